Context: an optimization exercise on an open-source flow, tuned for small area, a short achievable clock period and few clock cycles per item. The choices shown serve that exercise and are no tape-out recipe.
In this exercise RTL edits were held to simulation tests only and were not proved equivalent to the original.
The runs stand in the order in which they began. Some may have run side by side, so a run need not build on the results above it, and the first need not be the original design.
The series may have gaps, and a smaller design here may also do less where the tests do not look.

### design/flow/run.sh
#!/bin/bash
# synth_recipe.tcl (not shown) runs the flow's synth.tcl, then flattens the netlist and writes it again
# the make line also repeats each setting of config.mk as NAME=value (left out here)
make -C /OpenROAD-flow-scripts/flow DESIGN_CONFIG=/design/flow/config.mk WORK_HOME=/design/flow/orfs CLKGATE_MAP_FILE= SYNTH_SCRIPT=/design/flow/synth_recipe.tcl finish
### design/flow/config.mk
export PLATFORM = sky130hd
export DESIGN_NAME = voice_filter
export DESIGN_NICKNAME = voice_filter
export VERILOG_FILES = /design/flow/design.v
export SDC_FILE = /design/flow/constraint.sdc
export NUM_CORES = 4
export LEC_CHECK = 0
export CAP_MARGIN = 20
export CORE_MARGIN = 2
export CORE_UTILIZATION = 40
export SLEW_MARGIN = 20
### design/flow/constraint.sdc
create_clock -name core_clock -period 22.0 [get_ports {clk}]
set_input_delay 4.4000 -clock core_clock [delete_from_list [all_inputs] [get_ports {clk}]]
set_output_delay 4.4000 -clock core_clock [all_outputs]
set_load 0.01 [all_outputs]
### design/flow/design.v
module fp_mul (
    input  wire [31:0] a,
    input  wire [31:0] b,
    output reg  [31:0] y
);
    wire        sa = a[31], sb = b[31];
    wire [7:0]  ea = a[30:23], eb = b[30:23];
    wire [22:0] fa = a[22:0],  fb = b[22:0];
    wire        s  = sa ^ sb;
    wire a_ez = (ea == 8'd0), b_ez = (eb == 8'd0);
    wire a_em = (ea == 8'hFF), b_em = (eb == 8'hFF);
    wire a_fz = (fa == 23'd0), b_fz = (fb == 23'd0);
    wire a_zero = a_ez & a_fz, b_zero = b_ez & b_fz;
    wire a_inf  = a_em & a_fz, b_inf  = b_em & b_fz;
    wire a_nan  = a_em & ~a_fz, b_nan = b_em & ~b_fz;
    wire [23:0] ma = {~a_ez, fa};
    wire [23:0] mb = {~b_ez, fb};
    wire [47:0] p  = ma * mb;
    function [4:0] lzc23(input [22:0] f);
        integer i;
        begin
            lzc23 = 5'd23;
            for (i = 0; i < 23; i = i + 1)
                if (f[i]) lzc23 = 5'd22 - i[4:0];
        end
    endfunction
    function [4:0] tzc23(input [22:0] f);
        integer i;
        begin
            tzc23 = 5'd23;
            for (i = 22; i >= 0; i = i - 1)
                if (f[i]) tzc23 = i[4:0];
        end
    endfunction
    wire [4:0] la = a_ez ? lzc23(fa) + 5'd1 : 5'd0;
    wire [4:0] lb = b_ez ? lzc23(fb) + 5'd1 : 5'd0;
    wire [5:0] lab = {1'b0, la} + {1'b0, lb};
    wire [8:0] uab = {1'b0, ea | {7'd0, a_ez}} + {1'b0, eb | {7'd0, b_ez}};
    wire signed [10:0] e0   = $signed({2'd0, uab}) - $signed({5'd0, lab}) - 11'sd127;
    wire signed [10:0] e0p1 = $signed({2'd0, uab}) - $signed({5'd0, lab}) - 11'sd126;
    wire        norm = ({1'b0, uab} >= {4'd0, lab} + 10'd128);
    wire [5:0]  sh_n = 6'd23 - lab;
    wire [8:0]  sh_s9 = 9'd151 - uab;
    wire [5:0]  sh_s = (uab < 9'd88) ? 6'd63 : sh_s9[5:0];
    wire [5:0]  sh   = norm ? sh_n : sh_s;
    wire [49:0] q = {p, 2'b00} >> sh;
    wire        c = q[26];
    wire [5:0]  tzp = {1'b0, tzc23(fa)} + {1'b0, tzc23(fb)} + 6'd2;
    wire        st_n = ({1'b0, tzp} <= {1'b0, sh});
    wire        st_c = ({1'b0, tzp} <= {1'b0, sh} + 7'd1);
    wire [23:0] mant   = c ? q[26:3] : q[25:2];
    wire        guard  = c ? q[2] : q[1];
    wire        sticky = c ? st_c : st_n;
    wire        rnd    = guard & (sticky | mant[0]);
    wire [7:0]  ef     = norm ? (c ? e0p1[7:0] : e0[7:0]) : {7'd0, mant[23]};
    wire [30:0] mag    = {ef, mant[22:0]} + {30'd0, rnd};
    wire        ovf    = norm & (c ? (e0p1 >= 11'sd255) : (e0 >= 11'sd255));
    always @(*) begin
        if (a_nan || b_nan || (a_inf && b_zero) || (b_inf && a_zero))
            y = 32'h7FC00000;
        else if (a_inf || b_inf || ovf)
            y = {s, 8'hFF, 23'd0};
        else if (a_zero || b_zero)
            y = {s, 31'd0};
        else
            y = {s, mag};
    end
endmodule
module fp_add (
    input  wire [31:0] a,
    input  wire [31:0] b,
    input  wire        sub,
    output reg  [31:0] y
);
    wire        sa = a[31];
    wire        sb = b[31] ^ sub;
    wire [7:0]  ea = a[30:23], eb = b[30:23];
    wire [22:0] fa = a[22:0],  fb = b[22:0];
    wire a_ez = (ea == 8'd0), b_ez = (eb == 8'd0);
    wire a_em = (ea == 8'hFF), b_em = (eb == 8'hFF);
    wire a_fz = (fa == 23'd0), b_fz = (fb == 23'd0);
    wire a_inf = a_em & a_fz, b_inf = b_em & b_fz;
    wire a_nan = a_em & ~a_fz, b_nan = b_em & ~b_fz;
    function [4:0] tzc24(input [23:0] m);
        integer i;
        begin
            tzc24 = 5'd24;
            for (i = 23; i >= 0; i = i - 1)
                if (m[i]) tzc24 = i[4:0];
        end
    endfunction
    wire [23:0] ma = {~a_ez, fa};
    wire [23:0] mb = {~b_ez, fb};
    wire [7:0]  ua = ea | {7'd0, a_ez};
    wire [7:0]  ub = eb | {7'd0, b_ez};
    wire [4:0]  tza = tzc24(ma);
    wire [4:0]  tzb = tzc24(mb);
    wire        swap = {eb, fb} > {ea, fa};
    wire [8:0]  dab = {1'b0, ua} - {1'b0, ub};
    wire [8:0]  dba = {1'b0, ub} - {1'b0, ua};
    wire [7:0]  d   = swap ? dba[7:0] : dab[7:0];
    wire        sx  = swap ? sb : sa;
    wire [7:0]  ex  = swap ? ub : ua;
    wire [23:0] mx  = swap ? mb : ma;
    wire [23:0] my  = swap ? ma : mb;
    wire [4:0]  tzy = swap ? tza : tzb;
    wire        eff_sub = sa ^ sb;
    wire        st_al = ({3'd0, tzy} + 8'd3 < d) & (tzy != 5'd24);
    wire [26:0] my_sh = (d >= 8'd27) ? 27'd0 : ({my, 3'b000} >> d[4:0]);
    wire [26:0] my_al = {my_sh[26:1], my_sh[0] | st_al};
    wire [27:0] sum = eff_sub ? ({1'b0, mx, 3'b000} - {1'b0, my_al})
                              : ({1'b0, mx, 3'b000} + {1'b0, my_al});
    wire [7:0]  exm1 = ex - 8'd1;
    wire [26:0] mark = (exm1 > 8'd26) ? 27'd0 : (27'h4000000 >> exm1[4:0]);
    reg  [31:0] v;
    reg  [4:0]  sh;
    always @(*) begin
        v  = {sum[26:0] | mark, 5'd0};
        sh = 5'd0;
        if (v[31:16] == 16'd0) begin v = v << 16; sh[4] = 1'b1; end
        if (v[31:24] == 8'd0)  begin v = v << 8;  sh[3] = 1'b1; end
        if (v[31:28] == 4'd0)  begin v = v << 4;  sh[2] = 1'b1; end
        if (v[31:30] == 2'd0)  begin v = v << 2;  sh[1] = 1'b1; end
        if (v[31] == 1'b0)     begin v = v << 1;  sh[0] = 1'b1; end
    end
    wire [26:0] nl = sum[26:0] << sh;
    reg [26:0] nm;
    reg [8:0]  ne;
    reg        guard, rest, lsb, rnd;
    reg [30:0] mag;
    always @(*) begin
        if (sum[27]) begin
            nm = {sum[27:2], sum[1] | sum[0]};
            ne = {1'b0, ex} + 9'd1;
        end else begin
            nm = nl;
            ne = {1'b0, ex} - {4'd0, sh};
        end
        guard = nm[2];
        rest  = nm[1] | nm[0];
        lsb   = nm[3];
        rnd   = guard & (rest | lsb);
        mag   = {(nm[26] ? ne[7:0] : 8'd0), nm[25:3]} + {30'd0, rnd};
        if (a_nan || b_nan || (a_inf && b_inf && (sa != sb)))
            y = 32'h7FC00000;
        else if (a_inf)
            y = {sa, 8'hFF, 23'd0};
        else if (b_inf)
            y = {sb, 8'hFF, 23'd0};
        else if (sum == 28'd0)
            y = {sa & sb, 31'd0};
        else if (ne >= 9'd255)
            y = {sx, 8'hFF, 23'd0};
        else
            y = {sx, mag};
    end
endmodule
module voice_filter (
    input  wire        clk,
    input  wire        rst,        
    input  wire        start,
    input  wire [31:0] x,
    input  wire        topo,       
    input  wire [1:0]  ftype,      
    input  wire [31:0] a0,
    input  wire [31:0] a1,
    input  wire [31:0] a2,
    input  wire [31:0] b1,
    input  wire [31:0] b2,
    input  wire [31:0] f1,
    input  wire [31:0] q,
    output reg         done,
    output reg  [31:0] y
);
    reg [31:0] x1, x2, y1, y2;     
    reg [31:0] low, band;          
    reg [31:0] acc, p;
    reg [6:1]  c;
    reg        svf;                
    reg [1:0]  ft;                 
    wire go = start;                
    wire bq_s = go & ~topo;
    wire bq1 = c[1] & ~svf, bq2 = c[2] & ~svf, bq3 = c[3] & ~svf,
         bq4 = c[4] & ~svf, bq5 = c[5] & ~svf;
    wire sv1 = c[1] & svf, sv2 = c[2] & svf, sv3 = c[3] & svf,
         sv4 = c[4] & svf, sv5 = c[5] & svf, sv6 = c[6] & svf;
    reg  [31:0] mul_a, mul_b, add_a, add_b;
    reg         add_sub;
    wire [31:0] mul_y, add_y;
    fp_mul u_mul (.a(mul_a), .b(mul_b), .y(mul_y));
    fp_add u_add (.a(add_a), .b(add_b), .sub(add_sub), .y(add_y));
    always @(*) begin
        mul_a = ({32{bq_s}} & a0) | ({32{bq1}} & a1) | ({32{bq2}} & a2)
              | ({32{bq3}} & b1) | ({32{bq4}} & b2)
              | ({32{sv1 | sv5}} & f1) | ({32{sv2}} & q);
        mul_b = ({32{bq_s}} & x) | ({32{bq1}} & x1) | ({32{bq2}} & x2)
              | ({32{bq3}} & y1) | ({32{bq4}} & y2)
              | ({32{sv1 | sv2}} & band) | ({32{sv5}} & acc);
        add_a = ({32{bq1}} & 32'h80000000) | ({32{bq2 | bq3 | bq4 | bq5 | sv4}} & acc)
              | ({32{sv2}} & low) | ({32{sv3}} & x) | ({32{sv6}} & band);
        add_b = ({32{sv3}} & low) | ({32{~sv3}} & p);
        add_sub = bq4 | bq5 | sv3 | sv4;
    end
    always @(*) begin
        if (svf)
            case (ft)
                2'd0:    y = low;
                2'd1:    y = add_y;
                default: y = acc;
            endcase
        else
            y = add_y;
    end
    always @(posedge clk) begin
        if (rst) begin
            x1   <= 32'd0;
            x2   <= 32'd0;
            y1   <= 32'd0;
            y2   <= 32'd0;
            low  <= 32'd0;
            band <= 32'd0;
            c    <= 6'd0;
            done <= 1'b0;
        end else begin
            done <= bq4 | sv5;
            c    <= {c[5] & svf, c[4:1], go};
            if (go) begin
                svf <= topo;
                ft  <= ftype;
            end
            if (bq_s | bq1 | bq2 | bq3 | bq4 | sv1 | sv2 | sv5)
                p <= mul_y;
            if (bq1 | bq2 | bq3 | bq4 | sv3 | sv4)
                acc <= add_y;
            if (bq2) begin
                x2 <= x1;
                x1 <= x;
            end
            if (bq5) begin
                y2 <= y1;
                y1 <= add_y;
            end
            if (sv2) low  <= add_y;
            if (sv6) band <= add_y;
        end
    end
endmodule
==> metrics.csv, run 1 <==
stage,metric,value,unit
sta,final_hold_viol_count,0,
setup_path,crit_slowest_cell,a222oi_1,
synthesis,synth_ff_type,dfxtp_1,
placed_design,gp_congestion,1.074,
placed_design,io_buffers,294,
sta,slew_viol_final,0,
route,dr.pass1.iters,10,
floorplan,ios,295,
cts,clkSinkCount,266,
route,first_iter_violations,7792,
cts,clk_latency,0.60,ns
floorplan,core_region_area,129200,µm²
floorplan,die_x,364.3,µm
final_layout,n_antenna_cell,0,
route,viasPerCell,6.222,
setup_path,cp_top_family,compound AO/OA/AOI/OAI gates,
global_routing,grt_pass1_wl,356.8,mm
floorplan,rows,132,
worst_hold_path,hold_start,y2[20],
sta,post-route-period-util,98.51,%
route,wl,245.3,mm
cts,root_buffer,clkbuf_16,
final_layout,area_growth,17.59,%
cts,cts-htree-levels,1,
setup_path,startpoint_type,input pin,
synthesis,postSynthAreaPerCell,7.442,µm²
synthesis,yosysWarningCount,3,
final_layout,nets,8494,
synthesis,synthCells,6979,
sta,tightest_slew,1.176,ns
setup_path,r2r_end,p[7],
route,drc_errors,0,
global_routing,antenna_found_initial,9,
synthesis,synth_area,51930,µm²
route,wl_per_cell,26.75,µm
synthesis,syn_nets,8068,
global_routing,grt-ovfl-total,0,
global_routing,grt_pass1_vias,54210,
sta,fmax,46.14,MHz
synthesis,synthTopCellsByArea,"fa_1, ha_1, dfxtp_1",
setup_path,cpPeakStageDelay,0.60,ns
setup_path,setup.worst_path.end_class,output port,
final_layout,fin_area,61070,µm²
cts,cts_tree,done,
setup_path,path_max_fanout,27,
global_routing,grt_max_degree,82,
setup_path,r2r_cells,40,
setup_path,worstPathRequired,17.60,ns
cts,clk_pin_slew,0.06,ns
route,vias,57070,
sta,fin_skew,0.01752,ns
worst_hold_path,hold_class,reg2reg,
global_routing,grt.total_usage,35.74,%
placed_design,hpwlAfterDp,193.6,mm
setup_path,r2r_slack,6.57,ns
synthesis,synth_common_cells,"nand2_1, nor2_1, inv_1",
synthesis,async_flop_share,0,%
final_layout,nFillCells,13180,
setup_path,critPathBufInv,8,
synthesis,synth.largest_area_cell,fa_1,
final_layout,final_layout_size_suffix_gt1_share,12.03,%
sta,maxSlewHeadroom,21.58,%
flow_run,drv_cap,0,
setup_path,crit_arrival,17.27,ns
floorplan,start_util,40.21,%
setup_path,critPathKind,in2out,
route,ant_nets,0,
sta,setup_viol,0,
synthesis,synth_seq_cells,266,
floorplan,die_y,364.3,µm
sta,fin_crit,21.67,ns
placed_design,placed_area,59670,µm²
cts,cts_buffers,31,
synthesis,yosysTopAreaCellShare,18.89,%
cts,clockBufferDepth,3,
synthesis,synthMostInstantiatedCell,nand2_1,
synthesis,synth_edf_count,67,
outcome,outcome,no timing/DRC/antenna violations,
synthesis,seq_area_frac_synth,11.54,%
synthesis,synth_cell_type_count,129,
final_layout,fin_util,47.28,%
worst_hold_path,hold_path_end,y2[20],
setup_path,regToRegStartpoint,svf,
worst_hold_path,worstHoldPathCells,2,
floorplan,dieArea,132700,µm²
## cell usage in the layout, fill, tap and decap left out, types with 28 or more instances in the layout
cell type / n
o22ai_1: 53
o211ai_1: 49
or2_2: 40
a22oi_1: 164
mux2i_1: 112
clkbuf_16: 31
nor2_1: 810
xnor2_1: 96
nand3_1: 152
nor3_1: 107
a211oi_1: 82
dfxtp_1: 198
inv_1: 701
a31oi_1: 77
nor2b_1: 38
o21ai_0: 223
and3_1: 84
nand2_1: 910
a211o_1: 28
fa_1: 490
clkdlybuf4s50_1: 291
and2_1: 40
o21bai_1: 31
o21ai_1: 30
or3_1: 52
nand2b_1: 64
a21oi_1: 545
a21o_1: 65
nand4_1: 65
nor4_1: 49
o31ai_1: 36
ha_1: 336
xor2_1: 33
buf_4: 556
o21a_1: 40
a222oi_1: 76
edfxtp_1: 67
## cell families (layout without fill, tap and decap cells)
group                      after synthesis  after routing  share of synthesized area [%]
AOI/OAI and AO/OA                     1881           1881                          24.71
xor gates and xnor gates               131            131                          2.209
adders and majority gates              827            827                          27.01
buffers and inverters                 1189           1640                          8.873
DFF                                    266            266                          11.54
muxes                                  154            154                          3.635
other                                    1              1                       0.007221
and+or+nand+nor                       2530           2530                          22.01
## state kept, by name (all words and copies together), names as in the netlist
name	count
done	1
x2	32
c	6
band	32
acc	32
x1	32
y2	32
p	32
low	32
ft	2
svf	1
y1	32
## metal layers
metal	up-vias	part of all wire [%]	track usage [%]
li1	25260	-	-
met1	27910	41	49.40
met2	3286	43	53.85
met3	612	11	7.433
met4	8	5.1	15.28
met5	-	0.022	0
## tightest hold or removal path, delay by kind of cell (launching register included)
family,cells,cell delay [ns]
AOI/OAI and AO/OA,1,0.05
and+or+nand+nor,1,0.05
DFF,1,0.31
## worst max path at each step
stage / start / endpoint / slack, ns / cells past startpoint
2_1_floorplan: x[27] / y[9] / 0.99 / 64
3_3_place_gp: x[25] / y[28] / -0.18 / 51
3_5_place_dp: x[12] / y[0] / -0.21 / 60
4_1_cts: x[27] / y[28] / 0.04 / 54
5_1_grt: x[14] / y[10] / -0.05 / 61
6_report: x[20] / y[27] / 0.33 / 50
## area by class of cell
type | count | area, µm² | area share (%)
clock inverters | 10 | 77.57 | 0.1270
multi-input cells | 5524 | 41910 | 68.63
clock buffers | 48 | 893.4 | 1.463
repair buffers | 860 | 7300 | 11.95
flip-flops and latches | 266 | 5997 | 9.820
well taps | 1742 | 2180 | 3.569
inverters | 722 | 2710 | 4.438
## per-stage QoR
stage	hold slack, ns	cells	worst slack, ns	setup TNS (ns)
floorplan	0.4357	6979	0.9913	0
global placement	0.4417	9101	-0.1821	-1.726
detailed placement	0.4462	9102	-0.2051	-2.470
CTS	0.4539	9162	0.03890	0
global route	0.4656	9172	-0.05454	-0.3822
finish	0.4538	9172	0.3284	0
## timing repair
action	in CTS	in global routing
setup buffers	2	10
endpoints found under the setup margin	29	31
pin swaps	3	29
hold buffers	0	0
gates resized for setup	8	69
Testbench counts, summed over its fixed seeds: cycles 22,527, items 4,096.
Power of run 1 is not shown: the default activity estimate is doubtful for this run.
==> run 2, diff against run 1 <==
--- a/design/flow/design.v
+++ b/design/flow/design.v
@@ -16,5 +16,6 @@
     wire [23:0] ma = {~a_ez, fa};
     wire [23:0] mb = {~b_ez, fb};
-    wire [47:0] p  = ma * mb;
+    wire [47:0] p;
+    mul24 u_m (.a(ma), .b(mb), .p(p));
     function [4:0] lzc23(input [22:0] f);
         integer i;
@@ -67,4 +68,690 @@
     end
 endmodule
+module mul24 (
+    input  wire [23:0] a,
+    input  wire [23:0] b,
+    output wire [47:0] p
+);
+    wire [26:0] bb = {3'b000, b} << 1;
+    wire [2:0] g0 = bb[2:0];
+    wire one0 = g0[0] ^ g0[1];
+    wire two0 = (g0 == 3'b011) | (g0 == 3'b100);
+    wire neg0 = g0[2] & ~(g0[1] & g0[0]);
+    wire [24:0] pp0;
+    assign pp0 = (({25{one0}} & {1'b0, a}) | ({25{two0}} & {a, 1'b0})) ^ {25{neg0}};
+    wire [2:0] g1 = bb[4:2];
+    wire one1 = g1[0] ^ g1[1];
+    wire two1 = (g1 == 3'b011) | (g1 == 3'b100);
+    wire neg1 = g1[2] & ~(g1[1] & g1[0]);
+    wire [24:0] pp1;
+    assign pp1 = (({25{one1}} & {1'b0, a}) | ({25{two1}} & {a, 1'b0})) ^ {25{neg1}};
+    wire [2:0] g2 = bb[6:4];
+    wire one2 = g2[0] ^ g2[1];
+    wire two2 = (g2 == 3'b011) | (g2 == 3'b100);
+    wire neg2 = g2[2] & ~(g2[1] & g2[0]);
+    wire [24:0] pp2;
+    assign pp2 = (({25{one2}} & {1'b0, a}) | ({25{two2}} & {a, 1'b0})) ^ {25{neg2}};
+    wire [2:0] g3 = bb[8:6];
+    wire one3 = g3[0] ^ g3[1];
+    wire two3 = (g3 == 3'b011) | (g3 == 3'b100);
+    wire neg3 = g3[2] & ~(g3[1] & g3[0]);
+    wire [24:0] pp3;
+    assign pp3 = (({25{one3}} & {1'b0, a}) | ({25{two3}} & {a, 1'b0})) ^ {25{neg3}};
+    wire [2:0] g4 = bb[10:8];
+    wire one4 = g4[0] ^ g4[1];
+    wire two4 = (g4 == 3'b011) | (g4 == 3'b100);
+    wire neg4 = g4[2] & ~(g4[1] & g4[0]);
+    wire [24:0] pp4;
+    assign pp4 = (({25{one4}} & {1'b0, a}) | ({25{two4}} & {a, 1'b0})) ^ {25{neg4}};
+    wire [2:0] g5 = bb[12:10];
+    wire one5 = g5[0] ^ g5[1];
+    wire two5 = (g5 == 3'b011) | (g5 == 3'b100);
+    wire neg5 = g5[2] & ~(g5[1] & g5[0]);
+    wire [24:0] pp5;
+    assign pp5 = (({25{one5}} & {1'b0, a}) | ({25{two5}} & {a, 1'b0})) ^ {25{neg5}};
+    wire [2:0] g6 = bb[14:12];
+    wire one6 = g6[0] ^ g6[1];
+    wire two6 = (g6 == 3'b011) | (g6 == 3'b100);
+    wire neg6 = g6[2] & ~(g6[1] & g6[0]);
+    wire [24:0] pp6;
+    assign pp6 = (({25{one6}} & {1'b0, a}) | ({25{two6}} & {a, 1'b0})) ^ {25{neg6}};
+    wire [2:0] g7 = bb[16:14];
+    wire one7 = g7[0] ^ g7[1];
+    wire two7 = (g7 == 3'b011) | (g7 == 3'b100);
+    wire neg7 = g7[2] & ~(g7[1] & g7[0]);
+    wire [24:0] pp7;
+    assign pp7 = (({25{one7}} & {1'b0, a}) | ({25{two7}} & {a, 1'b0})) ^ {25{neg7}};
+    wire [2:0] g8 = bb[18:16];
+    wire one8 = g8[0] ^ g8[1];
+    wire two8 = (g8 == 3'b011) | (g8 == 3'b100);
+    wire neg8 = g8[2] & ~(g8[1] & g8[0]);
+    wire [24:0] pp8;
+    assign pp8 = (({25{one8}} & {1'b0, a}) | ({25{two8}} & {a, 1'b0})) ^ {25{neg8}};
+    wire [2:0] g9 = bb[20:18];
+    wire one9 = g9[0] ^ g9[1];
+    wire two9 = (g9 == 3'b011) | (g9 == 3'b100);
+    wire neg9 = g9[2] & ~(g9[1] & g9[0]);
+    wire [24:0] pp9;
+    assign pp9 = (({25{one9}} & {1'b0, a}) | ({25{two9}} & {a, 1'b0})) ^ {25{neg9}};
+    wire [2:0] g10 = bb[22:20];
+    wire one10 = g10[0] ^ g10[1];
+    wire two10 = (g10 == 3'b011) | (g10 == 3'b100);
+    wire neg10 = g10[2] & ~(g10[1] & g10[0]);
+    wire [24:0] pp10;
+    assign pp10 = (({25{one10}} & {1'b0, a}) | ({25{two10}} & {a, 1'b0})) ^ {25{neg10}};
+    wire [2:0] g11 = bb[24:22];
+    wire one11 = g11[0] ^ g11[1];
+    wire two11 = (g11 == 3'b011) | (g11 == 3'b100);
+    wire neg11 = g11[2] & ~(g11[1] & g11[0]);
+    wire [24:0] pp11;
+    assign pp11 = (({25{one11}} & {1'b0, a}) | ({25{two11}} & {a, 1'b0})) ^ {25{neg11}};
+    wire [2:0] g12 = bb[26:24];
+    wire one12 = g12[0] ^ g12[1];
+    wire two12 = (g12 == 3'b011) | (g12 == 3'b100);
+    wire neg12 = g12[2] & ~(g12[1] & g12[0]);
+    wire [24:0] pp12;
+    assign pp12 = (({25{one12}} & {1'b0, a}) | ({25{two12}} & {a, 1'b0})) ^ {25{neg12}};
+    wire s1 = pp0[24] ^ pp1[22];
+    wire k2 = pp0[24] & pp1[22];
+    wire s3 = ~neg0 ^ pp1[23] ^ pp2[21];
+    wire k4 = (~neg0 & pp1[23]) | (~neg0 & pp2[21]) | (pp1[23] & pp2[21]);
+    wire s5 = pp1[24] ^ pp2[22];
+    wire k6 = pp1[24] & pp2[22];
+    wire s7 = pp0[16] ^ pp1[14];
+    wire k8 = pp0[16] & pp1[14];
+    wire s9 = pp0[17] ^ pp1[15];
+    wire k10 = pp0[17] & pp1[15];
+    wire s11 = pp0[18] ^ pp1[16] ^ pp2[14];
+    wire k12 = (pp0[18] & pp1[16]) | (pp0[18] & pp2[14]) | (pp1[16] & pp2[14]);
+    wire s13 = pp3[12] ^ pp4[10];
+    wire k14 = pp3[12] & pp4[10];
+    wire s15 = pp0[19] ^ pp1[17] ^ pp2[15];
+    wire k16 = (pp0[19] & pp1[17]) | (pp0[19] & pp2[15]) | (pp1[17] & pp2[15]);
+    wire s17 = pp3[13] ^ pp4[11];
+    wire k18 = pp3[13] & pp4[11];
+    wire s19 = pp0[20] ^ pp1[18] ^ pp2[16];
+    wire k20 = (pp0[20] & pp1[18]) | (pp0[20] & pp2[16]) | (pp1[18] & pp2[16]);
+    wire s21 = pp3[14] ^ pp4[12] ^ pp5[10];
+    wire k22 = (pp3[14] & pp4[12]) | (pp3[14] & pp5[10]) | (pp4[12] & pp5[10]);
+    wire s23 = pp6[8] ^ pp7[6];
+    wire k24 = pp6[8] & pp7[6];
+    wire s25 = pp0[21] ^ pp1[19] ^ pp2[17];
+    wire k26 = (pp0[21] & pp1[19]) | (pp0[21] & pp2[17]) | (pp1[19] & pp2[17]);
+    wire s27 = pp3[15] ^ pp4[13] ^ pp5[11];
+    wire k28 = (pp3[15] & pp4[13]) | (pp3[15] & pp5[11]) | (pp4[13] & pp5[11]);
+    wire s29 = pp6[9] ^ pp7[7];
+    wire k30 = pp6[9] & pp7[7];
+    wire s31 = pp0[22] ^ pp1[20] ^ pp2[18];
+    wire k32 = (pp0[22] & pp1[20]) | (pp0[22] & pp2[18]) | (pp1[20] & pp2[18]);
+    wire s33 = pp3[16] ^ pp4[14] ^ pp5[12];
+    wire k34 = (pp3[16] & pp4[14]) | (pp3[16] & pp5[12]) | (pp4[14] & pp5[12]);
+    wire s35 = pp6[10] ^ pp7[8] ^ pp8[6];
+    wire k36 = (pp6[10] & pp7[8]) | (pp6[10] & pp8[6]) | (pp7[8] & pp8[6]);
+    wire s37 = pp9[4] ^ pp10[2];
+    wire k38 = pp9[4] & pp10[2];
+    wire s39 = pp0[23] ^ pp1[21] ^ pp2[19];
+    wire k40 = (pp0[23] & pp1[21]) | (pp0[23] & pp2[19]) | (pp1[21] & pp2[19]);
+    wire s41 = pp3[17] ^ pp4[15] ^ pp5[13];
+    wire k42 = (pp3[17] & pp4[15]) | (pp3[17] & pp5[13]) | (pp4[15] & pp5[13]);
+    wire s43 = pp6[11] ^ pp7[9] ^ pp8[7];
+    wire k44 = (pp6[11] & pp7[9]) | (pp6[11] & pp8[7]) | (pp7[9] & pp8[7]);
+    wire s45 = pp9[5] ^ pp10[3];
+    wire k46 = pp9[5] & pp10[3];
+    wire s47 = pp2[20] ^ pp3[18] ^ pp4[16];
+    wire k48 = (pp2[20] & pp3[18]) | (pp2[20] & pp4[16]) | (pp3[18] & pp4[16]);
+    wire s49 = pp5[14] ^ pp6[12] ^ pp7[10];
+    wire k50 = (pp5[14] & pp6[12]) | (pp5[14] & pp7[10]) | (pp6[12] & pp7[10]);
+    wire s51 = pp8[8] ^ pp9[6] ^ pp10[4];
+    wire k52 = (pp8[8] & pp9[6]) | (pp8[8] & pp10[4]) | (pp9[6] & pp10[4]);
+    wire s53 = pp11[2] ^ pp12[0] ^ neg12;
+    wire k54 = (pp11[2] & pp12[0]) | (pp11[2] & neg12) | (pp12[0] & neg12);
+    wire s55 = pp3[19] ^ pp4[17] ^ pp5[15];
+    wire k56 = (pp3[19] & pp4[17]) | (pp3[19] & pp5[15]) | (pp4[17] & pp5[15]);
+    wire s57 = pp6[13] ^ pp7[11] ^ pp8[9];
+    wire k58 = (pp6[13] & pp7[11]) | (pp6[13] & pp8[9]) | (pp7[11] & pp8[9]);
+    wire s59 = pp9[7] ^ pp10[5] ^ pp11[3];
+    wire k60 = (pp9[7] & pp10[5]) | (pp9[7] & pp11[3]) | (pp10[5] & pp11[3]);
+    wire s61 = pp12[1] ^ 1'b1 ^ s3;
+    wire k62 = (pp12[1] & 1'b1) | (pp12[1] & s3) | (1'b1 & s3);
+    wire s63 = pp3[20] ^ pp4[18] ^ pp5[16];
+    wire k64 = (pp3[20] & pp4[18]) | (pp3[20] & pp5[16]) | (pp4[18] & pp5[16]);
+    wire s65 = pp6[14] ^ pp7[12] ^ pp8[10];
+    wire k66 = (pp6[14] & pp7[12]) | (pp6[14] & pp8[10]) | (pp7[12] & pp8[10]);
+    wire s67 = pp9[8] ^ pp10[6] ^ pp11[4];
+    wire k68 = (pp9[8] & pp10[6]) | (pp9[8] & pp11[4]) | (pp10[6] & pp11[4]);
+    wire s69 = pp12[2] ^ 1'b1 ^ s5;
+    wire k70 = (pp12[2] & 1'b1) | (pp12[2] & s5) | (1'b1 & s5);
+    wire s71 = ~neg1 ^ pp2[23] ^ pp3[21];
+    wire k72 = (~neg1 & pp2[23]) | (~neg1 & pp3[21]) | (pp2[23] & pp3[21]);
+    wire s73 = pp4[19] ^ pp5[17] ^ pp6[15];
+    wire k74 = (pp4[19] & pp5[17]) | (pp4[19] & pp6[15]) | (pp5[17] & pp6[15]);
+    wire s75 = pp7[13] ^ pp8[11] ^ pp9[9];
+    wire k76 = (pp7[13] & pp8[11]) | (pp7[13] & pp9[9]) | (pp8[11] & pp9[9]);
+    wire s77 = pp10[7] ^ pp11[5] ^ pp12[3];
+    wire k78 = (pp10[7] & pp11[5]) | (pp10[7] & pp12[3]) | (pp11[5] & pp12[3]);
+    wire s79 = pp2[24] ^ pp3[22] ^ pp4[20];
+    wire k80 = (pp2[24] & pp3[22]) | (pp2[24] & pp4[20]) | (pp3[22] & pp4[20]);
+    wire s81 = pp5[18] ^ pp6[16] ^ pp7[14];
+    wire k82 = (pp5[18] & pp6[16]) | (pp5[18] & pp7[14]) | (pp6[16] & pp7[14]);
+    wire s83 = pp8[12] ^ pp9[10] ^ pp10[8];
+    wire k84 = (pp8[12] & pp9[10]) | (pp8[12] & pp10[8]) | (pp9[10] & pp10[8]);
+    wire s85 = pp11[6] ^ pp12[4];
+    wire k86 = pp11[6] & pp12[4];
+    wire s87 = ~neg2 ^ pp3[23] ^ pp4[21];
+    wire k88 = (~neg2 & pp3[23]) | (~neg2 & pp4[21]) | (pp3[23] & pp4[21]);
+    wire s89 = pp5[19] ^ pp6[17] ^ pp7[15];
+    wire k90 = (pp5[19] & pp6[17]) | (pp5[19] & pp7[15]) | (pp6[17] & pp7[15]);
+    wire s91 = pp8[13] ^ pp9[11] ^ pp10[9];
+    wire k92 = (pp8[13] & pp9[11]) | (pp8[13] & pp10[9]) | (pp9[11] & pp10[9]);
+    wire s93 = pp3[24] ^ pp4[22] ^ pp5[20];
+    wire k94 = (pp3[24] & pp4[22]) | (pp3[24] & pp5[20]) | (pp4[22] & pp5[20]);
+    wire s95 = pp6[18] ^ pp7[16] ^ pp8[14];
+    wire k96 = (pp6[18] & pp7[16]) | (pp6[18] & pp8[14]) | (pp7[16] & pp8[14]);
+    wire s97 = pp9[12] ^ pp10[10];
+    wire k98 = pp9[12] & pp10[10];
+    wire s99 = ~neg3 ^ pp4[23] ^ pp5[21];
+    wire k100 = (~neg3 & pp4[23]) | (~neg3 & pp5[21]) | (pp4[23] & pp5[21]);
+    wire s101 = pp6[19] ^ pp7[17] ^ pp8[15];
+    wire k102 = (pp6[19] & pp7[17]) | (pp6[19] & pp8[15]) | (pp7[17] & pp8[15]);
+    wire s103 = pp4[24] ^ pp5[22] ^ pp6[20];
+    wire k104 = (pp4[24] & pp5[22]) | (pp4[24] & pp6[20]) | (pp5[22] & pp6[20]);
+    wire s105 = pp7[18] ^ pp8[16];
+    wire k106 = pp7[18] & pp8[16];
+    wire s107 = ~neg4 ^ pp5[23] ^ pp6[21];
+    wire k108 = (~neg4 & pp5[23]) | (~neg4 & pp6[21]) | (pp5[23] & pp6[21]);
+    wire s109 = pp5[24] ^ pp6[22];
+    wire k110 = pp5[24] & pp6[22];
+    wire s111 = pp0[10] ^ pp1[8];
+    wire k112 = pp0[10] & pp1[8];
+    wire s113 = pp0[11] ^ pp1[9];
+    wire k114 = pp0[11] & pp1[9];
+    wire s115 = pp0[12] ^ pp1[10] ^ pp2[8];
+    wire k116 = (pp0[12] & pp1[10]) | (pp0[12] & pp2[8]) | (pp1[10] & pp2[8]);
+    wire s117 = pp3[6] ^ pp4[4];
+    wire k118 = pp3[6] & pp4[4];
+    wire s119 = pp0[13] ^ pp1[11] ^ pp2[9];
+    wire k120 = (pp0[13] & pp1[11]) | (pp0[13] & pp2[9]) | (pp1[11] & pp2[9]);
+    wire s121 = pp3[7] ^ pp4[5];
+    wire k122 = pp3[7] & pp4[5];
+    wire s123 = pp0[14] ^ pp1[12] ^ pp2[10];
+    wire k124 = (pp0[14] & pp1[12]) | (pp0[14] & pp2[10]) | (pp1[12] & pp2[10]);
+    wire s125 = pp3[8] ^ pp4[6] ^ pp5[4];
+    wire k126 = (pp3[8] & pp4[6]) | (pp3[8] & pp5[4]) | (pp4[6] & pp5[4]);
+    wire s127 = pp6[2] ^ pp7[0];
+    wire k128 = pp6[2] & pp7[0];
+    wire s129 = pp0[15] ^ pp1[13] ^ pp2[11];
+    wire k130 = (pp0[15] & pp1[13]) | (pp0[15] & pp2[11]) | (pp1[13] & pp2[11]);
+    wire s131 = pp3[9] ^ pp4[7] ^ pp5[5];
+    wire k132 = (pp3[9] & pp4[7]) | (pp3[9] & pp5[5]) | (pp4[7] & pp5[5]);
+    wire s133 = pp6[3] ^ pp7[1];
+    wire k134 = pp6[3] & pp7[1];
+    wire s135 = pp2[12] ^ pp3[10] ^ pp4[8];
+    wire k136 = (pp2[12] & pp3[10]) | (pp2[12] & pp4[8]) | (pp3[10] & pp4[8]);
+    wire s137 = pp5[6] ^ pp6[4] ^ pp7[2];
+    wire k138 = (pp5[6] & pp6[4]) | (pp5[6] & pp7[2]) | (pp6[4] & pp7[2]);
+    wire s139 = pp8[0] ^ neg8 ^ s7;
+    wire k140 = (pp8[0] & neg8) | (pp8[0] & s7) | (neg8 & s7);
+    wire s141 = pp2[13] ^ pp3[11] ^ pp4[9];
+    wire k142 = (pp2[13] & pp3[11]) | (pp2[13] & pp4[9]) | (pp3[11] & pp4[9]);
+    wire s143 = pp5[7] ^ pp6[5] ^ pp7[3];
+    wire k144 = (pp5[7] & pp6[5]) | (pp5[7] & pp7[3]) | (pp6[5] & pp7[3]);
+    wire s145 = pp8[1] ^ s9 ^ k8;
+    wire k146 = (pp8[1] & s9) | (pp8[1] & k8) | (s9 & k8);
+    wire s147 = pp5[8] ^ pp6[6] ^ pp7[4];
+    wire k148 = (pp5[8] & pp6[6]) | (pp5[8] & pp7[4]) | (pp6[6] & pp7[4]);
+    wire s149 = pp8[2] ^ pp9[0] ^ neg9;
+    wire k150 = (pp8[2] & pp9[0]) | (pp8[2] & neg9) | (pp9[0] & neg9);
+    wire s151 = s11 ^ s13 ^ k10;
+    wire k152 = (s11 & s13) | (s11 & k10) | (s13 & k10);
+    wire s153 = pp5[9] ^ pp6[7] ^ pp7[5];
+    wire k154 = (pp5[9] & pp6[7]) | (pp5[9] & pp7[5]) | (pp6[7] & pp7[5]);
+    wire s155 = pp8[3] ^ pp9[1] ^ s15;
+    wire k156 = (pp8[3] & pp9[1]) | (pp8[3] & s15) | (pp9[1] & s15);
+    wire s157 = s17 ^ k12 ^ k14;
+    wire k158 = (s17 & k12) | (s17 & k14) | (k12 & k14);
+    wire s159 = pp8[4] ^ pp9[2] ^ pp10[0];
+    wire k160 = (pp8[4] & pp9[2]) | (pp8[4] & pp10[0]) | (pp9[2] & pp10[0]);
+    wire s161 = neg10 ^ s19 ^ s21;
+    wire k162 = (neg10 & s19) | (neg10 & s21) | (s19 & s21);
+    wire s163 = s23 ^ k16 ^ k18;
+    wire k164 = (s23 & k16) | (s23 & k18) | (k16 & k18);
+    wire s165 = pp8[5] ^ pp9[3] ^ pp10[1];
+    wire k166 = (pp8[5] & pp9[3]) | (pp8[5] & pp10[1]) | (pp9[3] & pp10[1]);
+    wire s167 = s25 ^ s27 ^ s29;
+    wire k168 = (s25 & s27) | (s25 & s29) | (s27 & s29);
+    wire s169 = k20 ^ k22 ^ k24;
+    wire k170 = (k20 & k22) | (k20 & k24) | (k22 & k24);
+    wire s171 = pp11[0] ^ neg11 ^ s31;
+    wire k172 = (pp11[0] & neg11) | (pp11[0] & s31) | (neg11 & s31);
+    wire s173 = s33 ^ s35 ^ s37;
+    wire k174 = (s33 & s35) | (s33 & s37) | (s35 & s37);
+    wire s175 = k26 ^ k28 ^ k30;
+    wire k176 = (k26 & k28) | (k26 & k30) | (k28 & k30);
+    wire s177 = pp11[1] ^ s39 ^ s41;
+    wire k178 = (pp11[1] & s39) | (pp11[1] & s41) | (s39 & s41);
+    wire s179 = s43 ^ s45 ^ k32;
+    wire k180 = (s43 & s45) | (s43 & k32) | (s45 & k32);
+    wire s181 = k34 ^ k36 ^ k38;
+    wire k182 = (k34 & k36) | (k34 & k38) | (k36 & k38);
+    wire s183 = s1 ^ s47 ^ s49;
+    wire k184 = (s1 & s47) | (s1 & s49) | (s47 & s49);
+    wire s185 = s51 ^ s53 ^ k40;
+    wire k186 = (s51 & s53) | (s51 & k40) | (s53 & k40);
+    wire s187 = k42 ^ k44 ^ k46;
+    wire k188 = (k42 & k44) | (k42 & k46) | (k44 & k46);
+    wire s189 = k2 ^ s55 ^ s57;
+    wire k190 = (k2 & s55) | (k2 & s57) | (s55 & s57);
+    wire s191 = s59 ^ s61 ^ k48;
+    wire k192 = (s59 & s61) | (s59 & k48) | (s61 & k48);
+    wire s193 = k50 ^ k52 ^ k54;
+    wire k194 = (k50 & k52) | (k50 & k54) | (k52 & k54);
+    wire s195 = k4 ^ s63 ^ s65;
+    wire k196 = (k4 & s63) | (k4 & s65) | (s63 & s65);
+    wire s197 = s67 ^ s69 ^ k56;
+    wire k198 = (s67 & s69) | (s67 & k56) | (s69 & k56);
+    wire s199 = k58 ^ k60 ^ k62;
+    wire k200 = (k58 & k60) | (k58 & k62) | (k60 & k62);
+    wire s201 = k6 ^ s71 ^ s73;
+    wire k202 = (k6 & s71) | (k6 & s73) | (s71 & s73);
+    wire s203 = s75 ^ s77 ^ k64;
+    wire k204 = (s75 & s77) | (s75 & k64) | (s77 & k64);
+    wire s205 = k66 ^ k68 ^ k70;
+    wire k206 = (k66 & k68) | (k66 & k70) | (k68 & k70);
+    wire s207 = 1'b1 ^ s79 ^ s81;
+    wire k208 = (1'b1 & s79) | (1'b1 & s81) | (s79 & s81);
+    wire s209 = s83 ^ s85 ^ k72;
+    wire k210 = (s83 & s85) | (s83 & k72) | (s85 & k72);
+    wire s211 = k74 ^ k76 ^ k78;
+    wire k212 = (k74 & k76) | (k74 & k78) | (k76 & k78);
+    wire s213 = pp11[7] ^ pp12[5] ^ s87;
+    wire k214 = (pp11[7] & pp12[5]) | (pp11[7] & s87) | (pp12[5] & s87);
+    wire s215 = s89 ^ s91 ^ k80;
+    wire k216 = (s89 & s91) | (s89 & k80) | (s91 & k80);
+    wire s217 = k82 ^ k84 ^ k86;
+    wire k218 = (k82 & k84) | (k82 & k86) | (k84 & k86);
+    wire s219 = pp11[8] ^ pp12[6] ^ 1'b1;
+    wire k220 = (pp11[8] & pp12[6]) | (pp11[8] & 1'b1) | (pp12[6] & 1'b1);
+    wire s221 = s93 ^ s95 ^ s97;
+    wire k222 = (s93 & s95) | (s93 & s97) | (s95 & s97);
+    wire s223 = k88 ^ k90 ^ k92;
+    wire k224 = (k88 & k90) | (k88 & k92) | (k90 & k92);
+    wire s225 = pp9[13] ^ pp10[11] ^ pp11[9];
+    wire k226 = (pp9[13] & pp10[11]) | (pp9[13] & pp11[9]) | (pp10[11] & pp11[9]);
+    wire s227 = pp12[7] ^ s99 ^ s101;
+    wire k228 = (pp12[7] & s99) | (pp12[7] & s101) | (s99 & s101);
+    wire s229 = k94 ^ k96 ^ k98;
+    wire k230 = (k94 & k96) | (k94 & k98) | (k96 & k98);
+    wire s231 = pp9[14] ^ pp10[12] ^ pp11[10];
+    wire k232 = (pp9[14] & pp10[12]) | (pp9[14] & pp11[10]) | (pp10[12] & pp11[10]);
+    wire s233 = pp12[8] ^ 1'b1 ^ s103;
+    wire k234 = (pp12[8] & 1'b1) | (pp12[8] & s103) | (1'b1 & s103);
+    wire s235 = s105 ^ k100 ^ k102;
+    wire k236 = (s105 & k100) | (s105 & k102) | (k100 & k102);
+    wire s237 = pp7[19] ^ pp8[17] ^ pp9[15];
+    wire k238 = (pp7[19] & pp8[17]) | (pp7[19] & pp9[15]) | (pp8[17] & pp9[15]);
+    wire s239 = pp10[13] ^ pp11[11] ^ pp12[9];
+    wire k240 = (pp10[13] & pp11[11]) | (pp10[13] & pp12[9]) | (pp11[11] & pp12[9]);
+    wire s241 = s107 ^ k104 ^ k106;
+    wire k242 = (s107 & k104) | (s107 & k106) | (k104 & k106);
+    wire s243 = pp7[20] ^ pp8[18] ^ pp9[16];
+    wire k244 = (pp7[20] & pp8[18]) | (pp7[20] & pp9[16]) | (pp8[18] & pp9[16]);
+    wire s245 = pp10[14] ^ pp11[12] ^ pp12[10];
+    wire k246 = (pp10[14] & pp11[12]) | (pp10[14] & pp12[10]) | (pp11[12] & pp12[10]);
+    wire s247 = 1'b1 ^ s109 ^ k108;
+    wire k248 = (1'b1 & s109) | (1'b1 & k108) | (s109 & k108);
+    wire s249 = ~neg5 ^ pp6[23] ^ pp7[21];
+    wire k250 = (~neg5 & pp6[23]) | (~neg5 & pp7[21]) | (pp6[23] & pp7[21]);
+    wire s251 = pp8[19] ^ pp9[17] ^ pp10[15];
+    wire k252 = (pp8[19] & pp9[17]) | (pp8[19] & pp10[15]) | (pp9[17] & pp10[15]);
+    wire s253 = pp11[13] ^ pp12[11] ^ k110;
+    wire k254 = (pp11[13] & pp12[11]) | (pp11[13] & k110) | (pp12[11] & k110);
+    wire s255 = pp6[24] ^ pp7[22] ^ pp8[20];
+    wire k256 = (pp6[24] & pp7[22]) | (pp6[24] & pp8[20]) | (pp7[22] & pp8[20]);
+    wire s257 = pp9[18] ^ pp10[16] ^ pp11[14];
+    wire k258 = (pp9[18] & pp10[16]) | (pp9[18] & pp11[14]) | (pp10[16] & pp11[14]);
+    wire s259 = pp12[12] ^ 1'b1;
+    wire k260 = pp12[12] & 1'b1;
+    wire s261 = ~neg6 ^ pp7[23] ^ pp8[21];
+    wire k262 = (~neg6 & pp7[23]) | (~neg6 & pp8[21]) | (pp7[23] & pp8[21]);
+    wire s263 = pp9[19] ^ pp10[17] ^ pp11[15];
+    wire k264 = (pp9[19] & pp10[17]) | (pp9[19] & pp11[15]) | (pp10[17] & pp11[15]);
+    wire s265 = pp7[24] ^ pp8[22] ^ pp9[20];
+    wire k266 = (pp7[24] & pp8[22]) | (pp7[24] & pp9[20]) | (pp8[22] & pp9[20]);
+    wire s267 = pp10[18] ^ pp11[16];
+    wire k268 = pp10[18] & pp11[16];
+    wire s269 = ~neg7 ^ pp8[23] ^ pp9[21];
+    wire k270 = (~neg7 & pp8[23]) | (~neg7 & pp9[21]) | (pp8[23] & pp9[21]);
+    wire s271 = pp8[24] ^ pp9[22];
+    wire k272 = pp8[24] & pp9[22];
+    wire s273 = pp0[6] ^ pp1[4];
+    wire k274 = pp0[6] & pp1[4];
+    wire s275 = pp0[7] ^ pp1[5];
+    wire k276 = pp0[7] & pp1[5];
+    wire s277 = pp0[8] ^ pp1[6] ^ pp2[4];
+    wire k278 = (pp0[8] & pp1[6]) | (pp0[8] & pp2[4]) | (pp1[6] & pp2[4]);
+    wire s279 = pp3[2] ^ pp4[0];
+    wire k280 = pp3[2] & pp4[0];
+    wire s281 = pp0[9] ^ pp1[7] ^ pp2[5];
+    wire k282 = (pp0[9] & pp1[7]) | (pp0[9] & pp2[5]) | (pp1[7] & pp2[5]);
+    wire s283 = pp3[3] ^ pp4[1];
+    wire k284 = pp3[3] & pp4[1];
+    wire s285 = pp2[6] ^ pp3[4] ^ pp4[2];
+    wire k286 = (pp2[6] & pp3[4]) | (pp2[6] & pp4[2]) | (pp3[4] & pp4[2]);
+    wire s287 = pp5[0] ^ neg5 ^ s111;
+    wire k288 = (pp5[0] & neg5) | (pp5[0] & s111) | (neg5 & s111);
+    wire s289 = pp2[7] ^ pp3[5] ^ pp4[3];
+    wire k290 = (pp2[7] & pp3[5]) | (pp2[7] & pp4[3]) | (pp3[5] & pp4[3]);
+    wire s291 = pp5[1] ^ s113 ^ k112;
+    wire k292 = (pp5[1] & s113) | (pp5[1] & k112) | (s113 & k112);
+    wire s293 = pp5[2] ^ pp6[0] ^ neg6;
+    wire k294 = (pp5[2] & pp6[0]) | (pp5[2] & neg6) | (pp6[0] & neg6);
+    wire s295 = s115 ^ s117 ^ k114;
+    wire k296 = (s115 & s117) | (s115 & k114) | (s117 & k114);
+    wire s297 = pp5[3] ^ pp6[1] ^ s119;
+    wire k298 = (pp5[3] & pp6[1]) | (pp5[3] & s119) | (pp6[1] & s119);
+    wire s299 = s121 ^ k116 ^ k118;
+    wire k300 = (s121 & k116) | (s121 & k118) | (k116 & k118);
+    wire s301 = neg7 ^ s123 ^ s125;
+    wire k302 = (neg7 & s123) | (neg7 & s125) | (s123 & s125);
+    wire s303 = s127 ^ k120 ^ k122;
+    wire k304 = (s127 & k120) | (s127 & k122) | (k120 & k122);
+    wire s305 = s129 ^ s131 ^ s133;
+    wire k306 = (s129 & s131) | (s129 & s133) | (s131 & s133);
+    wire s307 = k124 ^ k126 ^ k128;
+    wire k308 = (k124 & k126) | (k124 & k128) | (k126 & k128);
+    wire s309 = s135 ^ s137 ^ s139;
+    wire k310 = (s135 & s137) | (s135 & s139) | (s137 & s139);
+    wire s311 = k130 ^ k132 ^ k134;
+    wire k312 = (k130 & k132) | (k130 & k134) | (k132 & k134);
+    wire s313 = s141 ^ s143 ^ s145;
+    wire k314 = (s141 & s143) | (s141 & s145) | (s143 & s145);
+    wire s315 = k136 ^ k138 ^ k140;
+    wire k316 = (k136 & k138) | (k136 & k140) | (k138 & k140);
+    wire s317 = s147 ^ s149 ^ s151;
+    wire k318 = (s147 & s149) | (s147 & s151) | (s149 & s151);
+    wire s319 = k142 ^ k144 ^ k146;
+    wire k320 = (k142 & k144) | (k142 & k146) | (k144 & k146);
+    wire s321 = s153 ^ s155 ^ s157;
+    wire k322 = (s153 & s155) | (s153 & s157) | (s155 & s157);
+    wire s323 = k148 ^ k150 ^ k152;
+    wire k324 = (k148 & k150) | (k148 & k152) | (k150 & k152);
+    wire s325 = s159 ^ s161 ^ s163;
+    wire k326 = (s159 & s161) | (s159 & s163) | (s161 & s163);
+    wire s327 = k154 ^ k156 ^ k158;
+    wire k328 = (k154 & k156) | (k154 & k158) | (k156 & k158);
+    wire s329 = s165 ^ s167 ^ s169;
+    wire k330 = (s165 & s167) | (s165 & s169) | (s167 & s169);
+    wire s331 = k160 ^ k162 ^ k164;
+    wire k332 = (k160 & k162) | (k160 & k164) | (k162 & k164);
+    wire s333 = s171 ^ s173 ^ s175;
+    wire k334 = (s171 & s173) | (s171 & s175) | (s173 & s175);
+    wire s335 = k166 ^ k168 ^ k170;
+    wire k336 = (k166 & k168) | (k166 & k170) | (k168 & k170);
+    wire s337 = s177 ^ s179 ^ s181;
+    wire k338 = (s177 & s179) | (s177 & s181) | (s179 & s181);
+    wire s339 = k172 ^ k174 ^ k176;
+    wire k340 = (k172 & k174) | (k172 & k176) | (k174 & k176);
+    wire s341 = s183 ^ s185 ^ s187;
+    wire k342 = (s183 & s185) | (s183 & s187) | (s185 & s187);
+    wire s343 = k178 ^ k180 ^ k182;
+    wire k344 = (k178 & k180) | (k178 & k182) | (k180 & k182);
+    wire s345 = s189 ^ s191 ^ s193;
+    wire k346 = (s189 & s191) | (s189 & s193) | (s191 & s193);
+    wire s347 = k184 ^ k186 ^ k188;
+    wire k348 = (k184 & k186) | (k184 & k188) | (k186 & k188);
+    wire s349 = s195 ^ s197 ^ s199;
+    wire k350 = (s195 & s197) | (s195 & s199) | (s197 & s199);
+    wire s351 = k190 ^ k192 ^ k194;
+    wire k352 = (k190 & k192) | (k190 & k194) | (k192 & k194);
+    wire s353 = s201 ^ s203 ^ s205;
+    wire k354 = (s201 & s203) | (s201 & s205) | (s203 & s205);
+    wire s355 = k196 ^ k198 ^ k200;
+    wire k356 = (k196 & k198) | (k196 & k200) | (k198 & k200);
+    wire s357 = s207 ^ s209 ^ s211;
+    wire k358 = (s207 & s209) | (s207 & s211) | (s209 & s211);
+    wire s359 = k202 ^ k204 ^ k206;
+    wire k360 = (k202 & k204) | (k202 & k206) | (k204 & k206);
+    wire s361 = s213 ^ s215 ^ s217;
+    wire k362 = (s213 & s215) | (s213 & s217) | (s215 & s217);
+    wire s363 = k208 ^ k210 ^ k212;
+    wire k364 = (k208 & k210) | (k208 & k212) | (k210 & k212);
+    wire s365 = s219 ^ s221 ^ s223;
+    wire k366 = (s219 & s221) | (s219 & s223) | (s221 & s223);
+    wire s367 = k214 ^ k216 ^ k218;
+    wire k368 = (k214 & k216) | (k214 & k218) | (k216 & k218);
+    wire s369 = s225 ^ s227 ^ s229;
+    wire k370 = (s225 & s227) | (s225 & s229) | (s227 & s229);
+    wire s371 = k220 ^ k222 ^ k224;
+    wire k372 = (k220 & k222) | (k220 & k224) | (k222 & k224);
+    wire s373 = s231 ^ s233 ^ s235;
+    wire k374 = (s231 & s233) | (s231 & s235) | (s233 & s235);
+    wire s375 = k226 ^ k228 ^ k230;
+    wire k376 = (k226 & k228) | (k226 & k230) | (k228 & k230);
+    wire s377 = s237 ^ s239 ^ s241;
+    wire k378 = (s237 & s239) | (s237 & s241) | (s239 & s241);
+    wire s379 = k232 ^ k234 ^ k236;
+    wire k380 = (k232 & k234) | (k232 & k236) | (k234 & k236);
+    wire s381 = s243 ^ s245 ^ s247;
+    wire k382 = (s243 & s245) | (s243 & s247) | (s245 & s247);
+    wire s383 = k238 ^ k240 ^ k242;
+    wire k384 = (k238 & k240) | (k238 & k242) | (k240 & k242);
+    wire s385 = s249 ^ s251 ^ s253;
+    wire k386 = (s249 & s251) | (s249 & s253) | (s251 & s253);
+    wire s387 = k244 ^ k246 ^ k248;
+    wire k388 = (k244 & k246) | (k244 & k248) | (k246 & k248);
+    wire s389 = s255 ^ s257 ^ s259;
+    wire k390 = (s255 & s257) | (s255 & s259) | (s257 & s259);
+    wire s391 = k250 ^ k252 ^ k254;
+    wire k392 = (k250 & k252) | (k250 & k254) | (k252 & k254);
+    wire s393 = pp12[13] ^ s261 ^ s263;
+    wire k394 = (pp12[13] & s261) | (pp12[13] & s263) | (s261 & s263);
+    wire s395 = k256 ^ k258 ^ k260;
+    wire k396 = (k256 & k258) | (k256 & k260) | (k258 & k260);
+    wire s397 = pp12[14] ^ 1'b1 ^ s265;
+    wire k398 = (pp12[14] & 1'b1) | (pp12[14] & s265) | (1'b1 & s265);
+    wire s399 = s267 ^ k262 ^ k264;
+    wire k400 = (s267 & k262) | (s267 & k264) | (k262 & k264);
+    wire s401 = pp10[19] ^ pp11[17] ^ pp12[15];
+    wire k402 = (pp10[19] & pp11[17]) | (pp10[19] & pp12[15]) | (pp11[17] & pp12[15]);
+    wire s403 = s269 ^ k266 ^ k268;
+    wire k404 = (s269 & k266) | (s269 & k268) | (k266 & k268);
+    wire s405 = pp10[20] ^ pp11[18] ^ pp12[16];
+    wire k406 = (pp10[20] & pp11[18]) | (pp10[20] & pp12[16]) | (pp11[18] & pp12[16]);
+    wire s407 = 1'b1 ^ s271 ^ k270;
+    wire k408 = (1'b1 & s271) | (1'b1 & k270) | (s271 & k270);
+    wire s409 = ~neg8 ^ pp9[23] ^ pp10[21];
+    wire k410 = (~neg8 & pp9[23]) | (~neg8 & pp10[21]) | (pp9[23] & pp10[21]);
+    wire s411 = pp11[19] ^ pp12[17] ^ k272;
+    wire k412 = (pp11[19] & pp12[17]) | (pp11[19] & k272) | (pp12[17] & k272);
+    wire s413 = pp9[24] ^ pp10[22] ^ pp11[20];
+    wire k414 = (pp9[24] & pp10[22]) | (pp9[24] & pp11[20]) | (pp10[22] & pp11[20]);
+    wire s415 = pp12[18] ^ 1'b1;
+    wire k416 = pp12[18] & 1'b1;
+    wire s417 = ~neg9 ^ pp10[23] ^ pp11[21];
+    wire k418 = (~neg9 & pp10[23]) | (~neg9 & pp11[21]) | (pp10[23] & pp11[21]);
+    wire s419 = pp10[24] ^ pp11[22];
+    wire k420 = pp10[24] & pp11[22];
+    wire s421 = pp0[4] ^ pp1[2];
+    wire k422 = pp0[4] & pp1[2];
+    wire s423 = pp0[5] ^ pp1[3];
+    wire k424 = pp0[5] & pp1[3];
+    wire s425 = pp2[2] ^ pp3[0] ^ neg3;
+    wire k426 = (pp2[2] & pp3[0]) | (pp2[2] & neg3) | (pp3[0] & neg3);
+    wire s427 = pp2[3] ^ pp3[1] ^ s275;
+    wire k428 = (pp2[3] & pp3[1]) | (pp2[3] & s275) | (pp3[1] & s275);
+    wire s429 = neg4 ^ s277 ^ s279;
+    wire k430 = (neg4 & s277) | (neg4 & s279) | (s277 & s279);
+    wire s431 = s281 ^ s283 ^ k278;
+    wire k432 = (s281 & s283) | (s281 & k278) | (s283 & k278);
+    wire s433 = s285 ^ s287 ^ k282;
+    wire k434 = (s285 & s287) | (s285 & k282) | (s287 & k282);
+    wire s435 = s289 ^ s291 ^ k286;
+    wire k436 = (s289 & s291) | (s289 & k286) | (s291 & k286);
+    wire s437 = s293 ^ s295 ^ k290;
+    wire k438 = (s293 & s295) | (s293 & k290) | (s295 & k290);
+    wire s439 = s297 ^ s299 ^ k294;
+    wire k440 = (s297 & s299) | (s297 & k294) | (s299 & k294);
+    wire s441 = s301 ^ s303 ^ k298;
+    wire k442 = (s301 & s303) | (s301 & k298) | (s303 & k298);
+    wire s443 = s305 ^ s307 ^ k302;
+    wire k444 = (s305 & s307) | (s305 & k302) | (s307 & k302);
+    wire s445 = s309 ^ s311 ^ k306;
+    wire k446 = (s309 & s311) | (s309 & k306) | (s311 & k306);
+    wire s447 = s313 ^ s315 ^ k310;
+    wire k448 = (s313 & s315) | (s313 & k310) | (s315 & k310);
+    wire s449 = s317 ^ s319 ^ k314;
+    wire k450 = (s317 & s319) | (s317 & k314) | (s319 & k314);
+    wire s451 = s321 ^ s323 ^ k318;
+    wire k452 = (s321 & s323) | (s321 & k318) | (s323 & k318);
+    wire s453 = s325 ^ s327 ^ k322;
+    wire k454 = (s325 & s327) | (s325 & k322) | (s327 & k322);
+    wire s455 = s329 ^ s331 ^ k326;
+    wire k456 = (s329 & s331) | (s329 & k326) | (s331 & k326);
+    wire s457 = s333 ^ s335 ^ k330;
+    wire k458 = (s333 & s335) | (s333 & k330) | (s335 & k330);
+    wire s459 = s337 ^ s339 ^ k334;
+    wire k460 = (s337 & s339) | (s337 & k334) | (s339 & k334);
+    wire s461 = s341 ^ s343 ^ k338;
+    wire k462 = (s341 & s343) | (s341 & k338) | (s343 & k338);
+    wire s463 = s345 ^ s347 ^ k342;
+    wire k464 = (s345 & s347) | (s345 & k342) | (s347 & k342);
+    wire s465 = s349 ^ s351 ^ k346;
+    wire k466 = (s349 & s351) | (s349 & k346) | (s351 & k346);
+    wire s467 = s353 ^ s355 ^ k350;
+    wire k468 = (s353 & s355) | (s353 & k350) | (s355 & k350);
+    wire s469 = s357 ^ s359 ^ k354;
+    wire k470 = (s357 & s359) | (s357 & k354) | (s359 & k354);
+    wire s471 = s361 ^ s363 ^ k358;
+    wire k472 = (s361 & s363) | (s361 & k358) | (s363 & k358);
+    wire s473 = s365 ^ s367 ^ k362;
+    wire k474 = (s365 & s367) | (s365 & k362) | (s367 & k362);
+    wire s475 = s369 ^ s371 ^ k366;
+    wire k476 = (s369 & s371) | (s369 & k366) | (s371 & k366);
+    wire s477 = s373 ^ s375 ^ k370;
+    wire k478 = (s373 & s375) | (s373 & k370) | (s375 & k370);
+    wire s479 = s377 ^ s379 ^ k374;
+    wire k480 = (s377 & s379) | (s377 & k374) | (s379 & k374);
+    wire s481 = s381 ^ s383 ^ k378;
+    wire k482 = (s381 & s383) | (s381 & k378) | (s383 & k378);
+    wire s483 = s385 ^ s387 ^ k382;
+    wire k484 = (s385 & s387) | (s385 & k382) | (s387 & k382);
+    wire s485 = s389 ^ s391 ^ k386;
+    wire k486 = (s389 & s391) | (s389 & k386) | (s391 & k386);
+    wire s487 = s393 ^ s395 ^ k390;
+    wire k488 = (s393 & s395) | (s393 & k390) | (s395 & k390);
+    wire s489 = s397 ^ s399 ^ k394;
+    wire k490 = (s397 & s399) | (s397 & k394) | (s399 & k394);
+    wire s491 = s401 ^ s403 ^ k398;
+    wire k492 = (s401 & s403) | (s401 & k398) | (s403 & k398);
+    wire s493 = s405 ^ s407 ^ k402;
+    wire k494 = (s405 & s407) | (s405 & k402) | (s407 & k402);
+    wire s495 = s409 ^ s411 ^ k406;
+    wire k496 = (s409 & s411) | (s409 & k406) | (s411 & k406);
+    wire s497 = s413 ^ s415 ^ k410;
+    wire k498 = (s413 & s415) | (s413 & k410) | (s415 & k410);
+    wire s499 = pp12[19] ^ s417 ^ k414;
+    wire k500 = (pp12[19] & s417) | (pp12[19] & k414) | (s417 & k414);
+    wire s501 = pp12[20] ^ 1'b1 ^ s419;
+    wire k502 = (pp12[20] & 1'b1) | (pp12[20] & s419) | (1'b1 & s419);
+    wire s503 = ~neg10 ^ pp11[23] ^ pp12[21];
+    wire k504 = (~neg10 & pp11[23]) | (~neg10 & pp12[21]) | (pp11[23] & pp12[21]);
+    wire s505 = pp11[24] ^ pp12[22];
+    wire k506 = pp11[24] & pp12[22];
+    wire s507 = pp0[2] ^ pp1[0];
+    wire k508 = pp0[2] & pp1[0];
+    wire s509 = pp0[3] ^ pp1[1];
+    wire k510 = pp0[3] & pp1[1];
+    wire s511 = pp2[0] ^ neg2 ^ s421;
+    wire k512 = (pp2[0] & neg2) | (pp2[0] & s421) | (neg2 & s421);
+    wire s513 = pp2[1] ^ s423 ^ k422;
+    wire k514 = (pp2[1] & s423) | (pp2[1] & k422) | (s423 & k422);
+    wire s515 = s273 ^ s425 ^ k424;
+    wire k516 = (s273 & s425) | (s273 & k424) | (s425 & k424);
+    wire s517 = k274 ^ s427 ^ k426;
+    wire k518 = (k274 & s427) | (k274 & k426) | (s427 & k426);
+    wire s519 = k276 ^ s429 ^ k428;
+    wire k520 = (k276 & s429) | (k276 & k428) | (s429 & k428);
+    wire s521 = k280 ^ s431 ^ k430;
+    wire k522 = (k280 & s431) | (k280 & k430) | (s431 & k430);
+    wire s523 = k284 ^ s433 ^ k432;
+    wire k524 = (k284 & s433) | (k284 & k432) | (s433 & k432);
+    wire s525 = k288 ^ s435 ^ k434;
+    wire k526 = (k288 & s435) | (k288 & k434) | (s435 & k434);
+    wire s527 = k292 ^ s437 ^ k436;
+    wire k528 = (k292 & s437) | (k292 & k436) | (s437 & k436);
+    wire s529 = k296 ^ s439 ^ k438;
+    wire k530 = (k296 & s439) | (k296 & k438) | (s439 & k438);
+    wire s531 = k300 ^ s441 ^ k440;
+    wire k532 = (k300 & s441) | (k300 & k440) | (s441 & k440);
+    wire s533 = k304 ^ s443 ^ k442;
+    wire k534 = (k304 & s443) | (k304 & k442) | (s443 & k442);
+    wire s535 = k308 ^ s445 ^ k444;
+    wire k536 = (k308 & s445) | (k308 & k444) | (s445 & k444);
+    wire s537 = k312 ^ s447 ^ k446;
+    wire k538 = (k312 & s447) | (k312 & k446) | (s447 & k446);
+    wire s539 = k316 ^ s449 ^ k448;
+    wire k540 = (k316 & s449) | (k316 & k448) | (s449 & k448);
+    wire s541 = k320 ^ s451 ^ k450;
+    wire k542 = (k320 & s451) | (k320 & k450) | (s451 & k450);
+    wire s543 = k324 ^ s453 ^ k452;
+    wire k544 = (k324 & s453) | (k324 & k452) | (s453 & k452);
+    wire s545 = k328 ^ s455 ^ k454;
+    wire k546 = (k328 & s455) | (k328 & k454) | (s455 & k454);
+    wire s547 = k332 ^ s457 ^ k456;
+    wire k548 = (k332 & s457) | (k332 & k456) | (s457 & k456);
+    wire s549 = k336 ^ s459 ^ k458;
+    wire k550 = (k336 & s459) | (k336 & k458) | (s459 & k458);
+    wire s551 = k340 ^ s461 ^ k460;
+    wire k552 = (k340 & s461) | (k340 & k460) | (s461 & k460);
+    wire s553 = k344 ^ s463 ^ k462;
+    wire k554 = (k344 & s463) | (k344 & k462) | (s463 & k462);
+    wire s555 = k348 ^ s465 ^ k464;
+    wire k556 = (k348 & s465) | (k348 & k464) | (s465 & k464);
+    wire s557 = k352 ^ s467 ^ k466;
+    wire k558 = (k352 & s467) | (k352 & k466) | (s467 & k466);
+    wire s559 = k356 ^ s469 ^ k468;
+    wire k560 = (k356 & s469) | (k356 & k468) | (s469 & k468);
+    wire s561 = k360 ^ s471 ^ k470;
+    wire k562 = (k360 & s471) | (k360 & k470) | (s471 & k470);
+    wire s563 = k364 ^ s473 ^ k472;
+    wire k564 = (k364 & s473) | (k364 & k472) | (s473 & k472);
+    wire s565 = k368 ^ s475 ^ k474;
+    wire k566 = (k368 & s475) | (k368 & k474) | (s475 & k474);
+    wire s567 = k372 ^ s477 ^ k476;
+    wire k568 = (k372 & s477) | (k372 & k476) | (s477 & k476);
+    wire s569 = k376 ^ s479 ^ k478;
+    wire k570 = (k376 & s479) | (k376 & k478) | (s479 & k478);
+    wire s571 = k380 ^ s481 ^ k480;
+    wire k572 = (k380 & s481) | (k380 & k480) | (s481 & k480);
+    wire s573 = k384 ^ s483 ^ k482;
+    wire k574 = (k384 & s483) | (k384 & k482) | (s483 & k482);
+    wire s575 = k388 ^ s485 ^ k484;
+    wire k576 = (k388 & s485) | (k388 & k484) | (s485 & k484);
+    wire s577 = k392 ^ s487 ^ k486;
+    wire k578 = (k392 & s487) | (k392 & k486) | (s487 & k486);
+    wire s579 = k396 ^ s489 ^ k488;
+    wire k580 = (k396 & s489) | (k396 & k488) | (s489 & k488);
+    wire s581 = k400 ^ s491 ^ k490;
+    wire k582 = (k400 & s491) | (k400 & k490) | (s491 & k490);
+    wire s583 = k404 ^ s493 ^ k492;
+    wire k584 = (k404 & s493) | (k404 & k492) | (s493 & k492);
+    wire s585 = k408 ^ s495 ^ k494;
+    wire k586 = (k408 & s495) | (k408 & k494) | (s495 & k494);
+    wire s587 = k412 ^ s497 ^ k496;
+    wire k588 = (k412 & s497) | (k412 & k496) | (s497 & k496);
+    wire s589 = k416 ^ s499 ^ k498;
+    wire k590 = (k416 & s499) | (k416 & k498) | (s499 & k498);
+    wire s591 = k418 ^ s501 ^ k500;
+    wire k592 = (k418 & s501) | (k418 & k500) | (s501 & k500);
+    wire s593 = k420 ^ s503 ^ k502;
+    wire k594 = (k420 & s503) | (k420 & k502) | (s503 & k502);
+    wire s595 = 1'b1 ^ s505 ^ k504;
+    wire k596 = (1'b1 & s505) | (1'b1 & k504) | (s505 & k504);
+    wire s597 = ~neg11 ^ pp12[23] ^ k506;
+    wire k598 = (~neg11 & pp12[23]) | (~neg11 & k506) | (pp12[23] & k506);
+    wire [47:0] r0 = {s597, s595, s593, s591, s589, s587, s585, s583, s581, s579, s577, s575, s573, s571, s569, s567, s565, s563, s561, s559, s557, s555, s553, s551, s549, s547, s545, s543, s541, s539, s537, s535, s533, s531, s529, s527, s525, s523, s521, s519, s517, s515, s513, s511, s509, neg1, pp0[1], pp0[0]};
+    wire [47:0] r1 = {k596, k594, k592, k590, k588, k586, k584, k582, k580, k578, k576, k574, k572, k570, k568, k566, k564, k562, k560, k558, k556, k554, k552, k550, k548, k546, k544, k542, k540, k538, k536, k534, k532, k530, k528, k526, k524, k522, k520, k518, k516, k514, k512, k510, k508, s507, 1'b0, neg0};
+    assign p = r0 + r1;
+endmodule
 module fp_add (
     input  wire [31:0] a,
@@ -94,16 +781,16 @@
     wire [7:0]  ua = ea | {7'd0, a_ez};
     wire [7:0]  ub = eb | {7'd0, b_ez};
-    wire [4:0]  tza = tzc24(ma);
-    wire [4:0]  tzb = tzc24(mb);
-    wire        swap = {eb, fb} > {ea, fa};
+    wire        eff_sub = sa ^ sb;
     wire [8:0]  dab = {1'b0, ua} - {1'b0, ub};
     wire [8:0]  dba = {1'b0, ub} - {1'b0, ua};
-    wire [7:0]  d   = swap ? dba[7:0] : dab[7:0];
-    wire        sx  = swap ? sb : sa;
-    wire [7:0]  ex  = swap ? ub : ua;
-    wire [23:0] mx  = swap ? mb : ma;
-    wire [23:0] my  = swap ? ma : mb;
-    wire [4:0]  tzy = swap ? tza : tzb;
-    wire        eff_sub = sa ^ sb;
+    wire        ge  = ~dab[8];
+    wire [7:0]  d   = ge ? dab[7:0] : dba[7:0];
+    wire        sx  = ge ? sa : sb;
+    wire        sy  = ge ? sb : sa;
+    wire [7:0]  ex  = ge ? ua : ub;
+    wire [23:0] mx  = ge ? ma : mb;
+    wire [23:0] my  = ge ? mb : ma;
+    wire [4:0]  tzy = ge ? tzc24(mb) : tzc24(ma);
+    wire        near = eff_sub & (d[7:1] == 7'd0);
     wire        st_al = ({3'd0, tzy} + 8'd3 < d) & (tzy != 5'd24);
     wire [26:0] my_sh = (d >= 8'd27) ? 27'd0 : ({my, 3'b000} >> d[4:0]);
@@ -111,10 +798,34 @@
     wire [27:0] sum = eff_sub ? ({1'b0, mx, 3'b000} - {1'b0, my_al})
                               : ({1'b0, mx, 3'b000} + {1'b0, my_al});
+    reg  [26:0] fm;
+    reg  [8:0]  fe;
+    always @(*) begin
+        if (sum[27]) begin
+            fm = {sum[27:2], sum[1] | sum[0]};
+            fe = {1'b0, ex} + 9'd1;
+        end else if (sum[26] | ~eff_sub) begin
+            fm = sum[26:0];
+            fe = {1'b0, ex};
+        end else begin
+            fm = {sum[25:0], 1'b0};
+            fe = {1'b0, ex} - 9'd1;
+        end
+    end
+    wire        f_rnd = fm[2] & (fm[1] | fm[0] | fm[3]);
+    wire [30:0] f_mag = {(fm[26] ? fe[7:0] : 8'd0), fm[25:3]} + {30'd0, f_rnd};
+    wire        f_ovf = (fe >= 9'd255);
+    wire        f_zero = (sum == 28'd0);
+    wire [24:0] yd  = d[0] ? {1'b0, my} : {my, 1'b0};
+    wire [25:0] n1  = {1'b0, mx, 1'b0} - {1'b0, yd};
+    wire [25:0] n2  = {1'b0, yd} - {1'b0, mx, 1'b0};
+    wire        neg = n1[25];
+    wire [24:0] r   = neg ? n2[24:0] : n1[24:0];
+    wire        n_s = neg ? sy : sx;
     wire [7:0]  exm1 = ex - 8'd1;
-    wire [26:0] mark = (exm1 > 8'd26) ? 27'd0 : (27'h4000000 >> exm1[4:0]);
+    wire [24:0] mark = (exm1 > 8'd24) ? 25'd0 : (25'h1000000 >> exm1[4:0]);
     reg  [31:0] v;
     reg  [4:0]  sh;
     always @(*) begin
-        v  = {sum[26:0] | mark, 5'd0};
+        v  = {r | mark, 7'd0};
         sh = 5'd0;
         if (v[31:16] == 16'd0) begin v = v << 16; sh[4] = 1'b1; end
@@ -124,22 +835,10 @@
         if (v[31] == 1'b0)     begin v = v << 1;  sh[0] = 1'b1; end
     end
-    wire [26:0] nl = sum[26:0] << sh;
-    reg [26:0] nm;
-    reg [8:0]  ne;
-    reg        guard, rest, lsb, rnd;
-    reg [30:0] mag;
+    wire [24:0] nl = r << sh;
+    wire [7:0]  ne = ex - {3'd0, sh};
+    wire        n_rnd = (sh == 5'd0) & r[0] & r[1];
+    wire [30:0] n_mag = {(nl[24] ? ne : 8'd0), nl[23:1]} + {30'd0, n_rnd};
+    wire        n_zero = (r == 25'd0);
     always @(*) begin
-        if (sum[27]) begin
-            nm = {sum[27:2], sum[1] | sum[0]};
-            ne = {1'b0, ex} + 9'd1;
-        end else begin
-            nm = nl;
-            ne = {1'b0, ex} - {4'd0, sh};
-        end
-        guard = nm[2];
-        rest  = nm[1] | nm[0];
-        lsb   = nm[3];
-        rnd   = guard & (rest | lsb);
-        mag   = {(nm[26] ? ne[7:0] : 8'd0), nm[25:3]} + {30'd0, rnd};
         if (a_nan || b_nan || (a_inf && b_inf && (sa != sb)))
             y = 32'h7FC00000;
@@ -148,10 +847,12 @@
         else if (b_inf)
             y = {sb, 8'hFF, 23'd0};
-        else if (sum == 28'd0)
+        else if (near ? n_zero : f_zero)
             y = {sa & sb, 31'd0};
-        else if (ne >= 9'd255)
+        else if (near)
+            y = {n_s, n_mag};
+        else if (f_ovf)
             y = {sx, 8'hFF, 23'd0};
         else
-            y = {sx, mag};
+            y = {sx, f_mag};
     end
 endmodule
@@ -181,4 +882,5 @@
     wire go = start;                
     wire bq_s = go & ~topo;
+    wire sv_s = go & topo;
     wire bq1 = c[1] & ~svf, bq2 = c[2] & ~svf, bq3 = c[3] & ~svf,
          bq4 = c[4] & ~svf, bq5 = c[5] & ~svf;
@@ -191,12 +893,12 @@
     fp_add u_add (.a(add_a), .b(add_b), .sub(add_sub), .y(add_y));
     always @(*) begin
-        mul_a = ({32{bq_s}} & a0) | ({32{bq1}} & a1) | ({32{bq2}} & a2)
+        mul_a = ({32{bq_s}} & a0) | ({32{sv_s}} & 32'h3F800000) | ({32{bq1}} & a1) | ({32{bq2}} & a2)
               | ({32{bq3}} & b1) | ({32{bq4}} & b2)
               | ({32{sv1 | sv5}} & f1) | ({32{sv2}} & q);
-        mul_b = ({32{bq_s}} & x) | ({32{bq1}} & x1) | ({32{bq2}} & x2)
+        mul_b = ({32{bq_s | sv_s}} & x) | ({32{bq1}} & x1) | ({32{bq2}} & x2)
               | ({32{bq3}} & y1) | ({32{bq4}} & y2)
               | ({32{sv1 | sv2}} & band) | ({32{sv5}} & acc);
-        add_a = ({32{bq1}} & 32'h80000000) | ({32{bq2 | bq3 | bq4 | bq5 | sv4}} & acc)
-              | ({32{sv2}} & low) | ({32{sv3}} & x) | ({32{sv6}} & band);
+        add_a = ({32{bq1 | sv1}} & 32'h80000000) | ({32{bq2 | bq3 | bq4 | bq5 | sv3 | sv4}} & acc)
+              | ({32{sv2}} & low) | ({32{sv6}} & band);
         add_b = ({32{sv3}} & low) | ({32{~sv3}} & p);
         add_sub = bq4 | bq5 | sv3 | sv4;
@@ -229,7 +931,7 @@
                 ft  <= ftype;
             end
-            if (bq_s | bq1 | bq2 | bq3 | bq4 | sv1 | sv2 | sv5)
+            if (go | bq1 | bq2 | bq3 | bq4 | sv1 | sv2 | sv5)
                 p <= mul_y;
-            if (bq1 | bq2 | bq3 | bq4 | sv3 | sv4)
+            if (bq1 | bq2 | bq3 | bq4 | sv1 | sv3 | sv4)
                 acc <= add_y;
             if (bq2) begin
--- a/design/flow/config.mk
+++ b/design/flow/config.mk
@@ -6,6 +6,8 @@
 export NUM_CORES = 4
 export LEC_CHECK = 0
+export ABC_AREA = 1
 export CAP_MARGIN = 20
 export CORE_MARGIN = 2
 export CORE_UTILIZATION = 40
+export GPL_TIMING_DRIVEN = 0
 export SLEW_MARGIN = 20
==> run 2 against run 1 <==
Still clean on timing, DRC and antenna. Flip-flop and latch count stayed put. Sequential share of layout area is 0.78 points higher. Final area is 7.4% lower. Synthesized cell count is 17% higher. Clock-buffer cell count is 11 lower. Critical endpoint is now y[28].
==> metrics.csv, run 2 <==
stage,metric,value,unit,change
sta,maxSlewHeadroom,11.60,%,-10 points
synthesis,syn_nets,8956,,+11%
flow_run,drv_cap,0,,unchanged
synthesis,synth_seq_cells,266,,unchanged
synthesis,yosysTopAreaCellShare,14.03,%,-4.9 points
synthesis,synth_ff_type,dfxtp_1,,
route,wl,265.1,mm,+8.0%
floorplan,core_region_area,124000,µm²,-4.0%
sta,final_hold_viol_count,0,,unchanged
setup_path,startpoint_type,flop,,
synthesis,postSynthAreaPerCell,6.155,µm²,-17%
synthesis,synth_cell_type_count,76,,-41%
global_routing,grt.total_usage,39.97,%,+4.2 points
worst_hold_path,hold_class,reg2reg,,
sta,fin_crit,19.42,ns,-2.255 ns
global_routing,grt_pass1_vias,56280,,+3.8%
placed_design,io_buffers,293,,-0.34%
synthesis,synth_common_cells,"nand2_1, inv_1, o21ai_0",,
final_layout,nFillCells,13490,,+2.4%
final_layout,nets,9321,,+9.7%
setup_path,worstPathRequired,17.60,ns,about the same
synthesis,synthCells,8139,,+17%
placed_design,hpwlAfterDp,219.8,mm,+14%
sta,rsz0062_at_grt,false,,
synthesis,synthMostInstantiatedCell,nand2_1,,
final_layout,final_layout_size_suffix_gt1_share,4.162,%,-7.9 points
synthesis,synthTopCellsByArea,"nand2_1, fa_1, inv_1",,
cts,clk_latency,0.59,ns,about the same
cts,root_buffer,clkbuf_16,,
final_layout,area_growth,12.95,%,
synthesis,synth.largest_area_cell,nand2_1,,
route,drc_errors,0,,unchanged
route,wl_per_cell,26.07,µm,-2.5%
synthesis,synth_edf_count,67,,unchanged
setup_path,setup.worst_path.end_class,output port,,
sta,slew_viol_final,0,,unchanged
placed_design,placed_area,55580,µm²,-6.9%
final_layout,fin_area,56580,µm²,-7.4%
synthesis,synth_area,50090,µm²,-3.5%
sta,setup_viol,0,,unchanged
route,ant_nets,0,,unchanged
cts,clkSinkCount,266,,unchanged
outcome,outcome,no timing/DRC/antenna violations,,
cts,cts_tree,done,,
setup_path,cpPeakStageDelay,0.59,ns,about the same
sta,fin_tns_setup,0,ns,unchanged
cts,post_cts_resize_count,0,,-8
floorplan,dieArea,128100,µm²,-3.5%
global_routing,grt_pass1_wl,380.1,mm,+6.5%
synthesis,async_flop_share,0,%,unchanged
final_layout,mostFrequentLayoutCells,"nand2_1, inv_1, o21ai_0",,
synthesis,yosysWarningCount,3,,unchanged
synthesis,seq_area_frac_synth,11.97,%,+0.42 points
final_layout,mostFrequentLayoutCell,nand2_1,,
sta,post-route-period-util,88.26,%,-10 points
global_routing,grt_max_degree,24,,-71%
floorplan,rows,129,,-2.3%
setup_path,crit_slowest_cell,clkdlybuf4s50_1,,
floorplan,die_x,357.9,µm,-1.8%
floorplan,die_y,357.9,µm,-1.8%
route,first_iter_violations,9082,,+17%
sta,fin_skew,0.02469,ns,+0.007161 ns
cts,cts_hold_buffers,0,,unchanged
route,dr.pass1.iters,7,,-3
floorplan,ios,295,,unchanged
cts,cts-htree-levels,1,,unchanged
route,viasPerCell,5.970,,-4.0%
global_routing,grt-ovfl-total,0,,unchanged
sta,tightest_slew,1.326,ns,+0.1497 ns
cts,post_cts_buffers,0,,-2
placed_design,gp_congestion,1.064,,-0.93%
setup_path,path_max_fanout,10,,-63%
setup_path,crit_arrival,15.02,ns,-2.25 ns
setup_path,critPathKind,reg2out,,
sta,fmax,51.50,MHz,+12%
cts,cts_buffers,31,,unchanged
floorplan,start_util,40.41,%,+0.20 points
setup_path,cpMostUsedCell,nand2_1,,
global_routing,antenna_found_initial,4,,-5
cts,clockBufferDepth,3,,unchanged
cts,clk_pin_slew,0.07,ns,about the same
route,vias,60710,,+6.4%
run 2: cell types whose count changed after synthesis, sizes merged, moves of 82 or more:
cell / before / now
mux2i: 115 / 17
a211oi: 101 / 11
nand3: 154 / 564
a22oi: 168 / 2
xor2: 33 / 384
and3: 85 / 3
nor2: 817 / 642
o22ai: 53 / 318
nand2: 917 / 1895
inv: 718 / 1177
fa: 490 / 256
o21ai: 260 / 728
run 2: cells by family after synthesis:
logic type / Yosys count / synth area share, %
simple gates: 3430 / 29.11
compound gates: 1831 / 20.83
buf+inv: 1600 / 12.31
fa+ha+maj: 555 / 17.70
xor+xnor: 439 / 7.735
flops: 266 / 11.97
mux: 17 / 0.3397
other cells: 1 / 0.007486
run 2: final timing paths:
kind	from	end	slack, ns	depth (start not counted)
max reg2reg	svf	p[16]	6.28	52
max	svf	y[28]	2.58	67
min	y2[23]	y2[23]	0.45	2
min reg2reg	y2[23]	y2[23]	0.45	2
run 2: layout make-up:
type | instances | area (µm²) | area share [%]
antenna | 3 | 7.507 | 0.01327
clock inverter | 21 | 158.9 | 0.2808
timing repair buffer | 332 | 3233 | 5.714
clock buffer | 37 | 818.3 | 1.446
buffer | 412 | 1704 | 3.012
tap | 1637 | 2048 | 3.620
sequential | 266 | 5996 | 10.60
multi-input combinational | 6273 | 38150 | 67.43
inverter | 1188 | 4461 | 7.884
run 2: metal layers:
metal | part of all wire, % | global-route usage (%) | vias up | wire length, µm
met1 | 43 | 57.45 | 28980 | 115000
met4 | 3.9 | 12.70 | 0 | 10280
met3 | 12 | 9.822 | 531 | 32490
met2 | 40 | 58.19 | 3748 | 107300
li1 | - | - | 27450 | -
met5 | 0 | 0 | - | 0
run 2: worst max-delay path: cells and delay by family (launching register included):
kind	cells	cell delay, ns
and+or+nand+nor	36	5.60
buffers and inverters	15	4.00
AOI/OAI and AO/OA	10	2.53
adders and majority gates	6	1.76
DFF	1	0.43
run 2: through the flow:
| step | utilization, % | hold WS (ns) | setup WS [ns] | instances |
|---|---|---|---|---|
| 2_1_floorplan | - | 0.4245 | 7.560 | 8139 |
| 3_3_place_gp | 44.43 | 0.4352 | 2.230 | 10070 |
| 5_1_grt | 45.64 | 0.4746 | 1.888 | 10170 |
| 4_1_cts | 45.63 | 0.4529 | 3.096 | 10170 |
| 6_report | 45.64 | 0.4540 | 2.584 | 10170 |
| 3_5_place_dp | 44.84 | 0.4444 | 3.625 | 10110 |
Testbench counts for the RTL of run 2, summed over its fixed seeds: cycles 22,527, items 4,096.
Power of run 2 is not shown: default switching activity piles up to over one toggle a cycle in this logic, so the estimate is an artifact.
==> run 3, diff against run 2 <==
--- a/design/flow/design.v
+++ b/design/flow/design.v
@@ -39,11 +39,17 @@
     wire [8:0] uab = {1'b0, ea | {7'd0, a_ez}} + {1'b0, eb | {7'd0, b_ez}};
     wire signed [10:0] e0   = $signed({2'd0, uab}) - $signed({5'd0, lab}) - 11'sd127;
-    wire signed [10:0] e0p1 = $signed({2'd0, uab}) - $signed({5'd0, lab}) - 11'sd126;
-    wire        norm = ({1'b0, uab} >= {4'd0, lab} + 10'd128);
+    wire signed [10:0] e0p1 = e0 + 11'sd1;
+    wire        norm = (e0 > 11'sd0);
     wire [5:0]  sh_n = 6'd23 - lab;
     wire [8:0]  sh_s9 = 9'd151 - uab;
     wire [5:0]  sh_s = (uab < 9'd88) ? 6'd63 : sh_s9[5:0];
     wire [5:0]  sh   = norm ? sh_n : sh_s;
-    wire [49:0] q = {p, 2'b00} >> sh;
+    wire [49:0] v0 = {p, 2'b00};
+    wire [49:0] v1 = sh[5] ? {32'd0, v0[49:32]} : v0;
+    wire [41:0] v2 = sh[4] ? {8'd0, v1[49:16]} : v1[41:0];
+    wire [33:0] v3 = sh[3] ? v2[41:8] : v2[33:0];
+    wire [29:0] v4 = sh[2] ? v3[33:4] : v3[29:0];
+    wire [27:0] v5 = sh[1] ? v4[29:2] : v4[27:0];
+    wire [26:0] q  = sh[0] ? v5[27:1] : v5[26:0];
     wire        c = q[26];
     wire [5:0]  tzp = {1'b0, tzc23(fa)} + {1'b0, tzc23(fb)} + 6'd2;
@@ -781,64 +787,70 @@
     wire [7:0]  ua = ea | {7'd0, a_ez};
     wire [7:0]  ub = eb | {7'd0, b_ez};
-    wire        eff_sub = sa ^ sb;
+    wire [4:0]  tza = tzc24(ma);
+    wire [4:0]  tzb = tzc24(mb);
+    wire        swap = {eb, fb} > {ea, fa};
     wire [8:0]  dab = {1'b0, ua} - {1'b0, ub};
     wire [8:0]  dba = {1'b0, ub} - {1'b0, ua};
-    wire        ge  = ~dab[8];
-    wire [7:0]  d   = ge ? dab[7:0] : dba[7:0];
-    wire        sx  = ge ? sa : sb;
-    wire        sy  = ge ? sb : sa;
-    wire [7:0]  ex  = ge ? ua : ub;
-    wire [23:0] mx  = ge ? ma : mb;
-    wire [23:0] my  = ge ? mb : ma;
-    wire [4:0]  tzy = ge ? tzc24(mb) : tzc24(ma);
-    wire        near = eff_sub & (d[7:1] == 7'd0);
+    wire [7:0]  d   = swap ? dba[7:0] : dab[7:0];
+    wire        sx  = swap ? sb : sa;
+    wire [7:0]  ex  = swap ? ub : ua;
+    wire [23:0] mx  = swap ? mb : ma;
+    wire [23:0] my  = swap ? ma : mb;
+    wire [4:0]  tzy = swap ? tza : tzb;
+    wire        eff_sub = sa ^ sb;
     wire        st_al = ({3'd0, tzy} + 8'd3 < d) & (tzy != 5'd24);
     wire [26:0] my_sh = (d >= 8'd27) ? 27'd0 : ({my, 3'b000} >> d[4:0]);
     wire [26:0] my_al = {my_sh[26:1], my_sh[0] | st_al};
-    wire [27:0] sum = eff_sub ? ({1'b0, mx, 3'b000} - {1'b0, my_al})
-                              : ({1'b0, mx, 3'b000} + {1'b0, my_al});
-    reg  [26:0] fm;
-    reg  [8:0]  fe;
+    wire [27:0] sum = {1'b0, mx, 3'b000} + ({1'b0, my_al} ^ {28{eff_sub}})
+                    + {27'd0, eff_sub};
+    function [4:0] lzc27(input [26:0] v);
+        reg [31:0] w;
+        reg [15:0] n1;  reg [15:0] p1;
+        reg [7:0]  n2;  reg [15:0] p2;
+        reg [3:0]  n4;  reg [11:0] p4;
+        reg [1:0]  n8;  reg [7:0]  p8;
+        integer k;
+        begin
+            w = {v, 1'b1, 4'd0};
+            for (k = 0; k < 16; k = k + 1) begin
+                n1[k] = ~(w[2*k+1] | w[2*k]);
+                p1[k] = ~w[2*k+1];
+            end
+            for (k = 0; k < 8; k = k + 1) begin
+                n2[k] = n1[2*k+1] & n1[2*k];
+                p2[2*k +: 2] = n1[2*k+1] ? {1'b1, p1[2*k]} : {1'b0, p1[2*k+1]};
+            end
+            for (k = 0; k < 4; k = k + 1) begin
+                n4[k] = n2[2*k+1] & n2[2*k];
+                p4[3*k +: 3] = n2[2*k+1] ? {1'b1, p2[4*k +: 2]} : {1'b0, p2[4*k+2 +: 2]};
+            end
+            for (k = 0; k < 2; k = k + 1) begin
+                n8[k] = n4[2*k+1] & n4[2*k];
+                p8[4*k +: 4] = n4[2*k+1] ? {1'b1, p4[6*k +: 3]} : {1'b0, p4[6*k+3 +: 3]};
+            end
+            lzc27 = n8[1] ? {1'b1, p8[3:0]} : {1'b0, p8[7:4]};
+        end
+    endfunction
+    wire [4:0]  lz   = lzc27(sum[26:0]);
+    wire [7:0]  exm1 = ex - 8'd1;
+    wire [4:0]  sh   = ({3'd0, lz} > exm1) ? exm1[4:0] : lz;
+    wire [26:0] nl   = sum[26:0] << sh;
+    reg [26:0] nm;
+    reg [8:0]  ne;
+    reg        guard, rest, lsb, rnd;
+    reg [30:0] mag;
     always @(*) begin
         if (sum[27]) begin
-            fm = {sum[27:2], sum[1] | sum[0]};
-            fe = {1'b0, ex} + 9'd1;
-        end else if (sum[26] | ~eff_sub) begin
-            fm = sum[26:0];
-            fe = {1'b0, ex};
+            nm = {sum[27:2], sum[1] | sum[0]};
+            ne = {1'b0, ex} + 9'd1;
         end else begin
-            fm = {sum[25:0], 1'b0};
-            fe = {1'b0, ex} - 9'd1;
+            nm = nl;
+            ne = {1'b0, ex} - {4'd0, sh};
         end
-    end
-    wire        f_rnd = fm[2] & (fm[1] | fm[0] | fm[3]);
-    wire [30:0] f_mag = {(fm[26] ? fe[7:0] : 8'd0), fm[25:3]} + {30'd0, f_rnd};
-    wire        f_ovf = (fe >= 9'd255);
-    wire        f_zero = (sum == 28'd0);
-    wire [24:0] yd  = d[0] ? {1'b0, my} : {my, 1'b0};
-    wire [25:0] n1  = {1'b0, mx, 1'b0} - {1'b0, yd};
-    wire [25:0] n2  = {1'b0, yd} - {1'b0, mx, 1'b0};
-    wire        neg = n1[25];
-    wire [24:0] r   = neg ? n2[24:0] : n1[24:0];
-    wire        n_s = neg ? sy : sx;
-    wire [7:0]  exm1 = ex - 8'd1;
-    wire [24:0] mark = (exm1 > 8'd24) ? 25'd0 : (25'h1000000 >> exm1[4:0]);
-    reg  [31:0] v;
-    reg  [4:0]  sh;
-    always @(*) begin
-        v  = {r | mark, 7'd0};
-        sh = 5'd0;
-        if (v[31:16] == 16'd0) begin v = v << 16; sh[4] = 1'b1; end
-        if (v[31:24] == 8'd0)  begin v = v << 8;  sh[3] = 1'b1; end
-        if (v[31:28] == 4'd0)  begin v = v << 4;  sh[2] = 1'b1; end
-        if (v[31:30] == 2'd0)  begin v = v << 2;  sh[1] = 1'b1; end
-        if (v[31] == 1'b0)     begin v = v << 1;  sh[0] = 1'b1; end
-    end
-    wire [24:0] nl = r << sh;
-    wire [7:0]  ne = ex - {3'd0, sh};
-    wire        n_rnd = (sh == 5'd0) & r[0] & r[1];
-    wire [30:0] n_mag = {(nl[24] ? ne : 8'd0), nl[23:1]} + {30'd0, n_rnd};
-    wire        n_zero = (r == 25'd0);
-    always @(*) begin
+        guard = nm[2];
+        rest  = nm[1] | nm[0];
+        lsb   = nm[3];
+        rnd   = guard & (rest | lsb);
+        mag   = {(nm[26] ? ne[7:0] : 8'd0), nm[25:3]} + {30'd0, rnd};
         if (a_nan || b_nan || (a_inf && b_inf && (sa != sb)))
             y = 32'h7FC00000;
@@ -847,12 +859,10 @@
         else if (b_inf)
             y = {sb, 8'hFF, 23'd0};
-        else if (near ? n_zero : f_zero)
+        else if (sum == 28'd0)
             y = {sa & sb, 31'd0};
-        else if (near)
-            y = {n_s, n_mag};
-        else if (f_ovf)
+        else if (ne >= 9'd255)
             y = {sx, 8'hFF, 23'd0};
         else
-            y = {sx, f_mag};
+            y = {sx, mag};
     end
 endmodule
@@ -876,4 +886,5 @@
     reg [31:0] x1, x2, y1, y2;     
     reg [31:0] low, band;          
+    reg        zx1, zx2, zy1, zy2, zlow, zband;
     reg [31:0] acc, p;
     reg [6:1]  c;
@@ -881,10 +892,9 @@
     reg [1:0]  ft;                 
     wire go = start;                
-    wire bq_s = go & ~topo;
-    wire sv_s = go & topo;
     wire bq1 = c[1] & ~svf, bq2 = c[2] & ~svf, bq3 = c[3] & ~svf,
          bq4 = c[4] & ~svf, bq5 = c[5] & ~svf;
     wire sv1 = c[1] & svf, sv2 = c[2] & svf, sv3 = c[3] & svf,
          sv4 = c[4] & svf, sv5 = c[5] & svf, sv6 = c[6] & svf;
+    wire dflt = ~(c[1] | c[2] | c[3] | c[4] | sv5);
     reg  [31:0] mul_a, mul_b, add_a, add_b;
     reg         add_sub;
@@ -893,13 +903,13 @@
     fp_add u_add (.a(add_a), .b(add_b), .sub(add_sub), .y(add_y));
     always @(*) begin
-        mul_a = ({32{bq_s}} & a0) | ({32{sv_s}} & 32'h3F800000) | ({32{bq1}} & a1) | ({32{bq2}} & a2)
-              | ({32{bq3}} & b1) | ({32{bq4}} & b2)
-              | ({32{sv1 | sv5}} & f1) | ({32{sv2}} & q);
-        mul_b = ({32{bq_s | sv_s}} & x) | ({32{bq1}} & x1) | ({32{bq2}} & x2)
-              | ({32{bq3}} & y1) | ({32{bq4}} & y2)
-              | ({32{sv1 | sv2}} & band) | ({32{sv5}} & acc);
-        add_a = ({32{bq1 | sv1}} & 32'h80000000) | ({32{bq2 | bq3 | bq4 | bq5 | sv3 | sv4}} & acc)
-              | ({32{sv2}} & low) | ({32{sv6}} & band);
-        add_b = ({32{sv3}} & low) | ({32{~sv3}} & p);
+        mul_a = ({32{dflt}} & a0) | ({32{bq1}} & a1) | ({32{c[2]}} & a2)
+              | ({32{bq3}} & b1) | ({32{c[4]}} & b2)
+              | ({32{sv1 | sv5}} & f1) | ({32{sv3}} & q);
+        mul_b = ({32{dflt}} & x) | ({32{bq1 & ~zx1}} & x1) | ({32{c[2] & ~zx2}} & x2)
+              | ({32{bq3 & ~zy1}} & y1) | ({32{c[4] & ~zy2}} & y2)
+              | ({32{(sv1 | sv3) & ~zband}} & band) | ({32{sv5}} & acc);
+        add_a = ({32{bq1}} & 32'h80000000) | ({32{bq2 | bq3 | bq4 | bq5 | sv3 | sv4}} & acc)
+              | ({32{sv2 & ~zlow}} & low) | ({32{sv6 & ~zband}} & band);
+        add_b = ({32{sv3 & ~zlow}} & low) | ({32{~sv3}} & p);
         add_sub = bq4 | bq5 | sv3 | sv4;
     end
@@ -915,11 +925,22 @@
     end
     always @(posedge clk) begin
+        p <= mul_y;
+        if (bq2) begin
+            x2 <= x1;
+            x1 <= x;
+        end
+        if (bq5) begin
+            y2 <= y1;
+            y1 <= add_y;
+        end
+        if (sv2) low  <= add_y;
+        if (sv6) band <= add_y;
         if (rst) begin
-            x1   <= 32'd0;
-            x2   <= 32'd0;
-            y1   <= 32'd0;
-            y2   <= 32'd0;
-            low  <= 32'd0;
-            band <= 32'd0;
+            zx1   <= 1'b1;
+            zx2   <= 1'b1;
+            zy1   <= 1'b1;
+            zy2   <= 1'b1;
+            zlow  <= 1'b1;
+            zband <= 1'b1;
             c    <= 6'd0;
             done <= 1'b0;
@@ -931,18 +952,18 @@
                 ft  <= ftype;
             end
-            if (go | bq1 | bq2 | bq3 | bq4 | sv1 | sv2 | sv5)
-                p <= mul_y;
-            if (bq1 | bq2 | bq3 | bq4 | sv1 | sv3 | sv4)
+            if (bq1 | bq2 | bq3 | bq4 | sv3 | sv4)
                 acc <= add_y;
+            else if (go & topo)
+                acc <= x;
             if (bq2) begin
-                x2 <= x1;
-                x1 <= x;
+                zx2 <= zx1;
+                zx1 <= 1'b0;
             end
             if (bq5) begin
-                y2 <= y1;
-                y1 <= add_y;
+                zy2 <= zy1;
+                zy1 <= 1'b0;
             end
-            if (sv2) low  <= add_y;
-            if (sv6) band <= add_y;
+            if (sv2) zlow  <= 1'b0;
+            if (sv6) zband <= 1'b0;
         end
     end
--- a/design/flow/config.mk
+++ b/design/flow/config.mk
@@ -9,5 +9,6 @@
 export CAP_MARGIN = 20
 export CORE_MARGIN = 2
-export CORE_UTILIZATION = 40
+export CORE_UTILIZATION = 45
 export GPL_TIMING_DRIVEN = 0
+export SETUP_SLACK_MARGIN = 5
 export SLEW_MARGIN = 20
==> run 3 against run 2 <==
Synthesized cell count decreased by 19%. Critical path depth up 21. Hold slack worse by 0.0050 ns. Core utilization up 10 points. Worst setup slack better by 2.5 ns. Maximum frequency rose by 14%. Synthesized area is 11% lower.
==> metrics.csv, run 3 <==
stage,metric,value,unit,change
synthesis,seq_area_frac_synth,17.39,%,+5.4 points
floorplan,rows,115,,-11%
synthesis,synth_ff_type,edfxtp_1,,
synthesis,synthCells,6600,,-19%
cts,root_buffer,clkbuf_16,,
outcome,outcome,no timing/DRC/antenna violations,,
floorplan,core_region_area,98130,µm²,-21%
sta,tightest_slew,1.293,ns,-0.03292 ns
route,wl,235.5,mm,-11%
setup_path,cpPeakStageDelay,0.51,ns,-0.08 ns
global_routing,grt_max_degree,46,,+92%
worst_hold_path,hold_class,reg2reg,,
route,vias,52430,,-14%
route,viasPerCell,6.193,,+3.7%
placed_design,dpl.cell_count,8222,,-19%
synthesis,async_flop_share,0,%,unchanged
synthesis,synth_cell_type_count,69,,-9.2%
worst_hold_path,hold_start,y1[28],,
setup_path,critPathKind,reg2out,,
cts,clk_pin_slew,0.07,ns,about the same
final_layout,mostFrequentLayoutCell,nand2_1,,
global_routing,antenna_found_initial,9,,+5
setup_path,startpoint_type,flop,,
route,dr.pass1.iters,9,,+2
sta,maxSlewHeadroom,13.13,%,+1.5 points
global_routing,grt_pass1_wl,331.5,mm,-13%
synthesis,synth.largest_area_cell,edfxtp_1,,
setup_path,regToRegStartpoint,svf,,
synthesis,yosysTopAreaCellShare,15.36,%,+1.3 points
route,drc_errors,0,,unchanged
synthesis,synthTopCellsByArea,"edfxtp_1, nand2_1, fa_1",,
sta,slew_viol_final,0,,unchanged
synthesis,synthMostInstantiatedCell,nand2_1,,
flow_run,drv_cap,0,,unchanged
setup_path,crit_arrival,12.56,ns,-2.46 ns
final_layout,mostFrequentLayoutCells,"nand2_1, inv_1, nand3_1",,
global_routing,grt_pass1_vias,48240,,-14%
route,first_iter_violations,7332,,-19%
global_routing,grt-ovfl-total,0,,unchanged
sta,post-route-period-util,77.11,%,-11 points
cts,cts-htree-levels,1,,unchanged
route,wl_per_cell,27.81,µm,+6.7%
setup_path,setup.worst_path.end_class,output port,,
floorplan,die_y,318.1,µm,-11%
setup_path,path_max_fanout,8,,-2
synthesis,yosysWarningCount,3,,unchanged
cts,cts_hold_buffers,0,,unchanged
sta,fmax,58.95,MHz,+14%
final_layout,fin_cells,8466,,-17%
cts,cts_buffers,27,,-13%
synthesis,synth_edf_count,227,,+240%
final_layout,area_growth,24.10,%,
synthesis,synth_common_cells,"nand2_1, inv_1, nand3_1",,
synthesis,synth_seq_cells,272,,+2.3%
final_layout,nets,7922,,-15%
final_layout,fin_util,56.13,%,+10 points
setup_path,crit_slowest_cell,o21ai_0,,
setup_path,cpMostUsedCell,nand2_1,,
cts,clkSinkCount,272,,+2.3%
placed_design,hpwlAfterDp,189.2,mm,-14%
floorplan,ios,295,,unchanged
sta,fin_skew,0.01690,ns,-0.007787 ns
setup_path,worstPathRequired,17.60,ns,about the same
sta,setup_viol,0,,unchanged
sta,fin_crit,16.96,ns,-2.452 ns
sta,rsz0062_at_grt,true,,
sta,final_hold_viol_count,0,,unchanged
route,ant_nets,0,,unchanged
placed_design,io_buffers,293,,unchanged
synthesis,syn_nets,7367,,-18%
floorplan,start_util,45.23,%,+4.8 points
cts,clockBufferDepth,3,,unchanged
placed_design,gp_congestion,1.111,,+4.4%
synthesis,synth_area,44390,µm²,-11%
cts,cts_tree,done,,
floorplan,die_x,318.1,µm,-11%
global_routing,grt.total_usage,44.38,%,+4.4 points
final_layout,final_layout_size_suffix_gt1_share,13.53,%,+9.4 points
cts,clk_latency,0.58,ns,about the same
setup_path,crit_start,svf,,
synthesis,postSynthAreaPerCell,6.725,µm²,+9.3%
floorplan,dieArea,101200,µm²,-21%
-- run 3: worst paths after layout --
| path | to | cells after the start | slack, ns |
|---|---|---|---|
| worst max-delay path | y[0] | 88 | 5.04 |
| worst min-delay path | y2[28] | 0 | 0.45 |
| worst max register to register | p[18] | 48 | 5.43 |
| worst min register to register | y2[28] | 0 | 0.45 |
-- run 3: per-stage QoR --
stage               TNS [ns]  hold WS (ns)  area [µm²]  worst slack, ns
floorplan                  0        0.4264       44390            5.245
global placement      -1.036        0.4276       48940          -0.5889
detailed placement         0        0.4318       49540           0.3190
CTS                        0        0.4459       52910            4.988
global route               0        0.4553       55080            4.674
finish                     0        0.4490       55080            5.036
-- run 3: critical path: cells and delay by family, from the launching register on --
kind	cells	cell delay [ns]
AO/OA/AOI/OAI	21	3.33
XOR/XNOR	2	0.25
adder cells (fa/ha/maj)	7	1.53
buffers and inverters	23	2.59
flip-flops	1	0.50
AND/OR/NAND/NOR	35	3.73
-- run 3: cell families (layout without fill, tap and decap cells) --
group	after synthesis	count (layout)	synth area share (%)
compound gates	1223	1223	16.49
xor+xnor	417	417	8.229
mux	10	10	0.2255
fa+ha+maj	505	505	18.51
simple gates	2898	2898	27.98
flops	272	272	17.39
buf+inv	1274	1850	11.17
other cells	1	4	0.008449
-- run 3: cell type report --
class	count	area, µm²
Fill cell	9678	43050
Multi-Input combinational cell	5054	34490
Sequential cell	272	7717
Timing Repair Buffer	525	4950
Inverter	958	3684
Buffer	316	1700
Tap cell	1287	1610
Clock buffer	35	757.0
Clock inverter	15	158.9
Timing Repair inverter	1	8.758
Antenna cell	3	7.507
-- run 3: layer usage --
metal / global-route usage, % / part of all wire [%] / vias up
met1: 61.00 / 40 / 25010
li1: - / - / 23000
met3: 18.14 / 16 / 632
met5: 0 / 0.034 / -
met2: 60.68 / 39 / 3780
met4: 18.93 / 5.6 / 8
-- run 3: timing repair --
item                                    in CTS  in global routing
setup buffers                              101                 83
pin swaps                                  100                135
gates cloned                                 3                  2
endpoints found under the hold margin        0                  0
endpoints found under the setup margin      58                 56
gates resized for setup                    470                382
Testbench counts for the RTL of run 3, summed over its fixed seeds: cycles 22,527, items 4,096.
Power of run 3 is left out for the same reason.
==> run 4, diff against run 3 <==
--- a/design/flow/design.v
+++ b/design/flow/design.v
@@ -888,29 +888,27 @@
     reg        zx1, zx2, zy1, zy2, zlow, zband;
     reg [31:0] acc, p;
-    reg [6:1]  c;
+    reg [5:1]  b;
+    reg [6:1]  s;
+    reg        c2, c4;             
+    reg        dflt;               
+    reg        sel_acc;            
+    reg        sel_sub;            
     reg        svf;                
     reg [1:0]  ft;                 
     wire go = start;                
-    wire bq1 = c[1] & ~svf, bq2 = c[2] & ~svf, bq3 = c[3] & ~svf,
-         bq4 = c[4] & ~svf, bq5 = c[5] & ~svf;
-    wire sv1 = c[1] & svf, sv2 = c[2] & svf, sv3 = c[3] & svf,
-         sv4 = c[4] & svf, sv5 = c[5] & svf, sv6 = c[6] & svf;
-    wire dflt = ~(c[1] | c[2] | c[3] | c[4] | sv5);
     reg  [31:0] mul_a, mul_b, add_a, add_b;
-    reg         add_sub;
     wire [31:0] mul_y, add_y;
     fp_mul u_mul (.a(mul_a), .b(mul_b), .y(mul_y));
-    fp_add u_add (.a(add_a), .b(add_b), .sub(add_sub), .y(add_y));
+    fp_add u_add (.a(add_a), .b(add_b), .sub(sel_sub), .y(add_y));
     always @(*) begin
-        mul_a = ({32{dflt}} & a0) | ({32{bq1}} & a1) | ({32{c[2]}} & a2)
-              | ({32{bq3}} & b1) | ({32{c[4]}} & b2)
-              | ({32{sv1 | sv5}} & f1) | ({32{sv3}} & q);
-        mul_b = ({32{dflt}} & x) | ({32{bq1 & ~zx1}} & x1) | ({32{c[2] & ~zx2}} & x2)
-              | ({32{bq3 & ~zy1}} & y1) | ({32{c[4] & ~zy2}} & y2)
-              | ({32{(sv1 | sv3) & ~zband}} & band) | ({32{sv5}} & acc);
-        add_a = ({32{bq1}} & 32'h80000000) | ({32{bq2 | bq3 | bq4 | bq5 | sv3 | sv4}} & acc)
-              | ({32{sv2 & ~zlow}} & low) | ({32{sv6 & ~zband}} & band);
-        add_b = ({32{sv3 & ~zlow}} & low) | ({32{~sv3}} & p);
-        add_sub = bq4 | bq5 | sv3 | sv4;
+        mul_a = ({32{dflt}} & a0) | ({32{b[1]}} & a1) | ({32{c2}} & a2)
+              | ({32{b[3]}} & b1) | ({32{c4}} & b2)
+              | ({32{s[1] | s[5]}} & f1) | ({32{s[3]}} & q);
+        mul_b = ({32{dflt}} & x) | ({32{b[1] & ~zx1}} & x1) | ({32{c2 & ~zx2}} & x2)
+              | ({32{b[3] & ~zy1}} & y1) | ({32{c4 & ~zy2}} & y2)
+              | ({32{(s[1] | s[3]) & ~zband}} & band) | ({32{s[5]}} & acc);
+        add_a = ({32{b[1]}} & 32'h80000000) | ({32{sel_acc}} & acc)
+              | ({32{s[2] & ~zlow}} & low) | ({32{s[6] & ~zband}} & band);
+        add_b = ({32{s[3] & ~zlow}} & low) | ({32{~s[3]}} & p);
     end
     always @(*) begin
@@ -926,44 +924,56 @@
     always @(posedge clk) begin
         p <= mul_y;
-        if (bq2) begin
+        if (b[2]) begin
             x2 <= x1;
             x1 <= x;
         end
-        if (bq5) begin
+        if (b[5]) begin
             y2 <= y1;
             y1 <= add_y;
         end
-        if (sv2) low  <= add_y;
-        if (sv6) band <= add_y;
+        if (s[2]) low  <= add_y;
+        if (s[6]) band <= add_y;
         if (rst) begin
-            zx1   <= 1'b1;
-            zx2   <= 1'b1;
-            zy1   <= 1'b1;
-            zy2   <= 1'b1;
-            zlow  <= 1'b1;
-            zband <= 1'b1;
-            c    <= 6'd0;
-            done <= 1'b0;
+            zx1     <= 1'b1;
+            zx2     <= 1'b1;
+            zy1     <= 1'b1;
+            zy2     <= 1'b1;
+            zlow    <= 1'b1;
+            zband   <= 1'b1;
+            b       <= 5'd0;
+            s       <= 6'd0;
+            c2      <= 1'b0;
+            c4      <= 1'b0;
+            dflt    <= 1'b1;
+            sel_acc <= 1'b0;
+            sel_sub <= 1'b0;
+            done    <= 1'b0;
         end else begin
-            done <= bq4 | sv5;
-            c    <= {c[5] & svf, c[4:1], go};
+            done    <= b[4] | s[5];
+            b       <= {b[4:1], go & ~topo};
+            s       <= {s[5:1], go & topo};
+            c2      <= b[1] | s[1];
+            c4      <= b[3] | s[3];
+            dflt    <= ~(go | b[1] | b[2] | b[3] | s[1] | s[2] | s[3] | s[4]);
+            sel_acc <= b[1] | b[2] | b[3] | b[4] | s[2] | s[3];
+            sel_sub <= b[3] | b[4] | s[2] | s[3];
             if (go) begin
                 svf <= topo;
                 ft  <= ftype;
             end
-            if (bq1 | bq2 | bq3 | bq4 | sv3 | sv4)
+            if (b[1] | b[2] | b[3] | b[4] | s[3] | s[4])
                 acc <= add_y;
             else if (go & topo)
                 acc <= x;
-            if (bq2) begin
+            if (b[2]) begin
                 zx2 <= zx1;
                 zx1 <= 1'b0;
             end
-            if (bq5) begin
+            if (b[5]) begin
                 zy2 <= zy1;
                 zy1 <= 1'b0;
             end
-            if (sv2) zlow  <= 1'b0;
-            if (sv6) zband <= 1'b0;
+            if (s[2]) zlow  <= 1'b0;
+            if (s[6]) zband <= 1'b0;
         end
     end
==> design/flow/flow/run.sh (new file) <==
#!/bin/bash
# The standard layout (standard.sh, which runs ORFS from the standard
# synthesis to the final layout and writes each tool's log under orfs/), with
# one change: buffer_ports buffers the input and output ports with
# sky130_fd_sc_hd__buf_2 cells instead of the cell it picks by default.
# standard.sh's own output goes to standard.log in this folder.
set -e
export BUFFER_PORTS_ARGS="-buffer_cell sky130_fd_sc_hd__buf_2"
echo 'export BUFFER_PORTS_ARGS = -buffer_cell sky130_fd_sc_hd__buf_2' >> config.mk
bash standard.sh > standard.log 2>&1
==> design/flow/standard.sh (new file) <==
#!/bin/bash
# synth_recipe.tcl (not shown) runs the flow's synth.tcl, then flattens the netlist and writes it again
# the make line also repeats each setting of config.mk as NAME=value (left out here)
make -C /OpenROAD-flow-scripts/flow DESIGN_CONFIG=/design/flow/config.mk WORK_HOME=/design/flow/orfs CLKGATE_MAP_FILE= SYNTH_SCRIPT=/design/flow/synth_recipe.tcl "${@:-finish}"
--- a/design/flow/config.mk
+++ b/design/flow/config.mk
@@ -9,6 +9,7 @@
 export CAP_MARGIN = 20
 export CORE_MARGIN = 2
-export CORE_UTILIZATION = 45
+export CORE_UTILIZATION = 40
 export GPL_TIMING_DRIVEN = 0
 export SETUP_SLACK_MARGIN = 5
 export SLEW_MARGIN = 20
+export BUFFER_PORTS_ARGS = -buffer_cell sky130_fd_sc_hd__buf_2
removed: design/flow/run.sh
==> run 4 against run 3 <==
Critical endpoint is now y[4]. Global-route usage shrank 7.5 points. Critical path type unchanged. Die area grew 13%. Highest routed layer unchanged. Maximum frequency grew 1.7%.
==> metrics.csv, run 4 <==
stage,metric,value,unit,change
outcome,outcome,no timing/DRC/antenna violations,,
cts,cts_hold_buffers,0,,unchanged
synthesis,synthTopCellsByArea,"edfxtp_1, nand2_1, fa_1",,
synthesis,async_flop_share,0,%,unchanged
route,vias,50430,,-3.8%
route,first_iter_violations,6509,,-11%
global_routing,grt.busiest_layer,met2,,
setup_path,path_max_fanout,10,,+2
sta,fin_crit,16.68,ns,-0.2802 ns
synthesis,postSynthAreaPerCell,6.756,µm²,+0.46%
sta,final_hold_viol_count,0,,unchanged
global_routing,use_met3,7.944,%,-10 points
floorplan,die_x,337.7,µm,+6.2%
sta,rsz0062_at_grt,true,,
route,viasPerCell,5.863,,-5.3%
sta,fmax,59.94,MHz,+1.7%
synthesis,synth_common_cells,"nand2_1, inv_1, nand3_1",,
final_layout,multi_input_area,33370,µm²,-3.2%
placed_design,io_buffers,294,,+0.34%
synthesis,synth.largest_area_cell,edfxtp_1,,
floorplan,die_y,337.7,µm,+6.2%
final_layout,seq_area,7935,µm²,+2.8%
global_routing,grt_pass1_wl,312.8,mm,-5.6%
setup_path,crit_arrival,12.28,ns,-0.28 ns
setup_path,crit_slowest_cell,dfxtp_4,,
final_layout,final_layout_size_suffix_gt1_share,14.18,%,+0.65 points
global_routing,met1_usage,50.04,%,-11 points
global_routing,grt.met2_usage,55.67,%,-5.0 points
route,dr.pass1.iters,8,,-1
final_layout,nets,7851,,-0.90%
synthesis,synth_area,44550,µm²,+0.37%
sta,fin_tns_setup,0,ns,unchanged
worst_hold_path,hold_class,reg2reg,,
sta,maxSlewHeadroom,17.10,%,+4.0 points
flow_run,drv_cap,0,,unchanged
placed_design,placed_area,48390,µm²,-2.3%
synthesis,synth_ff_type,edfxtp_1,,
cts,cts_tree,done,,
setup_path,cpPeakStageDelay,0.35,ns,-0.16 ns
floorplan,start_util,40.31,%,-4.9 points
synthesis,syn_nets,7362,,-0.068%
route,drc_errors,0,,unchanged
final_layout,nFillCells,11540,,+19%
final_layout,mostFrequentLayoutCell,nand2_1,,
setup_path,worstPathRequired,17.60,ns,about the same
global_routing,grt_pass1_vias,47530,,-1.5%
final_layout,fin_area,52290,µm²,-5.1%
global_routing,grt.total_usage,36.85,%,-7.5 points
cts,clockBufferDepth,3,,unchanged
cts,clk_latency,0.61,ns,+0.03 ns
sta,setup_viol,0,,unchanged
cts,cts-htree-levels,1,,unchanged
setup_path,setup.worst_path.end_class,output port,,
synthesis,synthCells,6594,,-0.091%
sta,post-route-period-util,75.84,%,-1.3 points
synthesis,yosysTopAreaCellShare,15.30,%,-0.057 points
global_routing,grt-ovfl-total,0,,unchanged
placed_design,gp_congestion,1.101,,-0.91%
synthesis,synth_edf_count,227,,unchanged
placed_design,dp_slack,1.139,ns,+0.8205 ns
global_routing,antenna_found_initial,9,,unchanged
synthesis,synthMostInstantiatedCell,nand2_1,,
route,wl_per_cell,25.18,µm,-9.5%
final_layout,mostFrequentLayoutCells,"nand2_1, inv_1, nand3_1",,
floorplan,rows,122,,+6.1%
synthesis,yosysWarningCount,3,,unchanged
floorplan,ios,295,,unchanged
cts,clkSinkCount,282,,+3.7%
final_layout,area_growth,17.38,%,
synthesis,synth_cell_type_count,75,,+8.7%
final_layout,fin_cells,8601,,+1.6%
setup_path,critPathKind,reg2out,,
synthesis,seq_area_frac_synth,17.77,%,+0.39 points
route,ant_nets,0,,unchanged
placed_design,dpl.cell_count,8410,,+2.3%
synthesis,synth_seq_cells,282,,+3.7%
cts,cts_buffers,30,,+11%
sta,tightest_slew,1.209,ns,-0.08428 ns
sta,post-route-worst-setup-slack,5.316,ns,+0.2802 ns
cts,clk_pin_slew,0.06,ns,about the same
cts,root_buffer,clkbuf_16,,
placed_design,hpwlAfterDp,176.9,mm,-6.5%
route,wl,216.6,mm,-8.0%
global_routing,grt_max_degree,47,,+2.2%
sta,slew_viol_final,0,,unchanged
floorplan,core_region_area,110500,µm²,+13%
setup_path,cpMostUsedCell,inv_2,,
floorplan,dieArea,114100,µm²,+13%
sta,fin_skew,0.02686,ns,+0.009959 ns
setup_path,startpoint_type,flop,,
run 4: cell count changes after synthesis, sizes merged, moves of 18 or more:
cell	change
nand2	+47
nand3	-45
o22ai	-43
o21ai	+42
nor2	-37
a22o	+36
a22oi	-25
a221oi	-18
run 4: logic make-up after synthesis:
logic type	synth area share [%]
flops	17.77
buf+inv	11.09
fa+ha+maj	18.47
compound gates	16.19
xor+xnor	8.544
mux	0.3146
simple gates	27.61
other cells	0.008418
run 4: final timing paths:
path              start    end  slack, ns  cells after the start
setup reg to reg   dflt  p[16]       6.95                     48
hold reg to reg   y1[9]  y2[9]       0.45                      0
hold / removal    y1[9]  y2[9]       0.45                      0
setup / recovery   s[2]   y[4]       5.32                     78
run 4: metrics by stage:
step                      hold WS, ns  utilization [%]
after floorplan                0.4264                -
after global placement         0.4289            43.33
after detailed placement       0.4326            43.79
after CTS                      0.4367            45.93
after global routing           0.4365            47.30
final                          0.4488            47.31
run 4: critical path, delay by kind of cell, from the launching register on:
family / cells / cell delay [ns]
buffers and inverters: 23 / 2.53
and+or+nand+nor: 29 / 3.57
xor gates and xnor gates: 1 / 0.18
AOI/OAI and AO/OA: 18 / 3.33
DFF: 1 / 0.35
adders and majority gates: 7 / 1.69
run 4: what timing repair did:
| action | in CTS | in global routing |
|---|---|---|
| cloned | 3 | 0 |
| pin swaps | 50 | 99 |
| endpoints found under the hold margin | 0 | 0 |
| gates resized for setup | 225 | 261 |
| setup buffers | 55 | 71 |
| endpoints found under the setup margin | 31 | 62 |
run 4: layout make-up:
cell class,count,share of cell area (%)
inverter,946,6.841
multi-input combinational,5045,63.83
timing repair buffer,455,5.460
sequential,282,15.18
buffer,322,3.084
timing repair inverter,1,0.02154
antenna,6,0.02871
tap,1488,3.560
clock inverter,11,0.2417
clock buffer,45,1.761
run 4: routing by layer:
layer	up-vias	routed length, µm
met2	3045	91180
li1	22780	-
met5	-	108
met1	24000	88700
met4	8	12520
met3	599	24100
Testbench counts for the RTL of run 4, summed over its fixed seeds: cycles 22,527, items 4,096.
Power of run 4 is left out for the same reason.
==> run 5, diff against run 4 <==
==> design/flow/run.sh (new file) <==
#!/bin/bash
# synth_recipe.tcl (not shown) runs the flow's synth.tcl, then flattens the netlist and writes it again
# the make line also repeats each setting of config.mk as NAME=value (left out here)
make -C /OpenROAD-flow-scripts/flow DESIGN_CONFIG=/design/flow/config.mk WORK_HOME=/design/flow/orfs CLKGATE_MAP_FILE= SYNTH_SCRIPT=/design/flow/synth_recipe.tcl finish
--- a/design/flow/config.mk
+++ b/design/flow/config.mk
@@ -13,3 +13,2 @@
 export SETUP_SLACK_MARGIN = 5
 export SLEW_MARGIN = 20
-export BUFFER_PORTS_ARGS = -buffer_cell sky130_fd_sc_hd__buf_2
removed: design/flow/flow/run.sh
removed: design/flow/standard.sh
==> run 5 against run 4 <==
Synthesized cell count did not move. Maximum frequency rose by 0.53%. Core utilization rose by 1.8 points. Critical path depth fell by 2. Clock-buffer cell count rose by 1. Synthesized area did not move. Highest routed layer unchanged. First-iteration DRC count rose by 0.72%. Global-route usage rose by 0.65 points. Still clean on timing, DRC and antenna. Final area rose by 3.9%.
==> metrics.csv, run 5 <==
stage,metric,value,unit,change
outcome,outcome,no timing/DRC/antenna violations,,
synthesis,synth_edf_count,227,,unchanged
final_layout,fin_util,49.15,%,+1.8 points
cts,clockBufferDepth,3,,unchanged
sta,final_hold_viol_count,0,,unchanged
global_routing,grt-ovfl-total,0,,unchanged
floorplan,die_y,337.7,µm,unchanged
final_layout,final_layout_size_suffix_gt1_share,11.04,%,-3.1 points
worst_hold_path,hold_class,reg2reg,,
route,ant_nets,0,,unchanged
worst_hold_path,hold_start,x1[9],,
cts,cts_tree,done,,
synthesis,synth_ff_type,edfxtp_1,,
floorplan,ios,295,,unchanged
synthesis,synth-xor-area-share,8.544,%,unchanged
synthesis,synthAdderAreaFrac,18.47,%,unchanged
cts,root_buffer,clkbuf_16,,
synthesis,yosys.area_share.simple,27.61,%,unchanged
floorplan,dieArea,114100,µm²,unchanged
synthesis,synth_common_cells,"nand2_1, inv_1, nand3_1",,
setup_path,crit_start,s[2],,
global_routing,grt_pass1_vias,47140,,-0.81%
final_layout,nets,7887,,+0.46%
route,dr.pass1.iters,9,,+1
sta,post-route-period-util,75.44,%,-0.40 points
floorplan,die_x,337.7,µm,unchanged
synthesis,muxShareOfSynthArea,0.3146,%,unchanged
floorplan,core_region_area,110500,µm²,unchanged
setup_path,path_max_fanout,10,,unchanged
synthesis,seq_area_frac_synth,17.77,%,unchanged
synthesis,synth_seq_cells,282,,unchanged
global_routing,grt_max_degree,43,,-8.5%
cts,cts-htree-levels,2,,+1
sta,slew_viol_final,0,,unchanged
sta,fmax,60.25,MHz,+0.53%
final_layout,area_growth,21.92,%,
final_layout,mostFrequentLayoutCells,"nand2_1, inv_1, nand3_1",,
setup_path,worstPathRequired,17.60,ns,about the same
route,drc_errors,0,,unchanged
final_layout,nFillCells,11460,,-0.65%
synthesis,async_flop_share,0,%,unchanged
synthesis,synth_compound_area_share,16.19,%,unchanged
placed_design,io_buffers,294,,unchanged
cts,cts_buffers,34,,+13%
synthesis,postSynthAreaPerCell,6.756,µm²,unchanged
global_routing,grt.total_usage,37.50,%,+0.65 points
setup_path,regToRegStartpoint,dflt,,
sta,tightest_slew,1.359,ns,+0.1501 ns
synthesis,synthCells,6594,,unchanged
setup_path,startpoint_type,flop,,
synthesis,synth.largest_area_cell,edfxtp_1,,
route,first_iter_violations,6556,,+0.72%
synthesis,synth_area,44550,µm²,unchanged
route,viasPerCell,5.841,,-0.38%
setup_path,cpPeakStageDelay,0.57,ns,+0.22 ns
setup_path,setup.worst_path.end_class,output port,,
cts,clkSinkCount,282,,unchanged
global_routing,grt_pass1_wl,315.0,mm,+0.72%
sta,fin_tns_setup,0,ns,unchanged
synthesis,synthMostInstantiatedCell,nand2_1,,
setup_path,critPathKind,reg2out,,
placed_design,hpwlAfterDp,180.0,mm,+1.8%
route,wl_per_cell,25.57,µm,+1.5%
route,vias,50450,,+0.036%
global_routing,antenna_found_initial,8,,-1
cts,clk_latency,0.56,ns,-0.05 ns
route,wl,220.9,mm,+2.0%
sta,maxSlewHeadroom,9.067,%,-8.0 points
synthesis,synth_comb_area_leader,simple AND/OR/NAND/NOR gates,,
setup_path,crit_slowest_cell,xor2_1,,
setup_path,cpMostUsedCell,nand2_2,,
sta,setup_viol,0,,unchanged
synthesis,synth_cell_type_count,75,,unchanged
cts,clk_pin_slew,0.06,ns,about the same
synthesis,syn_nets,7362,,unchanged
floorplan,start_util,40.31,%,unchanged
cts,cts_hold_buffers,0,,unchanged
flow_run,drv_cap,0,,unchanged
sta,fin_crit,16.60,ns,-0.08716 ns
final_layout,mostFrequentLayoutCell,nand2_1,,
synthesis,yosysTopAreaCellShare,15.30,%,unchanged
floorplan,rows,122,,unchanged
sta,fin_skew,0.03816,ns,+0.01130 ns
placed_design,gp_congestion,1.074,,-2.4%
setup_path,crit_arrival,12.20,ns,-0.08 ns
synthesis,synthTopCellsByArea,"edfxtp_1, nand2_1, fa_1",,
synthesis,yosysWarningCount,3,,unchanged
sta,rsz0062_at_grt,true,,
run 5: metal layers:
layer | share of wire [%] | wire (µm) | track usage, %
met1 | 42 | 91920 | 51.41
met2 | 42 | 92990 | 56.96
met3 | 11 | 23610 | 7.635
met4 | 5.6 | 12260 | 16.21
met5 | 0.029 | 64 | 0
run 5: metrics by stage:
| step | setup WS [ns] | instances | instance area (µm²) | hold WS (ns) |
|---|---|---|---|---|
| 2_1_floorplan | 5.271 | 6594 | 44550 | 0.4264 |
| 3_3_place_gp | -0.9776 | 8376 | 49350 | 0.4292 |
| 3_5_place_dp | 0.5487 | 8412 | 49900 | 0.4339 |
| 4_1_cts | 5.018 | 8537 | 52450 | 0.4422 |
| 5_1_grt | 4.783 | 8633 | 54310 | 0.4500 |
| 6_report | 5.403 | 8637 | 54320 | 0.4459 |
run 5: timing repair:
item | CTS | global route
pin swaps | 56 | 107
setup buffers | 60 | 93
resized for setup | 299 | 338
endpoints found under the setup margin | 55 | 62
gates cloned | 3 | 3
hold endpoints to repair | 0 | 0
run 5: cell families after synthesis:
| kind of cell | Yosys count |
|---|---|
| mux | 14 |
| compound gates | 1210 |
| xor+xnor | 432 |
| simple gates | 2881 |
| fa+ha+maj | 506 |
| flops | 282 |
| buf+inv | 1268 |
| other cells | 1 |
run 5: final cells by class:
type | instances | area (µm²) | area share [%]
Timing Repair inverter | 1 | 16.27 | 0.02995
Multi-Input combinational cell | 5045 | 33630 | 61.92
Buffer | 322 | 1650 | 3.038
Inverter | 946 | 3575 | 6.581
Antenna cell | 4 | 10.01 | 0.01843
Sequential cell | 282 | 7936 | 14.61
Clock inverter | 16 | 193.9 | 0.3571
Timing Repair Buffer | 487 | 4542 | 8.362
Clock buffer | 46 | 895.9 | 1.649
Tap cell | 1488 | 1862 | 3.428
run 5: final timing paths:
| path | depth (start not counted) | slack, ns | to |
|---|---|---|---|
| setup / recovery | 76 | 5.40 | y[3] |
| setup reg to reg | 46 | 7.19 | p[11] |
| hold reg to reg | 0 | 0.45 | x2[9] |
| hold / removal | 0 | 0.45 | x2[9] |
run 5: worst max-delay path: cells and delay by family (launching register included):
kind,cells,cell delay (ns)
flip-flops,1,0.35
buffers and inverters,21,2.62
XOR/XNOR,3,1.12
AO/OA/AOI/OAI,18,2.85
adder cells (fa/ha/maj),5,1.35
AND/OR/NAND/NOR,29,3.21
Power of run 5 is left out for the same reason.
==> run 6, diff against run 5 <==
==> design/flow/flow/run.sh (new file) <==
#!/bin/bash
# The standard layout (standard.sh, which runs ORFS from the standard
# synthesis to the final layout and writes each tool's log under orfs/), with
# one change: buffer_ports buffers the input and output ports with
# sky130_fd_sc_hd__buf_1 cells instead of the cell it picks by default.
# standard.sh's own output goes to standard.log in this folder.
set -e
export BUFFER_PORTS_ARGS="-buffer_cell sky130_fd_sc_hd__buf_1"
echo 'export BUFFER_PORTS_ARGS = -buffer_cell sky130_fd_sc_hd__buf_1' >> config.mk
bash standard.sh > standard.log 2>&1
==> design/flow/standard.sh (new file) <==
#!/bin/bash
# synth_recipe.tcl (not shown) runs the flow's synth.tcl, then flattens the netlist and writes it again
# the make line also repeats each setting of config.mk as NAME=value (left out here)
make -C /OpenROAD-flow-scripts/flow DESIGN_CONFIG=/design/flow/config.mk WORK_HOME=/design/flow/orfs CLKGATE_MAP_FILE= SYNTH_SCRIPT=/design/flow/synth_recipe.tcl "${@:-finish}"
--- a/design/flow/config.mk
+++ b/design/flow/config.mk
@@ -11,4 +11,6 @@
 export CORE_UTILIZATION = 40
 export GPL_TIMING_DRIVEN = 0
+export PLACE_DENSITY = 0.65
 export SETUP_SLACK_MARGIN = 5
 export SLEW_MARGIN = 20
+export BUFFER_PORTS_ARGS = -buffer_cell sky130_fd_sc_hd__buf_1
removed: design/flow/run.sh
==> run 6 against run 5 <==
Clock skew decreased by 0.0058 ns. Sequential share of layout area increased by 0.60 points. Critical path type unchanged. Largest cell class unchanged. First-iteration DRC count shrank 0.72%. Critical endpoint unchanged. Flip-flop and latch count stayed put. Die area stayed put. Hold slack got worse by 0.013 ns. Synthesized cell count unchanged.
==> metrics.csv, run 6 <==
stage,metric,value,unit,change
outcome,outcome,no timing/DRC/antenna violations,,
sta,fmax,60.10,MHz,-0.25%
placed_design,hpwlAfterDp,184.1,mm,+2.3%
placed_design,io_buffers,294,,unchanged
setup_path,crit_arrival,12.24,ns,+0.04 ns
cts,clk_pin_slew,0.06,ns,about the same
synthesis,yosysTopAreaCellShare,15.30,%,unchanged
cts,clkSinkCount,282,,unchanged
route,viasPerCell,5.862,,+0.37%
floorplan,dieArea,114100,µm²,unchanged
floorplan,rows,122,,unchanged
synthesis,synthCells,6594,,unchanged
worst_hold_path,worstHoldPathCells,0,,unchanged
worst_hold_path,hold_path_end,x2[21],,
flow_run,drv_cap,0,,unchanged
setup_path,setup.worst_path.end_class,output port,,
route,wl,224.4,mm,+1.6%
global_routing,grt-ovfl-total,0,,unchanged
synthesis,yosysWarningCount,3,,unchanged
global_routing,grt_pass1_wl,321.2,mm,+2.0%
synthesis,synthTopCellsByArea,"edfxtp_1, nand2_1, fa_1",,
route,dr.pass1.iters,8,,-1
setup_path,r2r_cells,48,,+4.3%
sta,maxSlewHeadroom,11.34,%,+2.3 points
global_routing,grt.total_usage,38.29,%,+0.80 points
setup_path,cpPeakStageDelay,0.40,ns,-0.17 ns
synthesis,synth.largest_area_cell,edfxtp_1,,
cts,cts_buffers,34,,unchanged
setup_path,path_max_fanout,10,,unchanged
synthesis,seq_area_frac_synth,17.77,%,unchanged
synthesis,synth_area,44550,µm²,unchanged
global_routing,grt_pass1_vias,47470,,+0.71%
final_layout,mostFrequentLayoutCells,"nand2_1, inv_1, nand3_1",,
route,wl_per_cell,26.10,µm,+2.1%
cts,cts_tree,done,,
cts,cts_hold_buffers,0,,unchanged
sta,tightest_slew,1.293,ns,-0.06599 ns
synthesis,synth_edf_count,227,,unchanged
setup_path,regToRegStartpoint,dflt,,
synthesis,synthMostInstantiatedCell,nand2_1,,
synthesis,synth_seq_cells,282,,unchanged
sta,post-route-period-util,75.63,%,+0.19 points
synthesis,synth_ff_type,edfxtp_1,,
final_layout,mostFrequentLayoutCell,nand2_1,,
final_layout,nets,7846,,-0.52%
sta,fin_skew,0.03232,ns,-0.005840 ns
global_routing,antenna_found_initial,10,,+2
sta,final_hold_viol_count,0,,unchanged
worst_hold_path,hold_start,x1[21],,
final_layout,area_growth,17.12,%,
route,vias,50400,,-0.083%
floorplan,die_y,337.7,µm,unchanged
floorplan,start_util,40.31,%,unchanged
cts,clk_latency,0.56,ns,about the same
cts,cts-htree-levels,2,,unchanged
setup_path,crit_slowest_cell,o211ai_1,,
synthesis,synth_common_cells,"nand2_1, inv_1, nand3_1",,
synthesis,async_flop_share,0,%,unchanged
sta,setup_viol,0,,unchanged
route,drc_errors,0,,unchanged
floorplan,core_region_area,110500,µm²,unchanged
synthesis,synth_cell_type_count,75,,unchanged
setup_path,r2r_slack,7.00,ns,-0.19 ns
route,first_iter_violations,6509,,-0.72%
cts,clockBufferDepth,3,,unchanged
floorplan,ios,295,,unchanged
sta,fin_crit,16.64,ns,+0.04124 ns
setup_path,critPathKind,reg2out,,
setup_path,worstPathRequired,17.60,ns,about the same
route,ant_nets,0,,unchanged
final_layout,fin_util,47.21,%,-1.9 points
floorplan,die_x,337.7,µm,unchanged
setup_path,r2r_end,p[22],,
sta,rsz0062_at_grt,false,,
placed_design,gp_congestion,1.033,,-3.8%
worst_hold_path,hold_class,reg2reg,,
sta,slew_viol_final,0,,unchanged
synthesis,postSynthAreaPerCell,6.756,µm²,unchanged
cts,root_buffer,clkbuf_16,,
synthesis,syn_nets,7362,,unchanged
setup_path,startpoint_type,flop,,
final_layout,final_layout_size_suffix_gt1_share,10.25,%,-0.79 points
global_routing,grt_max_degree,53,,+23%
==> run 6: cell counts after synthesis <==
Identical to the previous run, type by type.
==> run 6: through the flow <==
step / hold WS (ns) / worst slack, ns / instance area (µm²) / cells / TNS (ns)
2_1_floorplan: 0.4264 / 5.271 / 44550 / 6594 / 0
3_3_place_gp: 0.4284 / -0.3524 / 47510 / 8376 / -0.5804
3_5_place_dp: 0.4326 / 0.9637 / 48100 / 8419 / 0
4_1_cts: 0.4309 / 5.001 / 50590 / 8534 / 0
5_1_grt: 0.4407 / 4.851 / 52170 / 8595 / 0
6_report: 0.4325 / 5.362 / 52180 / 8598 / 0
==> run 6: cell type report <==
class | count | area [µm²]
fillers | 11740 | 58340
multi-input cells | 5045 | 33520
flip-flops and latches | 282 | 7935
inverters | 946 | 3580
repair buffers | 446 | 2401
well taps | 1488 | 1862
plain buffers | 322 | 1643
clock buffers | 43 | 945.9
clock inverters | 19 | 264.0
diodes | 6 | 15.01
repair inverters | 1 | 8.758
==> run 6: worst max-delay path: cells and delay by family (launching register included) <==
kind                       cells  cell delay (ns)
xor gates and xnor gates       1             0.17
AOI/OAI and AO/OA             30             4.67
buffers and inverters         21             2.08
DFF                            1             0.36
adders and majority gates      6             1.41
and+or+nand+nor               28             2.91
==> run 6: cell families (layout without fill, tap and decap cells) <==
| kind of cell | after synthesis | count (layout) | share of synthesized area [%] |
|---|---|---|---|
| other | 1 | 7 | 0.008418 |
| DFF | 282 | 282 | 17.77 |
| buffers and inverters | 1268 | 1777 | 11.09 |
| adders and majority gates | 506 | 506 | 18.47 |
| AOI/OAI and AO/OA | 1210 | 1210 | 16.19 |
| muxes | 14 | 14 | 0.3146 |
| xor gates and xnor gates | 432 | 432 | 8.544 |
| and+or+nand+nor | 2881 | 2882 | 27.61 |
==> run 6: metal layers <==
metal  part of all wire [%]  GRT usage, %  vias to the layer above
met5                  0.051        0.5106                        -
met4                    5.3         16.24                        8
met3                     11         8.558                      543
met2                     43         58.98                     2959
met1                     41         51.42                    24130
li1                       -             -                    22760
==> run 6: how the worst max path moves through the flow <==
stage,to,slack [ns],start,cells past startpoint
after floorplan,y[3],5.27,s[2],85
after global placement,y[5],-0.35,s[2],81
after detailed placement,y[5],0.96,s[2],83
after CTS,p[22],5.00,x[1],46
after global routing,y[3],4.85,s[6],83
final,y[3],5.36,s[6],86
==> run 6: timing repair <==
item / CTS / global route
cloned: 2 / 3
endpoints found under the setup margin: 31 / 62
setup buffers: 51 / 55
pin swaps: 39 / 99
resized for setup: 232 / 295
Power of run 6 is left out for the same reason.
==> run 7, diff against run 6 <==
--- a/design/flow/config.mk
+++ b/design/flow/config.mk
@@ -11,5 +11,5 @@
 export CORE_UTILIZATION = 40
 export GPL_TIMING_DRIVEN = 0
-export PLACE_DENSITY = 0.65
+export PLACE_DENSITY = 0.72
 export SETUP_SLACK_MARGIN = 5
 export SLEW_MARGIN = 20
==> run 7 against run 6 <==
Final area about the same. Cell count increased by 0.20%. Clock skew increased by 0.013 ns. Die area unchanged. Critical path depth decreased by 9. Worst setup slack got worse by 0.21 ns. Maximum frequency decreased by 1.2%. Global-route usage decreased by 0.68 points. Register-to-register slack got worse by 0.10 ns. Hold slack improved by 0.014 ns. Core utilization about the same.
==> metrics.csv, run 7 <==
stage,metric,value,unit,change
synthesis,synthAdderAreaFrac,18.47,%,unchanged
synthesis,synth_cell_type_count,75,,unchanged
cts,cts_tree,done,,
synthesis,synthTopCellsByArea,"edfxtp_1, nand2_1, fa_1",,
final_layout,fin_util,47.20,%,about the same
global_routing,grt_pass1_vias,47620,,+0.30%
synthesis,synth_area,44550,µm²,unchanged
placed_design,io_buffers,294,,unchanged
cts,clkSinkCount,282,,unchanged
route,dr.pass1.iters,8,,unchanged
sta,fin_crit,16.85,ns,+0.2074 ns
sta,fmax,59.36,MHz,-1.2%
synthesis,async_flop_share,0,%,unchanged
worst_hold_path,hold_start,x1[12],,
setup_path,r2r_cells,52,,+8.3%
synthesis,yosysTopAreaCellShare,15.30,%,unchanged
synthesis,synth_edf_count,227,,unchanged
cts,cts_buffers,30,,-12%
global_routing,grt.total_usage,37.61,%,-0.68 points
sta,rsz0062_at_grt,true,,
setup_path,critPathBufInv,17,,-19%
setup_path,setup.worst_path.end_class,output port,,
setup_path,worstPathRequired,17.60,ns,about the same
cts,root_buffer,clkbuf_16,,
worst_hold_path,hold_path_end,x2[12],,
synthesis,yosys.area_share.simple,27.61,%,unchanged
setup_path,r2r_slack,6.90,ns,-0.10 ns
flow_run,drv_cap,0,,unchanged
sta,fin_skew,0.04569,ns,+0.01337 ns
floorplan,die_x,337.7,µm,unchanged
synthesis,synth_compound_area_share,16.19,%,unchanged
synthesis,seq_area_frac_synth,17.77,%,unchanged
global_routing,grt-ovfl-total,0,,unchanged
setup_path,critPathKind,reg2out,,
synthesis,synth-xor-area-share,8.544,%,unchanged
worst_hold_path,hold_class,reg2reg,,
sta,slew_viol_final,0,,unchanged
final_layout,mostFrequentLayoutCells,"nand2_1, inv_1, nand3_1",,
route,ant_nets,0,,unchanged
synthesis,postSynthAreaPerCell,6.756,µm²,unchanged
cts,cts-htree-levels,1,,-1
floorplan,ios,295,,unchanged
setup_path,crit_arrival,12.45,ns,+0.21 ns
synthesis,synthMostInstantiatedCell,nand2_1,,
final_layout,area_growth,17.09,%,about the same
sta,setup_viol,0,,unchanged
cts,cts_hold_buffers,0,,unchanged
setup_path,regToRegStartpoint,dflt,,
final_layout,final_layout_size_suffix_gt1_share,10.82,%,+0.57 points
route,first_iter_violations,7092,,+9.0%
final_layout,mostFrequentLayoutCell,nand2_1,,
setup_path,path_max_fanout,10,,unchanged
floorplan,start_util,40.31,%,unchanged
synthesis,syn_nets,7362,,unchanged
route,drc_errors,0,,unchanged
sta,maxSlewHeadroom,11.97,%,+0.64 points
setup_path,cp_top_family,compound AO/OA/AOI/OAI gates,,
cts,clockBufferDepth,3,,unchanged
sta,tightest_slew,1.316,ns,+0.02258 ns
route,vias,51250,,+1.7%
route,wl,222.8,mm,-0.75%
synthesis,synth_common_cells,"nand2_1, inv_1, nand3_1",,
sta,fin_tns_setup,0,ns,unchanged
floorplan,core_region_area,110500,µm²,unchanged
synthesis,synth_seq_cells,282,,unchanged
floorplan,dieArea,114100,µm²,unchanged
synthesis,synthCells,6594,,unchanged
sta,final_hold_viol_count,0,,unchanged
synthesis,synth.largest_area_cell,edfxtp_1,,
floorplan,rows,122,,unchanged
placed_design,hpwlAfterDp,180.7,mm,-1.9%
synthesis,yosysWarningCount,3,,unchanged
global_routing,grt_max_degree,53,,unchanged
floorplan,die_y,337.7,µm,unchanged
global_routing,antenna_found_initial,2,,-8
outcome,outcome,no timing/DRC/antenna violations,,
placed_design,gp_congestion,1.059,,+2.5%
route,wl_per_cell,25.86,µm,-0.95%
setup_path,r2r_end,p[22],,
sta,post-route-period-util,76.57,%,+0.94 points
global_routing,grt_pass1_wl,317.2,mm,-1.2%
cts,clk_pin_slew,0.06,ns,about the same
cts,clk_latency,0.62,ns,+0.06 ns
setup_path,crit_slowest_cell,o211ai_1,,
setup_path,cpPeakStageDelay,0.46,ns,+0.06 ns
synthesis,synth_ff_type,edfxtp_1,,
route,viasPerCell,5.948,,+1.5%
synthesis,synth_comb_area_leader,simple AND/OR/NAND/NOR gates,,
setup_path,startpoint_type,flop,,
final_layout,nets,7870,,+0.31%
worst_hold_path,worstHoldPathCells,0,,unchanged
synthesis,muxShareOfSynthArea,0.3146,%,unchanged
==> run 7: cell count changes in the layout (fill, tap and decap cells not counted), sizes merged <==
cell | before | now
buf | 550 | 577
clkbuf | 260 | 267
inv | 940 | 934
diode | 6 | 1
clkinv | 21 | 17
bufinv | 4 | 1
clkinvlp | 1 | 3
nand2 | 1616 | 1615
==> run 7: worst max path at each step <==
stage | start | to | slack, ns | depth (start not counted)
global route | s[6] | y[0] | 4.62 | 73
finish | s[6] | y[21] | 5.15 | 77
global placement | s[2] | y[0] | 0.05 | 72
CTS | s[2] | y[21] | 5.03 | 89
floorplan | s[2] | y[3] | 5.27 | 85
detailed placement | s[2] | y[5] | 1.06 | 72
==> run 7: cells by family after synthesis <==
group | after synthesis
simple gates | 2881
buf+inv | 1268
compound gates | 1210
fa+ha+maj | 506
xor+xnor | 432
flops | 282
mux | 14
other cells | 1
==> run 7: area by class of cell <==
class	instances	area (µm²)
Timing Repair Buffer	476	2653
Tap cell	1488	1862
Clock inverter	9	107.6
Fill cell	11450	58350
Multi-Input combinational cell	5044	33490
Buffer	322	1632
Clock buffer	47	892.1
Inverter	946	3587
Antenna cell	1	2.502
Sequential cell	282	7940
==> run 7: worst reg2reg max path, delay by kind of cell, from the launching register on <==
kind / cells / cell delay [ns]
AOI/OAI and AO/OA: 11 / 2.82
xor gates and xnor gates: 2 / 0.60
adders and majority gates: 9 / 3.91
buffers and inverters: 10 / 3.98
DFF: 1 / 0.55
and+or+nand+nor: 20 / 3.09
==> run 7: what timing repair did <==
item | 4_1_cts | 5_1_grt
gates cloned | 1 | 1
setup buffers | 75 | 69
gates resized for setup | 251 | 310
pin swaps | 60 | 120
endpoints found under the setup margin | 53 | 61
endpoints found under the hold margin | 0 | 0
==> run 7: stage by stage <==
step           std cells  hold WS, ns  setup WS [ns]  instance area [µm²]
3_5_place_dp        8412       0.4324          1.065                48040
4_1_cts             8544       0.4429          5.026                50540
6_report            8615       0.4463          5.155                52160
3_3_place_gp        8376       0.4288        0.05109                47510
5_1_grt             8615       0.4521          4.624                52160
2_1_floorplan       6594       0.4264          5.271                44550
==> run 7: layer usage <==
layer	global-route usage [%]	up-vias	share of wire [%]
met1	51.69	24460	40
met3	7.904	646	12
met2	56.18	3329	41
met5	0	-	0.0049
met4	17.57	2	6.0
li1	-	22810	-
Power of run 7 is left out for the same reason.

## afterwards: timing with drivers on the ports
In the flow no input, the clock included, has a driving cell. The finished layouts below were timed again as built, in two steps. Step 1: set_driving_cell puts a clkbuf_16 on clk and a buf_2 on each other input, an assumption about the parent block. Step 2 moves the port delays by t, midway between the first and last clock arrival at a register: inputs arrive t later, outputs are due t later. That takes back most of the time a late clock gives input paths. a / b / c = ideal / step 1 / step 2; a / b = the first two.
| run | t, ns | setup WS [ns] | worst setup path after step 2 | worst slew at a driven data input, ns |
|---|---|---|---|---|
| run 1 | 0.659 | 0.328 / 0.287 / 0.287 | input to output | 0.19 |
| run 2 | 0.645 | 2.584 / 2.521 / 3.008 | input to register | 0.13 |
| run 3 | 0.629 | 5.036 / 4.981 / 4.453 | input to register | 0.12 |
| run 4 | 0.661 | 5.316 / 5.256 / 4.933 | input to register | 0.21 |
| run 5 | 0.604 | 5.403 / 5.343 / 4.987 | input to register | 0.24 |
| run 6 | 0.607 | 5.362 / 5.303 / 4.890 | input to register | 0.23 |
| run 7 | 0.661 | 5.155 / 5.093 / 5.019 | input to register | 0.24 |
After both steps setup and hold are still met in every run listed. The setup slack of run 3, which loses most, moves by -0.055 ns with the drivers and by -0.583 ns with both steps.
